What follows belongs to an exercise in optimizing a design on an open flow for small area, a short achievable clock period and few clock cycles; a production flow would make more cautious choices.
At most, simulation tests tie the RTL to the original design; equivalence was not proved.
Runs are listed by start time; runs that overlapped did not see each other's results, and the first one shown may already differ from the original design.
The series may have gaps, and a smaller design here may also do less where the tests do not look.
No functional check of the RTL was part of runs 1, 3 and 4.
No activity file was given, so power comes from the tool's default toggle rates.

## design/flow/run.sh

```bash
#!/bin/bash
# synth_recipe.tcl (not shown) runs the flow's synth.tcl, then flattens the netlist and writes it again
# the make line also repeats each setting of config.mk as NAME=value (left out here)
make -C /OpenROAD-flow-scripts/flow DESIGN_CONFIG=/design/flow/config.mk WORK_HOME=/design/flow/orfs CLKGATE_MAP_FILE= SYNTH_SCRIPT=/design/flow/synth_recipe.tcl finish
```

## design/flow/config.mk

```make
export PLATFORM = sky130hd
export DESIGN_NAME = biggerints_core
export DESIGN_NICKNAME = biggerints_core
export VERILOG_FILES = /design/flow/design.v
export SDC_FILE = /design/flow/constraint.sdc
export NUM_CORES = 4
export LEC_CHECK = 0
export CAP_MARGIN = 30
export CELL_PAD_IN_SITES_DETAIL_PLACEMENT = 1
export CELL_PAD_IN_SITES_GLOBAL_PLACEMENT = 2
export CORE_MARGIN = 2
export CORE_UTILIZATION = 25
export PLACE_DENSITY = 0.4
export SLEW_MARGIN = 30
```

## design/flow/constraint.sdc

```tcl
create_clock -name core_clock -period 13.0 [get_ports {clk}]
set_input_delay 2.6000 -clock core_clock [delete_from_list [all_inputs] [get_ports {clk}]]
set_output_delay 2.6000 -clock core_clock [all_outputs]
set_load 0.01 [all_outputs]
```

## design/flow/design.v

```verilog
module biggerints_core (
    input  wire        clk,
    input  wire        rst,       
    input  wire        req,
    input  wire        we,
    input  wire [3:0]  addr,      
    input  wire [63:0] wdata,
    output wire        gnt,
    output reg  [63:0] rdata
);
    localparam [3:0] ADDR_CMD    = 4'hC;
    localparam [3:0] ADDR_STATUS = 4'hD;
    reg [255:0] a_q;
    reg [255:0] b_q;
    reg [255:0] r_q;
    reg         busy;
    reg         ill;
    reg [1:0]   cmp_q;
    reg         flag_q;
    reg         ir_wr;      
    reg         ir_cmp;     
    reg [2:0]   ir_rel;     
    reg         ir_w;
    reg         ir_d;
    reg         ir_sub;     
    reg [255:0] acc;
    reg [8:0]   dq;         
    reg [4:0] cnt;       
    wire status_read = (addr == ADDR_STATUS) && !we;
    assign gnt = !busy || status_read;
    wire do_write = req && gnt && we;
    wire [3:0] cmd_op = wdata[3:0];
    wire cmd_legal = (wdata[63:6] == 58'd0) &&
                     (cmd_op >= 4'd1) && (cmd_op <= 4'd11) &&
                     (!wdata[5] || (cmd_op <= 4'd4));
    wire cmd_write = do_write && (addr == ADDR_CMD);
    wire issue     = cmd_write && cmd_legal;
    wire illegal   = cmd_write && !cmd_legal;
    always @(*) begin
        case (addr)
            4'h0: rdata = a_q[63:0];
            4'h1: rdata = a_q[127:64];
            4'h2: rdata = a_q[191:128];
            4'h3: rdata = a_q[255:192];
            4'h4: rdata = b_q[63:0];
            4'h5: rdata = b_q[127:64];
            4'h6: rdata = b_q[191:128];
            4'h7: rdata = b_q[255:192];
            4'h8: rdata = r_q[63:0];
            4'h9: rdata = r_q[127:64];
            4'hA: rdata = r_q[191:128];
            4'hB: rdata = r_q[255:192];
            4'hD: rdata = {59'd0, flag_q, cmp_q, ill, busy};
            default: rdata = 64'd0;
        endcase
    end
    wire c_mul = (cmd_op == 4'd3);
    wire c_xor = (cmd_op == 4'd4);
    wire c_add = (cmd_op == 4'd1);
    wire c_sub = !(c_add || c_mul || c_xor);    
    wire c_one = !(c_mul || c_xor);             
    wire [8:0] win [0:31];
    assign win[0] = {b_q[7:0], 1'b0};
    genvar gj;
    generate for (gj = 1; gj < 32; gj = gj + 1) begin : g_win
        assign win[gj] = b_q[8*gj+7 -: 9];
    end endgenerate
    wire [8:0] win_next = win[cnt - 5'd1];
    wire [8:0] win_top  = wdata[4] ? win[31] : win[15];
    wire [3:0] bone, btwo, bneg;
    generate for (gj = 0; gj < 4; gj = gj + 1) begin : g_booth
        wire x0 = dq[2*gj];
        wire x1 = dq[2*gj+1];
        wire x2 = dq[2*gj+2];
        assign bone[gj] = x1 ^ x0;
        assign btwo[gj] = (x2 & !x1 & !x0) | (!x2 & x1 & x0);
        assign bneg[gj] = x2 & !(x1 & x0);
    end endgenerate
    wire [256:0] a_ext = {a_q, 1'b0};
    wire [255:0] pp0;
    generate for (gj = 0; gj < 256; gj = gj + 1) begin : g_pp0
        assign pp0[gj] = ((bone[0] & a_ext[gj-0+1]) | (btwo[0] & a_ext[gj-0])) ^ bneg[0];
    end endgenerate
    wire [255:0] pp1;
    generate for (gj = 2; gj < 256; gj = gj + 1) begin : g_pp1
        assign pp1[gj] = ((bone[1] & a_ext[gj-2+1]) | (btwo[1] & a_ext[gj-2])) ^ bneg[1];
    end endgenerate
    assign pp1[1:0] = 2'd0;
    wire [255:0] pp2;
    generate for (gj = 4; gj < 256; gj = gj + 1) begin : g_pp2
        assign pp2[gj] = ((bone[2] & a_ext[gj-4+1]) | (btwo[2] & a_ext[gj-4])) ^ bneg[2];
    end endgenerate
    assign pp2[3:0] = 4'd0;
    wire [255:0] pp3;
    generate for (gj = 6; gj < 256; gj = gj + 1) begin : g_pp3
        assign pp3[gj] = ((bone[3] & a_ext[gj-6+1]) | (btwo[3] & a_ext[gj-6])) ^ bneg[3];
    end endgenerate
    assign pp3[5:0] = 6'd0;
    wire [255:0] r0 = acc | {248'd0, 8'd0 | (8'd1 & {8{bneg[0]}}) | (8'd4 & {8{bneg[1]}}) | (8'd16 & {8{bneg[2]}}) | (8'd64 & {8{bneg[3]}})};
    wire t1;
    wire t2;
    wire t3;
    wire t4;
    wire t5;
    wire t6;
    wire t7;
    wire t8;
    wire t9;
    wire t10;
    wire t11;
    wire t12;
    wire t13;
    wire t14;
    wire t15;
    wire t16;
    wire t17;
    wire t18;
    wire t19;
    wire t20;
    wire t21;
    wire t22;
    wire t23;
    wire t24;
    wire t25;
    wire t26;
    wire t27;
    wire t28;
    wire t29;
    wire t30;
    wire t31;
    wire t32;
    wire t33;
    wire t34;
    wire t35;
    wire t36;
    wire t37;
    wire t38;
    wire t39;
    wire t40;
    wire t41;
    wire t42;
    wire t43;
    wire t44;
    wire t45;
    wire t46;
    wire t47;
    wire t48;
    wire t49;
    wire t50;
    wire t51;
    wire t52;
    wire t53;
    wire t54;
    wire t55;
    wire t56;
    wire t57;
    wire t58;
    wire t59;
    wire t60;
    wire t61;
    wire t62;
    wire t63;
    wire t64;
    wire t65;
    wire t66;
    wire t67;
    wire t68;
    wire t69;
    wire t70;
    wire t71;
    wire t72;
    wire t73;
    wire t74;
    wire t75;
    wire t76;
    wire t77;
    wire t78;
    wire t79;
    wire t80;
    wire t81;
    wire t82;
    wire t83;
    wire t84;
    wire t85;
    wire t86;
    wire t87;
    wire t88;
    wire t89;
    wire t90;
    wire t91;
    wire t92;
    wire t93;
    wire t94;
    wire t95;
    wire t96;
    wire t97;
    wire t98;
    wire t99;
    wire t100;
    wire t101;
    wire t102;
    wire t103;
    wire t104;
    wire t105;
    wire t106;
    wire t107;
    wire t108;
    wire t109;
    wire t110;
    wire t111;
    wire t112;
    wire t113;
    wire t114;
    wire t115;
    wire t116;
    wire t117;
    wire t118;
    wire t119;
    wire t120;
    wire t121;
    wire t122;
    wire t123;
    wire t124;
    wire t125;
    wire t126;
    wire t127;
    wire t128;
    wire t129;
    wire t130;
    wire t131;
    wire t132;
    wire t133;
    wire t134;
    wire t135;
    wire t136;
    wire t137;
    wire t138;
    wire t139;
    wire t140;
    wire t141;
    wire t142;
    wire t143;
    wire t144;
    wire t145;
    wire t146;
    wire t147;
    wire t148;
    wire t149;
    wire t150;
    wire t151;
    wire t152;
    wire t153;
    wire t154;
    wire t155;
    wire t156;
    wire t157;
    wire t158;
    wire t159;
    wire t160;
    wire t161;
    wire t162;
    wire t163;
    wire t164;
    wire t165;
    wire t166;
    wire t167;
    wire t168;
    wire t169;
    wire t170;
    wire t171;
    wire t172;
    wire t173;
    wire t174;
    wire t175;
    wire t176;
    wire t177;
    wire t178;
    wire t179;
    wire t180;
    wire t181;
    wire t182;
    wire t183;
    wire t184;
    wire t185;
    wire t186;
    wire t187;
    wire t188;
    wire t189;
    wire t190;
    wire t191;
    wire t192;
    wire t193;
    wire t194;
    wire t195;
    wire t196;
    wire t197;
    wire t198;
    wire t199;
    wire t200;
    wire t201;
    wire t202;
    wire t203;
    wire t204;
    wire t205;
    wire t206;
    wire t207;
    wire t208;
    wire t209;
    wire t210;
    wire t211;
    wire t212;
    wire t213;
    wire t214;
    wire t215;
    wire t216;
    wire t217;
    wire t218;
    wire t219;
    wire t220;
    wire t221;
    wire t222;
    wire t223;
    wire t224;
    wire t225;
    wire t226;
    wire t227;
    wire t228;
    wire t229;
    wire t230;
    wire t231;
    wire t232;
    wire t233;
    wire t234;
    wire t235;
    wire t236;
    wire t237;
    wire t238;
    wire t239;
    wire t240;
    wire t241;
    wire t242;
    wire t243;
    wire t244;
    wire t245;
    wire t246;
    wire t247;
    wire t248;
    wire t249;
    wire t250;
    wire t251;
    wire t252;
    wire t253;
    wire t254;
    wire t255;
    wire t256;
    wire t257;
    wire t258;
    wire t259;
    wire t260;
    wire t261;
    wire t262;
    wire t263;
    wire t264;
    wire t265;
    wire t266;
    wire t267;
    wire t268;
    wire t269;
    wire t270;
    wire t271;
    wire t272;
    wire t273;
    wire t274;
    wire t275;
    wire t276;
    wire t277;
    wire t278;
    wire t279;
    wire t280;
    wire t281;
    wire t282;
    wire t283;
    wire t284;
    wire t285;
    wire t286;
    wire t287;
    wire t288;
    wire t289;
    wire t290;
    wire t291;
    wire t292;
    wire t293;
    wire t294;
    wire t295;
    wire t296;
    wire t297;
    wire t298;
    wire t299;
    wire t300;
    wire t301;
    wire t302;
    wire t303;
    wire t304;
    wire t305;
    wire t306;
    wire t307;
    wire t308;
    wire t309;
    wire t310;
    wire t311;
    wire t312;
    wire t313;
    wire t314;
    wire t315;
    wire t316;
    wire t317;
    wire t318;
    wire t319;
    wire t320;
    wire t321;
    wire t322;
    wire t323;
    wire t324;
    wire t325;
    wire t326;
    wire t327;
    wire t328;
    wire t329;
    wire t330;
    wire t331;
    wire t332;
    wire t333;
    wire t334;
    wire t335;
    wire t336;
    wire t337;
    wire t338;
    wire t339;
    wire t340;
    wire t341;
    wire t342;
    wire t343;
    wire t344;
    wire t345;
    wire t346;
    wire t347;
    wire t348;
    wire t349;
    wire t350;
    wire t351;
    wire t352;
    wire t353;
    wire t354;
    wire t355;
    wire t356;
    wire t357;
    wire t358;
    wire t359;
    wire t360;
    wire t361;
    wire t362;
    wire t363;
    wire t364;
    wire t365;
    wire t366;
    wire t367;
    wire t368;
    wire t369;
    wire t370;
    wire t371;
    wire t372;
    wire t373;
    wire t374;
    wire t375;
    wire t376;
    wire t377;
    wire t378;
    wire t379;
    wire t380;
    wire t381;
    wire t382;
    wire t383;
    wire t384;
    wire t385;
    wire t386;
    wire t387;
    wire t388;
    wire t389;
    wire t390;
    wire t391;
    wire t392;
    wire t393;
    wire t394;
    wire t395;
    wire t396;
    wire t397;
    wire t398;
    wire t399;
    wire t400;
    wire t401;
    wire t402;
    wire t403;
    wire t404;
    wire t405;
    wire t406;
    wire t407;
    wire t408;
    wire t409;
    wire t410;
    wire t411;
    wire t412;
    wire t413;
    wire t414;
    wire t415;
    wire t416;
    wire t417;
    wire t418;
    wire t419;
    wire t420;
    wire t421;
    wire t422;
    wire t423;
    wire t424;
    wire t425;
    wire t426;
    wire t427;
    wire t428;
    wire t429;
    wire t430;
    wire t431;
    wire t432;
    wire t433;
    wire t434;
    wire t435;
    wire t436;
    wire t437;
    wire t438;
    wire t439;
    wire t440;
    wire t441;
    wire t442;
    wire t443;
    wire t444;
    wire t445;
    wire t446;
    wire t447;
    wire t448;
    wire t449;
    wire t450;
    wire t451;
    wire t452;
    wire t453;
    wire t454;
    wire t455;
    wire t456;
    wire t457;
    wire t458;
    wire t459;
    wire t460;
    wire t461;
    wire t462;
    wire t463;
    wire t464;
    wire t465;
    wire t466;
    wire t467;
    wire t468;
    wire t469;
    wire t470;
    wire t471;
    wire t472;
    wire t473;
    wire t474;
    wire t475;
    wire t476;
    wire t477;
    wire t478;
    wire t479;
    wire t480;
    wire t481;
    wire t482;
    wire t483;
    wire t484;
    wire t485;
    wire t486;
    wire t487;
    wire t488;
    wire t489;
    wire t490;
    wire t491;
    wire t492;
    wire t493;
    wire t494;
    wire t495;
    wire t496;
    wire t497;
    wire t498;
    wire t499;
    wire t500;
    wire t501;
    wire t502;
    wire t503;
    wire t504;
    wire t505;
    wire t506;
    wire t507;
    wire t508;
    wire t509;
    wire t510;
    wire t511;
    wire t512;
    wire t513;
    wire t514;
    wire t515;
    wire t516;
    wire t517;
    wire t518;
    wire t519;
    wire t520;
    wire t521;
    wire t522;
    wire t523;
    wire t524;
    wire t525;
    wire t526;
    wire t527;
    wire t528;
    wire t529;
    wire t530;
    wire t531;
    wire t532;
    wire t533;
    wire t534;
    wire t535;
    wire t536;
    wire t537;
    wire t538;
    wire t539;
    wire t540;
    wire t541;
    wire t542;
    wire t543;
    wire t544;
    wire t545;
    wire t546;
    wire t547;
    wire t548;
    wire t549;
    wire t550;
    wire t551;
    wire t552;
    wire t553;
    wire t554;
    wire t555;
    wire t556;
    wire t557;
    wire t558;
    wire t559;
    wire t560;
    wire t561;
    wire t562;
    wire t563;
    wire t564;
    wire t565;
    wire t566;
    wire t567;
    wire t568;
    wire t569;
    wire t570;
    wire t571;
    wire t572;
    wire t573;
    wire t574;
    wire t575;
    wire t576;
    wire t577;
    wire t578;
    wire t579;
    wire t580;
    wire t581;
    wire t582;
    wire t583;
    wire t584;
    wire t585;
    wire t586;
    wire t587;
    wire t588;
    wire t589;
    wire t590;
    wire t591;
    wire t592;
    wire t593;
    wire t594;
    wire t595;
    wire t596;
    wire t597;
    wire t598;
    wire t599;
    wire t600;
    wire t601;
    wire t602;
    wire t603;
    wire t604;
    wire t605;
    wire t606;
    wire t607;
    wire t608;
    wire t609;
    wire t610;
    wire t611;
    wire t612;
    wire t613;
    wire t614;
    wire t615;
    wire t616;
    wire t617;
    wire t618;
    wire t619;
    wire t620;
    wire t621;
    wire t622;
    wire t623;
    wire t624;
    wire t625;
    wire t626;
    wire t627;
    wire t628;
    wire t629;
    wire t630;
    wire t631;
    wire t632;
    wire t633;
    wire t634;
    wire t635;
    wire t636;
    wire t637;
    wire t638;
    wire t639;
    wire t640;
    wire t641;
    wire t642;
    wire t643;
    wire t644;
    wire t645;
    wire t646;
    wire t647;
    wire t648;
    wire t649;
    wire t650;
    wire t651;
    wire t652;
    wire t653;
    wire t654;
    wire t655;
    wire t656;
    wire t657;
    wire t658;
    wire t659;
    wire t660;
    wire t661;
    wire t662;
    wire t663;
    wire t664;
    wire t665;
    wire t666;
    wire t667;
    wire t668;
    wire t669;
    wire t670;
    wire t671;
    wire t672;
    wire t673;
    wire t674;
    wire t675;
    wire t676;
    wire t677;
    wire t678;
    wire t679;
    wire t680;
    wire t681;
    wire t682;
    wire t683;
    wire t684;
    wire t685;
    wire t686;
    wire t687;
    wire t688;
    wire t689;
    wire t690;
    wire t691;
    wire t692;
    wire t693;
    wire t694;
    wire t695;
    wire t696;
    wire t697;
    wire t698;
    wire t699;
    wire t700;
    wire t701;
    wire t702;
    wire t703;
    wire t704;
    wire t705;
    wire t706;
    wire t707;
    wire t708;
    wire t709;
    wire t710;
    wire t711;
    wire t712;
    wire t713;
    wire t714;
    wire t715;
    wire t716;
    wire t717;
    wire t718;
    wire t719;
    wire t720;
    wire t721;
    wire t722;
    wire t723;
    wire t724;
    wire t725;
    wire t726;
    wire t727;
    wire t728;
    wire t729;
    wire t730;
    wire t731;
    wire t732;
    wire t733;
    wire t734;
    wire t735;
    wire t736;
    wire t737;
    wire t738;
    wire t739;
    wire t740;
    wire t741;
    wire t742;
    wire t743;
    wire t744;
    wire t745;
    wire t746;
    wire t747;
    wire t748;
    wire t749;
    wire t750;
    wire t751;
    wire t752;
    wire t753;
    wire t754;
    wire t755;
    wire t756;
    wire t757;
    wire t758;
    wire t759;
    wire t760;
    wire t761;
    wire t762;
    wire t763;
    wire t764;
    wire t765;
    wire t766;
    wire t767;
    wire t768;
    wire t769;
    wire t770;
    wire t771;
    wire t772;
    wire t773;
    wire t774;
    wire t775;
    wire t776;
    wire t777;
    wire t778;
    wire t779;
    wire t780;
    wire t781;
    wire t782;
    wire t783;
    wire t784;
    wire t785;
    wire t786;
    wire t787;
    wire t788;
    wire t789;
    wire t790;
    wire t791;
    wire t792;
    wire t793;
    wire t794;
    wire t795;
    wire t796;
    wire t797;
    wire t798;
    wire t799;
    wire t800;
    wire t801;
    wire t802;
    wire t803;
    wire t804;
    wire t805;
    wire t806;
    wire t807;
    wire t808;
    wire t809;
    wire t810;
    wire t811;
    wire t812;
    wire t813;
    wire t814;
    wire t815;
    wire t816;
    wire t817;
    wire t818;
    wire t819;
    wire t820;
    wire t821;
    wire t822;
    wire t823;
    wire t824;
    wire t825;
    wire t826;
    wire t827;
    wire t828;
    wire t829;
    wire t830;
    wire t831;
    wire t832;
    wire t833;
    wire t834;
    wire t835;
    wire t836;
    wire t837;
    wire t838;
    wire t839;
    wire t840;
    wire t841;
    wire t842;
    wire t843;
    wire t844;
    wire t845;
    wire t846;
    wire t847;
    wire t848;
    wire t849;
    wire t850;
    wire t851;
    wire t852;
    wire t853;
    wire t854;
    wire t855;
    wire t856;
    wire t857;
    wire t858;
    wire t859;
    wire t860;
    wire t861;
    wire t862;
    wire t863;
    wire t864;
    wire t865;
    wire t866;
    wire t867;
    wire t868;
    wire t869;
    wire t870;
    wire t871;
    wire t872;
    wire t873;
    wire t874;
    wire t875;
    wire t876;
    wire t877;
    wire t878;
    wire t879;
    wire t880;
    wire t881;
    wire t882;
    wire t883;
    wire t884;
    wire t885;
    wire t886;
    wire t887;
    wire t888;
    wire t889;
    wire t890;
    wire t891;
    wire t892;
    wire t893;
    wire t894;
    wire t895;
    wire t896;
    wire t897;
    wire t898;
    wire t899;
    wire t900;
    wire t901;
    wire t902;
    wire t903;
    wire t904;
    wire t905;
    wire t906;
    wire t907;
    wire t908;
    wire t909;
    wire t910;
    wire t911;
    wire t912;
    wire t913;
    wire t914;
    wire t915;
    wire t916;
    wire t917;
    wire t918;
    wire t919;
    wire t920;
    wire t921;
    wire t922;
    wire t923;
    wire t924;
    wire t925;
    wire t926;
    wire t927;
    wire t928;
    wire t929;
    wire t930;
    wire t931;
    wire t932;
    wire t933;
    wire t934;
    wire t935;
    wire t936;
    wire t937;
    wire t938;
    wire t939;
    wire t940;
    wire t941;
    wire t942;
    wire t943;
    wire t944;
    wire t945;
    wire t946;
    wire t947;
    wire t948;
    wire t949;
    wire t950;
    wire t951;
    wire t952;
    wire t953;
    wire t954;
    wire t955;
    wire t956;
    wire t957;
    wire t958;
    wire t959;
    wire t960;
    wire t961;
    wire t962;
    wire t963;
    wire t964;
    wire t965;
    wire t966;
    wire t967;
    wire t968;
    wire t969;
    wire t970;
    wire t971;
    wire t972;
    wire t973;
    wire t974;
    wire t975;
    wire t976;
    wire t977;
    wire t978;
    wire t979;
    wire t980;
    wire t981;
    wire t982;
    wire t983;
    wire t984;
    wire t985;
    wire t986;
    wire t987;
    wire t988;
    wire t989;
    wire t990;
    wire t991;
    wire t992;
    wire t993;
    wire t994;
    wire t995;
    wire t996;
    wire t997;
    wire t998;
    wire t999;
    wire t1000;
    wire t1001;
    wire t1002;
    wire t1003;
    wire t1004;
    wire t1005;
    wire t1006;
    wire t1007;
    wire t1008;
    wire t1009;
    wire t1010;
    wire t1011;
    wire t1012;
    wire t1013;
    wire t1014;
    wire t1015;
    wire t1016;
    wire t1017;
    wire t1018;
    wire t1019;
    wire t1020;
    wire t1021;
    wire t1022;
    wire t1023;
    wire t1024;
    wire t1025;
    wire t1026;
    wire t1027;
    wire t1028;
    wire t1029;
    wire t1030;
    wire t1031;
    wire t1032;
    wire t1033;
    wire t1034;
    wire t1035;
    wire t1036;
    wire t1037;
    wire t1038;
    wire t1039;
    wire t1040;
    wire t1041;
    wire t1042;
    wire t1043;
    wire t1044;
    wire t1045;
    wire t1046;
    wire t1047;
    wire t1048;
    wire t1049;
    wire t1050;
    wire t1051;
    wire t1052;
    wire t1053;
    wire t1054;
    wire t1055;
    wire t1056;
    wire t1057;
    wire t1058;
    wire t1059;
    wire t1060;
    wire t1061;
    wire t1062;
    wire t1063;
    wire t1064;
    wire t1065;
    wire t1066;
    wire t1067;
    wire t1068;
    wire t1069;
    wire t1070;
    wire t1071;
    wire t1072;
    wire t1073;
    wire t1074;
    wire t1075;
    wire t1076;
    wire t1077;
    wire t1078;
    wire t1079;
    wire t1080;
    wire t1081;
    wire t1082;
    wire t1083;
    wire t1084;
    wire t1085;
    wire t1086;
    wire t1087;
    wire t1088;
    wire t1089;
    wire t1090;
    wire t1091;
    wire t1092;
    wire t1093;
    wire t1094;
    wire t1095;
    wire t1096;
    wire t1097;
    wire t1098;
    wire t1099;
    wire t1100;
    wire t1101;
    wire t1102;
    wire t1103;
    wire t1104;
    wire t1105;
    wire t1106;
    wire t1107;
    wire t1108;
    wire t1109;
    wire t1110;
    wire t1111;
    wire t1112;
    wire t1113;
    wire t1114;
    wire t1115;
    wire t1116;
    wire t1117;
    wire t1118;
    wire t1119;
    wire t1120;
    wire t1121;
    wire t1122;
    wire t1123;
    wire t1124;
    wire t1125;
    wire t1126;
    wire t1127;
    wire t1128;
    wire t1129;
    wire t1130;
    wire t1131;
    wire t1132;
    wire t1133;
    wire t1134;
    wire t1135;
    wire t1136;
    wire t1137;
    wire t1138;
    wire t1139;
    wire t1140;
    wire t1141;
    wire t1142;
    wire t1143;
    wire t1144;
    wire t1145;
    wire t1146;
    wire t1147;
    wire t1148;
    wire t1149;
    wire t1150;
    wire t1151;
    wire t1152;
    wire t1153;
    wire t1154;
    wire t1155;
    wire t1156;
    wire t1157;
    wire t1158;
    wire t1159;
    wire t1160;
    wire t1161;
    wire t1162;
    wire t1163;
    wire t1164;
    wire t1165;
    wire t1166;
    wire t1167;
    wire t1168;
    wire t1169;
    wire t1170;
    wire t1171;
    wire t1172;
    wire t1173;
    wire t1174;
    wire t1175;
    wire t1176;
    wire t1177;
    wire t1178;
    wire t1179;
    wire t1180;
    wire t1181;
    wire t1182;
    wire t1183;
    wire t1184;
    wire t1185;
    wire t1186;
    wire t1187;
    wire t1188;
    wire t1189;
    wire t1190;
    wire t1191;
    wire t1192;
    wire t1193;
    wire t1194;
    wire t1195;
    wire t1196;
    wire t1197;
    wire t1198;
    wire t1199;
    wire t1200;
    wire t1201;
    wire t1202;
    wire t1203;
    wire t1204;
    wire t1205;
    wire t1206;
    wire t1207;
    wire t1208;
    wire t1209;
    wire t1210;
    wire t1211;
    wire t1212;
    wire t1213;
    wire t1214;
    wire t1215;
    wire t1216;
    wire t1217;
    wire t1218;
    wire t1219;
    wire t1220;
    wire t1221;
    wire t1222;
    wire t1223;
    wire t1224;
    wire t1225;
    wire t1226;
    wire t1227;
    wire t1228;
    wire t1229;
    wire t1230;
    wire t1231;
    wire t1232;
    wire t1233;
    wire t1234;
    wire t1235;
    wire t1236;
    wire t1237;
    wire t1238;
    wire t1239;
    wire t1240;
    wire t1241;
    wire t1242;
    wire t1243;
    wire t1244;
    wire t1245;
    wire t1246;
    wire t1247;
    wire t1248;
    wire t1249;
    wire t1250;
    wire t1251;
    wire t1252;
    wire t1253;
    wire t1254;
    wire t1255;
    wire t1256;
    wire t1257;
    wire t1258;
    wire t1259;
    wire t1260;
    wire t1261;
    wire t1262;
    wire t1263;
    wire t1264;
    wire t1265;
    wire t1266;
    wire t1267;
    wire t1268;
    wire t1269;
    wire t1270;
    wire t1271;
    wire t1272;
    wire t1273;
    wire t1274;
    wire t1275;
    wire t1276;
    wire t1277;
    wire t1278;
    wire t1279;
    wire t1280;
    wire t1281;
    wire t1282;
    wire t1283;
    wire t1284;
    wire t1285;
    wire t1286;
    wire t1287;
    wire t1288;
    wire t1289;
    wire t1290;
    wire t1291;
    wire t1292;
    wire t1293;
    wire t1294;
    wire t1295;
    wire t1296;
    wire t1297;
    wire t1298;
    wire t1299;
    wire t1300;
    wire t1301;
    wire t1302;
    wire t1303;
    wire t1304;
    wire t1305;
    wire t1306;
    wire t1307;
    wire t1308;
    wire t1309;
    wire t1310;
    wire t1311;
    wire t1312;
    wire t1313;
    wire t1314;
    wire t1315;
    wire t1316;
    wire t1317;
    wire t1318;
    wire t1319;
    wire t1320;
    wire t1321;
    wire t1322;
    wire t1323;
    wire t1324;
    wire t1325;
    wire t1326;
    wire t1327;
    wire t1328;
    wire t1329;
    wire t1330;
    wire t1331;
    wire t1332;
    wire t1333;
    wire t1334;
    wire t1335;
    wire t1336;
    wire t1337;
    wire t1338;
    wire t1339;
    wire t1340;
    wire t1341;
    wire t1342;
    wire t1343;
    wire t1344;
    wire t1345;
    wire t1346;
    wire t1347;
    wire t1348;
    wire t1349;
    wire t1350;
    wire t1351;
    wire t1352;
    wire t1353;
    wire t1354;
    wire t1355;
    wire t1356;
    wire t1357;
    wire t1358;
    wire t1359;
    wire t1360;
    wire t1361;
    wire t1362;
    wire t1363;
    wire t1364;
    wire t1365;
    wire t1366;
    wire t1367;
    wire t1368;
    wire t1369;
    wire t1370;
    wire t1371;
    wire t1372;
    wire t1373;
    wire t1374;
    wire t1375;
    wire t1376;
    wire t1377;
    wire t1378;
    wire t1379;
    wire t1380;
    wire t1381;
    wire t1382;
    wire t1383;
    wire t1384;
    wire t1385;
    wire t1386;
    wire t1387;
    wire t1388;
    wire t1389;
    wire t1390;
    wire t1391;
    wire t1392;
    wire t1393;
    wire t1394;
    wire t1395;
    wire t1396;
    wire t1397;
    wire t1398;
    wire t1399;
    wire t1400;
    wire t1401;
    wire t1402;
    wire t1403;
    wire t1404;
    wire t1405;
    wire t1406;
    wire t1407;
    wire t1408;
    wire t1409;
    wire t1410;
    wire t1411;
    wire t1412;
    wire t1413;
    wire t1414;
    wire t1415;
    wire t1416;
    wire t1417;
    wire t1418;
    wire t1419;
    wire t1420;
    wire t1421;
    wire t1422;
    wire t1423;
    wire t1424;
    wire t1425;
    wire t1426;
    wire t1427;
    wire t1428;
    wire t1429;
    wire t1430;
    wire t1431;
    wire t1432;
    wire t1433;
    wire t1434;
    wire t1435;
    wire t1436;
    wire t1437;
    wire t1438;
    wire t1439;
    wire t1440;
    wire t1441;
    wire t1442;
    wire t1443;
    wire t1444;
    wire t1445;
    wire t1446;
    wire t1447;
    wire t1448;
    wire t1449;
    wire t1450;
    wire t1451;
    wire t1452;
    wire t1453;
    wire t1454;
    wire t1455;
    wire t1456;
    wire t1457;
    wire t1458;
    wire t1459;
    wire t1460;
    wire t1461;
    wire t1462;
    wire t1463;
    wire t1464;
    wire t1465;
    wire t1466;
    wire t1467;
    wire t1468;
    wire t1469;
    wire t1470;
    wire t1471;
    wire t1472;
    wire t1473;
    wire t1474;
    wire t1475;
    wire t1476;
    wire t1477;
    wire t1478;
    wire t1479;
    wire t1480;
    wire t1481;
    wire t1482;
    wire t1483;
    wire t1484;
    wire t1485;
    wire t1486;
    wire t1487;
    wire t1488;
    wire t1489;
    wire t1490;
    wire t1491;
    wire t1492;
    wire t1493;
    wire t1494;
    wire t1495;
    wire t1496;
    wire t1497;
    wire t1498;
    wire t1499;
    wire t1500;
    wire t1501;
    wire t1502;
    wire t1503;
    wire t1504;
    wire t1505;
    wire t1506;
    wire t1507;
    wire t1508;
    wire t1509;
    wire t1510;
    wire t1511;
    wire t1512;
    assign t1 = r0[6] ^ pp0[6];
    assign t2 = r0[6] & pp0[6];
    assign t3 = r0[7] ^ pp0[7] ^ pp1[7];
    assign t4 = (r0[7] & pp0[7]) | (r0[7] & pp1[7]) | (pp0[7] & pp1[7]);
    assign t5 = r0[8] ^ pp0[8] ^ pp1[8];
    assign t6 = (r0[8] & pp0[8]) | (r0[8] & pp1[8]) | (pp0[8] & pp1[8]);
    assign t7 = r0[9] ^ pp0[9] ^ pp1[9];
    assign t8 = (r0[9] & pp0[9]) | (r0[9] & pp1[9]) | (pp0[9] & pp1[9]);
    assign t9 = r0[10] ^ pp0[10] ^ pp1[10];
    assign t10 = (r0[10] & pp0[10]) | (r0[10] & pp1[10]) | (pp0[10] & pp1[10]);
    assign t11 = r0[11] ^ pp0[11] ^ pp1[11];
    assign t12 = (r0[11] & pp0[11]) | (r0[11] & pp1[11]) | (pp0[11] & pp1[11]);
    assign t13 = r0[12] ^ pp0[12] ^ pp1[12];
    assign t14 = (r0[12] & pp0[12]) | (r0[12] & pp1[12]) | (pp0[12] & pp1[12]);
    assign t15 = r0[13] ^ pp0[13] ^ pp1[13];
    assign t16 = (r0[13] & pp0[13]) | (r0[13] & pp1[13]) | (pp0[13] & pp1[13]);
    assign t17 = r0[14] ^ pp0[14] ^ pp1[14];
    assign t18 = (r0[14] & pp0[14]) | (r0[14] & pp1[14]) | (pp0[14] & pp1[14]);
    assign t19 = r0[15] ^ pp0[15] ^ pp1[15];
    assign t20 = (r0[15] & pp0[15]) | (r0[15] & pp1[15]) | (pp0[15] & pp1[15]);
    assign t21 = r0[16] ^ pp0[16] ^ pp1[16];
    assign t22 = (r0[16] & pp0[16]) | (r0[16] & pp1[16]) | (pp0[16] & pp1[16]);
    assign t23 = r0[17] ^ pp0[17] ^ pp1[17];
    assign t24 = (r0[17] & pp0[17]) | (r0[17] & pp1[17]) | (pp0[17] & pp1[17]);
    assign t25 = r0[18] ^ pp0[18] ^ pp1[18];
    assign t26 = (r0[18] & pp0[18]) | (r0[18] & pp1[18]) | (pp0[18] & pp1[18]);
    assign t27 = r0[19] ^ pp0[19] ^ pp1[19];
    assign t28 = (r0[19] & pp0[19]) | (r0[19] & pp1[19]) | (pp0[19] & pp1[19]);
    assign t29 = r0[20] ^ pp0[20] ^ pp1[20];
    assign t30 = (r0[20] & pp0[20]) | (r0[20] & pp1[20]) | (pp0[20] & pp1[20]);
    assign t31 = r0[21] ^ pp0[21] ^ pp1[21];
    assign t32 = (r0[21] & pp0[21]) | (r0[21] & pp1[21]) | (pp0[21] & pp1[21]);
    assign t33 = r0[22] ^ pp0[22] ^ pp1[22];
    assign t34 = (r0[22] & pp0[22]) | (r0[22] & pp1[22]) | (pp0[22] & pp1[22]);
    assign t35 = r0[23] ^ pp0[23] ^ pp1[23];
    assign t36 = (r0[23] & pp0[23]) | (r0[23] & pp1[23]) | (pp0[23] & pp1[23]);
    assign t37 = r0[24] ^ pp0[24] ^ pp1[24];
    assign t38 = (r0[24] & pp0[24]) | (r0[24] & pp1[24]) | (pp0[24] & pp1[24]);
    assign t39 = r0[25] ^ pp0[25] ^ pp1[25];
    assign t40 = (r0[25] & pp0[25]) | (r0[25] & pp1[25]) | (pp0[25] & pp1[25]);
    assign t41 = r0[26] ^ pp0[26] ^ pp1[26];
    assign t42 = (r0[26] & pp0[26]) | (r0[26] & pp1[26]) | (pp0[26] & pp1[26]);
    assign t43 = r0[27] ^ pp0[27] ^ pp1[27];
    assign t44 = (r0[27] & pp0[27]) | (r0[27] & pp1[27]) | (pp0[27] & pp1[27]);
    assign t45 = r0[28] ^ pp0[28] ^ pp1[28];
    assign t46 = (r0[28] & pp0[28]) | (r0[28] & pp1[28]) | (pp0[28] & pp1[28]);
    assign t47 = r0[29] ^ pp0[29] ^ pp1[29];
    assign t48 = (r0[29] & pp0[29]) | (r0[29] & pp1[29]) | (pp0[29] & pp1[29]);
    assign t49 = r0[30] ^ pp0[30] ^ pp1[30];
    assign t50 = (r0[30] & pp0[30]) | (r0[30] & pp1[30]) | (pp0[30] & pp1[30]);
    assign t51 = r0[31] ^ pp0[31] ^ pp1[31];
    assign t52 = (r0[31] & pp0[31]) | (r0[31] & pp1[31]) | (pp0[31] & pp1[31]);
    assign t53 = r0[32] ^ pp0[32] ^ pp1[32];
    assign t54 = (r0[32] & pp0[32]) | (r0[32] & pp1[32]) | (pp0[32] & pp1[32]);
    assign t55 = r0[33] ^ pp0[33] ^ pp1[33];
    assign t56 = (r0[33] & pp0[33]) | (r0[33] & pp1[33]) | (pp0[33] & pp1[33]);
    assign t57 = r0[34] ^ pp0[34] ^ pp1[34];
    assign t58 = (r0[34] & pp0[34]) | (r0[34] & pp1[34]) | (pp0[34] & pp1[34]);
    assign t59 = r0[35] ^ pp0[35] ^ pp1[35];
    assign t60 = (r0[35] & pp0[35]) | (r0[35] & pp1[35]) | (pp0[35] & pp1[35]);
    assign t61 = r0[36] ^ pp0[36] ^ pp1[36];
    assign t62 = (r0[36] & pp0[36]) | (r0[36] & pp1[36]) | (pp0[36] & pp1[36]);
    assign t63 = r0[37] ^ pp0[37] ^ pp1[37];
    assign t64 = (r0[37] & pp0[37]) | (r0[37] & pp1[37]) | (pp0[37] & pp1[37]);
    assign t65 = r0[38] ^ pp0[38] ^ pp1[38];
    assign t66 = (r0[38] & pp0[38]) | (r0[38] & pp1[38]) | (pp0[38] & pp1[38]);
    assign t67 = r0[39] ^ pp0[39] ^ pp1[39];
    assign t68 = (r0[39] & pp0[39]) | (r0[39] & pp1[39]) | (pp0[39] & pp1[39]);
    assign t69 = r0[40] ^ pp0[40] ^ pp1[40];
    assign t70 = (r0[40] & pp0[40]) | (r0[40] & pp1[40]) | (pp0[40] & pp1[40]);
    assign t71 = r0[41] ^ pp0[41] ^ pp1[41];
    assign t72 = (r0[41] & pp0[41]) | (r0[41] & pp1[41]) | (pp0[41] & pp1[41]);
    assign t73 = r0[42] ^ pp0[42] ^ pp1[42];
    assign t74 = (r0[42] & pp0[42]) | (r0[42] & pp1[42]) | (pp0[42] & pp1[42]);
    assign t75 = r0[43] ^ pp0[43] ^ pp1[43];
    assign t76 = (r0[43] & pp0[43]) | (r0[43] & pp1[43]) | (pp0[43] & pp1[43]);
    assign t77 = r0[44] ^ pp0[44] ^ pp1[44];
    assign t78 = (r0[44] & pp0[44]) | (r0[44] & pp1[44]) | (pp0[44] & pp1[44]);
    assign t79 = r0[45] ^ pp0[45] ^ pp1[45];
    assign t80 = (r0[45] & pp0[45]) | (r0[45] & pp1[45]) | (pp0[45] & pp1[45]);
    assign t81 = r0[46] ^ pp0[46] ^ pp1[46];
    assign t82 = (r0[46] & pp0[46]) | (r0[46] & pp1[46]) | (pp0[46] & pp1[46]);
    assign t83 = r0[47] ^ pp0[47] ^ pp1[47];
    assign t84 = (r0[47] & pp0[47]) | (r0[47] & pp1[47]) | (pp0[47] & pp1[47]);
    assign t85 = r0[48] ^ pp0[48] ^ pp1[48];
    assign t86 = (r0[48] & pp0[48]) | (r0[48] & pp1[48]) | (pp0[48] & pp1[48]);
    assign t87 = r0[49] ^ pp0[49] ^ pp1[49];
    assign t88 = (r0[49] & pp0[49]) | (r0[49] & pp1[49]) | (pp0[49] & pp1[49]);
    assign t89 = r0[50] ^ pp0[50] ^ pp1[50];
    assign t90 = (r0[50] & pp0[50]) | (r0[50] & pp1[50]) | (pp0[50] & pp1[50]);
    assign t91 = r0[51] ^ pp0[51] ^ pp1[51];
    assign t92 = (r0[51] & pp0[51]) | (r0[51] & pp1[51]) | (pp0[51] & pp1[51]);
    assign t93 = r0[52] ^ pp0[52] ^ pp1[52];
    assign t94 = (r0[52] & pp0[52]) | (r0[52] & pp1[52]) | (pp0[52] & pp1[52]);
    assign t95 = r0[53] ^ pp0[53] ^ pp1[53];
    assign t96 = (r0[53] & pp0[53]) | (r0[53] & pp1[53]) | (pp0[53] & pp1[53]);
    assign t97 = r0[54] ^ pp0[54] ^ pp1[54];
    assign t98 = (r0[54] & pp0[54]) | (r0[54] & pp1[54]) | (pp0[54] & pp1[54]);
    assign t99 = r0[55] ^ pp0[55] ^ pp1[55];
    assign t100 = (r0[55] & pp0[55]) | (r0[55] & pp1[55]) | (pp0[55] & pp1[55]);
    assign t101 = r0[56] ^ pp0[56] ^ pp1[56];
    assign t102 = (r0[56] & pp0[56]) | (r0[56] & pp1[56]) | (pp0[56] & pp1[56]);
    assign t103 = r0[57] ^ pp0[57] ^ pp1[57];
    assign t104 = (r0[57] & pp0[57]) | (r0[57] & pp1[57]) | (pp0[57] & pp1[57]);
    assign t105 = r0[58] ^ pp0[58] ^ pp1[58];
    assign t106 = (r0[58] & pp0[58]) | (r0[58] & pp1[58]) | (pp0[58] & pp1[58]);
    assign t107 = r0[59] ^ pp0[59] ^ pp1[59];
    assign t108 = (r0[59] & pp0[59]) | (r0[59] & pp1[59]) | (pp0[59] & pp1[59]);
    assign t109 = r0[60] ^ pp0[60] ^ pp1[60];
    assign t110 = (r0[60] & pp0[60]) | (r0[60] & pp1[60]) | (pp0[60] & pp1[60]);
    assign t111 = r0[61] ^ pp0[61] ^ pp1[61];
    assign t112 = (r0[61] & pp0[61]) | (r0[61] & pp1[61]) | (pp0[61] & pp1[61]);
    assign t113 = r0[62] ^ pp0[62] ^ pp1[62];
    assign t114 = (r0[62] & pp0[62]) | (r0[62] & pp1[62]) | (pp0[62] & pp1[62]);
    assign t115 = r0[63] ^ pp0[63] ^ pp1[63];
    assign t116 = (r0[63] & pp0[63]) | (r0[63] & pp1[63]) | (pp0[63] & pp1[63]);
    assign t117 = r0[64] ^ pp0[64] ^ pp1[64];
    assign t118 = (r0[64] & pp0[64]) | (r0[64] & pp1[64]) | (pp0[64] & pp1[64]);
    assign t119 = r0[65] ^ pp0[65] ^ pp1[65];
    assign t120 = (r0[65] & pp0[65]) | (r0[65] & pp1[65]) | (pp0[65] & pp1[65]);
    assign t121 = r0[66] ^ pp0[66] ^ pp1[66];
    assign t122 = (r0[66] & pp0[66]) | (r0[66] & pp1[66]) | (pp0[66] & pp1[66]);
    assign t123 = r0[67] ^ pp0[67] ^ pp1[67];
    assign t124 = (r0[67] & pp0[67]) | (r0[67] & pp1[67]) | (pp0[67] & pp1[67]);
    assign t125 = r0[68] ^ pp0[68] ^ pp1[68];
    assign t126 = (r0[68] & pp0[68]) | (r0[68] & pp1[68]) | (pp0[68] & pp1[68]);
    assign t127 = r0[69] ^ pp0[69] ^ pp1[69];
    assign t128 = (r0[69] & pp0[69]) | (r0[69] & pp1[69]) | (pp0[69] & pp1[69]);
    assign t129 = r0[70] ^ pp0[70] ^ pp1[70];
    assign t130 = (r0[70] & pp0[70]) | (r0[70] & pp1[70]) | (pp0[70] & pp1[70]);
    assign t131 = r0[71] ^ pp0[71] ^ pp1[71];
    assign t132 = (r0[71] & pp0[71]) | (r0[71] & pp1[71]) | (pp0[71] & pp1[71]);
    assign t133 = r0[72] ^ pp0[72] ^ pp1[72];
    assign t134 = (r0[72] & pp0[72]) | (r0[72] & pp1[72]) | (pp0[72] & pp1[72]);
    assign t135 = r0[73] ^ pp0[73] ^ pp1[73];
    assign t136 = (r0[73] & pp0[73]) | (r0[73] & pp1[73]) | (pp0[73] & pp1[73]);
    assign t137 = r0[74] ^ pp0[74] ^ pp1[74];
    assign t138 = (r0[74] & pp0[74]) | (r0[74] & pp1[74]) | (pp0[74] & pp1[74]);
    assign t139 = r0[75] ^ pp0[75] ^ pp1[75];
    assign t140 = (r0[75] & pp0[75]) | (r0[75] & pp1[75]) | (pp0[75] & pp1[75]);
    assign t141 = r0[76] ^ pp0[76] ^ pp1[76];
    assign t142 = (r0[76] & pp0[76]) | (r0[76] & pp1[76]) | (pp0[76] & pp1[76]);
    assign t143 = r0[77] ^ pp0[77] ^ pp1[77];
    assign t144 = (r0[77] & pp0[77]) | (r0[77] & pp1[77]) | (pp0[77] & pp1[77]);
    assign t145 = r0[78] ^ pp0[78] ^ pp1[78];
    assign t146 = (r0[78] & pp0[78]) | (r0[78] & pp1[78]) | (pp0[78] & pp1[78]);
    assign t147 = r0[79] ^ pp0[79] ^ pp1[79];
    assign t148 = (r0[79] & pp0[79]) | (r0[79] & pp1[79]) | (pp0[79] & pp1[79]);
    assign t149 = r0[80] ^ pp0[80] ^ pp1[80];
    assign t150 = (r0[80] & pp0[80]) | (r0[80] & pp1[80]) | (pp0[80] & pp1[80]);
    assign t151 = r0[81] ^ pp0[81] ^ pp1[81];
    assign t152 = (r0[81] & pp0[81]) | (r0[81] & pp1[81]) | (pp0[81] & pp1[81]);
    assign t153 = r0[82] ^ pp0[82] ^ pp1[82];
    assign t154 = (r0[82] & pp0[82]) | (r0[82] & pp1[82]) | (pp0[82] & pp1[82]);
    assign t155 = r0[83] ^ pp0[83] ^ pp1[83];
    assign t156 = (r0[83] & pp0[83]) | (r0[83] & pp1[83]) | (pp0[83] & pp1[83]);
    assign t157 = r0[84] ^ pp0[84] ^ pp1[84];
    assign t158 = (r0[84] & pp0[84]) | (r0[84] & pp1[84]) | (pp0[84] & pp1[84]);
    assign t159 = r0[85] ^ pp0[85] ^ pp1[85];
    assign t160 = (r0[85] & pp0[85]) | (r0[85] & pp1[85]) | (pp0[85] & pp1[85]);
    assign t161 = r0[86] ^ pp0[86] ^ pp1[86];
    assign t162 = (r0[86] & pp0[86]) | (r0[86] & pp1[86]) | (pp0[86] & pp1[86]);
    assign t163 = r0[87] ^ pp0[87] ^ pp1[87];
    assign t164 = (r0[87] & pp0[87]) | (r0[87] & pp1[87]) | (pp0[87] & pp1[87]);
    assign t165 = r0[88] ^ pp0[88] ^ pp1[88];
    assign t166 = (r0[88] & pp0[88]) | (r0[88] & pp1[88]) | (pp0[88] & pp1[88]);
    assign t167 = r0[89] ^ pp0[89] ^ pp1[89];
    assign t168 = (r0[89] & pp0[89]) | (r0[89] & pp1[89]) | (pp0[89] & pp1[89]);
    assign t169 = r0[90] ^ pp0[90] ^ pp1[90];
    assign t170 = (r0[90] & pp0[90]) | (r0[90] & pp1[90]) | (pp0[90] & pp1[90]);
    assign t171 = r0[91] ^ pp0[91] ^ pp1[91];
    assign t172 = (r0[91] & pp0[91]) | (r0[91] & pp1[91]) | (pp0[91] & pp1[91]);
    assign t173 = r0[92] ^ pp0[92] ^ pp1[92];
    assign t174 = (r0[92] & pp0[92]) | (r0[92] & pp1[92]) | (pp0[92] & pp1[92]);
    assign t175 = r0[93] ^ pp0[93] ^ pp1[93];
    assign t176 = (r0[93] & pp0[93]) | (r0[93] & pp1[93]) | (pp0[93] & pp1[93]);
    assign t177 = r0[94] ^ pp0[94] ^ pp1[94];
    assign t178 = (r0[94] & pp0[94]) | (r0[94] & pp1[94]) | (pp0[94] & pp1[94]);
    assign t179 = r0[95] ^ pp0[95] ^ pp1[95];
    assign t180 = (r0[95] & pp0[95]) | (r0[95] & pp1[95]) | (pp0[95] & pp1[95]);
    assign t181 = r0[96] ^ pp0[96] ^ pp1[96];
    assign t182 = (r0[96] & pp0[96]) | (r0[96] & pp1[96]) | (pp0[96] & pp1[96]);
    assign t183 = r0[97] ^ pp0[97] ^ pp1[97];
    assign t184 = (r0[97] & pp0[97]) | (r0[97] & pp1[97]) | (pp0[97] & pp1[97]);
    assign t185 = r0[98] ^ pp0[98] ^ pp1[98];
    assign t186 = (r0[98] & pp0[98]) | (r0[98] & pp1[98]) | (pp0[98] & pp1[98]);
    assign t187 = r0[99] ^ pp0[99] ^ pp1[99];
    assign t188 = (r0[99] & pp0[99]) | (r0[99] & pp1[99]) | (pp0[99] & pp1[99]);
    assign t189 = r0[100] ^ pp0[100] ^ pp1[100];
    assign t190 = (r0[100] & pp0[100]) | (r0[100] & pp1[100]) | (pp0[100] & pp1[100]);
    assign t191 = r0[101] ^ pp0[101] ^ pp1[101];
    assign t192 = (r0[101] & pp0[101]) | (r0[101] & pp1[101]) | (pp0[101] & pp1[101]);
    assign t193 = r0[102] ^ pp0[102] ^ pp1[102];
    assign t194 = (r0[102] & pp0[102]) | (r0[102] & pp1[102]) | (pp0[102] & pp1[102]);
    assign t195 = r0[103] ^ pp0[103] ^ pp1[103];
    assign t196 = (r0[103] & pp0[103]) | (r0[103] & pp1[103]) | (pp0[103] & pp1[103]);
    assign t197 = r0[104] ^ pp0[104] ^ pp1[104];
    assign t198 = (r0[104] & pp0[104]) | (r0[104] & pp1[104]) | (pp0[104] & pp1[104]);
    assign t199 = r0[105] ^ pp0[105] ^ pp1[105];
    assign t200 = (r0[105] & pp0[105]) | (r0[105] & pp1[105]) | (pp0[105] & pp1[105]);
    assign t201 = r0[106] ^ pp0[106] ^ pp1[106];
    assign t202 = (r0[106] & pp0[106]) | (r0[106] & pp1[106]) | (pp0[106] & pp1[106]);
    assign t203 = r0[107] ^ pp0[107] ^ pp1[107];
    assign t204 = (r0[107] & pp0[107]) | (r0[107] & pp1[107]) | (pp0[107] & pp1[107]);
    assign t205 = r0[108] ^ pp0[108] ^ pp1[108];
    assign t206 = (r0[108] & pp0[108]) | (r0[108] & pp1[108]) | (pp0[108] & pp1[108]);
    assign t207 = r0[109] ^ pp0[109] ^ pp1[109];
    assign t208 = (r0[109] & pp0[109]) | (r0[109] & pp1[109]) | (pp0[109] & pp1[109]);
    assign t209 = r0[110] ^ pp0[110] ^ pp1[110];
    assign t210 = (r0[110] & pp0[110]) | (r0[110] & pp1[110]) | (pp0[110] & pp1[110]);
    assign t211 = r0[111] ^ pp0[111] ^ pp1[111];
    assign t212 = (r0[111] & pp0[111]) | (r0[111] & pp1[111]) | (pp0[111] & pp1[111]);
    assign t213 = r0[112] ^ pp0[112] ^ pp1[112];
    assign t214 = (r0[112] & pp0[112]) | (r0[112] & pp1[112]) | (pp0[112] & pp1[112]);
    assign t215 = r0[113] ^ pp0[113] ^ pp1[113];
    assign t216 = (r0[113] & pp0[113]) | (r0[113] & pp1[113]) | (pp0[113] & pp1[113]);
    assign t217 = r0[114] ^ pp0[114] ^ pp1[114];
    assign t218 = (r0[114] & pp0[114]) | (r0[114] & pp1[114]) | (pp0[114] & pp1[114]);
    assign t219 = r0[115] ^ pp0[115] ^ pp1[115];
    assign t220 = (r0[115] & pp0[115]) | (r0[115] & pp1[115]) | (pp0[115] & pp1[115]);
    assign t221 = r0[116] ^ pp0[116] ^ pp1[116];
    assign t222 = (r0[116] & pp0[116]) | (r0[116] & pp1[116]) | (pp0[116] & pp1[116]);
    assign t223 = r0[117] ^ pp0[117] ^ pp1[117];
    assign t224 = (r0[117] & pp0[117]) | (r0[117] & pp1[117]) | (pp0[117] & pp1[117]);
    assign t225 = r0[118] ^ pp0[118] ^ pp1[118];
    assign t226 = (r0[118] & pp0[118]) | (r0[118] & pp1[118]) | (pp0[118] & pp1[118]);
    assign t227 = r0[119] ^ pp0[119] ^ pp1[119];
    assign t228 = (r0[119] & pp0[119]) | (r0[119] & pp1[119]) | (pp0[119] & pp1[119]);
    assign t229 = r0[120] ^ pp0[120] ^ pp1[120];
    assign t230 = (r0[120] & pp0[120]) | (r0[120] & pp1[120]) | (pp0[120] & pp1[120]);
    assign t231 = r0[121] ^ pp0[121] ^ pp1[121];
    assign t232 = (r0[121] & pp0[121]) | (r0[121] & pp1[121]) | (pp0[121] & pp1[121]);
    assign t233 = r0[122] ^ pp0[122] ^ pp1[122];
    assign t234 = (r0[122] & pp0[122]) | (r0[122] & pp1[122]) | (pp0[122] & pp1[122]);
    assign t235 = r0[123] ^ pp0[123] ^ pp1[123];
    assign t236 = (r0[123] & pp0[123]) | (r0[123] & pp1[123]) | (pp0[123] & pp1[123]);
    assign t237 = r0[124] ^ pp0[124] ^ pp1[124];
    assign t238 = (r0[124] & pp0[124]) | (r0[124] & pp1[124]) | (pp0[124] & pp1[124]);
    assign t239 = r0[125] ^ pp0[125] ^ pp1[125];
    assign t240 = (r0[125] & pp0[125]) | (r0[125] & pp1[125]) | (pp0[125] & pp1[125]);
    assign t241 = r0[126] ^ pp0[126] ^ pp1[126];
    assign t242 = (r0[126] & pp0[126]) | (r0[126] & pp1[126]) | (pp0[126] & pp1[126]);
    assign t243 = r0[127] ^ pp0[127] ^ pp1[127];
    assign t244 = (r0[127] & pp0[127]) | (r0[127] & pp1[127]) | (pp0[127] & pp1[127]);
    assign t245 = r0[128] ^ pp0[128] ^ pp1[128];
    assign t246 = (r0[128] & pp0[128]) | (r0[128] & pp1[128]) | (pp0[128] & pp1[128]);
    assign t247 = r0[129] ^ pp0[129] ^ pp1[129];
    assign t248 = (r0[129] & pp0[129]) | (r0[129] & pp1[129]) | (pp0[129] & pp1[129]);
    assign t249 = r0[130] ^ pp0[130] ^ pp1[130];
    assign t250 = (r0[130] & pp0[130]) | (r0[130] & pp1[130]) | (pp0[130] & pp1[130]);
    assign t251 = r0[131] ^ pp0[131] ^ pp1[131];
    assign t252 = (r0[131] & pp0[131]) | (r0[131] & pp1[131]) | (pp0[131] & pp1[131]);
    assign t253 = r0[132] ^ pp0[132] ^ pp1[132];
    assign t254 = (r0[132] & pp0[132]) | (r0[132] & pp1[132]) | (pp0[132] & pp1[132]);
    assign t255 = r0[133] ^ pp0[133] ^ pp1[133];
    assign t256 = (r0[133] & pp0[133]) | (r0[133] & pp1[133]) | (pp0[133] & pp1[133]);
    assign t257 = r0[134] ^ pp0[134] ^ pp1[134];
    assign t258 = (r0[134] & pp0[134]) | (r0[134] & pp1[134]) | (pp0[134] & pp1[134]);
    assign t259 = r0[135] ^ pp0[135] ^ pp1[135];
    assign t260 = (r0[135] & pp0[135]) | (r0[135] & pp1[135]) | (pp0[135] & pp1[135]);
    assign t261 = r0[136] ^ pp0[136] ^ pp1[136];
    assign t262 = (r0[136] & pp0[136]) | (r0[136] & pp1[136]) | (pp0[136] & pp1[136]);
    assign t263 = r0[137] ^ pp0[137] ^ pp1[137];
    assign t264 = (r0[137] & pp0[137]) | (r0[137] & pp1[137]) | (pp0[137] & pp1[137]);
    assign t265 = r0[138] ^ pp0[138] ^ pp1[138];
    assign t266 = (r0[138] & pp0[138]) | (r0[138] & pp1[138]) | (pp0[138] & pp1[138]);
    assign t267 = r0[139] ^ pp0[139] ^ pp1[139];
    assign t268 = (r0[139] & pp0[139]) | (r0[139] & pp1[139]) | (pp0[139] & pp1[139]);
    assign t269 = r0[140] ^ pp0[140] ^ pp1[140];
    assign t270 = (r0[140] & pp0[140]) | (r0[140] & pp1[140]) | (pp0[140] & pp1[140]);
    assign t271 = r0[141] ^ pp0[141] ^ pp1[141];
    assign t272 = (r0[141] & pp0[141]) | (r0[141] & pp1[141]) | (pp0[141] & pp1[141]);
    assign t273 = r0[142] ^ pp0[142] ^ pp1[142];
    assign t274 = (r0[142] & pp0[142]) | (r0[142] & pp1[142]) | (pp0[142] & pp1[142]);
    assign t275 = r0[143] ^ pp0[143] ^ pp1[143];
    assign t276 = (r0[143] & pp0[143]) | (r0[143] & pp1[143]) | (pp0[143] & pp1[143]);
    assign t277 = r0[144] ^ pp0[144] ^ pp1[144];
    assign t278 = (r0[144] & pp0[144]) | (r0[144] & pp1[144]) | (pp0[144] & pp1[144]);
    assign t279 = r0[145] ^ pp0[145] ^ pp1[145];
    assign t280 = (r0[145] & pp0[145]) | (r0[145] & pp1[145]) | (pp0[145] & pp1[145]);
    assign t281 = r0[146] ^ pp0[146] ^ pp1[146];
    assign t282 = (r0[146] & pp0[146]) | (r0[146] & pp1[146]) | (pp0[146] & pp1[146]);
    assign t283 = r0[147] ^ pp0[147] ^ pp1[147];
    assign t284 = (r0[147] & pp0[147]) | (r0[147] & pp1[147]) | (pp0[147] & pp1[147]);
    assign t285 = r0[148] ^ pp0[148] ^ pp1[148];
    assign t286 = (r0[148] & pp0[148]) | (r0[148] & pp1[148]) | (pp0[148] & pp1[148]);
    assign t287 = r0[149] ^ pp0[149] ^ pp1[149];
    assign t288 = (r0[149] & pp0[149]) | (r0[149] & pp1[149]) | (pp0[149] & pp1[149]);
    assign t289 = r0[150] ^ pp0[150] ^ pp1[150];
    assign t290 = (r0[150] & pp0[150]) | (r0[150] & pp1[150]) | (pp0[150] & pp1[150]);
    assign t291 = r0[151] ^ pp0[151] ^ pp1[151];
    assign t292 = (r0[151] & pp0[151]) | (r0[151] & pp1[151]) | (pp0[151] & pp1[151]);
    assign t293 = r0[152] ^ pp0[152] ^ pp1[152];
    assign t294 = (r0[152] & pp0[152]) | (r0[152] & pp1[152]) | (pp0[152] & pp1[152]);
    assign t295 = r0[153] ^ pp0[153] ^ pp1[153];
    assign t296 = (r0[153] & pp0[153]) | (r0[153] & pp1[153]) | (pp0[153] & pp1[153]);
    assign t297 = r0[154] ^ pp0[154] ^ pp1[154];
    assign t298 = (r0[154] & pp0[154]) | (r0[154] & pp1[154]) | (pp0[154] & pp1[154]);
    assign t299 = r0[155] ^ pp0[155] ^ pp1[155];
    assign t300 = (r0[155] & pp0[155]) | (r0[155] & pp1[155]) | (pp0[155] & pp1[155]);
    assign t301 = r0[156] ^ pp0[156] ^ pp1[156];
    assign t302 = (r0[156] & pp0[156]) | (r0[156] & pp1[156]) | (pp0[156] & pp1[156]);
    assign t303 = r0[157] ^ pp0[157] ^ pp1[157];
    assign t304 = (r0[157] & pp0[157]) | (r0[157] & pp1[157]) | (pp0[157] & pp1[157]);
    assign t305 = r0[158] ^ pp0[158] ^ pp1[158];
    assign t306 = (r0[158] & pp0[158]) | (r0[158] & pp1[158]) | (pp0[158] & pp1[158]);
    assign t307 = r0[159] ^ pp0[159] ^ pp1[159];
    assign t308 = (r0[159] & pp0[159]) | (r0[159] & pp1[159]) | (pp0[159] & pp1[159]);
    assign t309 = r0[160] ^ pp0[160] ^ pp1[160];
    assign t310 = (r0[160] & pp0[160]) | (r0[160] & pp1[160]) | (pp0[160] & pp1[160]);
    assign t311 = r0[161] ^ pp0[161] ^ pp1[161];
    assign t312 = (r0[161] & pp0[161]) | (r0[161] & pp1[161]) | (pp0[161] & pp1[161]);
    assign t313 = r0[162] ^ pp0[162] ^ pp1[162];
    assign t314 = (r0[162] & pp0[162]) | (r0[162] & pp1[162]) | (pp0[162] & pp1[162]);
    assign t315 = r0[163] ^ pp0[163] ^ pp1[163];
    assign t316 = (r0[163] & pp0[163]) | (r0[163] & pp1[163]) | (pp0[163] & pp1[163]);
    assign t317 = r0[164] ^ pp0[164] ^ pp1[164];
    assign t318 = (r0[164] & pp0[164]) | (r0[164] & pp1[164]) | (pp0[164] & pp1[164]);
    assign t319 = r0[165] ^ pp0[165] ^ pp1[165];
    assign t320 = (r0[165] & pp0[165]) | (r0[165] & pp1[165]) | (pp0[165] & pp1[165]);
    assign t321 = r0[166] ^ pp0[166] ^ pp1[166];
    assign t322 = (r0[166] & pp0[166]) | (r0[166] & pp1[166]) | (pp0[166] & pp1[166]);
    assign t323 = r0[167] ^ pp0[167] ^ pp1[167];
    assign t324 = (r0[167] & pp0[167]) | (r0[167] & pp1[167]) | (pp0[167] & pp1[167]);
    assign t325 = r0[168] ^ pp0[168] ^ pp1[168];
    assign t326 = (r0[168] & pp0[168]) | (r0[168] & pp1[168]) | (pp0[168] & pp1[168]);
    assign t327 = r0[169] ^ pp0[169] ^ pp1[169];
    assign t328 = (r0[169] & pp0[169]) | (r0[169] & pp1[169]) | (pp0[169] & pp1[169]);
    assign t329 = r0[170] ^ pp0[170] ^ pp1[170];
    assign t330 = (r0[170] & pp0[170]) | (r0[170] & pp1[170]) | (pp0[170] & pp1[170]);
    assign t331 = r0[171] ^ pp0[171] ^ pp1[171];
    assign t332 = (r0[171] & pp0[171]) | (r0[171] & pp1[171]) | (pp0[171] & pp1[171]);
    assign t333 = r0[172] ^ pp0[172] ^ pp1[172];
    assign t334 = (r0[172] & pp0[172]) | (r0[172] & pp1[172]) | (pp0[172] & pp1[172]);
    assign t335 = r0[173] ^ pp0[173] ^ pp1[173];
    assign t336 = (r0[173] & pp0[173]) | (r0[173] & pp1[173]) | (pp0[173] & pp1[173]);
    assign t337 = r0[174] ^ pp0[174] ^ pp1[174];
    assign t338 = (r0[174] & pp0[174]) | (r0[174] & pp1[174]) | (pp0[174] & pp1[174]);
    assign t339 = r0[175] ^ pp0[175] ^ pp1[175];
    assign t340 = (r0[175] & pp0[175]) | (r0[175] & pp1[175]) | (pp0[175] & pp1[175]);
    assign t341 = r0[176] ^ pp0[176] ^ pp1[176];
    assign t342 = (r0[176] & pp0[176]) | (r0[176] & pp1[176]) | (pp0[176] & pp1[176]);
    assign t343 = r0[177] ^ pp0[177] ^ pp1[177];
    assign t344 = (r0[177] & pp0[177]) | (r0[177] & pp1[177]) | (pp0[177] & pp1[177]);
    assign t345 = r0[178] ^ pp0[178] ^ pp1[178];
    assign t346 = (r0[178] & pp0[178]) | (r0[178] & pp1[178]) | (pp0[178] & pp1[178]);
    assign t347 = r0[179] ^ pp0[179] ^ pp1[179];
    assign t348 = (r0[179] & pp0[179]) | (r0[179] & pp1[179]) | (pp0[179] & pp1[179]);
    assign t349 = r0[180] ^ pp0[180] ^ pp1[180];
    assign t350 = (r0[180] & pp0[180]) | (r0[180] & pp1[180]) | (pp0[180] & pp1[180]);
    assign t351 = r0[181] ^ pp0[181] ^ pp1[181];
    assign t352 = (r0[181] & pp0[181]) | (r0[181] & pp1[181]) | (pp0[181] & pp1[181]);
    assign t353 = r0[182] ^ pp0[182] ^ pp1[182];
    assign t354 = (r0[182] & pp0[182]) | (r0[182] & pp1[182]) | (pp0[182] & pp1[182]);
    assign t355 = r0[183] ^ pp0[183] ^ pp1[183];
    assign t356 = (r0[183] & pp0[183]) | (r0[183] & pp1[183]) | (pp0[183] & pp1[183]);
    assign t357 = r0[184] ^ pp0[184] ^ pp1[184];
    assign t358 = (r0[184] & pp0[184]) | (r0[184] & pp1[184]) | (pp0[184] & pp1[184]);
    assign t359 = r0[185] ^ pp0[185] ^ pp1[185];
    assign t360 = (r0[185] & pp0[185]) | (r0[185] & pp1[185]) | (pp0[185] & pp1[185]);
    assign t361 = r0[186] ^ pp0[186] ^ pp1[186];
    assign t362 = (r0[186] & pp0[186]) | (r0[186] & pp1[186]) | (pp0[186] & pp1[186]);
    assign t363 = r0[187] ^ pp0[187] ^ pp1[187];
    assign t364 = (r0[187] & pp0[187]) | (r0[187] & pp1[187]) | (pp0[187] & pp1[187]);
    assign t365 = r0[188] ^ pp0[188] ^ pp1[188];
    assign t366 = (r0[188] & pp0[188]) | (r0[188] & pp1[188]) | (pp0[188] & pp1[188]);
    assign t367 = r0[189] ^ pp0[189] ^ pp1[189];
    assign t368 = (r0[189] & pp0[189]) | (r0[189] & pp1[189]) | (pp0[189] & pp1[189]);
    assign t369 = r0[190] ^ pp0[190] ^ pp1[190];
    assign t370 = (r0[190] & pp0[190]) | (r0[190] & pp1[190]) | (pp0[190] & pp1[190]);
    assign t371 = r0[191] ^ pp0[191] ^ pp1[191];
    assign t372 = (r0[191] & pp0[191]) | (r0[191] & pp1[191]) | (pp0[191] & pp1[191]);
    assign t373 = r0[192] ^ pp0[192] ^ pp1[192];
    assign t374 = (r0[192] & pp0[192]) | (r0[192] & pp1[192]) | (pp0[192] & pp1[192]);
    assign t375 = r0[193] ^ pp0[193] ^ pp1[193];
    assign t376 = (r0[193] & pp0[193]) | (r0[193] & pp1[193]) | (pp0[193] & pp1[193]);
    assign t377 = r0[194] ^ pp0[194] ^ pp1[194];
    assign t378 = (r0[194] & pp0[194]) | (r0[194] & pp1[194]) | (pp0[194] & pp1[194]);
    assign t379 = r0[195] ^ pp0[195] ^ pp1[195];
    assign t380 = (r0[195] & pp0[195]) | (r0[195] & pp1[195]) | (pp0[195] & pp1[195]);
    assign t381 = r0[196] ^ pp0[196] ^ pp1[196];
    assign t382 = (r0[196] & pp0[196]) | (r0[196] & pp1[196]) | (pp0[196] & pp1[196]);
    assign t383 = r0[197] ^ pp0[197] ^ pp1[197];
    assign t384 = (r0[197] & pp0[197]) | (r0[197] & pp1[197]) | (pp0[197] & pp1[197]);
    assign t385 = r0[198] ^ pp0[198] ^ pp1[198];
    assign t386 = (r0[198] & pp0[198]) | (r0[198] & pp1[198]) | (pp0[198] & pp1[198]);
    assign t387 = r0[199] ^ pp0[199] ^ pp1[199];
    assign t388 = (r0[199] & pp0[199]) | (r0[199] & pp1[199]) | (pp0[199] & pp1[199]);
    assign t389 = r0[200] ^ pp0[200] ^ pp1[200];
    assign t390 = (r0[200] & pp0[200]) | (r0[200] & pp1[200]) | (pp0[200] & pp1[200]);
    assign t391 = r0[201] ^ pp0[201] ^ pp1[201];
    assign t392 = (r0[201] & pp0[201]) | (r0[201] & pp1[201]) | (pp0[201] & pp1[201]);
    assign t393 = r0[202] ^ pp0[202] ^ pp1[202];
    assign t394 = (r0[202] & pp0[202]) | (r0[202] & pp1[202]) | (pp0[202] & pp1[202]);
    assign t395 = r0[203] ^ pp0[203] ^ pp1[203];
    assign t396 = (r0[203] & pp0[203]) | (r0[203] & pp1[203]) | (pp0[203] & pp1[203]);
    assign t397 = r0[204] ^ pp0[204] ^ pp1[204];
    assign t398 = (r0[204] & pp0[204]) | (r0[204] & pp1[204]) | (pp0[204] & pp1[204]);
    assign t399 = r0[205] ^ pp0[205] ^ pp1[205];
    assign t400 = (r0[205] & pp0[205]) | (r0[205] & pp1[205]) | (pp0[205] & pp1[205]);
    assign t401 = r0[206] ^ pp0[206] ^ pp1[206];
    assign t402 = (r0[206] & pp0[206]) | (r0[206] & pp1[206]) | (pp0[206] & pp1[206]);
    assign t403 = r0[207] ^ pp0[207] ^ pp1[207];
    assign t404 = (r0[207] & pp0[207]) | (r0[207] & pp1[207]) | (pp0[207] & pp1[207]);
    assign t405 = r0[208] ^ pp0[208] ^ pp1[208];
    assign t406 = (r0[208] & pp0[208]) | (r0[208] & pp1[208]) | (pp0[208] & pp1[208]);
    assign t407 = r0[209] ^ pp0[209] ^ pp1[209];
    assign t408 = (r0[209] & pp0[209]) | (r0[209] & pp1[209]) | (pp0[209] & pp1[209]);
    assign t409 = r0[210] ^ pp0[210] ^ pp1[210];
    assign t410 = (r0[210] & pp0[210]) | (r0[210] & pp1[210]) | (pp0[210] & pp1[210]);
    assign t411 = r0[211] ^ pp0[211] ^ pp1[211];
    assign t412 = (r0[211] & pp0[211]) | (r0[211] & pp1[211]) | (pp0[211] & pp1[211]);
    assign t413 = r0[212] ^ pp0[212] ^ pp1[212];
    assign t414 = (r0[212] & pp0[212]) | (r0[212] & pp1[212]) | (pp0[212] & pp1[212]);
    assign t415 = r0[213] ^ pp0[213] ^ pp1[213];
    assign t416 = (r0[213] & pp0[213]) | (r0[213] & pp1[213]) | (pp0[213] & pp1[213]);
    assign t417 = r0[214] ^ pp0[214] ^ pp1[214];
    assign t418 = (r0[214] & pp0[214]) | (r0[214] & pp1[214]) | (pp0[214] & pp1[214]);
    assign t419 = r0[215] ^ pp0[215] ^ pp1[215];
    assign t420 = (r0[215] & pp0[215]) | (r0[215] & pp1[215]) | (pp0[215] & pp1[215]);
    assign t421 = r0[216] ^ pp0[216] ^ pp1[216];
    assign t422 = (r0[216] & pp0[216]) | (r0[216] & pp1[216]) | (pp0[216] & pp1[216]);
    assign t423 = r0[217] ^ pp0[217] ^ pp1[217];
    assign t424 = (r0[217] & pp0[217]) | (r0[217] & pp1[217]) | (pp0[217] & pp1[217]);
    assign t425 = r0[218] ^ pp0[218] ^ pp1[218];
    assign t426 = (r0[218] & pp0[218]) | (r0[218] & pp1[218]) | (pp0[218] & pp1[218]);
    assign t427 = r0[219] ^ pp0[219] ^ pp1[219];
    assign t428 = (r0[219] & pp0[219]) | (r0[219] & pp1[219]) | (pp0[219] & pp1[219]);
    assign t429 = r0[220] ^ pp0[220] ^ pp1[220];
    assign t430 = (r0[220] & pp0[220]) | (r0[220] & pp1[220]) | (pp0[220] & pp1[220]);
    assign t431 = r0[221] ^ pp0[221] ^ pp1[221];
    assign t432 = (r0[221] & pp0[221]) | (r0[221] & pp1[221]) | (pp0[221] & pp1[221]);
    assign t433 = r0[222] ^ pp0[222] ^ pp1[222];
    assign t434 = (r0[222] & pp0[222]) | (r0[222] & pp1[222]) | (pp0[222] & pp1[222]);
    assign t435 = r0[223] ^ pp0[223] ^ pp1[223];
    assign t436 = (r0[223] & pp0[223]) | (r0[223] & pp1[223]) | (pp0[223] & pp1[223]);
    assign t437 = r0[224] ^ pp0[224] ^ pp1[224];
    assign t438 = (r0[224] & pp0[224]) | (r0[224] & pp1[224]) | (pp0[224] & pp1[224]);
    assign t439 = r0[225] ^ pp0[225] ^ pp1[225];
    assign t440 = (r0[225] & pp0[225]) | (r0[225] & pp1[225]) | (pp0[225] & pp1[225]);
    assign t441 = r0[226] ^ pp0[226] ^ pp1[226];
    assign t442 = (r0[226] & pp0[226]) | (r0[226] & pp1[226]) | (pp0[226] & pp1[226]);
    assign t443 = r0[227] ^ pp0[227] ^ pp1[227];
    assign t444 = (r0[227] & pp0[227]) | (r0[227] & pp1[227]) | (pp0[227] & pp1[227]);
    assign t445 = r0[228] ^ pp0[228] ^ pp1[228];
    assign t446 = (r0[228] & pp0[228]) | (r0[228] & pp1[228]) | (pp0[228] & pp1[228]);
    assign t447 = r0[229] ^ pp0[229] ^ pp1[229];
    assign t448 = (r0[229] & pp0[229]) | (r0[229] & pp1[229]) | (pp0[229] & pp1[229]);
    assign t449 = r0[230] ^ pp0[230] ^ pp1[230];
    assign t450 = (r0[230] & pp0[230]) | (r0[230] & pp1[230]) | (pp0[230] & pp1[230]);
    assign t451 = r0[231] ^ pp0[231] ^ pp1[231];
    assign t452 = (r0[231] & pp0[231]) | (r0[231] & pp1[231]) | (pp0[231] & pp1[231]);
    assign t453 = r0[232] ^ pp0[232] ^ pp1[232];
    assign t454 = (r0[232] & pp0[232]) | (r0[232] & pp1[232]) | (pp0[232] & pp1[232]);
    assign t455 = r0[233] ^ pp0[233] ^ pp1[233];
    assign t456 = (r0[233] & pp0[233]) | (r0[233] & pp1[233]) | (pp0[233] & pp1[233]);
    assign t457 = r0[234] ^ pp0[234] ^ pp1[234];
    assign t458 = (r0[234] & pp0[234]) | (r0[234] & pp1[234]) | (pp0[234] & pp1[234]);
    assign t459 = r0[235] ^ pp0[235] ^ pp1[235];
    assign t460 = (r0[235] & pp0[235]) | (r0[235] & pp1[235]) | (pp0[235] & pp1[235]);
    assign t461 = r0[236] ^ pp0[236] ^ pp1[236];
    assign t462 = (r0[236] & pp0[236]) | (r0[236] & pp1[236]) | (pp0[236] & pp1[236]);
    assign t463 = r0[237] ^ pp0[237] ^ pp1[237];
    assign t464 = (r0[237] & pp0[237]) | (r0[237] & pp1[237]) | (pp0[237] & pp1[237]);
    assign t465 = r0[238] ^ pp0[238] ^ pp1[238];
    assign t466 = (r0[238] & pp0[238]) | (r0[238] & pp1[238]) | (pp0[238] & pp1[238]);
    assign t467 = r0[239] ^ pp0[239] ^ pp1[239];
    assign t468 = (r0[239] & pp0[239]) | (r0[239] & pp1[239]) | (pp0[239] & pp1[239]);
    assign t469 = r0[240] ^ pp0[240] ^ pp1[240];
    assign t470 = (r0[240] & pp0[240]) | (r0[240] & pp1[240]) | (pp0[240] & pp1[240]);
    assign t471 = r0[241] ^ pp0[241] ^ pp1[241];
    assign t472 = (r0[241] & pp0[241]) | (r0[241] & pp1[241]) | (pp0[241] & pp1[241]);
    assign t473 = r0[242] ^ pp0[242] ^ pp1[242];
    assign t474 = (r0[242] & pp0[242]) | (r0[242] & pp1[242]) | (pp0[242] & pp1[242]);
    assign t475 = r0[243] ^ pp0[243] ^ pp1[243];
    assign t476 = (r0[243] & pp0[243]) | (r0[243] & pp1[243]) | (pp0[243] & pp1[243]);
    assign t477 = r0[244] ^ pp0[244] ^ pp1[244];
    assign t478 = (r0[244] & pp0[244]) | (r0[244] & pp1[244]) | (pp0[244] & pp1[244]);
    assign t479 = r0[245] ^ pp0[245] ^ pp1[245];
    assign t480 = (r0[245] & pp0[245]) | (r0[245] & pp1[245]) | (pp0[245] & pp1[245]);
    assign t481 = r0[246] ^ pp0[246] ^ pp1[246];
    assign t482 = (r0[246] & pp0[246]) | (r0[246] & pp1[246]) | (pp0[246] & pp1[246]);
    assign t483 = r0[247] ^ pp0[247] ^ pp1[247];
    assign t484 = (r0[247] & pp0[247]) | (r0[247] & pp1[247]) | (pp0[247] & pp1[247]);
    assign t485 = r0[248] ^ pp0[248] ^ pp1[248];
    assign t486 = (r0[248] & pp0[248]) | (r0[248] & pp1[248]) | (pp0[248] & pp1[248]);
    assign t487 = r0[249] ^ pp0[249] ^ pp1[249];
    assign t488 = (r0[249] & pp0[249]) | (r0[249] & pp1[249]) | (pp0[249] & pp1[249]);
    assign t489 = r0[250] ^ pp0[250] ^ pp1[250];
    assign t490 = (r0[250] & pp0[250]) | (r0[250] & pp1[250]) | (pp0[250] & pp1[250]);
    assign t491 = r0[251] ^ pp0[251] ^ pp1[251];
    assign t492 = (r0[251] & pp0[251]) | (r0[251] & pp1[251]) | (pp0[251] & pp1[251]);
    assign t493 = r0[252] ^ pp0[252] ^ pp1[252];
    assign t494 = (r0[252] & pp0[252]) | (r0[252] & pp1[252]) | (pp0[252] & pp1[252]);
    assign t495 = r0[253] ^ pp0[253] ^ pp1[253];
    assign t496 = (r0[253] & pp0[253]) | (r0[253] & pp1[253]) | (pp0[253] & pp1[253]);
    assign t497 = r0[254] ^ pp0[254] ^ pp1[254];
    assign t498 = (r0[254] & pp0[254]) | (r0[254] & pp1[254]) | (pp0[254] & pp1[254]);
    assign t499 = r0[255] ^ pp0[255] ^ pp1[255];
    assign t500 = (r0[255] & pp0[255]) | (r0[255] & pp1[255]) | (pp0[255] & pp1[255]);
    assign t501 = r0[4] ^ pp0[4];
    assign t502 = r0[4] & pp0[4];
    assign t503 = r0[5] ^ pp0[5] ^ pp1[5];
    assign t504 = (r0[5] & pp0[5]) | (r0[5] & pp1[5]) | (pp0[5] & pp1[5]);
    assign t505 = t1 ^ pp1[6] ^ pp2[6];
    assign t506 = (t1 & pp1[6]) | (t1 & pp2[6]) | (pp1[6] & pp2[6]);
    assign t507 = t3 ^ pp2[7] ^ pp3[7];
    assign t508 = (t3 & pp2[7]) | (t3 & pp3[7]) | (pp2[7] & pp3[7]);
    assign t509 = t5 ^ pp2[8] ^ pp3[8];
    assign t510 = (t5 & pp2[8]) | (t5 & pp3[8]) | (pp2[8] & pp3[8]);
    assign t511 = t7 ^ pp2[9] ^ pp3[9];
    assign t512 = (t7 & pp2[9]) | (t7 & pp3[9]) | (pp2[9] & pp3[9]);
    assign t513 = t9 ^ pp2[10] ^ pp3[10];
    assign t514 = (t9 & pp2[10]) | (t9 & pp3[10]) | (pp2[10] & pp3[10]);
    assign t515 = t11 ^ pp2[11] ^ pp3[11];
    assign t516 = (t11 & pp2[11]) | (t11 & pp3[11]) | (pp2[11] & pp3[11]);
    assign t517 = t13 ^ pp2[12] ^ pp3[12];
    assign t518 = (t13 & pp2[12]) | (t13 & pp3[12]) | (pp2[12] & pp3[12]);
    assign t519 = t15 ^ pp2[13] ^ pp3[13];
    assign t520 = (t15 & pp2[13]) | (t15 & pp3[13]) | (pp2[13] & pp3[13]);
    assign t521 = t17 ^ pp2[14] ^ pp3[14];
    assign t522 = (t17 & pp2[14]) | (t17 & pp3[14]) | (pp2[14] & pp3[14]);
    assign t523 = t19 ^ pp2[15] ^ pp3[15];
    assign t524 = (t19 & pp2[15]) | (t19 & pp3[15]) | (pp2[15] & pp3[15]);
    assign t525 = t21 ^ pp2[16] ^ pp3[16];
    assign t526 = (t21 & pp2[16]) | (t21 & pp3[16]) | (pp2[16] & pp3[16]);
    assign t527 = t23 ^ pp2[17] ^ pp3[17];
    assign t528 = (t23 & pp2[17]) | (t23 & pp3[17]) | (pp2[17] & pp3[17]);
    assign t529 = t25 ^ pp2[18] ^ pp3[18];
    assign t530 = (t25 & pp2[18]) | (t25 & pp3[18]) | (pp2[18] & pp3[18]);
    assign t531 = t27 ^ pp2[19] ^ pp3[19];
    assign t532 = (t27 & pp2[19]) | (t27 & pp3[19]) | (pp2[19] & pp3[19]);
    assign t533 = t29 ^ pp2[20] ^ pp3[20];
    assign t534 = (t29 & pp2[20]) | (t29 & pp3[20]) | (pp2[20] & pp3[20]);
    assign t535 = t31 ^ pp2[21] ^ pp3[21];
    assign t536 = (t31 & pp2[21]) | (t31 & pp3[21]) | (pp2[21] & pp3[21]);
    assign t537 = t33 ^ pp2[22] ^ pp3[22];
    assign t538 = (t33 & pp2[22]) | (t33 & pp3[22]) | (pp2[22] & pp3[22]);
    assign t539 = t35 ^ pp2[23] ^ pp3[23];
    assign t540 = (t35 & pp2[23]) | (t35 & pp3[23]) | (pp2[23] & pp3[23]);
    assign t541 = t37 ^ pp2[24] ^ pp3[24];
    assign t542 = (t37 & pp2[24]) | (t37 & pp3[24]) | (pp2[24] & pp3[24]);
    assign t543 = t39 ^ pp2[25] ^ pp3[25];
    assign t544 = (t39 & pp2[25]) | (t39 & pp3[25]) | (pp2[25] & pp3[25]);
    assign t545 = t41 ^ pp2[26] ^ pp3[26];
    assign t546 = (t41 & pp2[26]) | (t41 & pp3[26]) | (pp2[26] & pp3[26]);
    assign t547 = t43 ^ pp2[27] ^ pp3[27];
    assign t548 = (t43 & pp2[27]) | (t43 & pp3[27]) | (pp2[27] & pp3[27]);
    assign t549 = t45 ^ pp2[28] ^ pp3[28];
    assign t550 = (t45 & pp2[28]) | (t45 & pp3[28]) | (pp2[28] & pp3[28]);
    assign t551 = t47 ^ pp2[29] ^ pp3[29];
    assign t552 = (t47 & pp2[29]) | (t47 & pp3[29]) | (pp2[29] & pp3[29]);
    assign t553 = t49 ^ pp2[30] ^ pp3[30];
    assign t554 = (t49 & pp2[30]) | (t49 & pp3[30]) | (pp2[30] & pp3[30]);
    assign t555 = t51 ^ pp2[31] ^ pp3[31];
    assign t556 = (t51 & pp2[31]) | (t51 & pp3[31]) | (pp2[31] & pp3[31]);
    assign t557 = t53 ^ pp2[32] ^ pp3[32];
    assign t558 = (t53 & pp2[32]) | (t53 & pp3[32]) | (pp2[32] & pp3[32]);
    assign t559 = t55 ^ pp2[33] ^ pp3[33];
    assign t560 = (t55 & pp2[33]) | (t55 & pp3[33]) | (pp2[33] & pp3[33]);
    assign t561 = t57 ^ pp2[34] ^ pp3[34];
    assign t562 = (t57 & pp2[34]) | (t57 & pp3[34]) | (pp2[34] & pp3[34]);
    assign t563 = t59 ^ pp2[35] ^ pp3[35];
    assign t564 = (t59 & pp2[35]) | (t59 & pp3[35]) | (pp2[35] & pp3[35]);
    assign t565 = t61 ^ pp2[36] ^ pp3[36];
    assign t566 = (t61 & pp2[36]) | (t61 & pp3[36]) | (pp2[36] & pp3[36]);
    assign t567 = t63 ^ pp2[37] ^ pp3[37];
    assign t568 = (t63 & pp2[37]) | (t63 & pp3[37]) | (pp2[37] & pp3[37]);
    assign t569 = t65 ^ pp2[38] ^ pp3[38];
    assign t570 = (t65 & pp2[38]) | (t65 & pp3[38]) | (pp2[38] & pp3[38]);
    assign t571 = t67 ^ pp2[39] ^ pp3[39];
    assign t572 = (t67 & pp2[39]) | (t67 & pp3[39]) | (pp2[39] & pp3[39]);
    assign t573 = t69 ^ pp2[40] ^ pp3[40];
    assign t574 = (t69 & pp2[40]) | (t69 & pp3[40]) | (pp2[40] & pp3[40]);
    assign t575 = t71 ^ pp2[41] ^ pp3[41];
    assign t576 = (t71 & pp2[41]) | (t71 & pp3[41]) | (pp2[41] & pp3[41]);
    assign t577 = t73 ^ pp2[42] ^ pp3[42];
    assign t578 = (t73 & pp2[42]) | (t73 & pp3[42]) | (pp2[42] & pp3[42]);
    assign t579 = t75 ^ pp2[43] ^ pp3[43];
    assign t580 = (t75 & pp2[43]) | (t75 & pp3[43]) | (pp2[43] & pp3[43]);
    assign t581 = t77 ^ pp2[44] ^ pp3[44];
    assign t582 = (t77 & pp2[44]) | (t77 & pp3[44]) | (pp2[44] & pp3[44]);
    assign t583 = t79 ^ pp2[45] ^ pp3[45];
    assign t584 = (t79 & pp2[45]) | (t79 & pp3[45]) | (pp2[45] & pp3[45]);
    assign t585 = t81 ^ pp2[46] ^ pp3[46];
    assign t586 = (t81 & pp2[46]) | (t81 & pp3[46]) | (pp2[46] & pp3[46]);
    assign t587 = t83 ^ pp2[47] ^ pp3[47];
    assign t588 = (t83 & pp2[47]) | (t83 & pp3[47]) | (pp2[47] & pp3[47]);
    assign t589 = t85 ^ pp2[48] ^ pp3[48];
    assign t590 = (t85 & pp2[48]) | (t85 & pp3[48]) | (pp2[48] & pp3[48]);
    assign t591 = t87 ^ pp2[49] ^ pp3[49];
    assign t592 = (t87 & pp2[49]) | (t87 & pp3[49]) | (pp2[49] & pp3[49]);
    assign t593 = t89 ^ pp2[50] ^ pp3[50];
    assign t594 = (t89 & pp2[50]) | (t89 & pp3[50]) | (pp2[50] & pp3[50]);
    assign t595 = t91 ^ pp2[51] ^ pp3[51];
    assign t596 = (t91 & pp2[51]) | (t91 & pp3[51]) | (pp2[51] & pp3[51]);
    assign t597 = t93 ^ pp2[52] ^ pp3[52];
    assign t598 = (t93 & pp2[52]) | (t93 & pp3[52]) | (pp2[52] & pp3[52]);
    assign t599 = t95 ^ pp2[53] ^ pp3[53];
    assign t600 = (t95 & pp2[53]) | (t95 & pp3[53]) | (pp2[53] & pp3[53]);
    assign t601 = t97 ^ pp2[54] ^ pp3[54];
    assign t602 = (t97 & pp2[54]) | (t97 & pp3[54]) | (pp2[54] & pp3[54]);
    assign t603 = t99 ^ pp2[55] ^ pp3[55];
    assign t604 = (t99 & pp2[55]) | (t99 & pp3[55]) | (pp2[55] & pp3[55]);
    assign t605 = t101 ^ pp2[56] ^ pp3[56];
    assign t606 = (t101 & pp2[56]) | (t101 & pp3[56]) | (pp2[56] & pp3[56]);
    assign t607 = t103 ^ pp2[57] ^ pp3[57];
    assign t608 = (t103 & pp2[57]) | (t103 & pp3[57]) | (pp2[57] & pp3[57]);
    assign t609 = t105 ^ pp2[58] ^ pp3[58];
    assign t610 = (t105 & pp2[58]) | (t105 & pp3[58]) | (pp2[58] & pp3[58]);
    assign t611 = t107 ^ pp2[59] ^ pp3[59];
    assign t612 = (t107 & pp2[59]) | (t107 & pp3[59]) | (pp2[59] & pp3[59]);
    assign t613 = t109 ^ pp2[60] ^ pp3[60];
    assign t614 = (t109 & pp2[60]) | (t109 & pp3[60]) | (pp2[60] & pp3[60]);
    assign t615 = t111 ^ pp2[61] ^ pp3[61];
    assign t616 = (t111 & pp2[61]) | (t111 & pp3[61]) | (pp2[61] & pp3[61]);
    assign t617 = t113 ^ pp2[62] ^ pp3[62];
    assign t618 = (t113 & pp2[62]) | (t113 & pp3[62]) | (pp2[62] & pp3[62]);
    assign t619 = t115 ^ pp2[63] ^ pp3[63];
    assign t620 = (t115 & pp2[63]) | (t115 & pp3[63]) | (pp2[63] & pp3[63]);
    assign t621 = t117 ^ pp2[64] ^ pp3[64];
    assign t622 = (t117 & pp2[64]) | (t117 & pp3[64]) | (pp2[64] & pp3[64]);
    assign t623 = t119 ^ pp2[65] ^ pp3[65];
    assign t624 = (t119 & pp2[65]) | (t119 & pp3[65]) | (pp2[65] & pp3[65]);
    assign t625 = t121 ^ pp2[66] ^ pp3[66];
    assign t626 = (t121 & pp2[66]) | (t121 & pp3[66]) | (pp2[66] & pp3[66]);
    assign t627 = t123 ^ pp2[67] ^ pp3[67];
    assign t628 = (t123 & pp2[67]) | (t123 & pp3[67]) | (pp2[67] & pp3[67]);
    assign t629 = t125 ^ pp2[68] ^ pp3[68];
    assign t630 = (t125 & pp2[68]) | (t125 & pp3[68]) | (pp2[68] & pp3[68]);
    assign t631 = t127 ^ pp2[69] ^ pp3[69];
    assign t632 = (t127 & pp2[69]) | (t127 & pp3[69]) | (pp2[69] & pp3[69]);
    assign t633 = t129 ^ pp2[70] ^ pp3[70];
    assign t634 = (t129 & pp2[70]) | (t129 & pp3[70]) | (pp2[70] & pp3[70]);
    assign t635 = t131 ^ pp2[71] ^ pp3[71];
    assign t636 = (t131 & pp2[71]) | (t131 & pp3[71]) | (pp2[71] & pp3[71]);
    assign t637 = t133 ^ pp2[72] ^ pp3[72];
    assign t638 = (t133 & pp2[72]) | (t133 & pp3[72]) | (pp2[72] & pp3[72]);
    assign t639 = t135 ^ pp2[73] ^ pp3[73];
    assign t640 = (t135 & pp2[73]) | (t135 & pp3[73]) | (pp2[73] & pp3[73]);
    assign t641 = t137 ^ pp2[74] ^ pp3[74];
    assign t642 = (t137 & pp2[74]) | (t137 & pp3[74]) | (pp2[74] & pp3[74]);
    assign t643 = t139 ^ pp2[75] ^ pp3[75];
    assign t644 = (t139 & pp2[75]) | (t139 & pp3[75]) | (pp2[75] & pp3[75]);
    assign t645 = t141 ^ pp2[76] ^ pp3[76];
    assign t646 = (t141 & pp2[76]) | (t141 & pp3[76]) | (pp2[76] & pp3[76]);
    assign t647 = t143 ^ pp2[77] ^ pp3[77];
    assign t648 = (t143 & pp2[77]) | (t143 & pp3[77]) | (pp2[77] & pp3[77]);
    assign t649 = t145 ^ pp2[78] ^ pp3[78];
    assign t650 = (t145 & pp2[78]) | (t145 & pp3[78]) | (pp2[78] & pp3[78]);
    assign t651 = t147 ^ pp2[79] ^ pp3[79];
    assign t652 = (t147 & pp2[79]) | (t147 & pp3[79]) | (pp2[79] & pp3[79]);
    assign t653 = t149 ^ pp2[80] ^ pp3[80];
    assign t654 = (t149 & pp2[80]) | (t149 & pp3[80]) | (pp2[80] & pp3[80]);
    assign t655 = t151 ^ pp2[81] ^ pp3[81];
    assign t656 = (t151 & pp2[81]) | (t151 & pp3[81]) | (pp2[81] & pp3[81]);
    assign t657 = t153 ^ pp2[82] ^ pp3[82];
    assign t658 = (t153 & pp2[82]) | (t153 & pp3[82]) | (pp2[82] & pp3[82]);
    assign t659 = t155 ^ pp2[83] ^ pp3[83];
    assign t660 = (t155 & pp2[83]) | (t155 & pp3[83]) | (pp2[83] & pp3[83]);
    assign t661 = t157 ^ pp2[84] ^ pp3[84];
    assign t662 = (t157 & pp2[84]) | (t157 & pp3[84]) | (pp2[84] & pp3[84]);
    assign t663 = t159 ^ pp2[85] ^ pp3[85];
    assign t664 = (t159 & pp2[85]) | (t159 & pp3[85]) | (pp2[85] & pp3[85]);
    assign t665 = t161 ^ pp2[86] ^ pp3[86];
    assign t666 = (t161 & pp2[86]) | (t161 & pp3[86]) | (pp2[86] & pp3[86]);
    assign t667 = t163 ^ pp2[87] ^ pp3[87];
    assign t668 = (t163 & pp2[87]) | (t163 & pp3[87]) | (pp2[87] & pp3[87]);
    assign t669 = t165 ^ pp2[88] ^ pp3[88];
    assign t670 = (t165 & pp2[88]) | (t165 & pp3[88]) | (pp2[88] & pp3[88]);
    assign t671 = t167 ^ pp2[89] ^ pp3[89];
    assign t672 = (t167 & pp2[89]) | (t167 & pp3[89]) | (pp2[89] & pp3[89]);
    assign t673 = t169 ^ pp2[90] ^ pp3[90];
    assign t674 = (t169 & pp2[90]) | (t169 & pp3[90]) | (pp2[90] & pp3[90]);
    assign t675 = t171 ^ pp2[91] ^ pp3[91];
    assign t676 = (t171 & pp2[91]) | (t171 & pp3[91]) | (pp2[91] & pp3[91]);
    assign t677 = t173 ^ pp2[92] ^ pp3[92];
    assign t678 = (t173 & pp2[92]) | (t173 & pp3[92]) | (pp2[92] & pp3[92]);
    assign t679 = t175 ^ pp2[93] ^ pp3[93];
    assign t680 = (t175 & pp2[93]) | (t175 & pp3[93]) | (pp2[93] & pp3[93]);
    assign t681 = t177 ^ pp2[94] ^ pp3[94];
    assign t682 = (t177 & pp2[94]) | (t177 & pp3[94]) | (pp2[94] & pp3[94]);
    assign t683 = t179 ^ pp2[95] ^ pp3[95];
    assign t684 = (t179 & pp2[95]) | (t179 & pp3[95]) | (pp2[95] & pp3[95]);
    assign t685 = t181 ^ pp2[96] ^ pp3[96];
    assign t686 = (t181 & pp2[96]) | (t181 & pp3[96]) | (pp2[96] & pp3[96]);
    assign t687 = t183 ^ pp2[97] ^ pp3[97];
    assign t688 = (t183 & pp2[97]) | (t183 & pp3[97]) | (pp2[97] & pp3[97]);
    assign t689 = t185 ^ pp2[98] ^ pp3[98];
    assign t690 = (t185 & pp2[98]) | (t185 & pp3[98]) | (pp2[98] & pp3[98]);
    assign t691 = t187 ^ pp2[99] ^ pp3[99];
    assign t692 = (t187 & pp2[99]) | (t187 & pp3[99]) | (pp2[99] & pp3[99]);
    assign t693 = t189 ^ pp2[100] ^ pp3[100];
    assign t694 = (t189 & pp2[100]) | (t189 & pp3[100]) | (pp2[100] & pp3[100]);
    assign t695 = t191 ^ pp2[101] ^ pp3[101];
    assign t696 = (t191 & pp2[101]) | (t191 & pp3[101]) | (pp2[101] & pp3[101]);
    assign t697 = t193 ^ pp2[102] ^ pp3[102];
    assign t698 = (t193 & pp2[102]) | (t193 & pp3[102]) | (pp2[102] & pp3[102]);
    assign t699 = t195 ^ pp2[103] ^ pp3[103];
    assign t700 = (t195 & pp2[103]) | (t195 & pp3[103]) | (pp2[103] & pp3[103]);
    assign t701 = t197 ^ pp2[104] ^ pp3[104];
    assign t702 = (t197 & pp2[104]) | (t197 & pp3[104]) | (pp2[104] & pp3[104]);
    assign t703 = t199 ^ pp2[105] ^ pp3[105];
    assign t704 = (t199 & pp2[105]) | (t199 & pp3[105]) | (pp2[105] & pp3[105]);
    assign t705 = t201 ^ pp2[106] ^ pp3[106];
    assign t706 = (t201 & pp2[106]) | (t201 & pp3[106]) | (pp2[106] & pp3[106]);
    assign t707 = t203 ^ pp2[107] ^ pp3[107];
    assign t708 = (t203 & pp2[107]) | (t203 & pp3[107]) | (pp2[107] & pp3[107]);
    assign t709 = t205 ^ pp2[108] ^ pp3[108];
    assign t710 = (t205 & pp2[108]) | (t205 & pp3[108]) | (pp2[108] & pp3[108]);
    assign t711 = t207 ^ pp2[109] ^ pp3[109];
    assign t712 = (t207 & pp2[109]) | (t207 & pp3[109]) | (pp2[109] & pp3[109]);
    assign t713 = t209 ^ pp2[110] ^ pp3[110];
    assign t714 = (t209 & pp2[110]) | (t209 & pp3[110]) | (pp2[110] & pp3[110]);
    assign t715 = t211 ^ pp2[111] ^ pp3[111];
    assign t716 = (t211 & pp2[111]) | (t211 & pp3[111]) | (pp2[111] & pp3[111]);
    assign t717 = t213 ^ pp2[112] ^ pp3[112];
    assign t718 = (t213 & pp2[112]) | (t213 & pp3[112]) | (pp2[112] & pp3[112]);
    assign t719 = t215 ^ pp2[113] ^ pp3[113];
    assign t720 = (t215 & pp2[113]) | (t215 & pp3[113]) | (pp2[113] & pp3[113]);
    assign t721 = t217 ^ pp2[114] ^ pp3[114];
    assign t722 = (t217 & pp2[114]) | (t217 & pp3[114]) | (pp2[114] & pp3[114]);
    assign t723 = t219 ^ pp2[115] ^ pp3[115];
    assign t724 = (t219 & pp2[115]) | (t219 & pp3[115]) | (pp2[115] & pp3[115]);
    assign t725 = t221 ^ pp2[116] ^ pp3[116];
    assign t726 = (t221 & pp2[116]) | (t221 & pp3[116]) | (pp2[116] & pp3[116]);
    assign t727 = t223 ^ pp2[117] ^ pp3[117];
    assign t728 = (t223 & pp2[117]) | (t223 & pp3[117]) | (pp2[117] & pp3[117]);
    assign t729 = t225 ^ pp2[118] ^ pp3[118];
    assign t730 = (t225 & pp2[118]) | (t225 & pp3[118]) | (pp2[118] & pp3[118]);
    assign t731 = t227 ^ pp2[119] ^ pp3[119];
    assign t732 = (t227 & pp2[119]) | (t227 & pp3[119]) | (pp2[119] & pp3[119]);
    assign t733 = t229 ^ pp2[120] ^ pp3[120];
    assign t734 = (t229 & pp2[120]) | (t229 & pp3[120]) | (pp2[120] & pp3[120]);
    assign t735 = t231 ^ pp2[121] ^ pp3[121];
    assign t736 = (t231 & pp2[121]) | (t231 & pp3[121]) | (pp2[121] & pp3[121]);
    assign t737 = t233 ^ pp2[122] ^ pp3[122];
    assign t738 = (t233 & pp2[122]) | (t233 & pp3[122]) | (pp2[122] & pp3[122]);
    assign t739 = t235 ^ pp2[123] ^ pp3[123];
    assign t740 = (t235 & pp2[123]) | (t235 & pp3[123]) | (pp2[123] & pp3[123]);
    assign t741 = t237 ^ pp2[124] ^ pp3[124];
    assign t742 = (t237 & pp2[124]) | (t237 & pp3[124]) | (pp2[124] & pp3[124]);
    assign t743 = t239 ^ pp2[125] ^ pp3[125];
    assign t744 = (t239 & pp2[125]) | (t239 & pp3[125]) | (pp2[125] & pp3[125]);
    assign t745 = t241 ^ pp2[126] ^ pp3[126];
    assign t746 = (t241 & pp2[126]) | (t241 & pp3[126]) | (pp2[126] & pp3[126]);
    assign t747 = t243 ^ pp2[127] ^ pp3[127];
    assign t748 = (t243 & pp2[127]) | (t243 & pp3[127]) | (pp2[127] & pp3[127]);
    assign t749 = t245 ^ pp2[128] ^ pp3[128];
    assign t750 = (t245 & pp2[128]) | (t245 & pp3[128]) | (pp2[128] & pp3[128]);
    assign t751 = t247 ^ pp2[129] ^ pp3[129];
    assign t752 = (t247 & pp2[129]) | (t247 & pp3[129]) | (pp2[129] & pp3[129]);
    assign t753 = t249 ^ pp2[130] ^ pp3[130];
    assign t754 = (t249 & pp2[130]) | (t249 & pp3[130]) | (pp2[130] & pp3[130]);
    assign t755 = t251 ^ pp2[131] ^ pp3[131];
    assign t756 = (t251 & pp2[131]) | (t251 & pp3[131]) | (pp2[131] & pp3[131]);
    assign t757 = t253 ^ pp2[132] ^ pp3[132];
    assign t758 = (t253 & pp2[132]) | (t253 & pp3[132]) | (pp2[132] & pp3[132]);
    assign t759 = t255 ^ pp2[133] ^ pp3[133];
    assign t760 = (t255 & pp2[133]) | (t255 & pp3[133]) | (pp2[133] & pp3[133]);
    assign t761 = t257 ^ pp2[134] ^ pp3[134];
    assign t762 = (t257 & pp2[134]) | (t257 & pp3[134]) | (pp2[134] & pp3[134]);
    assign t763 = t259 ^ pp2[135] ^ pp3[135];
    assign t764 = (t259 & pp2[135]) | (t259 & pp3[135]) | (pp2[135] & pp3[135]);
    assign t765 = t261 ^ pp2[136] ^ pp3[136];
    assign t766 = (t261 & pp2[136]) | (t261 & pp3[136]) | (pp2[136] & pp3[136]);
    assign t767 = t263 ^ pp2[137] ^ pp3[137];
    assign t768 = (t263 & pp2[137]) | (t263 & pp3[137]) | (pp2[137] & pp3[137]);
    assign t769 = t265 ^ pp2[138] ^ pp3[138];
    assign t770 = (t265 & pp2[138]) | (t265 & pp3[138]) | (pp2[138] & pp3[138]);
    assign t771 = t267 ^ pp2[139] ^ pp3[139];
    assign t772 = (t267 & pp2[139]) | (t267 & pp3[139]) | (pp2[139] & pp3[139]);
    assign t773 = t269 ^ pp2[140] ^ pp3[140];
    assign t774 = (t269 & pp2[140]) | (t269 & pp3[140]) | (pp2[140] & pp3[140]);
    assign t775 = t271 ^ pp2[141] ^ pp3[141];
    assign t776 = (t271 & pp2[141]) | (t271 & pp3[141]) | (pp2[141] & pp3[141]);
    assign t777 = t273 ^ pp2[142] ^ pp3[142];
    assign t778 = (t273 & pp2[142]) | (t273 & pp3[142]) | (pp2[142] & pp3[142]);
    assign t779 = t275 ^ pp2[143] ^ pp3[143];
    assign t780 = (t275 & pp2[143]) | (t275 & pp3[143]) | (pp2[143] & pp3[143]);
    assign t781 = t277 ^ pp2[144] ^ pp3[144];
    assign t782 = (t277 & pp2[144]) | (t277 & pp3[144]) | (pp2[144] & pp3[144]);
    assign t783 = t279 ^ pp2[145] ^ pp3[145];
    assign t784 = (t279 & pp2[145]) | (t279 & pp3[145]) | (pp2[145] & pp3[145]);
    assign t785 = t281 ^ pp2[146] ^ pp3[146];
    assign t786 = (t281 & pp2[146]) | (t281 & pp3[146]) | (pp2[146] & pp3[146]);
    assign t787 = t283 ^ pp2[147] ^ pp3[147];
    assign t788 = (t283 & pp2[147]) | (t283 & pp3[147]) | (pp2[147] & pp3[147]);
    assign t789 = t285 ^ pp2[148] ^ pp3[148];
    assign t790 = (t285 & pp2[148]) | (t285 & pp3[148]) | (pp2[148] & pp3[148]);
    assign t791 = t287 ^ pp2[149] ^ pp3[149];
    assign t792 = (t287 & pp2[149]) | (t287 & pp3[149]) | (pp2[149] & pp3[149]);
    assign t793 = t289 ^ pp2[150] ^ pp3[150];
    assign t794 = (t289 & pp2[150]) | (t289 & pp3[150]) | (pp2[150] & pp3[150]);
    assign t795 = t291 ^ pp2[151] ^ pp3[151];
    assign t796 = (t291 & pp2[151]) | (t291 & pp3[151]) | (pp2[151] & pp3[151]);
    assign t797 = t293 ^ pp2[152] ^ pp3[152];
    assign t798 = (t293 & pp2[152]) | (t293 & pp3[152]) | (pp2[152] & pp3[152]);
    assign t799 = t295 ^ pp2[153] ^ pp3[153];
    assign t800 = (t295 & pp2[153]) | (t295 & pp3[153]) | (pp2[153] & pp3[153]);
    assign t801 = t297 ^ pp2[154] ^ pp3[154];
    assign t802 = (t297 & pp2[154]) | (t297 & pp3[154]) | (pp2[154] & pp3[154]);
    assign t803 = t299 ^ pp2[155] ^ pp3[155];
    assign t804 = (t299 & pp2[155]) | (t299 & pp3[155]) | (pp2[155] & pp3[155]);
    assign t805 = t301 ^ pp2[156] ^ pp3[156];
    assign t806 = (t301 & pp2[156]) | (t301 & pp3[156]) | (pp2[156] & pp3[156]);
    assign t807 = t303 ^ pp2[157] ^ pp3[157];
    assign t808 = (t303 & pp2[157]) | (t303 & pp3[157]) | (pp2[157] & pp3[157]);
    assign t809 = t305 ^ pp2[158] ^ pp3[158];
    assign t810 = (t305 & pp2[158]) | (t305 & pp3[158]) | (pp2[158] & pp3[158]);
    assign t811 = t307 ^ pp2[159] ^ pp3[159];
    assign t812 = (t307 & pp2[159]) | (t307 & pp3[159]) | (pp2[159] & pp3[159]);
    assign t813 = t309 ^ pp2[160] ^ pp3[160];
    assign t814 = (t309 & pp2[160]) | (t309 & pp3[160]) | (pp2[160] & pp3[160]);
    assign t815 = t311 ^ pp2[161] ^ pp3[161];
    assign t816 = (t311 & pp2[161]) | (t311 & pp3[161]) | (pp2[161] & pp3[161]);
    assign t817 = t313 ^ pp2[162] ^ pp3[162];
    assign t818 = (t313 & pp2[162]) | (t313 & pp3[162]) | (pp2[162] & pp3[162]);
    assign t819 = t315 ^ pp2[163] ^ pp3[163];
    assign t820 = (t315 & pp2[163]) | (t315 & pp3[163]) | (pp2[163] & pp3[163]);
    assign t821 = t317 ^ pp2[164] ^ pp3[164];
    assign t822 = (t317 & pp2[164]) | (t317 & pp3[164]) | (pp2[164] & pp3[164]);
    assign t823 = t319 ^ pp2[165] ^ pp3[165];
    assign t824 = (t319 & pp2[165]) | (t319 & pp3[165]) | (pp2[165] & pp3[165]);
    assign t825 = t321 ^ pp2[166] ^ pp3[166];
    assign t826 = (t321 & pp2[166]) | (t321 & pp3[166]) | (pp2[166] & pp3[166]);
    assign t827 = t323 ^ pp2[167] ^ pp3[167];
    assign t828 = (t323 & pp2[167]) | (t323 & pp3[167]) | (pp2[167] & pp3[167]);
    assign t829 = t325 ^ pp2[168] ^ pp3[168];
    assign t830 = (t325 & pp2[168]) | (t325 & pp3[168]) | (pp2[168] & pp3[168]);
    assign t831 = t327 ^ pp2[169] ^ pp3[169];
    assign t832 = (t327 & pp2[169]) | (t327 & pp3[169]) | (pp2[169] & pp3[169]);
    assign t833 = t329 ^ pp2[170] ^ pp3[170];
    assign t834 = (t329 & pp2[170]) | (t329 & pp3[170]) | (pp2[170] & pp3[170]);
    assign t835 = t331 ^ pp2[171] ^ pp3[171];
    assign t836 = (t331 & pp2[171]) | (t331 & pp3[171]) | (pp2[171] & pp3[171]);
    assign t837 = t333 ^ pp2[172] ^ pp3[172];
    assign t838 = (t333 & pp2[172]) | (t333 & pp3[172]) | (pp2[172] & pp3[172]);
    assign t839 = t335 ^ pp2[173] ^ pp3[173];
    assign t840 = (t335 & pp2[173]) | (t335 & pp3[173]) | (pp2[173] & pp3[173]);
    assign t841 = t337 ^ pp2[174] ^ pp3[174];
    assign t842 = (t337 & pp2[174]) | (t337 & pp3[174]) | (pp2[174] & pp3[174]);
    assign t843 = t339 ^ pp2[175] ^ pp3[175];
    assign t844 = (t339 & pp2[175]) | (t339 & pp3[175]) | (pp2[175] & pp3[175]);
    assign t845 = t341 ^ pp2[176] ^ pp3[176];
    assign t846 = (t341 & pp2[176]) | (t341 & pp3[176]) | (pp2[176] & pp3[176]);
    assign t847 = t343 ^ pp2[177] ^ pp3[177];
    assign t848 = (t343 & pp2[177]) | (t343 & pp3[177]) | (pp2[177] & pp3[177]);
    assign t849 = t345 ^ pp2[178] ^ pp3[178];
    assign t850 = (t345 & pp2[178]) | (t345 & pp3[178]) | (pp2[178] & pp3[178]);
    assign t851 = t347 ^ pp2[179] ^ pp3[179];
    assign t852 = (t347 & pp2[179]) | (t347 & pp3[179]) | (pp2[179] & pp3[179]);
    assign t853 = t349 ^ pp2[180] ^ pp3[180];
    assign t854 = (t349 & pp2[180]) | (t349 & pp3[180]) | (pp2[180] & pp3[180]);
    assign t855 = t351 ^ pp2[181] ^ pp3[181];
    assign t856 = (t351 & pp2[181]) | (t351 & pp3[181]) | (pp2[181] & pp3[181]);
    assign t857 = t353 ^ pp2[182] ^ pp3[182];
    assign t858 = (t353 & pp2[182]) | (t353 & pp3[182]) | (pp2[182] & pp3[182]);
    assign t859 = t355 ^ pp2[183] ^ pp3[183];
    assign t860 = (t355 & pp2[183]) | (t355 & pp3[183]) | (pp2[183] & pp3[183]);
    assign t861 = t357 ^ pp2[184] ^ pp3[184];
    assign t862 = (t357 & pp2[184]) | (t357 & pp3[184]) | (pp2[184] & pp3[184]);
    assign t863 = t359 ^ pp2[185] ^ pp3[185];
    assign t864 = (t359 & pp2[185]) | (t359 & pp3[185]) | (pp2[185] & pp3[185]);
    assign t865 = t361 ^ pp2[186] ^ pp3[186];
    assign t866 = (t361 & pp2[186]) | (t361 & pp3[186]) | (pp2[186] & pp3[186]);
    assign t867 = t363 ^ pp2[187] ^ pp3[187];
    assign t868 = (t363 & pp2[187]) | (t363 & pp3[187]) | (pp2[187] & pp3[187]);
    assign t869 = t365 ^ pp2[188] ^ pp3[188];
    assign t870 = (t365 & pp2[188]) | (t365 & pp3[188]) | (pp2[188] & pp3[188]);
    assign t871 = t367 ^ pp2[189] ^ pp3[189];
    assign t872 = (t367 & pp2[189]) | (t367 & pp3[189]) | (pp2[189] & pp3[189]);
    assign t873 = t369 ^ pp2[190] ^ pp3[190];
    assign t874 = (t369 & pp2[190]) | (t369 & pp3[190]) | (pp2[190] & pp3[190]);
    assign t875 = t371 ^ pp2[191] ^ pp3[191];
    assign t876 = (t371 & pp2[191]) | (t371 & pp3[191]) | (pp2[191] & pp3[191]);
    assign t877 = t373 ^ pp2[192] ^ pp3[192];
    assign t878 = (t373 & pp2[192]) | (t373 & pp3[192]) | (pp2[192] & pp3[192]);
    assign t879 = t375 ^ pp2[193] ^ pp3[193];
    assign t880 = (t375 & pp2[193]) | (t375 & pp3[193]) | (pp2[193] & pp3[193]);
    assign t881 = t377 ^ pp2[194] ^ pp3[194];
    assign t882 = (t377 & pp2[194]) | (t377 & pp3[194]) | (pp2[194] & pp3[194]);
    assign t883 = t379 ^ pp2[195] ^ pp3[195];
    assign t884 = (t379 & pp2[195]) | (t379 & pp3[195]) | (pp2[195] & pp3[195]);
    assign t885 = t381 ^ pp2[196] ^ pp3[196];
    assign t886 = (t381 & pp2[196]) | (t381 & pp3[196]) | (pp2[196] & pp3[196]);
    assign t887 = t383 ^ pp2[197] ^ pp3[197];
    assign t888 = (t383 & pp2[197]) | (t383 & pp3[197]) | (pp2[197] & pp3[197]);
    assign t889 = t385 ^ pp2[198] ^ pp3[198];
    assign t890 = (t385 & pp2[198]) | (t385 & pp3[198]) | (pp2[198] & pp3[198]);
    assign t891 = t387 ^ pp2[199] ^ pp3[199];
    assign t892 = (t387 & pp2[199]) | (t387 & pp3[199]) | (pp2[199] & pp3[199]);
    assign t893 = t389 ^ pp2[200] ^ pp3[200];
    assign t894 = (t389 & pp2[200]) | (t389 & pp3[200]) | (pp2[200] & pp3[200]);
    assign t895 = t391 ^ pp2[201] ^ pp3[201];
    assign t896 = (t391 & pp2[201]) | (t391 & pp3[201]) | (pp2[201] & pp3[201]);
    assign t897 = t393 ^ pp2[202] ^ pp3[202];
    assign t898 = (t393 & pp2[202]) | (t393 & pp3[202]) | (pp2[202] & pp3[202]);
    assign t899 = t395 ^ pp2[203] ^ pp3[203];
    assign t900 = (t395 & pp2[203]) | (t395 & pp3[203]) | (pp2[203] & pp3[203]);
    assign t901 = t397 ^ pp2[204] ^ pp3[204];
    assign t902 = (t397 & pp2[204]) | (t397 & pp3[204]) | (pp2[204] & pp3[204]);
    assign t903 = t399 ^ pp2[205] ^ pp3[205];
    assign t904 = (t399 & pp2[205]) | (t399 & pp3[205]) | (pp2[205] & pp3[205]);
    assign t905 = t401 ^ pp2[206] ^ pp3[206];
    assign t906 = (t401 & pp2[206]) | (t401 & pp3[206]) | (pp2[206] & pp3[206]);
    assign t907 = t403 ^ pp2[207] ^ pp3[207];
    assign t908 = (t403 & pp2[207]) | (t403 & pp3[207]) | (pp2[207] & pp3[207]);
    assign t909 = t405 ^ pp2[208] ^ pp3[208];
    assign t910 = (t405 & pp2[208]) | (t405 & pp3[208]) | (pp2[208] & pp3[208]);
    assign t911 = t407 ^ pp2[209] ^ pp3[209];
    assign t912 = (t407 & pp2[209]) | (t407 & pp3[209]) | (pp2[209] & pp3[209]);
    assign t913 = t409 ^ pp2[210] ^ pp3[210];
    assign t914 = (t409 & pp2[210]) | (t409 & pp3[210]) | (pp2[210] & pp3[210]);
    assign t915 = t411 ^ pp2[211] ^ pp3[211];
    assign t916 = (t411 & pp2[211]) | (t411 & pp3[211]) | (pp2[211] & pp3[211]);
    assign t917 = t413 ^ pp2[212] ^ pp3[212];
    assign t918 = (t413 & pp2[212]) | (t413 & pp3[212]) | (pp2[212] & pp3[212]);
    assign t919 = t415 ^ pp2[213] ^ pp3[213];
    assign t920 = (t415 & pp2[213]) | (t415 & pp3[213]) | (pp2[213] & pp3[213]);
    assign t921 = t417 ^ pp2[214] ^ pp3[214];
    assign t922 = (t417 & pp2[214]) | (t417 & pp3[214]) | (pp2[214] & pp3[214]);
    assign t923 = t419 ^ pp2[215] ^ pp3[215];
    assign t924 = (t419 & pp2[215]) | (t419 & pp3[215]) | (pp2[215] & pp3[215]);
    assign t925 = t421 ^ pp2[216] ^ pp3[216];
    assign t926 = (t421 & pp2[216]) | (t421 & pp3[216]) | (pp2[216] & pp3[216]);
    assign t927 = t423 ^ pp2[217] ^ pp3[217];
    assign t928 = (t423 & pp2[217]) | (t423 & pp3[217]) | (pp2[217] & pp3[217]);
    assign t929 = t425 ^ pp2[218] ^ pp3[218];
    assign t930 = (t425 & pp2[218]) | (t425 & pp3[218]) | (pp2[218] & pp3[218]);
    assign t931 = t427 ^ pp2[219] ^ pp3[219];
    assign t932 = (t427 & pp2[219]) | (t427 & pp3[219]) | (pp2[219] & pp3[219]);
    assign t933 = t429 ^ pp2[220] ^ pp3[220];
    assign t934 = (t429 & pp2[220]) | (t429 & pp3[220]) | (pp2[220] & pp3[220]);
    assign t935 = t431 ^ pp2[221] ^ pp3[221];
    assign t936 = (t431 & pp2[221]) | (t431 & pp3[221]) | (pp2[221] & pp3[221]);
    assign t937 = t433 ^ pp2[222] ^ pp3[222];
    assign t938 = (t433 & pp2[222]) | (t433 & pp3[222]) | (pp2[222] & pp3[222]);
    assign t939 = t435 ^ pp2[223] ^ pp3[223];
    assign t940 = (t435 & pp2[223]) | (t435 & pp3[223]) | (pp2[223] & pp3[223]);
    assign t941 = t437 ^ pp2[224] ^ pp3[224];
    assign t942 = (t437 & pp2[224]) | (t437 & pp3[224]) | (pp2[224] & pp3[224]);
    assign t943 = t439 ^ pp2[225] ^ pp3[225];
    assign t944 = (t439 & pp2[225]) | (t439 & pp3[225]) | (pp2[225] & pp3[225]);
    assign t945 = t441 ^ pp2[226] ^ pp3[226];
    assign t946 = (t441 & pp2[226]) | (t441 & pp3[226]) | (pp2[226] & pp3[226]);
    assign t947 = t443 ^ pp2[227] ^ pp3[227];
    assign t948 = (t443 & pp2[227]) | (t443 & pp3[227]) | (pp2[227] & pp3[227]);
    assign t949 = t445 ^ pp2[228] ^ pp3[228];
    assign t950 = (t445 & pp2[228]) | (t445 & pp3[228]) | (pp2[228] & pp3[228]);
    assign t951 = t447 ^ pp2[229] ^ pp3[229];
    assign t952 = (t447 & pp2[229]) | (t447 & pp3[229]) | (pp2[229] & pp3[229]);
    assign t953 = t449 ^ pp2[230] ^ pp3[230];
    assign t954 = (t449 & pp2[230]) | (t449 & pp3[230]) | (pp2[230] & pp3[230]);
    assign t955 = t451 ^ pp2[231] ^ pp3[231];
    assign t956 = (t451 & pp2[231]) | (t451 & pp3[231]) | (pp2[231] & pp3[231]);
    assign t957 = t453 ^ pp2[232] ^ pp3[232];
    assign t958 = (t453 & pp2[232]) | (t453 & pp3[232]) | (pp2[232] & pp3[232]);
    assign t959 = t455 ^ pp2[233] ^ pp3[233];
    assign t960 = (t455 & pp2[233]) | (t455 & pp3[233]) | (pp2[233] & pp3[233]);
    assign t961 = t457 ^ pp2[234] ^ pp3[234];
    assign t962 = (t457 & pp2[234]) | (t457 & pp3[234]) | (pp2[234] & pp3[234]);
    assign t963 = t459 ^ pp2[235] ^ pp3[235];
    assign t964 = (t459 & pp2[235]) | (t459 & pp3[235]) | (pp2[235] & pp3[235]);
    assign t965 = t461 ^ pp2[236] ^ pp3[236];
    assign t966 = (t461 & pp2[236]) | (t461 & pp3[236]) | (pp2[236] & pp3[236]);
    assign t967 = t463 ^ pp2[237] ^ pp3[237];
    assign t968 = (t463 & pp2[237]) | (t463 & pp3[237]) | (pp2[237] & pp3[237]);
    assign t969 = t465 ^ pp2[238] ^ pp3[238];
    assign t970 = (t465 & pp2[238]) | (t465 & pp3[238]) | (pp2[238] & pp3[238]);
    assign t971 = t467 ^ pp2[239] ^ pp3[239];
    assign t972 = (t467 & pp2[239]) | (t467 & pp3[239]) | (pp2[239] & pp3[239]);
    assign t973 = t469 ^ pp2[240] ^ pp3[240];
    assign t974 = (t469 & pp2[240]) | (t469 & pp3[240]) | (pp2[240] & pp3[240]);
    assign t975 = t471 ^ pp2[241] ^ pp3[241];
    assign t976 = (t471 & pp2[241]) | (t471 & pp3[241]) | (pp2[241] & pp3[241]);
    assign t977 = t473 ^ pp2[242] ^ pp3[242];
    assign t978 = (t473 & pp2[242]) | (t473 & pp3[242]) | (pp2[242] & pp3[242]);
    assign t979 = t475 ^ pp2[243] ^ pp3[243];
    assign t980 = (t475 & pp2[243]) | (t475 & pp3[243]) | (pp2[243] & pp3[243]);
    assign t981 = t477 ^ pp2[244] ^ pp3[244];
    assign t982 = (t477 & pp2[244]) | (t477 & pp3[244]) | (pp2[244] & pp3[244]);
    assign t983 = t479 ^ pp2[245] ^ pp3[245];
    assign t984 = (t479 & pp2[245]) | (t479 & pp3[245]) | (pp2[245] & pp3[245]);
    assign t985 = t481 ^ pp2[246] ^ pp3[246];
    assign t986 = (t481 & pp2[246]) | (t481 & pp3[246]) | (pp2[246] & pp3[246]);
    assign t987 = t483 ^ pp2[247] ^ pp3[247];
    assign t988 = (t483 & pp2[247]) | (t483 & pp3[247]) | (pp2[247] & pp3[247]);
    assign t989 = t485 ^ pp2[248] ^ pp3[248];
    assign t990 = (t485 & pp2[248]) | (t485 & pp3[248]) | (pp2[248] & pp3[248]);
    assign t991 = t487 ^ pp2[249] ^ pp3[249];
    assign t992 = (t487 & pp2[249]) | (t487 & pp3[249]) | (pp2[249] & pp3[249]);
    assign t993 = t489 ^ pp2[250] ^ pp3[250];
    assign t994 = (t489 & pp2[250]) | (t489 & pp3[250]) | (pp2[250] & pp3[250]);
    assign t995 = t491 ^ pp2[251] ^ pp3[251];
    assign t996 = (t491 & pp2[251]) | (t491 & pp3[251]) | (pp2[251] & pp3[251]);
    assign t997 = t493 ^ pp2[252] ^ pp3[252];
    assign t998 = (t493 & pp2[252]) | (t493 & pp3[252]) | (pp2[252] & pp3[252]);
    assign t999 = t495 ^ pp2[253] ^ pp3[253];
    assign t1000 = (t495 & pp2[253]) | (t495 & pp3[253]) | (pp2[253] & pp3[253]);
    assign t1001 = t497 ^ pp2[254] ^ pp3[254];
    assign t1002 = (t497 & pp2[254]) | (t497 & pp3[254]) | (pp2[254] & pp3[254]);
    assign t1003 = t499 ^ pp2[255] ^ pp3[255];
    assign t1004 = (t499 & pp2[255]) | (t499 & pp3[255]) | (pp2[255] & pp3[255]);
    assign t1005 = r0[2] ^ pp0[2];
    assign t1006 = r0[2] & pp0[2];
    assign t1007 = r0[3] ^ pp0[3] ^ pp1[3];
    assign t1008 = (r0[3] & pp0[3]) | (r0[3] & pp1[3]) | (pp0[3] & pp1[3]);
    assign t1009 = t501 ^ pp1[4] ^ pp2[4];
    assign t1010 = (t501 & pp1[4]) | (t501 & pp2[4]) | (pp1[4] & pp2[4]);
    assign t1011 = t503 ^ pp2[5] ^ t502;
    assign t1012 = (t503 & pp2[5]) | (t503 & t502) | (pp2[5] & t502);
    assign t1013 = t505 ^ pp3[6] ^ t504;
    assign t1014 = (t505 & pp3[6]) | (t505 & t504) | (pp3[6] & t504);
    assign t1015 = t507 ^ t2 ^ t506;
    assign t1016 = (t507 & t2) | (t507 & t506) | (t2 & t506);
    assign t1017 = t509 ^ t4 ^ t508;
    assign t1018 = (t509 & t4) | (t509 & t508) | (t4 & t508);
    assign t1019 = t511 ^ t6 ^ t510;
    assign t1020 = (t511 & t6) | (t511 & t510) | (t6 & t510);
    assign t1021 = t513 ^ t8 ^ t512;
    assign t1022 = (t513 & t8) | (t513 & t512) | (t8 & t512);
    assign t1023 = t515 ^ t10 ^ t514;
    assign t1024 = (t515 & t10) | (t515 & t514) | (t10 & t514);
    assign t1025 = t517 ^ t12 ^ t516;
    assign t1026 = (t517 & t12) | (t517 & t516) | (t12 & t516);
    assign t1027 = t519 ^ t14 ^ t518;
    assign t1028 = (t519 & t14) | (t519 & t518) | (t14 & t518);
    assign t1029 = t521 ^ t16 ^ t520;
    assign t1030 = (t521 & t16) | (t521 & t520) | (t16 & t520);
    assign t1031 = t523 ^ t18 ^ t522;
    assign t1032 = (t523 & t18) | (t523 & t522) | (t18 & t522);
    assign t1033 = t525 ^ t20 ^ t524;
    assign t1034 = (t525 & t20) | (t525 & t524) | (t20 & t524);
    assign t1035 = t527 ^ t22 ^ t526;
    assign t1036 = (t527 & t22) | (t527 & t526) | (t22 & t526);
    assign t1037 = t529 ^ t24 ^ t528;
    assign t1038 = (t529 & t24) | (t529 & t528) | (t24 & t528);
    assign t1039 = t531 ^ t26 ^ t530;
    assign t1040 = (t531 & t26) | (t531 & t530) | (t26 & t530);
    assign t1041 = t533 ^ t28 ^ t532;
    assign t1042 = (t533 & t28) | (t533 & t532) | (t28 & t532);
    assign t1043 = t535 ^ t30 ^ t534;
    assign t1044 = (t535 & t30) | (t535 & t534) | (t30 & t534);
    assign t1045 = t537 ^ t32 ^ t536;
    assign t1046 = (t537 & t32) | (t537 & t536) | (t32 & t536);
    assign t1047 = t539 ^ t34 ^ t538;
    assign t1048 = (t539 & t34) | (t539 & t538) | (t34 & t538);
    assign t1049 = t541 ^ t36 ^ t540;
    assign t1050 = (t541 & t36) | (t541 & t540) | (t36 & t540);
    assign t1051 = t543 ^ t38 ^ t542;
    assign t1052 = (t543 & t38) | (t543 & t542) | (t38 & t542);
    assign t1053 = t545 ^ t40 ^ t544;
    assign t1054 = (t545 & t40) | (t545 & t544) | (t40 & t544);
    assign t1055 = t547 ^ t42 ^ t546;
    assign t1056 = (t547 & t42) | (t547 & t546) | (t42 & t546);
    assign t1057 = t549 ^ t44 ^ t548;
    assign t1058 = (t549 & t44) | (t549 & t548) | (t44 & t548);
    assign t1059 = t551 ^ t46 ^ t550;
    assign t1060 = (t551 & t46) | (t551 & t550) | (t46 & t550);
    assign t1061 = t553 ^ t48 ^ t552;
    assign t1062 = (t553 & t48) | (t553 & t552) | (t48 & t552);
    assign t1063 = t555 ^ t50 ^ t554;
    assign t1064 = (t555 & t50) | (t555 & t554) | (t50 & t554);
    assign t1065 = t557 ^ t52 ^ t556;
    assign t1066 = (t557 & t52) | (t557 & t556) | (t52 & t556);
    assign t1067 = t559 ^ t54 ^ t558;
    assign t1068 = (t559 & t54) | (t559 & t558) | (t54 & t558);
    assign t1069 = t561 ^ t56 ^ t560;
    assign t1070 = (t561 & t56) | (t561 & t560) | (t56 & t560);
    assign t1071 = t563 ^ t58 ^ t562;
    assign t1072 = (t563 & t58) | (t563 & t562) | (t58 & t562);
    assign t1073 = t565 ^ t60 ^ t564;
    assign t1074 = (t565 & t60) | (t565 & t564) | (t60 & t564);
    assign t1075 = t567 ^ t62 ^ t566;
    assign t1076 = (t567 & t62) | (t567 & t566) | (t62 & t566);
    assign t1077 = t569 ^ t64 ^ t568;
    assign t1078 = (t569 & t64) | (t569 & t568) | (t64 & t568);
    assign t1079 = t571 ^ t66 ^ t570;
    assign t1080 = (t571 & t66) | (t571 & t570) | (t66 & t570);
    assign t1081 = t573 ^ t68 ^ t572;
    assign t1082 = (t573 & t68) | (t573 & t572) | (t68 & t572);
    assign t1083 = t575 ^ t70 ^ t574;
    assign t1084 = (t575 & t70) | (t575 & t574) | (t70 & t574);
    assign t1085 = t577 ^ t72 ^ t576;
    assign t1086 = (t577 & t72) | (t577 & t576) | (t72 & t576);
    assign t1087 = t579 ^ t74 ^ t578;
    assign t1088 = (t579 & t74) | (t579 & t578) | (t74 & t578);
    assign t1089 = t581 ^ t76 ^ t580;
    assign t1090 = (t581 & t76) | (t581 & t580) | (t76 & t580);
    assign t1091 = t583 ^ t78 ^ t582;
    assign t1092 = (t583 & t78) | (t583 & t582) | (t78 & t582);
    assign t1093 = t585 ^ t80 ^ t584;
    assign t1094 = (t585 & t80) | (t585 & t584) | (t80 & t584);
    assign t1095 = t587 ^ t82 ^ t586;
    assign t1096 = (t587 & t82) | (t587 & t586) | (t82 & t586);
    assign t1097 = t589 ^ t84 ^ t588;
    assign t1098 = (t589 & t84) | (t589 & t588) | (t84 & t588);
    assign t1099 = t591 ^ t86 ^ t590;
    assign t1100 = (t591 & t86) | (t591 & t590) | (t86 & t590);
    assign t1101 = t593 ^ t88 ^ t592;
    assign t1102 = (t593 & t88) | (t593 & t592) | (t88 & t592);
    assign t1103 = t595 ^ t90 ^ t594;
    assign t1104 = (t595 & t90) | (t595 & t594) | (t90 & t594);
    assign t1105 = t597 ^ t92 ^ t596;
    assign t1106 = (t597 & t92) | (t597 & t596) | (t92 & t596);
    assign t1107 = t599 ^ t94 ^ t598;
    assign t1108 = (t599 & t94) | (t599 & t598) | (t94 & t598);
    assign t1109 = t601 ^ t96 ^ t600;
    assign t1110 = (t601 & t96) | (t601 & t600) | (t96 & t600);
    assign t1111 = t603 ^ t98 ^ t602;
    assign t1112 = (t603 & t98) | (t603 & t602) | (t98 & t602);
    assign t1113 = t605 ^ t100 ^ t604;
    assign t1114 = (t605 & t100) | (t605 & t604) | (t100 & t604);
    assign t1115 = t607 ^ t102 ^ t606;
    assign t1116 = (t607 & t102) | (t607 & t606) | (t102 & t606);
    assign t1117 = t609 ^ t104 ^ t608;
    assign t1118 = (t609 & t104) | (t609 & t608) | (t104 & t608);
    assign t1119 = t611 ^ t106 ^ t610;
    assign t1120 = (t611 & t106) | (t611 & t610) | (t106 & t610);
    assign t1121 = t613 ^ t108 ^ t612;
    assign t1122 = (t613 & t108) | (t613 & t612) | (t108 & t612);
    assign t1123 = t615 ^ t110 ^ t614;
    assign t1124 = (t615 & t110) | (t615 & t614) | (t110 & t614);
    assign t1125 = t617 ^ t112 ^ t616;
    assign t1126 = (t617 & t112) | (t617 & t616) | (t112 & t616);
    assign t1127 = t619 ^ t114 ^ t618;
    assign t1128 = (t619 & t114) | (t619 & t618) | (t114 & t618);
    assign t1129 = t621 ^ t116 ^ t620;
    assign t1130 = (t621 & t116) | (t621 & t620) | (t116 & t620);
    assign t1131 = t623 ^ t118 ^ t622;
    assign t1132 = (t623 & t118) | (t623 & t622) | (t118 & t622);
    assign t1133 = t625 ^ t120 ^ t624;
    assign t1134 = (t625 & t120) | (t625 & t624) | (t120 & t624);
    assign t1135 = t627 ^ t122 ^ t626;
    assign t1136 = (t627 & t122) | (t627 & t626) | (t122 & t626);
    assign t1137 = t629 ^ t124 ^ t628;
    assign t1138 = (t629 & t124) | (t629 & t628) | (t124 & t628);
    assign t1139 = t631 ^ t126 ^ t630;
    assign t1140 = (t631 & t126) | (t631 & t630) | (t126 & t630);
    assign t1141 = t633 ^ t128 ^ t632;
    assign t1142 = (t633 & t128) | (t633 & t632) | (t128 & t632);
    assign t1143 = t635 ^ t130 ^ t634;
    assign t1144 = (t635 & t130) | (t635 & t634) | (t130 & t634);
    assign t1145 = t637 ^ t132 ^ t636;
    assign t1146 = (t637 & t132) | (t637 & t636) | (t132 & t636);
    assign t1147 = t639 ^ t134 ^ t638;
    assign t1148 = (t639 & t134) | (t639 & t638) | (t134 & t638);
    assign t1149 = t641 ^ t136 ^ t640;
    assign t1150 = (t641 & t136) | (t641 & t640) | (t136 & t640);
    assign t1151 = t643 ^ t138 ^ t642;
    assign t1152 = (t643 & t138) | (t643 & t642) | (t138 & t642);
    assign t1153 = t645 ^ t140 ^ t644;
    assign t1154 = (t645 & t140) | (t645 & t644) | (t140 & t644);
    assign t1155 = t647 ^ t142 ^ t646;
    assign t1156 = (t647 & t142) | (t647 & t646) | (t142 & t646);
    assign t1157 = t649 ^ t144 ^ t648;
    assign t1158 = (t649 & t144) | (t649 & t648) | (t144 & t648);
    assign t1159 = t651 ^ t146 ^ t650;
    assign t1160 = (t651 & t146) | (t651 & t650) | (t146 & t650);
    assign t1161 = t653 ^ t148 ^ t652;
    assign t1162 = (t653 & t148) | (t653 & t652) | (t148 & t652);
    assign t1163 = t655 ^ t150 ^ t654;
    assign t1164 = (t655 & t150) | (t655 & t654) | (t150 & t654);
    assign t1165 = t657 ^ t152 ^ t656;
    assign t1166 = (t657 & t152) | (t657 & t656) | (t152 & t656);
    assign t1167 = t659 ^ t154 ^ t658;
    assign t1168 = (t659 & t154) | (t659 & t658) | (t154 & t658);
    assign t1169 = t661 ^ t156 ^ t660;
    assign t1170 = (t661 & t156) | (t661 & t660) | (t156 & t660);
    assign t1171 = t663 ^ t158 ^ t662;
    assign t1172 = (t663 & t158) | (t663 & t662) | (t158 & t662);
    assign t1173 = t665 ^ t160 ^ t664;
    assign t1174 = (t665 & t160) | (t665 & t664) | (t160 & t664);
    assign t1175 = t667 ^ t162 ^ t666;
    assign t1176 = (t667 & t162) | (t667 & t666) | (t162 & t666);
    assign t1177 = t669 ^ t164 ^ t668;
    assign t1178 = (t669 & t164) | (t669 & t668) | (t164 & t668);
    assign t1179 = t671 ^ t166 ^ t670;
    assign t1180 = (t671 & t166) | (t671 & t670) | (t166 & t670);
    assign t1181 = t673 ^ t168 ^ t672;
    assign t1182 = (t673 & t168) | (t673 & t672) | (t168 & t672);
    assign t1183 = t675 ^ t170 ^ t674;
    assign t1184 = (t675 & t170) | (t675 & t674) | (t170 & t674);
    assign t1185 = t677 ^ t172 ^ t676;
    assign t1186 = (t677 & t172) | (t677 & t676) | (t172 & t676);
    assign t1187 = t679 ^ t174 ^ t678;
    assign t1188 = (t679 & t174) | (t679 & t678) | (t174 & t678);
    assign t1189 = t681 ^ t176 ^ t680;
    assign t1190 = (t681 & t176) | (t681 & t680) | (t176 & t680);
    assign t1191 = t683 ^ t178 ^ t682;
    assign t1192 = (t683 & t178) | (t683 & t682) | (t178 & t682);
    assign t1193 = t685 ^ t180 ^ t684;
    assign t1194 = (t685 & t180) | (t685 & t684) | (t180 & t684);
    assign t1195 = t687 ^ t182 ^ t686;
    assign t1196 = (t687 & t182) | (t687 & t686) | (t182 & t686);
    assign t1197 = t689 ^ t184 ^ t688;
    assign t1198 = (t689 & t184) | (t689 & t688) | (t184 & t688);
    assign t1199 = t691 ^ t186 ^ t690;
    assign t1200 = (t691 & t186) | (t691 & t690) | (t186 & t690);
    assign t1201 = t693 ^ t188 ^ t692;
    assign t1202 = (t693 & t188) | (t693 & t692) | (t188 & t692);
    assign t1203 = t695 ^ t190 ^ t694;
    assign t1204 = (t695 & t190) | (t695 & t694) | (t190 & t694);
    assign t1205 = t697 ^ t192 ^ t696;
    assign t1206 = (t697 & t192) | (t697 & t696) | (t192 & t696);
    assign t1207 = t699 ^ t194 ^ t698;
    assign t1208 = (t699 & t194) | (t699 & t698) | (t194 & t698);
    assign t1209 = t701 ^ t196 ^ t700;
    assign t1210 = (t701 & t196) | (t701 & t700) | (t196 & t700);
    assign t1211 = t703 ^ t198 ^ t702;
    assign t1212 = (t703 & t198) | (t703 & t702) | (t198 & t702);
    assign t1213 = t705 ^ t200 ^ t704;
    assign t1214 = (t705 & t200) | (t705 & t704) | (t200 & t704);
    assign t1215 = t707 ^ t202 ^ t706;
    assign t1216 = (t707 & t202) | (t707 & t706) | (t202 & t706);
    assign t1217 = t709 ^ t204 ^ t708;
    assign t1218 = (t709 & t204) | (t709 & t708) | (t204 & t708);
    assign t1219 = t711 ^ t206 ^ t710;
    assign t1220 = (t711 & t206) | (t711 & t710) | (t206 & t710);
    assign t1221 = t713 ^ t208 ^ t712;
    assign t1222 = (t713 & t208) | (t713 & t712) | (t208 & t712);
    assign t1223 = t715 ^ t210 ^ t714;
    assign t1224 = (t715 & t210) | (t715 & t714) | (t210 & t714);
    assign t1225 = t717 ^ t212 ^ t716;
    assign t1226 = (t717 & t212) | (t717 & t716) | (t212 & t716);
    assign t1227 = t719 ^ t214 ^ t718;
    assign t1228 = (t719 & t214) | (t719 & t718) | (t214 & t718);
    assign t1229 = t721 ^ t216 ^ t720;
    assign t1230 = (t721 & t216) | (t721 & t720) | (t216 & t720);
    assign t1231 = t723 ^ t218 ^ t722;
    assign t1232 = (t723 & t218) | (t723 & t722) | (t218 & t722);
    assign t1233 = t725 ^ t220 ^ t724;
    assign t1234 = (t725 & t220) | (t725 & t724) | (t220 & t724);
    assign t1235 = t727 ^ t222 ^ t726;
    assign t1236 = (t727 & t222) | (t727 & t726) | (t222 & t726);
    assign t1237 = t729 ^ t224 ^ t728;
    assign t1238 = (t729 & t224) | (t729 & t728) | (t224 & t728);
    assign t1239 = t731 ^ t226 ^ t730;
    assign t1240 = (t731 & t226) | (t731 & t730) | (t226 & t730);
    assign t1241 = t733 ^ t228 ^ t732;
    assign t1242 = (t733 & t228) | (t733 & t732) | (t228 & t732);
    assign t1243 = t735 ^ t230 ^ t734;
    assign t1244 = (t735 & t230) | (t735 & t734) | (t230 & t734);
    assign t1245 = t737 ^ t232 ^ t736;
    assign t1246 = (t737 & t232) | (t737 & t736) | (t232 & t736);
    assign t1247 = t739 ^ t234 ^ t738;
    assign t1248 = (t739 & t234) | (t739 & t738) | (t234 & t738);
    assign t1249 = t741 ^ t236 ^ t740;
    assign t1250 = (t741 & t236) | (t741 & t740) | (t236 & t740);
    assign t1251 = t743 ^ t238 ^ t742;
    assign t1252 = (t743 & t238) | (t743 & t742) | (t238 & t742);
    assign t1253 = t745 ^ t240 ^ t744;
    assign t1254 = (t745 & t240) | (t745 & t744) | (t240 & t744);
    assign t1255 = t747 ^ t242 ^ t746;
    assign t1256 = (t747 & t242) | (t747 & t746) | (t242 & t746);
    assign t1257 = t749 ^ t244 ^ t748;
    assign t1258 = (t749 & t244) | (t749 & t748) | (t244 & t748);
    assign t1259 = t751 ^ t246 ^ t750;
    assign t1260 = (t751 & t246) | (t751 & t750) | (t246 & t750);
    assign t1261 = t753 ^ t248 ^ t752;
    assign t1262 = (t753 & t248) | (t753 & t752) | (t248 & t752);
    assign t1263 = t755 ^ t250 ^ t754;
    assign t1264 = (t755 & t250) | (t755 & t754) | (t250 & t754);
    assign t1265 = t757 ^ t252 ^ t756;
    assign t1266 = (t757 & t252) | (t757 & t756) | (t252 & t756);
    assign t1267 = t759 ^ t254 ^ t758;
    assign t1268 = (t759 & t254) | (t759 & t758) | (t254 & t758);
    assign t1269 = t761 ^ t256 ^ t760;
    assign t1270 = (t761 & t256) | (t761 & t760) | (t256 & t760);
    assign t1271 = t763 ^ t258 ^ t762;
    assign t1272 = (t763 & t258) | (t763 & t762) | (t258 & t762);
    assign t1273 = t765 ^ t260 ^ t764;
    assign t1274 = (t765 & t260) | (t765 & t764) | (t260 & t764);
    assign t1275 = t767 ^ t262 ^ t766;
    assign t1276 = (t767 & t262) | (t767 & t766) | (t262 & t766);
    assign t1277 = t769 ^ t264 ^ t768;
    assign t1278 = (t769 & t264) | (t769 & t768) | (t264 & t768);
    assign t1279 = t771 ^ t266 ^ t770;
    assign t1280 = (t771 & t266) | (t771 & t770) | (t266 & t770);
    assign t1281 = t773 ^ t268 ^ t772;
    assign t1282 = (t773 & t268) | (t773 & t772) | (t268 & t772);
    assign t1283 = t775 ^ t270 ^ t774;
    assign t1284 = (t775 & t270) | (t775 & t774) | (t270 & t774);
    assign t1285 = t777 ^ t272 ^ t776;
    assign t1286 = (t777 & t272) | (t777 & t776) | (t272 & t776);
    assign t1287 = t779 ^ t274 ^ t778;
    assign t1288 = (t779 & t274) | (t779 & t778) | (t274 & t778);
    assign t1289 = t781 ^ t276 ^ t780;
    assign t1290 = (t781 & t276) | (t781 & t780) | (t276 & t780);
    assign t1291 = t783 ^ t278 ^ t782;
    assign t1292 = (t783 & t278) | (t783 & t782) | (t278 & t782);
    assign t1293 = t785 ^ t280 ^ t784;
    assign t1294 = (t785 & t280) | (t785 & t784) | (t280 & t784);
    assign t1295 = t787 ^ t282 ^ t786;
    assign t1296 = (t787 & t282) | (t787 & t786) | (t282 & t786);
    assign t1297 = t789 ^ t284 ^ t788;
    assign t1298 = (t789 & t284) | (t789 & t788) | (t284 & t788);
    assign t1299 = t791 ^ t286 ^ t790;
    assign t1300 = (t791 & t286) | (t791 & t790) | (t286 & t790);
    assign t1301 = t793 ^ t288 ^ t792;
    assign t1302 = (t793 & t288) | (t793 & t792) | (t288 & t792);
    assign t1303 = t795 ^ t290 ^ t794;
    assign t1304 = (t795 & t290) | (t795 & t794) | (t290 & t794);
    assign t1305 = t797 ^ t292 ^ t796;
    assign t1306 = (t797 & t292) | (t797 & t796) | (t292 & t796);
    assign t1307 = t799 ^ t294 ^ t798;
    assign t1308 = (t799 & t294) | (t799 & t798) | (t294 & t798);
    assign t1309 = t801 ^ t296 ^ t800;
    assign t1310 = (t801 & t296) | (t801 & t800) | (t296 & t800);
    assign t1311 = t803 ^ t298 ^ t802;
    assign t1312 = (t803 & t298) | (t803 & t802) | (t298 & t802);
    assign t1313 = t805 ^ t300 ^ t804;
    assign t1314 = (t805 & t300) | (t805 & t804) | (t300 & t804);
    assign t1315 = t807 ^ t302 ^ t806;
    assign t1316 = (t807 & t302) | (t807 & t806) | (t302 & t806);
    assign t1317 = t809 ^ t304 ^ t808;
    assign t1318 = (t809 & t304) | (t809 & t808) | (t304 & t808);
    assign t1319 = t811 ^ t306 ^ t810;
    assign t1320 = (t811 & t306) | (t811 & t810) | (t306 & t810);
    assign t1321 = t813 ^ t308 ^ t812;
    assign t1322 = (t813 & t308) | (t813 & t812) | (t308 & t812);
    assign t1323 = t815 ^ t310 ^ t814;
    assign t1324 = (t815 & t310) | (t815 & t814) | (t310 & t814);
    assign t1325 = t817 ^ t312 ^ t816;
    assign t1326 = (t817 & t312) | (t817 & t816) | (t312 & t816);
    assign t1327 = t819 ^ t314 ^ t818;
    assign t1328 = (t819 & t314) | (t819 & t818) | (t314 & t818);
    assign t1329 = t821 ^ t316 ^ t820;
    assign t1330 = (t821 & t316) | (t821 & t820) | (t316 & t820);
    assign t1331 = t823 ^ t318 ^ t822;
    assign t1332 = (t823 & t318) | (t823 & t822) | (t318 & t822);
    assign t1333 = t825 ^ t320 ^ t824;
    assign t1334 = (t825 & t320) | (t825 & t824) | (t320 & t824);
    assign t1335 = t827 ^ t322 ^ t826;
    assign t1336 = (t827 & t322) | (t827 & t826) | (t322 & t826);
    assign t1337 = t829 ^ t324 ^ t828;
    assign t1338 = (t829 & t324) | (t829 & t828) | (t324 & t828);
    assign t1339 = t831 ^ t326 ^ t830;
    assign t1340 = (t831 & t326) | (t831 & t830) | (t326 & t830);
    assign t1341 = t833 ^ t328 ^ t832;
    assign t1342 = (t833 & t328) | (t833 & t832) | (t328 & t832);
    assign t1343 = t835 ^ t330 ^ t834;
    assign t1344 = (t835 & t330) | (t835 & t834) | (t330 & t834);
    assign t1345 = t837 ^ t332 ^ t836;
    assign t1346 = (t837 & t332) | (t837 & t836) | (t332 & t836);
    assign t1347 = t839 ^ t334 ^ t838;
    assign t1348 = (t839 & t334) | (t839 & t838) | (t334 & t838);
    assign t1349 = t841 ^ t336 ^ t840;
    assign t1350 = (t841 & t336) | (t841 & t840) | (t336 & t840);
    assign t1351 = t843 ^ t338 ^ t842;
    assign t1352 = (t843 & t338) | (t843 & t842) | (t338 & t842);
    assign t1353 = t845 ^ t340 ^ t844;
    assign t1354 = (t845 & t340) | (t845 & t844) | (t340 & t844);
    assign t1355 = t847 ^ t342 ^ t846;
    assign t1356 = (t847 & t342) | (t847 & t846) | (t342 & t846);
    assign t1357 = t849 ^ t344 ^ t848;
    assign t1358 = (t849 & t344) | (t849 & t848) | (t344 & t848);
    assign t1359 = t851 ^ t346 ^ t850;
    assign t1360 = (t851 & t346) | (t851 & t850) | (t346 & t850);
    assign t1361 = t853 ^ t348 ^ t852;
    assign t1362 = (t853 & t348) | (t853 & t852) | (t348 & t852);
    assign t1363 = t855 ^ t350 ^ t854;
    assign t1364 = (t855 & t350) | (t855 & t854) | (t350 & t854);
    assign t1365 = t857 ^ t352 ^ t856;
    assign t1366 = (t857 & t352) | (t857 & t856) | (t352 & t856);
    assign t1367 = t859 ^ t354 ^ t858;
    assign t1368 = (t859 & t354) | (t859 & t858) | (t354 & t858);
    assign t1369 = t861 ^ t356 ^ t860;
    assign t1370 = (t861 & t356) | (t861 & t860) | (t356 & t860);
    assign t1371 = t863 ^ t358 ^ t862;
    assign t1372 = (t863 & t358) | (t863 & t862) | (t358 & t862);
    assign t1373 = t865 ^ t360 ^ t864;
    assign t1374 = (t865 & t360) | (t865 & t864) | (t360 & t864);
    assign t1375 = t867 ^ t362 ^ t866;
    assign t1376 = (t867 & t362) | (t867 & t866) | (t362 & t866);
    assign t1377 = t869 ^ t364 ^ t868;
    assign t1378 = (t869 & t364) | (t869 & t868) | (t364 & t868);
    assign t1379 = t871 ^ t366 ^ t870;
    assign t1380 = (t871 & t366) | (t871 & t870) | (t366 & t870);
    assign t1381 = t873 ^ t368 ^ t872;
    assign t1382 = (t873 & t368) | (t873 & t872) | (t368 & t872);
    assign t1383 = t875 ^ t370 ^ t874;
    assign t1384 = (t875 & t370) | (t875 & t874) | (t370 & t874);
    assign t1385 = t877 ^ t372 ^ t876;
    assign t1386 = (t877 & t372) | (t877 & t876) | (t372 & t876);
    assign t1387 = t879 ^ t374 ^ t878;
    assign t1388 = (t879 & t374) | (t879 & t878) | (t374 & t878);
    assign t1389 = t881 ^ t376 ^ t880;
    assign t1390 = (t881 & t376) | (t881 & t880) | (t376 & t880);
    assign t1391 = t883 ^ t378 ^ t882;
    assign t1392 = (t883 & t378) | (t883 & t882) | (t378 & t882);
    assign t1393 = t885 ^ t380 ^ t884;
    assign t1394 = (t885 & t380) | (t885 & t884) | (t380 & t884);
    assign t1395 = t887 ^ t382 ^ t886;
    assign t1396 = (t887 & t382) | (t887 & t886) | (t382 & t886);
    assign t1397 = t889 ^ t384 ^ t888;
    assign t1398 = (t889 & t384) | (t889 & t888) | (t384 & t888);
    assign t1399 = t891 ^ t386 ^ t890;
    assign t1400 = (t891 & t386) | (t891 & t890) | (t386 & t890);
    assign t1401 = t893 ^ t388 ^ t892;
    assign t1402 = (t893 & t388) | (t893 & t892) | (t388 & t892);
    assign t1403 = t895 ^ t390 ^ t894;
    assign t1404 = (t895 & t390) | (t895 & t894) | (t390 & t894);
    assign t1405 = t897 ^ t392 ^ t896;
    assign t1406 = (t897 & t392) | (t897 & t896) | (t392 & t896);
    assign t1407 = t899 ^ t394 ^ t898;
    assign t1408 = (t899 & t394) | (t899 & t898) | (t394 & t898);
    assign t1409 = t901 ^ t396 ^ t900;
    assign t1410 = (t901 & t396) | (t901 & t900) | (t396 & t900);
    assign t1411 = t903 ^ t398 ^ t902;
    assign t1412 = (t903 & t398) | (t903 & t902) | (t398 & t902);
    assign t1413 = t905 ^ t400 ^ t904;
    assign t1414 = (t905 & t400) | (t905 & t904) | (t400 & t904);
    assign t1415 = t907 ^ t402 ^ t906;
    assign t1416 = (t907 & t402) | (t907 & t906) | (t402 & t906);
    assign t1417 = t909 ^ t404 ^ t908;
    assign t1418 = (t909 & t404) | (t909 & t908) | (t404 & t908);
    assign t1419 = t911 ^ t406 ^ t910;
    assign t1420 = (t911 & t406) | (t911 & t910) | (t406 & t910);
    assign t1421 = t913 ^ t408 ^ t912;
    assign t1422 = (t913 & t408) | (t913 & t912) | (t408 & t912);
    assign t1423 = t915 ^ t410 ^ t914;
    assign t1424 = (t915 & t410) | (t915 & t914) | (t410 & t914);
    assign t1425 = t917 ^ t412 ^ t916;
    assign t1426 = (t917 & t412) | (t917 & t916) | (t412 & t916);
    assign t1427 = t919 ^ t414 ^ t918;
    assign t1428 = (t919 & t414) | (t919 & t918) | (t414 & t918);
    assign t1429 = t921 ^ t416 ^ t920;
    assign t1430 = (t921 & t416) | (t921 & t920) | (t416 & t920);
    assign t1431 = t923 ^ t418 ^ t922;
    assign t1432 = (t923 & t418) | (t923 & t922) | (t418 & t922);
    assign t1433 = t925 ^ t420 ^ t924;
    assign t1434 = (t925 & t420) | (t925 & t924) | (t420 & t924);
    assign t1435 = t927 ^ t422 ^ t926;
    assign t1436 = (t927 & t422) | (t927 & t926) | (t422 & t926);
    assign t1437 = t929 ^ t424 ^ t928;
    assign t1438 = (t929 & t424) | (t929 & t928) | (t424 & t928);
    assign t1439 = t931 ^ t426 ^ t930;
    assign t1440 = (t931 & t426) | (t931 & t930) | (t426 & t930);
    assign t1441 = t933 ^ t428 ^ t932;
    assign t1442 = (t933 & t428) | (t933 & t932) | (t428 & t932);
    assign t1443 = t935 ^ t430 ^ t934;
    assign t1444 = (t935 & t430) | (t935 & t934) | (t430 & t934);
    assign t1445 = t937 ^ t432 ^ t936;
    assign t1446 = (t937 & t432) | (t937 & t936) | (t432 & t936);
    assign t1447 = t939 ^ t434 ^ t938;
    assign t1448 = (t939 & t434) | (t939 & t938) | (t434 & t938);
    assign t1449 = t941 ^ t436 ^ t940;
    assign t1450 = (t941 & t436) | (t941 & t940) | (t436 & t940);
    assign t1451 = t943 ^ t438 ^ t942;
    assign t1452 = (t943 & t438) | (t943 & t942) | (t438 & t942);
    assign t1453 = t945 ^ t440 ^ t944;
    assign t1454 = (t945 & t440) | (t945 & t944) | (t440 & t944);
    assign t1455 = t947 ^ t442 ^ t946;
    assign t1456 = (t947 & t442) | (t947 & t946) | (t442 & t946);
    assign t1457 = t949 ^ t444 ^ t948;
    assign t1458 = (t949 & t444) | (t949 & t948) | (t444 & t948);
    assign t1459 = t951 ^ t446 ^ t950;
    assign t1460 = (t951 & t446) | (t951 & t950) | (t446 & t950);
    assign t1461 = t953 ^ t448 ^ t952;
    assign t1462 = (t953 & t448) | (t953 & t952) | (t448 & t952);
    assign t1463 = t955 ^ t450 ^ t954;
    assign t1464 = (t955 & t450) | (t955 & t954) | (t450 & t954);
    assign t1465 = t957 ^ t452 ^ t956;
    assign t1466 = (t957 & t452) | (t957 & t956) | (t452 & t956);
    assign t1467 = t959 ^ t454 ^ t958;
    assign t1468 = (t959 & t454) | (t959 & t958) | (t454 & t958);
    assign t1469 = t961 ^ t456 ^ t960;
    assign t1470 = (t961 & t456) | (t961 & t960) | (t456 & t960);
    assign t1471 = t963 ^ t458 ^ t962;
    assign t1472 = (t963 & t458) | (t963 & t962) | (t458 & t962);
    assign t1473 = t965 ^ t460 ^ t964;
    assign t1474 = (t965 & t460) | (t965 & t964) | (t460 & t964);
    assign t1475 = t967 ^ t462 ^ t966;
    assign t1476 = (t967 & t462) | (t967 & t966) | (t462 & t966);
    assign t1477 = t969 ^ t464 ^ t968;
    assign t1478 = (t969 & t464) | (t969 & t968) | (t464 & t968);
    assign t1479 = t971 ^ t466 ^ t970;
    assign t1480 = (t971 & t466) | (t971 & t970) | (t466 & t970);
    assign t1481 = t973 ^ t468 ^ t972;
    assign t1482 = (t973 & t468) | (t973 & t972) | (t468 & t972);
    assign t1483 = t975 ^ t470 ^ t974;
    assign t1484 = (t975 & t470) | (t975 & t974) | (t470 & t974);
    assign t1485 = t977 ^ t472 ^ t976;
    assign t1486 = (t977 & t472) | (t977 & t976) | (t472 & t976);
    assign t1487 = t979 ^ t474 ^ t978;
    assign t1488 = (t979 & t474) | (t979 & t978) | (t474 & t978);
    assign t1489 = t981 ^ t476 ^ t980;
    assign t1490 = (t981 & t476) | (t981 & t980) | (t476 & t980);
    assign t1491 = t983 ^ t478 ^ t982;
    assign t1492 = (t983 & t478) | (t983 & t982) | (t478 & t982);
    assign t1493 = t985 ^ t480 ^ t984;
    assign t1494 = (t985 & t480) | (t985 & t984) | (t480 & t984);
    assign t1495 = t987 ^ t482 ^ t986;
    assign t1496 = (t987 & t482) | (t987 & t986) | (t482 & t986);
    assign t1497 = t989 ^ t484 ^ t988;
    assign t1498 = (t989 & t484) | (t989 & t988) | (t484 & t988);
    assign t1499 = t991 ^ t486 ^ t990;
    assign t1500 = (t991 & t486) | (t991 & t990) | (t486 & t990);
    assign t1501 = t993 ^ t488 ^ t992;
    assign t1502 = (t993 & t488) | (t993 & t992) | (t488 & t992);
    assign t1503 = t995 ^ t490 ^ t994;
    assign t1504 = (t995 & t490) | (t995 & t994) | (t490 & t994);
    assign t1505 = t997 ^ t492 ^ t996;
    assign t1506 = (t997 & t492) | (t997 & t996) | (t492 & t996);
    assign t1507 = t999 ^ t494 ^ t998;
    assign t1508 = (t999 & t494) | (t999 & t998) | (t494 & t998);
    assign t1509 = t1001 ^ t496 ^ t1000;
    assign t1510 = (t1001 & t496) | (t1001 & t1000) | (t496 & t1000);
    assign t1511 = t1003 ^ t498 ^ t1002;
    assign t1512 = (t1003 & t498) | (t1003 & t1002) | (t498 & t1002);
    wire [255:0] fx, fy;
    assign fx[0] = r0[0];
    assign fy[0] = pp0[0];
    assign fx[1] = r0[1];
    assign fy[1] = pp0[1];
    assign fx[2] = t1005;
    assign fy[2] = pp1[2];
    assign fx[3] = t1007;
    assign fy[3] = t1006;
    assign fx[4] = t1009;
    assign fy[4] = t1008;
    assign fx[5] = t1011;
    assign fy[5] = t1010;
    assign fx[6] = t1013;
    assign fy[6] = t1012;
    assign fx[7] = t1015;
    assign fy[7] = t1014;
    assign fx[8] = t1017;
    assign fy[8] = t1016;
    assign fx[9] = t1019;
    assign fy[9] = t1018;
    assign fx[10] = t1021;
    assign fy[10] = t1020;
    assign fx[11] = t1023;
    assign fy[11] = t1022;
    assign fx[12] = t1025;
    assign fy[12] = t1024;
    assign fx[13] = t1027;
    assign fy[13] = t1026;
    assign fx[14] = t1029;
    assign fy[14] = t1028;
    assign fx[15] = t1031;
    assign fy[15] = t1030;
    assign fx[16] = t1033;
    assign fy[16] = t1032;
    assign fx[17] = t1035;
    assign fy[17] = t1034;
    assign fx[18] = t1037;
    assign fy[18] = t1036;
    assign fx[19] = t1039;
    assign fy[19] = t1038;
    assign fx[20] = t1041;
    assign fy[20] = t1040;
    assign fx[21] = t1043;
    assign fy[21] = t1042;
    assign fx[22] = t1045;
    assign fy[22] = t1044;
    assign fx[23] = t1047;
    assign fy[23] = t1046;
    assign fx[24] = t1049;
    assign fy[24] = t1048;
    assign fx[25] = t1051;
    assign fy[25] = t1050;
    assign fx[26] = t1053;
    assign fy[26] = t1052;
    assign fx[27] = t1055;
    assign fy[27] = t1054;
    assign fx[28] = t1057;
    assign fy[28] = t1056;
    assign fx[29] = t1059;
    assign fy[29] = t1058;
    assign fx[30] = t1061;
    assign fy[30] = t1060;
    assign fx[31] = t1063;
    assign fy[31] = t1062;
    assign fx[32] = t1065;
    assign fy[32] = t1064;
    assign fx[33] = t1067;
    assign fy[33] = t1066;
    assign fx[34] = t1069;
    assign fy[34] = t1068;
    assign fx[35] = t1071;
    assign fy[35] = t1070;
    assign fx[36] = t1073;
    assign fy[36] = t1072;
    assign fx[37] = t1075;
    assign fy[37] = t1074;
    assign fx[38] = t1077;
    assign fy[38] = t1076;
    assign fx[39] = t1079;
    assign fy[39] = t1078;
    assign fx[40] = t1081;
    assign fy[40] = t1080;
    assign fx[41] = t1083;
    assign fy[41] = t1082;
    assign fx[42] = t1085;
    assign fy[42] = t1084;
    assign fx[43] = t1087;
    assign fy[43] = t1086;
    assign fx[44] = t1089;
    assign fy[44] = t1088;
    assign fx[45] = t1091;
    assign fy[45] = t1090;
    assign fx[46] = t1093;
    assign fy[46] = t1092;
    assign fx[47] = t1095;
    assign fy[47] = t1094;
    assign fx[48] = t1097;
    assign fy[48] = t1096;
    assign fx[49] = t1099;
    assign fy[49] = t1098;
    assign fx[50] = t1101;
    assign fy[50] = t1100;
    assign fx[51] = t1103;
    assign fy[51] = t1102;
    assign fx[52] = t1105;
    assign fy[52] = t1104;
    assign fx[53] = t1107;
    assign fy[53] = t1106;
    assign fx[54] = t1109;
    assign fy[54] = t1108;
    assign fx[55] = t1111;
    assign fy[55] = t1110;
    assign fx[56] = t1113;
    assign fy[56] = t1112;
    assign fx[57] = t1115;
    assign fy[57] = t1114;
    assign fx[58] = t1117;
    assign fy[58] = t1116;
    assign fx[59] = t1119;
    assign fy[59] = t1118;
    assign fx[60] = t1121;
    assign fy[60] = t1120;
    assign fx[61] = t1123;
    assign fy[61] = t1122;
    assign fx[62] = t1125;
    assign fy[62] = t1124;
    assign fx[63] = t1127;
    assign fy[63] = t1126;
    assign fx[64] = t1129;
    assign fy[64] = t1128;
    assign fx[65] = t1131;
    assign fy[65] = t1130;
    assign fx[66] = t1133;
    assign fy[66] = t1132;
    assign fx[67] = t1135;
    assign fy[67] = t1134;
    assign fx[68] = t1137;
    assign fy[68] = t1136;
    assign fx[69] = t1139;
    assign fy[69] = t1138;
    assign fx[70] = t1141;
    assign fy[70] = t1140;
    assign fx[71] = t1143;
    assign fy[71] = t1142;
    assign fx[72] = t1145;
    assign fy[72] = t1144;
    assign fx[73] = t1147;
    assign fy[73] = t1146;
    assign fx[74] = t1149;
    assign fy[74] = t1148;
    assign fx[75] = t1151;
    assign fy[75] = t1150;
    assign fx[76] = t1153;
    assign fy[76] = t1152;
    assign fx[77] = t1155;
    assign fy[77] = t1154;
    assign fx[78] = t1157;
    assign fy[78] = t1156;
    assign fx[79] = t1159;
    assign fy[79] = t1158;
    assign fx[80] = t1161;
    assign fy[80] = t1160;
    assign fx[81] = t1163;
    assign fy[81] = t1162;
    assign fx[82] = t1165;
    assign fy[82] = t1164;
    assign fx[83] = t1167;
    assign fy[83] = t1166;
    assign fx[84] = t1169;
    assign fy[84] = t1168;
    assign fx[85] = t1171;
    assign fy[85] = t1170;
    assign fx[86] = t1173;
    assign fy[86] = t1172;
    assign fx[87] = t1175;
    assign fy[87] = t1174;
    assign fx[88] = t1177;
    assign fy[88] = t1176;
    assign fx[89] = t1179;
    assign fy[89] = t1178;
    assign fx[90] = t1181;
    assign fy[90] = t1180;
    assign fx[91] = t1183;
    assign fy[91] = t1182;
    assign fx[92] = t1185;
    assign fy[92] = t1184;
    assign fx[93] = t1187;
    assign fy[93] = t1186;
    assign fx[94] = t1189;
    assign fy[94] = t1188;
    assign fx[95] = t1191;
    assign fy[95] = t1190;
    assign fx[96] = t1193;
    assign fy[96] = t1192;
    assign fx[97] = t1195;
    assign fy[97] = t1194;
    assign fx[98] = t1197;
    assign fy[98] = t1196;
    assign fx[99] = t1199;
    assign fy[99] = t1198;
    assign fx[100] = t1201;
    assign fy[100] = t1200;
    assign fx[101] = t1203;
    assign fy[101] = t1202;
    assign fx[102] = t1205;
    assign fy[102] = t1204;
    assign fx[103] = t1207;
    assign fy[103] = t1206;
    assign fx[104] = t1209;
    assign fy[104] = t1208;
    assign fx[105] = t1211;
    assign fy[105] = t1210;
    assign fx[106] = t1213;
    assign fy[106] = t1212;
    assign fx[107] = t1215;
    assign fy[107] = t1214;
    assign fx[108] = t1217;
    assign fy[108] = t1216;
    assign fx[109] = t1219;
    assign fy[109] = t1218;
    assign fx[110] = t1221;
    assign fy[110] = t1220;
    assign fx[111] = t1223;
    assign fy[111] = t1222;
    assign fx[112] = t1225;
    assign fy[112] = t1224;
    assign fx[113] = t1227;
    assign fy[113] = t1226;
    assign fx[114] = t1229;
    assign fy[114] = t1228;
    assign fx[115] = t1231;
    assign fy[115] = t1230;
    assign fx[116] = t1233;
    assign fy[116] = t1232;
    assign fx[117] = t1235;
    assign fy[117] = t1234;
    assign fx[118] = t1237;
    assign fy[118] = t1236;
    assign fx[119] = t1239;
    assign fy[119] = t1238;
    assign fx[120] = t1241;
    assign fy[120] = t1240;
    assign fx[121] = t1243;
    assign fy[121] = t1242;
    assign fx[122] = t1245;
    assign fy[122] = t1244;
    assign fx[123] = t1247;
    assign fy[123] = t1246;
    assign fx[124] = t1249;
    assign fy[124] = t1248;
    assign fx[125] = t1251;
    assign fy[125] = t1250;
    assign fx[126] = t1253;
    assign fy[126] = t1252;
    assign fx[127] = t1255;
    assign fy[127] = t1254;
    assign fx[128] = t1257;
    assign fy[128] = t1256;
    assign fx[129] = t1259;
    assign fy[129] = t1258;
    assign fx[130] = t1261;
    assign fy[130] = t1260;
    assign fx[131] = t1263;
    assign fy[131] = t1262;
    assign fx[132] = t1265;
    assign fy[132] = t1264;
    assign fx[133] = t1267;
    assign fy[133] = t1266;
    assign fx[134] = t1269;
    assign fy[134] = t1268;
    assign fx[135] = t1271;
    assign fy[135] = t1270;
    assign fx[136] = t1273;
    assign fy[136] = t1272;
    assign fx[137] = t1275;
    assign fy[137] = t1274;
    assign fx[138] = t1277;
    assign fy[138] = t1276;
    assign fx[139] = t1279;
    assign fy[139] = t1278;
    assign fx[140] = t1281;
    assign fy[140] = t1280;
    assign fx[141] = t1283;
    assign fy[141] = t1282;
    assign fx[142] = t1285;
    assign fy[142] = t1284;
    assign fx[143] = t1287;
    assign fy[143] = t1286;
    assign fx[144] = t1289;
    assign fy[144] = t1288;
    assign fx[145] = t1291;
    assign fy[145] = t1290;
    assign fx[146] = t1293;
    assign fy[146] = t1292;
    assign fx[147] = t1295;
    assign fy[147] = t1294;
    assign fx[148] = t1297;
    assign fy[148] = t1296;
    assign fx[149] = t1299;
    assign fy[149] = t1298;
    assign fx[150] = t1301;
    assign fy[150] = t1300;
    assign fx[151] = t1303;
    assign fy[151] = t1302;
    assign fx[152] = t1305;
    assign fy[152] = t1304;
    assign fx[153] = t1307;
    assign fy[153] = t1306;
    assign fx[154] = t1309;
    assign fy[154] = t1308;
    assign fx[155] = t1311;
    assign fy[155] = t1310;
    assign fx[156] = t1313;
    assign fy[156] = t1312;
    assign fx[157] = t1315;
    assign fy[157] = t1314;
    assign fx[158] = t1317;
    assign fy[158] = t1316;
    assign fx[159] = t1319;
    assign fy[159] = t1318;
    assign fx[160] = t1321;
    assign fy[160] = t1320;
    assign fx[161] = t1323;
    assign fy[161] = t1322;
    assign fx[162] = t1325;
    assign fy[162] = t1324;
    assign fx[163] = t1327;
    assign fy[163] = t1326;
    assign fx[164] = t1329;
    assign fy[164] = t1328;
    assign fx[165] = t1331;
    assign fy[165] = t1330;
    assign fx[166] = t1333;
    assign fy[166] = t1332;
    assign fx[167] = t1335;
    assign fy[167] = t1334;
    assign fx[168] = t1337;
    assign fy[168] = t1336;
    assign fx[169] = t1339;
    assign fy[169] = t1338;
    assign fx[170] = t1341;
    assign fy[170] = t1340;
    assign fx[171] = t1343;
    assign fy[171] = t1342;
    assign fx[172] = t1345;
    assign fy[172] = t1344;
    assign fx[173] = t1347;
    assign fy[173] = t1346;
    assign fx[174] = t1349;
    assign fy[174] = t1348;
    assign fx[175] = t1351;
    assign fy[175] = t1350;
    assign fx[176] = t1353;
    assign fy[176] = t1352;
    assign fx[177] = t1355;
    assign fy[177] = t1354;
    assign fx[178] = t1357;
    assign fy[178] = t1356;
    assign fx[179] = t1359;
    assign fy[179] = t1358;
    assign fx[180] = t1361;
    assign fy[180] = t1360;
    assign fx[181] = t1363;
    assign fy[181] = t1362;
    assign fx[182] = t1365;
    assign fy[182] = t1364;
    assign fx[183] = t1367;
    assign fy[183] = t1366;
    assign fx[184] = t1369;
    assign fy[184] = t1368;
    assign fx[185] = t1371;
    assign fy[185] = t1370;
    assign fx[186] = t1373;
    assign fy[186] = t1372;
    assign fx[187] = t1375;
    assign fy[187] = t1374;
    assign fx[188] = t1377;
    assign fy[188] = t1376;
    assign fx[189] = t1379;
    assign fy[189] = t1378;
    assign fx[190] = t1381;
    assign fy[190] = t1380;
    assign fx[191] = t1383;
    assign fy[191] = t1382;
    assign fx[192] = t1385;
    assign fy[192] = t1384;
    assign fx[193] = t1387;
    assign fy[193] = t1386;
    assign fx[194] = t1389;
    assign fy[194] = t1388;
    assign fx[195] = t1391;
    assign fy[195] = t1390;
    assign fx[196] = t1393;
    assign fy[196] = t1392;
    assign fx[197] = t1395;
    assign fy[197] = t1394;
    assign fx[198] = t1397;
    assign fy[198] = t1396;
    assign fx[199] = t1399;
    assign fy[199] = t1398;
    assign fx[200] = t1401;
    assign fy[200] = t1400;
    assign fx[201] = t1403;
    assign fy[201] = t1402;
    assign fx[202] = t1405;
    assign fy[202] = t1404;
    assign fx[203] = t1407;
    assign fy[203] = t1406;
    assign fx[204] = t1409;
    assign fy[204] = t1408;
    assign fx[205] = t1411;
    assign fy[205] = t1410;
    assign fx[206] = t1413;
    assign fy[206] = t1412;
    assign fx[207] = t1415;
    assign fy[207] = t1414;
    assign fx[208] = t1417;
    assign fy[208] = t1416;
    assign fx[209] = t1419;
    assign fy[209] = t1418;
    assign fx[210] = t1421;
    assign fy[210] = t1420;
    assign fx[211] = t1423;
    assign fy[211] = t1422;
    assign fx[212] = t1425;
    assign fy[212] = t1424;
    assign fx[213] = t1427;
    assign fy[213] = t1426;
    assign fx[214] = t1429;
    assign fy[214] = t1428;
    assign fx[215] = t1431;
    assign fy[215] = t1430;
    assign fx[216] = t1433;
    assign fy[216] = t1432;
    assign fx[217] = t1435;
    assign fy[217] = t1434;
    assign fx[218] = t1437;
    assign fy[218] = t1436;
    assign fx[219] = t1439;
    assign fy[219] = t1438;
    assign fx[220] = t1441;
    assign fy[220] = t1440;
    assign fx[221] = t1443;
    assign fy[221] = t1442;
    assign fx[222] = t1445;
    assign fy[222] = t1444;
    assign fx[223] = t1447;
    assign fy[223] = t1446;
    assign fx[224] = t1449;
    assign fy[224] = t1448;
    assign fx[225] = t1451;
    assign fy[225] = t1450;
    assign fx[226] = t1453;
    assign fy[226] = t1452;
    assign fx[227] = t1455;
    assign fy[227] = t1454;
    assign fx[228] = t1457;
    assign fy[228] = t1456;
    assign fx[229] = t1459;
    assign fy[229] = t1458;
    assign fx[230] = t1461;
    assign fy[230] = t1460;
    assign fx[231] = t1463;
    assign fy[231] = t1462;
    assign fx[232] = t1465;
    assign fy[232] = t1464;
    assign fx[233] = t1467;
    assign fy[233] = t1466;
    assign fx[234] = t1469;
    assign fy[234] = t1468;
    assign fx[235] = t1471;
    assign fy[235] = t1470;
    assign fx[236] = t1473;
    assign fy[236] = t1472;
    assign fx[237] = t1475;
    assign fy[237] = t1474;
    assign fx[238] = t1477;
    assign fy[238] = t1476;
    assign fx[239] = t1479;
    assign fy[239] = t1478;
    assign fx[240] = t1481;
    assign fy[240] = t1480;
    assign fx[241] = t1483;
    assign fy[241] = t1482;
    assign fx[242] = t1485;
    assign fy[242] = t1484;
    assign fx[243] = t1487;
    assign fy[243] = t1486;
    assign fx[244] = t1489;
    assign fy[244] = t1488;
    assign fx[245] = t1491;
    assign fy[245] = t1490;
    assign fx[246] = t1493;
    assign fy[246] = t1492;
    assign fx[247] = t1495;
    assign fy[247] = t1494;
    assign fx[248] = t1497;
    assign fy[248] = t1496;
    assign fx[249] = t1499;
    assign fy[249] = t1498;
    assign fx[250] = t1501;
    assign fy[250] = t1500;
    assign fx[251] = t1503;
    assign fy[251] = t1502;
    assign fx[252] = t1505;
    assign fy[252] = t1504;
    assign fx[253] = t1507;
    assign fy[253] = t1506;
    assign fx[254] = t1509;
    assign fy[254] = t1508;
    assign fx[255] = t1511;
    assign fy[255] = t1510;
    wire [255:0] pg_p = fx ^ fy;
    wire [255:0] pg_g = fx & fy;
    wire [256:0] cy;
    assign cy[0] = ir_sub;
    wire g0c = pg_g[0] | (pg_p[0] & ir_sub);
    wire pg1 = pg_g[1] | (pg_p[1] & g0c);
    wire pg2 = pg_g[3] | (pg_p[3] & pg_g[2]);
    wire pp_2 = pg_p[3] & pg_p[2];
    wire pg3 = pg_g[5] | (pg_p[5] & pg_g[4]);
    wire pp_3 = pg_p[5] & pg_p[4];
    wire pg4 = pg_g[7] | (pg_p[7] & pg_g[6]);
    wire pp_4 = pg_p[7] & pg_p[6];
    wire pg5 = pg_g[9] | (pg_p[9] & pg_g[8]);
    wire pp_5 = pg_p[9] & pg_p[8];
    wire pg6 = pg_g[11] | (pg_p[11] & pg_g[10]);
    wire pp_6 = pg_p[11] & pg_p[10];
    wire pg7 = pg_g[13] | (pg_p[13] & pg_g[12]);
    wire pp_7 = pg_p[13] & pg_p[12];
    wire pg8 = pg_g[15] | (pg_p[15] & pg_g[14]);
    wire pp_8 = pg_p[15] & pg_p[14];
    wire pg9 = pg_g[17] | (pg_p[17] & pg_g[16]);
    wire pp_9 = pg_p[17] & pg_p[16];
    wire pg10 = pg_g[19] | (pg_p[19] & pg_g[18]);
    wire pp_10 = pg_p[19] & pg_p[18];
    wire pg11 = pg_g[21] | (pg_p[21] & pg_g[20]);
    wire pp_11 = pg_p[21] & pg_p[20];
    wire pg12 = pg_g[23] | (pg_p[23] & pg_g[22]);
    wire pp_12 = pg_p[23] & pg_p[22];
    wire pg13 = pg_g[25] | (pg_p[25] & pg_g[24]);
    wire pp_13 = pg_p[25] & pg_p[24];
    wire pg14 = pg_g[27] | (pg_p[27] & pg_g[26]);
    wire pp_14 = pg_p[27] & pg_p[26];
    wire pg15 = pg_g[29] | (pg_p[29] & pg_g[28]);
    wire pp_15 = pg_p[29] & pg_p[28];
    wire pg16 = pg_g[31] | (pg_p[31] & pg_g[30]);
    wire pp_16 = pg_p[31] & pg_p[30];
    wire pg17 = pg_g[33] | (pg_p[33] & pg_g[32]);
    wire pp_17 = pg_p[33] & pg_p[32];
    wire pg18 = pg_g[35] | (pg_p[35] & pg_g[34]);
    wire pp_18 = pg_p[35] & pg_p[34];
    wire pg19 = pg_g[37] | (pg_p[37] & pg_g[36]);
    wire pp_19 = pg_p[37] & pg_p[36];
    wire pg20 = pg_g[39] | (pg_p[39] & pg_g[38]);
    wire pp_20 = pg_p[39] & pg_p[38];
    wire pg21 = pg_g[41] | (pg_p[41] & pg_g[40]);
    wire pp_21 = pg_p[41] & pg_p[40];
    wire pg22 = pg_g[43] | (pg_p[43] & pg_g[42]);
    wire pp_22 = pg_p[43] & pg_p[42];
    wire pg23 = pg_g[45] | (pg_p[45] & pg_g[44]);
    wire pp_23 = pg_p[45] & pg_p[44];
    wire pg24 = pg_g[47] | (pg_p[47] & pg_g[46]);
    wire pp_24 = pg_p[47] & pg_p[46];
    wire pg25 = pg_g[49] | (pg_p[49] & pg_g[48]);
    wire pp_25 = pg_p[49] & pg_p[48];
    wire pg26 = pg_g[51] | (pg_p[51] & pg_g[50]);
    wire pp_26 = pg_p[51] & pg_p[50];
    wire pg27 = pg_g[53] | (pg_p[53] & pg_g[52]);
    wire pp_27 = pg_p[53] & pg_p[52];
    wire pg28 = pg_g[55] | (pg_p[55] & pg_g[54]);
    wire pp_28 = pg_p[55] & pg_p[54];
    wire pg29 = pg_g[57] | (pg_p[57] & pg_g[56]);
    wire pp_29 = pg_p[57] & pg_p[56];
    wire pg30 = pg_g[59] | (pg_p[59] & pg_g[58]);
    wire pp_30 = pg_p[59] & pg_p[58];
    wire pg31 = pg_g[61] | (pg_p[61] & pg_g[60]);
    wire pp_31 = pg_p[61] & pg_p[60];
    wire pg32 = pg_g[63] | (pg_p[63] & pg_g[62]);
    wire pp_32 = pg_p[63] & pg_p[62];
    wire pg33 = pg_g[65] | (pg_p[65] & pg_g[64]);
    wire pp_33 = pg_p[65] & pg_p[64];
    wire pg34 = pg_g[67] | (pg_p[67] & pg_g[66]);
    wire pp_34 = pg_p[67] & pg_p[66];
    wire pg35 = pg_g[69] | (pg_p[69] & pg_g[68]);
    wire pp_35 = pg_p[69] & pg_p[68];
    wire pg36 = pg_g[71] | (pg_p[71] & pg_g[70]);
    wire pp_36 = pg_p[71] & pg_p[70];
    wire pg37 = pg_g[73] | (pg_p[73] & pg_g[72]);
    wire pp_37 = pg_p[73] & pg_p[72];
    wire pg38 = pg_g[75] | (pg_p[75] & pg_g[74]);
    wire pp_38 = pg_p[75] & pg_p[74];
    wire pg39 = pg_g[77] | (pg_p[77] & pg_g[76]);
    wire pp_39 = pg_p[77] & pg_p[76];
    wire pg40 = pg_g[79] | (pg_p[79] & pg_g[78]);
    wire pp_40 = pg_p[79] & pg_p[78];
    wire pg41 = pg_g[81] | (pg_p[81] & pg_g[80]);
    wire pp_41 = pg_p[81] & pg_p[80];
    wire pg42 = pg_g[83] | (pg_p[83] & pg_g[82]);
    wire pp_42 = pg_p[83] & pg_p[82];
    wire pg43 = pg_g[85] | (pg_p[85] & pg_g[84]);
    wire pp_43 = pg_p[85] & pg_p[84];
    wire pg44 = pg_g[87] | (pg_p[87] & pg_g[86]);
    wire pp_44 = pg_p[87] & pg_p[86];
    wire pg45 = pg_g[89] | (pg_p[89] & pg_g[88]);
    wire pp_45 = pg_p[89] & pg_p[88];
    wire pg46 = pg_g[91] | (pg_p[91] & pg_g[90]);
    wire pp_46 = pg_p[91] & pg_p[90];
    wire pg47 = pg_g[93] | (pg_p[93] & pg_g[92]);
    wire pp_47 = pg_p[93] & pg_p[92];
    wire pg48 = pg_g[95] | (pg_p[95] & pg_g[94]);
    wire pp_48 = pg_p[95] & pg_p[94];
    wire pg49 = pg_g[97] | (pg_p[97] & pg_g[96]);
    wire pp_49 = pg_p[97] & pg_p[96];
    wire pg50 = pg_g[99] | (pg_p[99] & pg_g[98]);
    wire pp_50 = pg_p[99] & pg_p[98];
    wire pg51 = pg_g[101] | (pg_p[101] & pg_g[100]);
    wire pp_51 = pg_p[101] & pg_p[100];
    wire pg52 = pg_g[103] | (pg_p[103] & pg_g[102]);
    wire pp_52 = pg_p[103] & pg_p[102];
    wire pg53 = pg_g[105] | (pg_p[105] & pg_g[104]);
    wire pp_53 = pg_p[105] & pg_p[104];
    wire pg54 = pg_g[107] | (pg_p[107] & pg_g[106]);
    wire pp_54 = pg_p[107] & pg_p[106];
    wire pg55 = pg_g[109] | (pg_p[109] & pg_g[108]);
    wire pp_55 = pg_p[109] & pg_p[108];
    wire pg56 = pg_g[111] | (pg_p[111] & pg_g[110]);
    wire pp_56 = pg_p[111] & pg_p[110];
    wire pg57 = pg_g[113] | (pg_p[113] & pg_g[112]);
    wire pp_57 = pg_p[113] & pg_p[112];
    wire pg58 = pg_g[115] | (pg_p[115] & pg_g[114]);
    wire pp_58 = pg_p[115] & pg_p[114];
    wire pg59 = pg_g[117] | (pg_p[117] & pg_g[116]);
    wire pp_59 = pg_p[117] & pg_p[116];
    wire pg60 = pg_g[119] | (pg_p[119] & pg_g[118]);
    wire pp_60 = pg_p[119] & pg_p[118];
    wire pg61 = pg_g[121] | (pg_p[121] & pg_g[120]);
    wire pp_61 = pg_p[121] & pg_p[120];
    wire pg62 = pg_g[123] | (pg_p[123] & pg_g[122]);
    wire pp_62 = pg_p[123] & pg_p[122];
    wire pg63 = pg_g[125] | (pg_p[125] & pg_g[124]);
    wire pp_63 = pg_p[125] & pg_p[124];
    wire pg64 = pg_g[127] | (pg_p[127] & pg_g[126]);
    wire pp_64 = pg_p[127] & pg_p[126];
    wire pg65 = pg_g[129] | (pg_p[129] & pg_g[128]);
    wire pp_65 = pg_p[129] & pg_p[128];
    wire pg66 = pg_g[131] | (pg_p[131] & pg_g[130]);
    wire pp_66 = pg_p[131] & pg_p[130];
    wire pg67 = pg_g[133] | (pg_p[133] & pg_g[132]);
    wire pp_67 = pg_p[133] & pg_p[132];
    wire pg68 = pg_g[135] | (pg_p[135] & pg_g[134]);
    wire pp_68 = pg_p[135] & pg_p[134];
    wire pg69 = pg_g[137] | (pg_p[137] & pg_g[136]);
    wire pp_69 = pg_p[137] & pg_p[136];
    wire pg70 = pg_g[139] | (pg_p[139] & pg_g[138]);
    wire pp_70 = pg_p[139] & pg_p[138];
    wire pg71 = pg_g[141] | (pg_p[141] & pg_g[140]);
    wire pp_71 = pg_p[141] & pg_p[140];
    wire pg72 = pg_g[143] | (pg_p[143] & pg_g[142]);
    wire pp_72 = pg_p[143] & pg_p[142];
    wire pg73 = pg_g[145] | (pg_p[145] & pg_g[144]);
    wire pp_73 = pg_p[145] & pg_p[144];
    wire pg74 = pg_g[147] | (pg_p[147] & pg_g[146]);
    wire pp_74 = pg_p[147] & pg_p[146];
    wire pg75 = pg_g[149] | (pg_p[149] & pg_g[148]);
    wire pp_75 = pg_p[149] & pg_p[148];
    wire pg76 = pg_g[151] | (pg_p[151] & pg_g[150]);
    wire pp_76 = pg_p[151] & pg_p[150];
    wire pg77 = pg_g[153] | (pg_p[153] & pg_g[152]);
    wire pp_77 = pg_p[153] & pg_p[152];
    wire pg78 = pg_g[155] | (pg_p[155] & pg_g[154]);
    wire pp_78 = pg_p[155] & pg_p[154];
    wire pg79 = pg_g[157] | (pg_p[157] & pg_g[156]);
    wire pp_79 = pg_p[157] & pg_p[156];
    wire pg80 = pg_g[159] | (pg_p[159] & pg_g[158]);
    wire pp_80 = pg_p[159] & pg_p[158];
    wire pg81 = pg_g[161] | (pg_p[161] & pg_g[160]);
    wire pp_81 = pg_p[161] & pg_p[160];
    wire pg82 = pg_g[163] | (pg_p[163] & pg_g[162]);
    wire pp_82 = pg_p[163] & pg_p[162];
    wire pg83 = pg_g[165] | (pg_p[165] & pg_g[164]);
    wire pp_83 = pg_p[165] & pg_p[164];
    wire pg84 = pg_g[167] | (pg_p[167] & pg_g[166]);
    wire pp_84 = pg_p[167] & pg_p[166];
    wire pg85 = pg_g[169] | (pg_p[169] & pg_g[168]);
    wire pp_85 = pg_p[169] & pg_p[168];
    wire pg86 = pg_g[171] | (pg_p[171] & pg_g[170]);
    wire pp_86 = pg_p[171] & pg_p[170];
    wire pg87 = pg_g[173] | (pg_p[173] & pg_g[172]);
    wire pp_87 = pg_p[173] & pg_p[172];
    wire pg88 = pg_g[175] | (pg_p[175] & pg_g[174]);
    wire pp_88 = pg_p[175] & pg_p[174];
    wire pg89 = pg_g[177] | (pg_p[177] & pg_g[176]);
    wire pp_89 = pg_p[177] & pg_p[176];
    wire pg90 = pg_g[179] | (pg_p[179] & pg_g[178]);
    wire pp_90 = pg_p[179] & pg_p[178];
    wire pg91 = pg_g[181] | (pg_p[181] & pg_g[180]);
    wire pp_91 = pg_p[181] & pg_p[180];
    wire pg92 = pg_g[183] | (pg_p[183] & pg_g[182]);
    wire pp_92 = pg_p[183] & pg_p[182];
    wire pg93 = pg_g[185] | (pg_p[185] & pg_g[184]);
    wire pp_93 = pg_p[185] & pg_p[184];
    wire pg94 = pg_g[187] | (pg_p[187] & pg_g[186]);
    wire pp_94 = pg_p[187] & pg_p[186];
    wire pg95 = pg_g[189] | (pg_p[189] & pg_g[188]);
    wire pp_95 = pg_p[189] & pg_p[188];
    wire pg96 = pg_g[191] | (pg_p[191] & pg_g[190]);
    wire pp_96 = pg_p[191] & pg_p[190];
    wire pg97 = pg_g[193] | (pg_p[193] & pg_g[192]);
    wire pp_97 = pg_p[193] & pg_p[192];
    wire pg98 = pg_g[195] | (pg_p[195] & pg_g[194]);
    wire pp_98 = pg_p[195] & pg_p[194];
    wire pg99 = pg_g[197] | (pg_p[197] & pg_g[196]);
    wire pp_99 = pg_p[197] & pg_p[196];
    wire pg100 = pg_g[199] | (pg_p[199] & pg_g[198]);
    wire pp_100 = pg_p[199] & pg_p[198];
    wire pg101 = pg_g[201] | (pg_p[201] & pg_g[200]);
    wire pp_101 = pg_p[201] & pg_p[200];
    wire pg102 = pg_g[203] | (pg_p[203] & pg_g[202]);
    wire pp_102 = pg_p[203] & pg_p[202];
    wire pg103 = pg_g[205] | (pg_p[205] & pg_g[204]);
    wire pp_103 = pg_p[205] & pg_p[204];
    wire pg104 = pg_g[207] | (pg_p[207] & pg_g[206]);
    wire pp_104 = pg_p[207] & pg_p[206];
    wire pg105 = pg_g[209] | (pg_p[209] & pg_g[208]);
    wire pp_105 = pg_p[209] & pg_p[208];
    wire pg106 = pg_g[211] | (pg_p[211] & pg_g[210]);
    wire pp_106 = pg_p[211] & pg_p[210];
    wire pg107 = pg_g[213] | (pg_p[213] & pg_g[212]);
    wire pp_107 = pg_p[213] & pg_p[212];
    wire pg108 = pg_g[215] | (pg_p[215] & pg_g[214]);
    wire pp_108 = pg_p[215] & pg_p[214];
    wire pg109 = pg_g[217] | (pg_p[217] & pg_g[216]);
    wire pp_109 = pg_p[217] & pg_p[216];
    wire pg110 = pg_g[219] | (pg_p[219] & pg_g[218]);
    wire pp_110 = pg_p[219] & pg_p[218];
    wire pg111 = pg_g[221] | (pg_p[221] & pg_g[220]);
    wire pp_111 = pg_p[221] & pg_p[220];
    wire pg112 = pg_g[223] | (pg_p[223] & pg_g[222]);
    wire pp_112 = pg_p[223] & pg_p[222];
    wire pg113 = pg_g[225] | (pg_p[225] & pg_g[224]);
    wire pp_113 = pg_p[225] & pg_p[224];
    wire pg114 = pg_g[227] | (pg_p[227] & pg_g[226]);
    wire pp_114 = pg_p[227] & pg_p[226];
    wire pg115 = pg_g[229] | (pg_p[229] & pg_g[228]);
    wire pp_115 = pg_p[229] & pg_p[228];
    wire pg116 = pg_g[231] | (pg_p[231] & pg_g[230]);
    wire pp_116 = pg_p[231] & pg_p[230];
    wire pg117 = pg_g[233] | (pg_p[233] & pg_g[232]);
    wire pp_117 = pg_p[233] & pg_p[232];
    wire pg118 = pg_g[235] | (pg_p[235] & pg_g[234]);
    wire pp_118 = pg_p[235] & pg_p[234];
    wire pg119 = pg_g[237] | (pg_p[237] & pg_g[236]);
    wire pp_119 = pg_p[237] & pg_p[236];
    wire pg120 = pg_g[239] | (pg_p[239] & pg_g[238]);
    wire pp_120 = pg_p[239] & pg_p[238];
    wire pg121 = pg_g[241] | (pg_p[241] & pg_g[240]);
    wire pp_121 = pg_p[241] & pg_p[240];
    wire pg122 = pg_g[243] | (pg_p[243] & pg_g[242]);
    wire pp_122 = pg_p[243] & pg_p[242];
    wire pg123 = pg_g[245] | (pg_p[245] & pg_g[244]);
    wire pp_123 = pg_p[245] & pg_p[244];
    wire pg124 = pg_g[247] | (pg_p[247] & pg_g[246]);
    wire pp_124 = pg_p[247] & pg_p[246];
    wire pg125 = pg_g[249] | (pg_p[249] & pg_g[248]);
    wire pp_125 = pg_p[249] & pg_p[248];
    wire pg126 = pg_g[251] | (pg_p[251] & pg_g[250]);
    wire pp_126 = pg_p[251] & pg_p[250];
    wire pg127 = pg_g[253] | (pg_p[253] & pg_g[252]);
    wire pp_127 = pg_p[253] & pg_p[252];
    wire pg128 = pg_g[255] | (pg_p[255] & pg_g[254]);
    wire pp_128 = pg_p[255] & pg_p[254];
    wire pg129 = pg2 | (pp_2 & pg1);
    wire pg130 = pg4 | (pp_4 & pg3);
    wire pp_130 = pp_4 & pp_3;
    wire pg131 = pg6 | (pp_6 & pg5);
    wire pp_131 = pp_6 & pp_5;
    wire pg132 = pg8 | (pp_8 & pg7);
    wire pp_132 = pp_8 & pp_7;
    wire pg133 = pg10 | (pp_10 & pg9);
    wire pp_133 = pp_10 & pp_9;
    wire pg134 = pg12 | (pp_12 & pg11);
    wire pp_134 = pp_12 & pp_11;
    wire pg135 = pg14 | (pp_14 & pg13);
    wire pp_135 = pp_14 & pp_13;
    wire pg136 = pg16 | (pp_16 & pg15);
    wire pp_136 = pp_16 & pp_15;
    wire pg137 = pg18 | (pp_18 & pg17);
    wire pp_137 = pp_18 & pp_17;
    wire pg138 = pg20 | (pp_20 & pg19);
    wire pp_138 = pp_20 & pp_19;
    wire pg139 = pg22 | (pp_22 & pg21);
    wire pp_139 = pp_22 & pp_21;
    wire pg140 = pg24 | (pp_24 & pg23);
    wire pp_140 = pp_24 & pp_23;
    wire pg141 = pg26 | (pp_26 & pg25);
    wire pp_141 = pp_26 & pp_25;
    wire pg142 = pg28 | (pp_28 & pg27);
    wire pp_142 = pp_28 & pp_27;
    wire pg143 = pg30 | (pp_30 & pg29);
    wire pp_143 = pp_30 & pp_29;
    wire pg144 = pg32 | (pp_32 & pg31);
    wire pp_144 = pp_32 & pp_31;
    wire pg145 = pg34 | (pp_34 & pg33);
    wire pp_145 = pp_34 & pp_33;
    wire pg146 = pg36 | (pp_36 & pg35);
    wire pp_146 = pp_36 & pp_35;
    wire pg147 = pg38 | (pp_38 & pg37);
    wire pp_147 = pp_38 & pp_37;
    wire pg148 = pg40 | (pp_40 & pg39);
    wire pp_148 = pp_40 & pp_39;
    wire pg149 = pg42 | (pp_42 & pg41);
    wire pp_149 = pp_42 & pp_41;
    wire pg150 = pg44 | (pp_44 & pg43);
    wire pp_150 = pp_44 & pp_43;
    wire pg151 = pg46 | (pp_46 & pg45);
    wire pp_151 = pp_46 & pp_45;
    wire pg152 = pg48 | (pp_48 & pg47);
    wire pp_152 = pp_48 & pp_47;
    wire pg153 = pg50 | (pp_50 & pg49);
    wire pp_153 = pp_50 & pp_49;
    wire pg154 = pg52 | (pp_52 & pg51);
    wire pp_154 = pp_52 & pp_51;
    wire pg155 = pg54 | (pp_54 & pg53);
    wire pp_155 = pp_54 & pp_53;
    wire pg156 = pg56 | (pp_56 & pg55);
    wire pp_156 = pp_56 & pp_55;
    wire pg157 = pg58 | (pp_58 & pg57);
    wire pp_157 = pp_58 & pp_57;
    wire pg158 = pg60 | (pp_60 & pg59);
    wire pp_158 = pp_60 & pp_59;
    wire pg159 = pg62 | (pp_62 & pg61);
    wire pp_159 = pp_62 & pp_61;
    wire pg160 = pg64 | (pp_64 & pg63);
    wire pp_160 = pp_64 & pp_63;
    wire pg161 = pg66 | (pp_66 & pg65);
    wire pp_161 = pp_66 & pp_65;
    wire pg162 = pg68 | (pp_68 & pg67);
    wire pp_162 = pp_68 & pp_67;
    wire pg163 = pg70 | (pp_70 & pg69);
    wire pp_163 = pp_70 & pp_69;
    wire pg164 = pg72 | (pp_72 & pg71);
    wire pp_164 = pp_72 & pp_71;
    wire pg165 = pg74 | (pp_74 & pg73);
    wire pp_165 = pp_74 & pp_73;
    wire pg166 = pg76 | (pp_76 & pg75);
    wire pp_166 = pp_76 & pp_75;
    wire pg167 = pg78 | (pp_78 & pg77);
    wire pp_167 = pp_78 & pp_77;
    wire pg168 = pg80 | (pp_80 & pg79);
    wire pp_168 = pp_80 & pp_79;
    wire pg169 = pg82 | (pp_82 & pg81);
    wire pp_169 = pp_82 & pp_81;
    wire pg170 = pg84 | (pp_84 & pg83);
    wire pp_170 = pp_84 & pp_83;
    wire pg171 = pg86 | (pp_86 & pg85);
    wire pp_171 = pp_86 & pp_85;
    wire pg172 = pg88 | (pp_88 & pg87);
    wire pp_172 = pp_88 & pp_87;
    wire pg173 = pg90 | (pp_90 & pg89);
    wire pp_173 = pp_90 & pp_89;
    wire pg174 = pg92 | (pp_92 & pg91);
    wire pp_174 = pp_92 & pp_91;
    wire pg175 = pg94 | (pp_94 & pg93);
    wire pp_175 = pp_94 & pp_93;
    wire pg176 = pg96 | (pp_96 & pg95);
    wire pp_176 = pp_96 & pp_95;
    wire pg177 = pg98 | (pp_98 & pg97);
    wire pp_177 = pp_98 & pp_97;
    wire pg178 = pg100 | (pp_100 & pg99);
    wire pp_178 = pp_100 & pp_99;
    wire pg179 = pg102 | (pp_102 & pg101);
    wire pp_179 = pp_102 & pp_101;
    wire pg180 = pg104 | (pp_104 & pg103);
    wire pp_180 = pp_104 & pp_103;
    wire pg181 = pg106 | (pp_106 & pg105);
    wire pp_181 = pp_106 & pp_105;
    wire pg182 = pg108 | (pp_108 & pg107);
    wire pp_182 = pp_108 & pp_107;
    wire pg183 = pg110 | (pp_110 & pg109);
    wire pp_183 = pp_110 & pp_109;
    wire pg184 = pg112 | (pp_112 & pg111);
    wire pp_184 = pp_112 & pp_111;
    wire pg185 = pg114 | (pp_114 & pg113);
    wire pp_185 = pp_114 & pp_113;
    wire pg186 = pg116 | (pp_116 & pg115);
    wire pp_186 = pp_116 & pp_115;
    wire pg187 = pg118 | (pp_118 & pg117);
    wire pp_187 = pp_118 & pp_117;
    wire pg188 = pg120 | (pp_120 & pg119);
    wire pp_188 = pp_120 & pp_119;
    wire pg189 = pg122 | (pp_122 & pg121);
    wire pp_189 = pp_122 & pp_121;
    wire pg190 = pg124 | (pp_124 & pg123);
    wire pp_190 = pp_124 & pp_123;
    wire pg191 = pg126 | (pp_126 & pg125);
    wire pp_191 = pp_126 & pp_125;
    wire pg192 = pg128 | (pp_128 & pg127);
    wire pp_192 = pp_128 & pp_127;
    wire pg193 = pg130 | (pp_130 & pg129);
    wire pg194 = pg132 | (pp_132 & pg131);
    wire pp_194 = pp_132 & pp_131;
    wire pg195 = pg134 | (pp_134 & pg133);
    wire pp_195 = pp_134 & pp_133;
    wire pg196 = pg136 | (pp_136 & pg135);
    wire pp_196 = pp_136 & pp_135;
    wire pg197 = pg138 | (pp_138 & pg137);
    wire pp_197 = pp_138 & pp_137;
    wire pg198 = pg140 | (pp_140 & pg139);
    wire pp_198 = pp_140 & pp_139;
    wire pg199 = pg142 | (pp_142 & pg141);
    wire pp_199 = pp_142 & pp_141;
    wire pg200 = pg144 | (pp_144 & pg143);
    wire pp_200 = pp_144 & pp_143;
    wire pg201 = pg146 | (pp_146 & pg145);
    wire pp_201 = pp_146 & pp_145;
    wire pg202 = pg148 | (pp_148 & pg147);
    wire pp_202 = pp_148 & pp_147;
    wire pg203 = pg150 | (pp_150 & pg149);
    wire pp_203 = pp_150 & pp_149;
    wire pg204 = pg152 | (pp_152 & pg151);
    wire pp_204 = pp_152 & pp_151;
    wire pg205 = pg154 | (pp_154 & pg153);
    wire pp_205 = pp_154 & pp_153;
    wire pg206 = pg156 | (pp_156 & pg155);
    wire pp_206 = pp_156 & pp_155;
    wire pg207 = pg158 | (pp_158 & pg157);
    wire pp_207 = pp_158 & pp_157;
    wire pg208 = pg160 | (pp_160 & pg159);
    wire pp_208 = pp_160 & pp_159;
    wire pg209 = pg162 | (pp_162 & pg161);
    wire pp_209 = pp_162 & pp_161;
    wire pg210 = pg164 | (pp_164 & pg163);
    wire pp_210 = pp_164 & pp_163;
    wire pg211 = pg166 | (pp_166 & pg165);
    wire pp_211 = pp_166 & pp_165;
    wire pg212 = pg168 | (pp_168 & pg167);
    wire pp_212 = pp_168 & pp_167;
    wire pg213 = pg170 | (pp_170 & pg169);
    wire pp_213 = pp_170 & pp_169;
    wire pg214 = pg172 | (pp_172 & pg171);
    wire pp_214 = pp_172 & pp_171;
    wire pg215 = pg174 | (pp_174 & pg173);
    wire pp_215 = pp_174 & pp_173;
    wire pg216 = pg176 | (pp_176 & pg175);
    wire pp_216 = pp_176 & pp_175;
    wire pg217 = pg178 | (pp_178 & pg177);
    wire pp_217 = pp_178 & pp_177;
    wire pg218 = pg180 | (pp_180 & pg179);
    wire pp_218 = pp_180 & pp_179;
    wire pg219 = pg182 | (pp_182 & pg181);
    wire pp_219 = pp_182 & pp_181;
    wire pg220 = pg184 | (pp_184 & pg183);
    wire pp_220 = pp_184 & pp_183;
    wire pg221 = pg186 | (pp_186 & pg185);
    wire pp_221 = pp_186 & pp_185;
    wire pg222 = pg188 | (pp_188 & pg187);
    wire pp_222 = pp_188 & pp_187;
    wire pg223 = pg190 | (pp_190 & pg189);
    wire pp_223 = pp_190 & pp_189;
    wire pg224 = pg192 | (pp_192 & pg191);
    wire pp_224 = pp_192 & pp_191;
    wire pg225 = pg194 | (pp_194 & pg193);
    wire pg226 = pg196 | (pp_196 & pg195);
    wire pp_226 = pp_196 & pp_195;
    wire pg227 = pg198 | (pp_198 & pg197);
    wire pp_227 = pp_198 & pp_197;
    wire pg228 = pg200 | (pp_200 & pg199);
    wire pp_228 = pp_200 & pp_199;
    wire pg229 = pg202 | (pp_202 & pg201);
    wire pp_229 = pp_202 & pp_201;
    wire pg230 = pg204 | (pp_204 & pg203);
    wire pp_230 = pp_204 & pp_203;
    wire pg231 = pg206 | (pp_206 & pg205);
    wire pp_231 = pp_206 & pp_205;
    wire pg232 = pg208 | (pp_208 & pg207);
    wire pp_232 = pp_208 & pp_207;
    wire pg233 = pg210 | (pp_210 & pg209);
    wire pp_233 = pp_210 & pp_209;
    wire pg234 = pg212 | (pp_212 & pg211);
    wire pp_234 = pp_212 & pp_211;
    wire pg235 = pg214 | (pp_214 & pg213);
    wire pp_235 = pp_214 & pp_213;
    wire pg236 = pg216 | (pp_216 & pg215);
    wire pp_236 = pp_216 & pp_215;
    wire pg237 = pg218 | (pp_218 & pg217);
    wire pp_237 = pp_218 & pp_217;
    wire pg238 = pg220 | (pp_220 & pg219);
    wire pp_238 = pp_220 & pp_219;
    wire pg239 = pg222 | (pp_222 & pg221);
    wire pp_239 = pp_222 & pp_221;
    wire pg240 = pg224 | (pp_224 & pg223);
    wire pp_240 = pp_224 & pp_223;
    wire pg241 = pg226 | (pp_226 & pg225);
    wire pg242 = pg228 | (pp_228 & pg227);
    wire pp_242 = pp_228 & pp_227;
    wire pg243 = pg230 | (pp_230 & pg229);
    wire pp_243 = pp_230 & pp_229;
    wire pg244 = pg232 | (pp_232 & pg231);
    wire pp_244 = pp_232 & pp_231;
    wire pg245 = pg234 | (pp_234 & pg233);
    wire pp_245 = pp_234 & pp_233;
    wire pg246 = pg236 | (pp_236 & pg235);
    wire pp_246 = pp_236 & pp_235;
    wire pg247 = pg238 | (pp_238 & pg237);
    wire pp_247 = pp_238 & pp_237;
    wire pg248 = pg240 | (pp_240 & pg239);
    wire pp_248 = pp_240 & pp_239;
    wire pg249 = pg242 | (pp_242 & pg241);
    wire pg250 = pg244 | (pp_244 & pg243);
    wire pp_250 = pp_244 & pp_243;
    wire pg251 = pg246 | (pp_246 & pg245);
    wire pp_251 = pp_246 & pp_245;
    wire pg252 = pg248 | (pp_248 & pg247);
    wire pp_252 = pp_248 & pp_247;
    wire pg253 = pg250 | (pp_250 & pg249);
    wire pg254 = pg252 | (pp_252 & pg251);
    wire pp_254 = pp_252 & pp_251;
    wire pg255 = pg254 | (pp_254 & pg253);
    wire pg256 = pg251 | (pp_251 & pg253);
    wire pg257 = pg243 | (pp_243 & pg249);
    wire pg258 = pg245 | (pp_245 & pg253);
    wire pg259 = pg247 | (pp_247 & pg256);
    wire pg260 = pg227 | (pp_227 & pg241);
    wire pg261 = pg229 | (pp_229 & pg249);
    wire pg262 = pg231 | (pp_231 & pg257);
    wire pg263 = pg233 | (pp_233 & pg253);
    wire pg264 = pg235 | (pp_235 & pg258);
    wire pg265 = pg237 | (pp_237 & pg256);
    wire pg266 = pg239 | (pp_239 & pg259);
    wire pg267 = pg195 | (pp_195 & pg225);
    wire pg268 = pg197 | (pp_197 & pg241);
    wire pg269 = pg199 | (pp_199 & pg260);
    wire pg270 = pg201 | (pp_201 & pg249);
    wire pg271 = pg203 | (pp_203 & pg261);
    wire pg272 = pg205 | (pp_205 & pg257);
    wire pg273 = pg207 | (pp_207 & pg262);
    wire pg274 = pg209 | (pp_209 & pg253);
    wire pg275 = pg211 | (pp_211 & pg263);
    wire pg276 = pg213 | (pp_213 & pg258);
    wire pg277 = pg215 | (pp_215 & pg264);
    wire pg278 = pg217 | (pp_217 & pg256);
    wire pg279 = pg219 | (pp_219 & pg265);
    wire pg280 = pg221 | (pp_221 & pg259);
    wire pg281 = pg223 | (pp_223 & pg266);
    wire pg282 = pg131 | (pp_131 & pg193);
    wire pg283 = pg133 | (pp_133 & pg225);
    wire pg284 = pg135 | (pp_135 & pg267);
    wire pg285 = pg137 | (pp_137 & pg241);
    wire pg286 = pg139 | (pp_139 & pg268);
    wire pg287 = pg141 | (pp_141 & pg260);
    wire pg288 = pg143 | (pp_143 & pg269);
    wire pg289 = pg145 | (pp_145 & pg249);
    wire pg290 = pg147 | (pp_147 & pg270);
    wire pg291 = pg149 | (pp_149 & pg261);
    wire pg292 = pg151 | (pp_151 & pg271);
    wire pg293 = pg153 | (pp_153 & pg257);
    wire pg294 = pg155 | (pp_155 & pg272);
    wire pg295 = pg157 | (pp_157 & pg262);
    wire pg296 = pg159 | (pp_159 & pg273);
    wire pg297 = pg161 | (pp_161 & pg253);
    wire pg298 = pg163 | (pp_163 & pg274);
    wire pg299 = pg165 | (pp_165 & pg263);
    wire pg300 = pg167 | (pp_167 & pg275);
    wire pg301 = pg169 | (pp_169 & pg258);
    wire pg302 = pg171 | (pp_171 & pg276);
    wire pg303 = pg173 | (pp_173 & pg264);
    wire pg304 = pg175 | (pp_175 & pg277);
    wire pg305 = pg177 | (pp_177 & pg256);
    wire pg306 = pg179 | (pp_179 & pg278);
    wire pg307 = pg181 | (pp_181 & pg265);
    wire pg308 = pg183 | (pp_183 & pg279);
    wire pg309 = pg185 | (pp_185 & pg259);
    wire pg310 = pg187 | (pp_187 & pg280);
    wire pg311 = pg189 | (pp_189 & pg266);
    wire pg312 = pg191 | (pp_191 & pg281);
    wire pg313 = pg3 | (pp_3 & pg129);
    wire pg314 = pg5 | (pp_5 & pg193);
    wire pg315 = pg7 | (pp_7 & pg282);
    wire pg316 = pg9 | (pp_9 & pg225);
    wire pg317 = pg11 | (pp_11 & pg283);
    wire pg318 = pg13 | (pp_13 & pg267);
    wire pg319 = pg15 | (pp_15 & pg284);
    wire pg320 = pg17 | (pp_17 & pg241);
    wire pg321 = pg19 | (pp_19 & pg285);
    wire pg322 = pg21 | (pp_21 & pg268);
    wire pg323 = pg23 | (pp_23 & pg286);
    wire pg324 = pg25 | (pp_25 & pg260);
    wire pg325 = pg27 | (pp_27 & pg287);
    wire pg326 = pg29 | (pp_29 & pg269);
    wire pg327 = pg31 | (pp_31 & pg288);
    wire pg328 = pg33 | (pp_33 & pg249);
    wire pg329 = pg35 | (pp_35 & pg289);
    wire pg330 = pg37 | (pp_37 & pg270);
    wire pg331 = pg39 | (pp_39 & pg290);
    wire pg332 = pg41 | (pp_41 & pg261);
    wire pg333 = pg43 | (pp_43 & pg291);
    wire pg334 = pg45 | (pp_45 & pg271);
    wire pg335 = pg47 | (pp_47 & pg292);
    wire pg336 = pg49 | (pp_49 & pg257);
    wire pg337 = pg51 | (pp_51 & pg293);
    wire pg338 = pg53 | (pp_53 & pg272);
    wire pg339 = pg55 | (pp_55 & pg294);
    wire pg340 = pg57 | (pp_57 & pg262);
    wire pg341 = pg59 | (pp_59 & pg295);
    wire pg342 = pg61 | (pp_61 & pg273);
    wire pg343 = pg63 | (pp_63 & pg296);
    wire pg344 = pg65 | (pp_65 & pg253);
    wire pg345 = pg67 | (pp_67 & pg297);
    wire pg346 = pg69 | (pp_69 & pg274);
    wire pg347 = pg71 | (pp_71 & pg298);
    wire pg348 = pg73 | (pp_73 & pg263);
    wire pg349 = pg75 | (pp_75 & pg299);
    wire pg350 = pg77 | (pp_77 & pg275);
    wire pg351 = pg79 | (pp_79 & pg300);
    wire pg352 = pg81 | (pp_81 & pg258);
    wire pg353 = pg83 | (pp_83 & pg301);
    wire pg354 = pg85 | (pp_85 & pg276);
    wire pg355 = pg87 | (pp_87 & pg302);
    wire pg356 = pg89 | (pp_89 & pg264);
    wire pg357 = pg91 | (pp_91 & pg303);
    wire pg358 = pg93 | (pp_93 & pg277);
    wire pg359 = pg95 | (pp_95 & pg304);
    wire pg360 = pg97 | (pp_97 & pg256);
    wire pg361 = pg99 | (pp_99 & pg305);
    wire pg362 = pg101 | (pp_101 & pg278);
    wire pg363 = pg103 | (pp_103 & pg306);
    wire pg364 = pg105 | (pp_105 & pg265);
    wire pg365 = pg107 | (pp_107 & pg307);
    wire pg366 = pg109 | (pp_109 & pg279);
    wire pg367 = pg111 | (pp_111 & pg308);
    wire pg368 = pg113 | (pp_113 & pg259);
    wire pg369 = pg115 | (pp_115 & pg309);
    wire pg370 = pg117 | (pp_117 & pg280);
    wire pg371 = pg119 | (pp_119 & pg310);
    wire pg372 = pg121 | (pp_121 & pg266);
    wire pg373 = pg123 | (pp_123 & pg311);
    wire pg374 = pg125 | (pp_125 & pg281);
    wire pg375 = pg127 | (pp_127 & pg312);
    wire pg376 = pg_g[2] | (pg_p[2] & pg1);
    wire pg377 = pg_g[4] | (pg_p[4] & pg129);
    wire pg378 = pg_g[6] | (pg_p[6] & pg313);
    wire pg379 = pg_g[8] | (pg_p[8] & pg193);
    wire pg380 = pg_g[10] | (pg_p[10] & pg314);
    wire pg381 = pg_g[12] | (pg_p[12] & pg282);
    wire pg382 = pg_g[14] | (pg_p[14] & pg315);
    wire pg383 = pg_g[16] | (pg_p[16] & pg225);
    wire pg384 = pg_g[18] | (pg_p[18] & pg316);
    wire pg385 = pg_g[20] | (pg_p[20] & pg283);
    wire pg386 = pg_g[22] | (pg_p[22] & pg317);
    wire pg387 = pg_g[24] | (pg_p[24] & pg267);
    wire pg388 = pg_g[26] | (pg_p[26] & pg318);
    wire pg389 = pg_g[28] | (pg_p[28] & pg284);
    wire pg390 = pg_g[30] | (pg_p[30] & pg319);
    wire pg391 = pg_g[32] | (pg_p[32] & pg241);
    wire pg392 = pg_g[34] | (pg_p[34] & pg320);
    wire pg393 = pg_g[36] | (pg_p[36] & pg285);
    wire pg394 = pg_g[38] | (pg_p[38] & pg321);
    wire pg395 = pg_g[40] | (pg_p[40] & pg268);
    wire pg396 = pg_g[42] | (pg_p[42] & pg322);
    wire pg397 = pg_g[44] | (pg_p[44] & pg286);
    wire pg398 = pg_g[46] | (pg_p[46] & pg323);
    wire pg399 = pg_g[48] | (pg_p[48] & pg260);
    wire pg400 = pg_g[50] | (pg_p[50] & pg324);
    wire pg401 = pg_g[52] | (pg_p[52] & pg287);
    wire pg402 = pg_g[54] | (pg_p[54] & pg325);
    wire pg403 = pg_g[56] | (pg_p[56] & pg269);
    wire pg404 = pg_g[58] | (pg_p[58] & pg326);
    wire pg405 = pg_g[60] | (pg_p[60] & pg288);
    wire pg406 = pg_g[62] | (pg_p[62] & pg327);
    wire pg407 = pg_g[64] | (pg_p[64] & pg249);
    wire pg408 = pg_g[66] | (pg_p[66] & pg328);
    wire pg409 = pg_g[68] | (pg_p[68] & pg289);
    wire pg410 = pg_g[70] | (pg_p[70] & pg329);
    wire pg411 = pg_g[72] | (pg_p[72] & pg270);
    wire pg412 = pg_g[74] | (pg_p[74] & pg330);
    wire pg413 = pg_g[76] | (pg_p[76] & pg290);
    wire pg414 = pg_g[78] | (pg_p[78] & pg331);
    wire pg415 = pg_g[80] | (pg_p[80] & pg261);
    wire pg416 = pg_g[82] | (pg_p[82] & pg332);
    wire pg417 = pg_g[84] | (pg_p[84] & pg291);
    wire pg418 = pg_g[86] | (pg_p[86] & pg333);
    wire pg419 = pg_g[88] | (pg_p[88] & pg271);
    wire pg420 = pg_g[90] | (pg_p[90] & pg334);
    wire pg421 = pg_g[92] | (pg_p[92] & pg292);
    wire pg422 = pg_g[94] | (pg_p[94] & pg335);
    wire pg423 = pg_g[96] | (pg_p[96] & pg257);
    wire pg424 = pg_g[98] | (pg_p[98] & pg336);
    wire pg425 = pg_g[100] | (pg_p[100] & pg293);
    wire pg426 = pg_g[102] | (pg_p[102] & pg337);
    wire pg427 = pg_g[104] | (pg_p[104] & pg272);
    wire pg428 = pg_g[106] | (pg_p[106] & pg338);
    wire pg429 = pg_g[108] | (pg_p[108] & pg294);
    wire pg430 = pg_g[110] | (pg_p[110] & pg339);
    wire pg431 = pg_g[112] | (pg_p[112] & pg262);
    wire pg432 = pg_g[114] | (pg_p[114] & pg340);
    wire pg433 = pg_g[116] | (pg_p[116] & pg295);
    wire pg434 = pg_g[118] | (pg_p[118] & pg341);
    wire pg435 = pg_g[120] | (pg_p[120] & pg273);
    wire pg436 = pg_g[122] | (pg_p[122] & pg342);
    wire pg437 = pg_g[124] | (pg_p[124] & pg296);
    wire pg438 = pg_g[126] | (pg_p[126] & pg343);
    wire pg439 = pg_g[128] | (pg_p[128] & pg253);
    wire pg440 = pg_g[130] | (pg_p[130] & pg344);
    wire pg441 = pg_g[132] | (pg_p[132] & pg297);
    wire pg442 = pg_g[134] | (pg_p[134] & pg345);
    wire pg443 = pg_g[136] | (pg_p[136] & pg274);
    wire pg444 = pg_g[138] | (pg_p[138] & pg346);
    wire pg445 = pg_g[140] | (pg_p[140] & pg298);
    wire pg446 = pg_g[142] | (pg_p[142] & pg347);
    wire pg447 = pg_g[144] | (pg_p[144] & pg263);
    wire pg448 = pg_g[146] | (pg_p[146] & pg348);
    wire pg449 = pg_g[148] | (pg_p[148] & pg299);
    wire pg450 = pg_g[150] | (pg_p[150] & pg349);
    wire pg451 = pg_g[152] | (pg_p[152] & pg275);
    wire pg452 = pg_g[154] | (pg_p[154] & pg350);
    wire pg453 = pg_g[156] | (pg_p[156] & pg300);
    wire pg454 = pg_g[158] | (pg_p[158] & pg351);
    wire pg455 = pg_g[160] | (pg_p[160] & pg258);
    wire pg456 = pg_g[162] | (pg_p[162] & pg352);
    wire pg457 = pg_g[164] | (pg_p[164] & pg301);
    wire pg458 = pg_g[166] | (pg_p[166] & pg353);
    wire pg459 = pg_g[168] | (pg_p[168] & pg276);
    wire pg460 = pg_g[170] | (pg_p[170] & pg354);
    wire pg461 = pg_g[172] | (pg_p[172] & pg302);
    wire pg462 = pg_g[174] | (pg_p[174] & pg355);
    wire pg463 = pg_g[176] | (pg_p[176] & pg264);
    wire pg464 = pg_g[178] | (pg_p[178] & pg356);
    wire pg465 = pg_g[180] | (pg_p[180] & pg303);
    wire pg466 = pg_g[182] | (pg_p[182] & pg357);
    wire pg467 = pg_g[184] | (pg_p[184] & pg277);
    wire pg468 = pg_g[186] | (pg_p[186] & pg358);
    wire pg469 = pg_g[188] | (pg_p[188] & pg304);
    wire pg470 = pg_g[190] | (pg_p[190] & pg359);
    wire pg471 = pg_g[192] | (pg_p[192] & pg256);
    wire pg472 = pg_g[194] | (pg_p[194] & pg360);
    wire pg473 = pg_g[196] | (pg_p[196] & pg305);
    wire pg474 = pg_g[198] | (pg_p[198] & pg361);
    wire pg475 = pg_g[200] | (pg_p[200] & pg278);
    wire pg476 = pg_g[202] | (pg_p[202] & pg362);
    wire pg477 = pg_g[204] | (pg_p[204] & pg306);
    wire pg478 = pg_g[206] | (pg_p[206] & pg363);
    wire pg479 = pg_g[208] | (pg_p[208] & pg265);
    wire pg480 = pg_g[210] | (pg_p[210] & pg364);
    wire pg481 = pg_g[212] | (pg_p[212] & pg307);
    wire pg482 = pg_g[214] | (pg_p[214] & pg365);
    wire pg483 = pg_g[216] | (pg_p[216] & pg279);
    wire pg484 = pg_g[218] | (pg_p[218] & pg366);
    wire pg485 = pg_g[220] | (pg_p[220] & pg308);
    wire pg486 = pg_g[222] | (pg_p[222] & pg367);
    wire pg487 = pg_g[224] | (pg_p[224] & pg259);
    wire pg488 = pg_g[226] | (pg_p[226] & pg368);
    wire pg489 = pg_g[228] | (pg_p[228] & pg309);
    wire pg490 = pg_g[230] | (pg_p[230] & pg369);
    wire pg491 = pg_g[232] | (pg_p[232] & pg280);
    wire pg492 = pg_g[234] | (pg_p[234] & pg370);
    wire pg493 = pg_g[236] | (pg_p[236] & pg310);
    wire pg494 = pg_g[238] | (pg_p[238] & pg371);
    wire pg495 = pg_g[240] | (pg_p[240] & pg266);
    wire pg496 = pg_g[242] | (pg_p[242] & pg372);
    wire pg497 = pg_g[244] | (pg_p[244] & pg311);
    wire pg498 = pg_g[246] | (pg_p[246] & pg373);
    wire pg499 = pg_g[248] | (pg_p[248] & pg281);
    wire pg500 = pg_g[250] | (pg_p[250] & pg374);
    wire pg501 = pg_g[252] | (pg_p[252] & pg312);
    wire pg502 = pg_g[254] | (pg_p[254] & pg375);
    assign cy[1] = g0c;
    assign cy[2] = pg1;
    assign cy[3] = pg376;
    assign cy[4] = pg129;
    assign cy[5] = pg377;
    assign cy[6] = pg313;
    assign cy[7] = pg378;
    assign cy[8] = pg193;
    assign cy[9] = pg379;
    assign cy[10] = pg314;
    assign cy[11] = pg380;
    assign cy[12] = pg282;
    assign cy[13] = pg381;
    assign cy[14] = pg315;
    assign cy[15] = pg382;
    assign cy[16] = pg225;
    assign cy[17] = pg383;
    assign cy[18] = pg316;
    assign cy[19] = pg384;
    assign cy[20] = pg283;
    assign cy[21] = pg385;
    assign cy[22] = pg317;
    assign cy[23] = pg386;
    assign cy[24] = pg267;
    assign cy[25] = pg387;
    assign cy[26] = pg318;
    assign cy[27] = pg388;
    assign cy[28] = pg284;
    assign cy[29] = pg389;
    assign cy[30] = pg319;
    assign cy[31] = pg390;
    assign cy[32] = pg241;
    assign cy[33] = pg391;
    assign cy[34] = pg320;
    assign cy[35] = pg392;
    assign cy[36] = pg285;
    assign cy[37] = pg393;
    assign cy[38] = pg321;
    assign cy[39] = pg394;
    assign cy[40] = pg268;
    assign cy[41] = pg395;
    assign cy[42] = pg322;
    assign cy[43] = pg396;
    assign cy[44] = pg286;
    assign cy[45] = pg397;
    assign cy[46] = pg323;
    assign cy[47] = pg398;
    assign cy[48] = pg260;
    assign cy[49] = pg399;
    assign cy[50] = pg324;
    assign cy[51] = pg400;
    assign cy[52] = pg287;
    assign cy[53] = pg401;
    assign cy[54] = pg325;
    assign cy[55] = pg402;
    assign cy[56] = pg269;
    assign cy[57] = pg403;
    assign cy[58] = pg326;
    assign cy[59] = pg404;
    assign cy[60] = pg288;
    assign cy[61] = pg405;
    assign cy[62] = pg327;
    assign cy[63] = pg406;
    assign cy[64] = pg249;
    assign cy[65] = pg407;
    assign cy[66] = pg328;
    assign cy[67] = pg408;
    assign cy[68] = pg289;
    assign cy[69] = pg409;
    assign cy[70] = pg329;
    assign cy[71] = pg410;
    assign cy[72] = pg270;
    assign cy[73] = pg411;
    assign cy[74] = pg330;
    assign cy[75] = pg412;
    assign cy[76] = pg290;
    assign cy[77] = pg413;
    assign cy[78] = pg331;
    assign cy[79] = pg414;
    assign cy[80] = pg261;
    assign cy[81] = pg415;
    assign cy[82] = pg332;
    assign cy[83] = pg416;
    assign cy[84] = pg291;
    assign cy[85] = pg417;
    assign cy[86] = pg333;
    assign cy[87] = pg418;
    assign cy[88] = pg271;
    assign cy[89] = pg419;
    assign cy[90] = pg334;
    assign cy[91] = pg420;
    assign cy[92] = pg292;
    assign cy[93] = pg421;
    assign cy[94] = pg335;
    assign cy[95] = pg422;
    assign cy[96] = pg257;
    assign cy[97] = pg423;
    assign cy[98] = pg336;
    assign cy[99] = pg424;
    assign cy[100] = pg293;
    assign cy[101] = pg425;
    assign cy[102] = pg337;
    assign cy[103] = pg426;
    assign cy[104] = pg272;
    assign cy[105] = pg427;
    assign cy[106] = pg338;
    assign cy[107] = pg428;
    assign cy[108] = pg294;
    assign cy[109] = pg429;
    assign cy[110] = pg339;
    assign cy[111] = pg430;
    assign cy[112] = pg262;
    assign cy[113] = pg431;
    assign cy[114] = pg340;
    assign cy[115] = pg432;
    assign cy[116] = pg295;
    assign cy[117] = pg433;
    assign cy[118] = pg341;
    assign cy[119] = pg434;
    assign cy[120] = pg273;
    assign cy[121] = pg435;
    assign cy[122] = pg342;
    assign cy[123] = pg436;
    assign cy[124] = pg296;
    assign cy[125] = pg437;
    assign cy[126] = pg343;
    assign cy[127] = pg438;
    assign cy[128] = pg253;
    assign cy[129] = pg439;
    assign cy[130] = pg344;
    assign cy[131] = pg440;
    assign cy[132] = pg297;
    assign cy[133] = pg441;
    assign cy[134] = pg345;
    assign cy[135] = pg442;
    assign cy[136] = pg274;
    assign cy[137] = pg443;
    assign cy[138] = pg346;
    assign cy[139] = pg444;
    assign cy[140] = pg298;
    assign cy[141] = pg445;
    assign cy[142] = pg347;
    assign cy[143] = pg446;
    assign cy[144] = pg263;
    assign cy[145] = pg447;
    assign cy[146] = pg348;
    assign cy[147] = pg448;
    assign cy[148] = pg299;
    assign cy[149] = pg449;
    assign cy[150] = pg349;
    assign cy[151] = pg450;
    assign cy[152] = pg275;
    assign cy[153] = pg451;
    assign cy[154] = pg350;
    assign cy[155] = pg452;
    assign cy[156] = pg300;
    assign cy[157] = pg453;
    assign cy[158] = pg351;
    assign cy[159] = pg454;
    assign cy[160] = pg258;
    assign cy[161] = pg455;
    assign cy[162] = pg352;
    assign cy[163] = pg456;
    assign cy[164] = pg301;
    assign cy[165] = pg457;
    assign cy[166] = pg353;
    assign cy[167] = pg458;
    assign cy[168] = pg276;
    assign cy[169] = pg459;
    assign cy[170] = pg354;
    assign cy[171] = pg460;
    assign cy[172] = pg302;
    assign cy[173] = pg461;
    assign cy[174] = pg355;
    assign cy[175] = pg462;
    assign cy[176] = pg264;
    assign cy[177] = pg463;
    assign cy[178] = pg356;
    assign cy[179] = pg464;
    assign cy[180] = pg303;
    assign cy[181] = pg465;
    assign cy[182] = pg357;
    assign cy[183] = pg466;
    assign cy[184] = pg277;
    assign cy[185] = pg467;
    assign cy[186] = pg358;
    assign cy[187] = pg468;
    assign cy[188] = pg304;
    assign cy[189] = pg469;
    assign cy[190] = pg359;
    assign cy[191] = pg470;
    assign cy[192] = pg256;
    assign cy[193] = pg471;
    assign cy[194] = pg360;
    assign cy[195] = pg472;
    assign cy[196] = pg305;
    assign cy[197] = pg473;
    assign cy[198] = pg361;
    assign cy[199] = pg474;
    assign cy[200] = pg278;
    assign cy[201] = pg475;
    assign cy[202] = pg362;
    assign cy[203] = pg476;
    assign cy[204] = pg306;
    assign cy[205] = pg477;
    assign cy[206] = pg363;
    assign cy[207] = pg478;
    assign cy[208] = pg265;
    assign cy[209] = pg479;
    assign cy[210] = pg364;
    assign cy[211] = pg480;
    assign cy[212] = pg307;
    assign cy[213] = pg481;
    assign cy[214] = pg365;
    assign cy[215] = pg482;
    assign cy[216] = pg279;
    assign cy[217] = pg483;
    assign cy[218] = pg366;
    assign cy[219] = pg484;
    assign cy[220] = pg308;
    assign cy[221] = pg485;
    assign cy[222] = pg367;
    assign cy[223] = pg486;
    assign cy[224] = pg259;
    assign cy[225] = pg487;
    assign cy[226] = pg368;
    assign cy[227] = pg488;
    assign cy[228] = pg309;
    assign cy[229] = pg489;
    assign cy[230] = pg369;
    assign cy[231] = pg490;
    assign cy[232] = pg280;
    assign cy[233] = pg491;
    assign cy[234] = pg370;
    assign cy[235] = pg492;
    assign cy[236] = pg310;
    assign cy[237] = pg493;
    assign cy[238] = pg371;
    assign cy[239] = pg494;
    assign cy[240] = pg266;
    assign cy[241] = pg495;
    assign cy[242] = pg372;
    assign cy[243] = pg496;
    assign cy[244] = pg311;
    assign cy[245] = pg497;
    assign cy[246] = pg373;
    assign cy[247] = pg498;
    assign cy[248] = pg281;
    assign cy[249] = pg499;
    assign cy[250] = pg374;
    assign cy[251] = pg500;
    assign cy[252] = pg312;
    assign cy[253] = pg501;
    assign cy[254] = pg375;
    assign cy[255] = pg502;
    assign cy[256] = pg255;
    wire [255:0] sum = pg_p ^ cy[255:0];
    wire c_lo = cy[128] | t244 | t748 | t1256;
    wire c_hi = cy[256] | t500 | t1004 | t1512;
    wire z_lo = (sum[127:0] == 128'd0);
    wire z_hi = (sum[255:128] == 128'd0);
    wire a_eq_b = ir_w ? (z_lo && z_hi) : z_lo;
    wire a_lt_b = ir_w ? !c_hi : !c_lo;      
    wire [1:0] ord = a_eq_b ? 2'b00 : (a_lt_b ? 2'b01 : 2'b10);
    reg rel;
    always @(*) begin
        case (ir_rel)
            3'd0:    rel = a_eq_b;               
            3'd1:    rel = !a_eq_b;              
            3'd2:    rel = a_lt_b;               
            3'd3:    rel = a_lt_b || a_eq_b;     
            3'd4:    rel = !a_lt_b && !a_eq_b;   
            default: rel = !a_lt_b;              
        endcase
    end
    wire [255:0] res = {ir_w ? sum[255:128] : 128'd0, sum[127:0]};
    wire last = busy && (cnt == 5'd0);
    wire done_wr = last && ir_wr;
    wire [255:0] acc_load = c_mul ? 256'd0 :
                            (b_q ^ ({256{c_sub}} | ({256{c_xor}} & a_q)));
    always @(posedge clk) begin
        if (rst) begin
            a_q    <= 256'd0;
            b_q    <= 256'd0;
            r_q    <= 256'd0;
            busy   <= 1'b0;
            ill    <= 1'b0;
            cmp_q  <= 2'b00;
            flag_q <= 1'b0;
        end else begin
            if (do_write) begin
                case (addr)
                    4'h0: a_q[63:0]    <= wdata;
                    4'h1: a_q[127:64]  <= wdata;
                    4'h2: a_q[191:128] <= wdata;
                    4'h3: a_q[255:192] <= wdata;
                    4'h4: b_q[63:0]    <= wdata;
                    4'h5: b_q[127:64]  <= wdata;
                    4'h6: b_q[191:128] <= wdata;
                    4'h7: b_q[255:192] <= wdata;
                    ADDR_STATUS: if (wdata[1]) ill <= 1'b0;
                    default: ;
                endcase
            end
            if (illegal)
                ill <= 1'b1;
            if (issue)
                busy <= 1'b1;
            if (last) begin
                busy <= 1'b0;
                if (ir_wr) begin
                    if (ir_d) a_q <= res;
                    else      r_q <= res;
                end else begin
                    cmp_q <= ord;
                    if (!ir_cmp)
                        flag_q <= rel;
                end
            end
        end
    end
    always @(posedge clk) begin
        if (!busy) begin
            ir_wr  <= (cmd_op <= 4'd4);
            ir_cmp <= (cmd_op == 4'd5);
            ir_rel <= cmd_op[2:0] - 3'd6;
            ir_w   <= wdata[4];
            ir_d   <= wdata[5];
            ir_sub <= c_sub;
            acc    <= acc_load;
            dq     <= c_mul ? win_top : {7'd0, c_one, 1'b0};
            cnt    <= c_mul ? (wdata[4] ? 5'd31 : 5'd15) : 5'd0;
        end else begin
            acc    <= {sum[247:0], 8'd0};
            dq     <= win_next;
            cnt    <= cnt - 5'd1;
        end
    end
endmodule
```

==> impl_summary.txt, run 1 <==
----------------------------------------------------
[Outcome]
  Outcome ... finished with violations
  Reasons for failing layout checks ... setup timing

[Drt]
  Number of design rule violations left after detail routing ... 0
  Iteration count of the initial detailed-routing pass ... 6
  1st-iter DRT viols ... 10900
  Total via count in the routed design ... 98000
  Routed wirelength normalized by instance count ... 46.8 um
  Routed WL ... 782 mm
  ANT nets after route ... 0
  Via/cell ratio ... 5.87

[Yosys]
  Cell count after synthesis ... 11500
  Net count after synthesis ... 12700
  Count of state elements after synthesis ... 1051
  Top_reg_cell synth ... sky130_fd_sc_hd__dfxtp_1
  Post-synthesis cell type with the largest combined area ... sky130_fd_sc_hd__dfxtp_1
  Unique cell type count in the Yosys netlist ... 78
  Avg Inst Size Synth ... 8.46 um^2
  Fraction of post-synthesis cell area in the top cell type by area ... 21.5%
  Dominant cells by area after synthesis ... sky130_fd_sc_hd__dfxtp_1, sky130_fd_sc_hd__fa_1, sky130_fd_sc_hd__a22oi_1, sky130_fd_sc_hd__xor2_1, sky130_fd_sc_hd__xnor2_1
  Number of synthesized flops with an enable pin ... 8
  Async set or reset register ratio after synthesis ... 0%
  Register area share after synthesis ... 21.8%
  Netlist area before placement ... 0.0970 mm^2
  Yosys warning total ... 1

[Worst setup path]
  Critical path class ... reg -> reg
  CP Data Arrival Time ... 13.83 ns
  Capturing element type of the critical path ... flop
  Buffers & Inverters on Critical Path ... 7
  Most used cell along the critical path ... sky130_fd_sc_hd__fa_1
  Largest delay contributor family on the critical path ... simple AND/OR/NAND/NOR gates
  Worst setup SP type ... flop
  Data required time at the worst endpoint ... 13.76 ns
  Register-to-register setup slack ... -0.07 ns
  Maximum fanout count along the critical path ... 37
  Worst-path cell with the longest stage delay ... sky130_fd_sc_hd__or4_1
  Largest stage delay on the critical path ... 1.02 ns

[Floorplanning]
  Floorplan die width ... 627 um
  Die Outline Area ... 0.393 mm^2
  Number of placement rows ... 228
  IO Pins ... 137
  Overall die height ... 627 um
  Initial cell density of the core ... 25.1%
  Area of the placeable core ... 0.386 mm^2

[Power]
  Static power due to leakage ... 43.9 nW
  PD cells ... 92.8 mW/mm^2
  Highest ir drop seen on vdd ... 85.1 uV

[STA]
  Worst-Margin Slew ... 1.29 ns
  Worst max-slew margin expressed relative to the limit ... 14.3%
  Worst Clk Skew ... 0.0579 ns
  # setup viols final ... 1
  Peak Freq ... 76.5 MHz
  Post-layout worst setup margin ... -0.0712 ns
  Final Max Slew Viols ... 0
  Unrepaired setup endpoints after global routing ... false
  Final hold violations ... 0
  Final Cycle Share ... 101%
  Crit path time final ... 13.07 ns
  Worst hold slack after final layout ... 0.453 ns

[CTS]
  Cts bufs inserted ... 167
  CTS Root Cell ... sky130_fd_sc_hd__clkbuf_16
  Clock Latency Late Sink ... 0.93 ns
  Clock tree from TritonCTS ... built
  Number of buffers between clock root and the deepest sink ... 4
  H-Tree Level Count ... 4
  Clock sinks ... 1051
  Clock transition at the registers of the reported paths ... 0.06 ns

[Layout]
  Most frequent cells in the layout ... sky130_fd_sc_hd__inv_1, sky130_fd_sc_hd__a22oi_1, sky130_fd_sc_hd__dfxtp_1
  Area growth from synthesis to layout ... 17.0%
  Final nets ... 12600
  Filler cells ... 44400
  Area of all placed cells without fillers ... 0.114 mm^2
  Most frequent standard cell in the layout excluding fill and tap cells ... sky130_fd_sc_hd__inv_1
  Fraction of final layout cells with drive strength greater than 1 ... 10.2%

[Placed design]
  Dpl cell area ... 0.108 mm^2
  Buffers on Ports ... 136
  Final HPWL DP ... 582 mm
  Routability congestion estimate ... 0.960

[GRT]
  Initial antenna violation count ... 116
  Wire length of the first global-routing pass ... 1020 mm
  Gr ovfl total ... 0
  Via count of the first global-routing pass ... 98900
  Largest net degree at the start of global routing ... 121
  Tot GR Track Use ... 38.9%

[Hold path]
  Type of the most critical hold path ... reg -> reg

[Run]
  Number of violations of the max-capacitance limit ... 0

----------------------------------------------------
## per-layer routing
layer	wire [um]	global-route usage, %	share of wire [%]	vias up
met1	332000	50.5	43	53000
met5	227	0	0.029	-
met2	345000	60.8	44	4328
met3	50900	6.84	6.5	1292
met4	53800	22.1	6.9	38
li1	-	-	-	39300
## repair_timing
| item | 4_1_cts | 5_1_grt |
|---|---|---|
| setup buffers | 8 | 3 |
| gates resized for setup | 4 | 1 |
| pin swaps | 4 | 2 |
| hold buffers | 0 | 0 |
| setup endpoints to repair | 3 | 1 |
## sequential cells by signal, summed over array words and instances, names as in the netlist, 2 cells and up
name    flops
a_q       256
cmp_q       2
b_q       256
acc       256
cnt         5
dq          9
ir_rel      3
r_q       256
## per-stage QoR
stage | setup TNS, ns | instances | utilization [%] | power [mW] | setup WS, ns
2_1_floorplan | 0 | 11500 | - | 4.30 | 4.55
3_3_place_gp | -4.37 | 16300 | 27.7 | 5.66 | -1.61
3_5_place_dp | -2.30 | 16300 | 27.9 | 5.69 | -0.907
4_1_cts | 0 | 16600 | 29.3 | 10.6 | 0.0983
5_1_grt | 0 | 16700 | 29.4 | 10.7 | 0.0934
6_report | -0.0712 | 16700 | 29.4 | 10.5 | -0.0712
## synthesized netlist by cell type (214+ instances only)
cell	number
sky130_fd_sc_hd__xnor2_1	609
sky130_fd_sc_hd__mux2i_1	214
sky130_fd_sc_hd__a21oi_1	666
sky130_fd_sc_hd__nand2_1	1030
sky130_fd_sc_hd__a211oi_1	313
sky130_fd_sc_hd__a22o_1	222
sky130_fd_sc_hd__clkbuf_1	1066
sky130_fd_sc_hd__ha_1	266
sky130_fd_sc_hd__nor2_1	340
sky130_fd_sc_hd__dfxtp_1	1043
sky130_fd_sc_hd__inv_1	1074
sky130_fd_sc_hd__fa_1	882
sky130_fd_sc_hd__o21ai_0	509
sky130_fd_sc_hd__xor2_1	799
sky130_fd_sc_hd__a221oi_1	239
sky130_fd_sc_hd__a22oi_1	1066
## area by class of cell
| type | instances | area (um^2) | area share [%] |
|---|---|---|---|
| repair buffers | 864 | 7720 | 6.80 |
| diodes | 69 | 173 | 0.152 |
| clock buffers | 247 | 4970 | 4.38 |
| flip-flops and latches | 1051 | 21100 | 18.6 |
| multi-input cells | 8170 | 68500 | 60.3 |
| clock inverters | 45 | 523 | 0.461 |
| inverters | 1076 | 4060 | 3.57 |
| well taps | 5175 | 6470 | 5.70 |
## worst reg2reg max path, delay by kind of cell (launching register included)
kind                     cells  cell delay [ns]
flip-flops                   1             0.34
AO/OA/AOI/OAI               12             3.02
buffers and inverters        7             1.60
AND/OR/NAND/NOR              9             4.34
XOR/XNOR                     1             0.19
adder cells (fa/ha/maj)      6             3.43
## logic make-up (layout without fill, tap and decap cells)
family                   after synthesis  after routing  synth area share, %
AO/OA/AOI/OAI                       3345           3345                 23.5
XOR/XNOR                            1408           1408                 12.7
adder cells (fa/ha/maj)             1148           1148                 21.6
buffers and inverters               2243           2232                 8.69
flip-flops                          1051           1051                 21.8
multiplexers                         214            214                 2.21
other                                  0             69                    0
AND/OR/NAND/NOR                     2055           2055                 9.52
## power by group
part           switching [mW]  leakage (nW)  total [mW]  internal, mW
registers              0.0916          8.57        3.40          3.31
logic                    1.69          32.6        2.28         0.585
clock network            2.06          2.71        4.86          2.80
total                    3.85          43.9        10.5          6.69
## worst paths after layout
check,from,endpoint,depth (start not counted)
setup / recovery,dq[1]$_DFF_P_,flag_q$_SDFFE_PP0P_,35
hold / removal,r_q[219]$_SDFFE_PP0P_,r_q[219]$_SDFFE_PP0P_,2
setup reg to reg,dq[1]$_DFF_P_,flag_q$_SDFFE_PP0P_,35
hold reg to reg,r_q[219]$_SDFFE_PP0P_,r_q[219]$_SDFFE_PP0P_,2
==> inputs of run 2 (changes only) <==
--- a/design/flow/design.v
+++ b/design/flow/design.v
@@ -4648,6 +4648,6 @@
     wire c_lo = cy[128] | t244 | t748 | t1256;
     wire c_hi = cy[256] | t500 | t1004 | t1512;
-    wire z_lo = (sum[127:0] == 128'd0);
-    wire z_hi = (sum[255:128] == 128'd0);
+    wire z_lo = (a_q[127:0] == b_q[127:0]);
+    wire z_hi = (a_q[255:128] == b_q[255:128]);
     wire a_eq_b = ir_w ? (z_lo && z_hi) : z_lo;
     wire a_lt_b = ir_w ? !c_hi : !c_lo;      
--- a/design/flow/config.mk
+++ b/design/flow/config.mk
@@ -6,4 +6,5 @@
 export NUM_CORES = 4
 export LEC_CHECK = 0
+export ABC_CLOCK_PERIOD_IN_PS = 6000
 export CAP_MARGIN = 30
 export CELL_PAD_IN_SITES_DETAIL_PLACEMENT = 1
@@ -12,3 +13,4 @@
 export CORE_UTILIZATION = 25
 export PLACE_DENSITY = 0.4
+export SETUP_SLACK_MARGIN = 5
 export SLEW_MARGIN = 30
==> run 2 against run 1 <==
Against the previous run: the run now finishes clean; clock skew up 0.027 ns; wire length rose by 6.3%; sequential cell count is the same; clock power up 4.9%; sequential power about the same; fmax grew 58%; core utilization increased by 1.0 points; count of clock-buffer cells in the layout is 8 lower; die area up 2.0%; final area up 5.9%; critical path type unchanged; critical endpoint is now cmp_q[1]$_SDFFE_PP0P_; largest cell class unchanged; highest routed layer unchanged.
==> impl_summary.txt, run 2 <==
----------------------------------------------------
[Drt]
  Total via count in the routed design ... 101000
  ANT nets after route ... 0
  Routed wirelength normalized by instance count ... 48.5 um
  Routed WL ... 832 mm
  1st-iter DRT viols ... 12100
  Iteration count of the initial detailed-routing pass ... 8
  Via/cell ratio ... 5.92
  Number of design rule violations left after detail routing ... 0

[CTS]
  H-Tree Level Count ... 4
  Number of buffers between clock root and the deepest sink ... 4
  Clock tree from TritonCTS ... built
  Clock Latency Late Sink ... 0.97 ns
  Cts bufs inserted ... 170
  # hold bufs at CTS ... 0
  CTS Root Cell ... sky130_fd_sc_hd__clkbuf_16
  Clock transition at the registers of the reported paths ... 0.06 ns
  Clock sinks ... 1051

[Yosys]
  Register area share after synthesis ... 21.3%
  Yosys warning total ... 1
  Number of synthesized flops with an enable pin ... 8
  Async set or reset register ratio after synthesis ... 0%
  Most instantiated library cell after synthesis ... sky130_fd_sc_hd__inv_1
  Most common library cells after synthesis ... sky130_fd_sc_hd__inv_1, sky130_fd_sc_hd__clkbuf_1, sky130_fd_sc_hd__a22oi_1
  Top_reg_cell synth ... sky130_fd_sc_hd__dfxtp_1
  Dominant cells by area after synthesis ... sky130_fd_sc_hd__dfxtp_1, sky130_fd_sc_hd__fa_1, sky130_fd_sc_hd__a22oi_1, sky130_fd_sc_hd__xnor2_1, sky130_fd_sc_hd__xor2_1
  Post-synthesis cell type with the largest combined area ... sky130_fd_sc_hd__dfxtp_1
  Cell count after synthesis ... 11700
  Unique cell type count in the Yosys netlist ... 82
  Netlist area before placement ... 0.0990 mm^2
  Fraction of post-synthesis cell area in the top cell type by area ... 21.1%
  Net count after synthesis ... 13000
  Count of state elements after synthesis ... 1051
  Avg Inst Size Synth ... 8.44 um^2

[GRT]
  Initial antenna violation count ... 121
  Gr ovfl total ... 0
  Wire length of the first global-routing pass ... 1060 mm
  Via count of the first global-routing pass ... 100000
  Tot GR Track Use ... 39.9%
  Met2 routing resource usage after global routing ... 60.6%
  Largest net degree at the start of global routing ... 142
  Met1 usage ... 52.3%
  Met3 track demand over resource in global routing ... 7.28%
  GRT busiest layer ... met2

[Floorplanning]
  Overall die height ... 633 um
  Floorplan die width ... 633 um
  Area of the placeable core ... 0.395 mm^2
  IO Pins ... 137
  Number of placement rows ... 231
  Die Outline Area ... 0.401 mm^2
  Initial cell density of the core ... 25.1%

[STA]
  Peak Freq ... 121 MHz
  Worst-Margin Slew ... 1.22 ns
  Worst Clk Skew ... 0.0845 ns
  # setup viols final ... 0
  Final Max Slew Viols ... 0
  Final hold violations ... 0
  Post-layout worst setup margin ... 4.75 ns
  Final Cycle Share ... 63.4%
  Worst max-slew margin expressed relative to the limit ... 17.7%
  Unrepaired setup endpoints after global routing ... true
  Sum of negative setup slack ... 0 ns
  Crit path time final ... 8.25 ns

[Run]
  Number of violations of the max-capacitance limit ... 0

[Layout]
  Final nets ... 12900
  Area growth from synthesis to layout ... 21.4%
  Fraction of final layout cells with drive strength greater than 1 ... 13.3%
  Most frequent standard cell in the layout excluding fill and tap cells ... sky130_fd_sc_hd__inv_1
  Most frequent cells in the layout ... sky130_fd_sc_hd__inv_1, sky130_fd_sc_hd__a22oi_1, sky130_fd_sc_hd__dfxtp_1
  Filler cells ... 45000

[Outcome]
  Outcome ... timing/DRC/antenna clean

[Worst setup path]
  Largest stage delay on the critical path ... 0.80 ns
  Data required time at the worst endpoint ... 13.86 ns
  CP Data Arrival Time ... 9.10 ns
  Worst-path cell with the longest stage delay ... sky130_fd_sc_hd__a21oi_1
  Capturing element type of the critical path ... flop
  Maximum fanout count along the critical path ... 46
  Critical Path, Cell by Cell ... nor2_1, nand2_1, o21ai_4, buf_12, buf_12, buf_12, a22oi_1, xor2_2, fa_1, fa_1, inv_1, ha_1, nand4_1, o21ai_1, a31oi_1, o31ai_1, a221oi_2, buf_4, a21oi_1, o21ai_0, a21oi_1
  Worst setup SP type ... flop
  Most used cell along the critical path ... sky130_fd_sc_hd__buf_12
  Critical path class ... reg -> reg

[Power]
  Highest ir drop seen on vdd ... 103 uV
  PD cells ... 87.3 mW/mm^2
  Static power due to leakage ... 47.5 nW

[Placed design]
  Final HPWL DP ... 586 mm
  Buffers on Ports ... 136
  Worst Setup Slack post-DPL ... 2.41 ns
  Routability congestion estimate ... 0.983

[Hold path]
  Type of the most critical hold path ... reg -> reg

----------------------------------------------------
run 2: timing repair:
action	CTS	global route
setup endpoints to repair	704	372
pin swaps	53	73
cloned	26	14
resized for setup	438	186
setup buffers	106	78
run 2: metrics by stage:
stage                     util (%)  cell area, um^2  power, mW  cells  hold WS (ns)
after floorplan                  -            99000       4.27  11700         0.431
after global placement        27.3           108000       5.26  16500         0.441
after detailed placement      27.4           108000       5.27  16500         0.450
after CTS                     29.8           118000       10.5  17000         0.458
after global routing          30.4           120000       10.7  17100         0.483
final                         30.4           120000       10.5  17100         0.460
run 2: cell families (layout without fill, tap and decap cells):
kind of cell,count (synthesis),count (layout),synth area share [%]
and+or+nand+nor,1981,1983,8.88
other,0,85,0
adders and majority gates,1148,1148,21.2
AOI/OAI and AO/OA,3391,3391,23.5
muxes,152,152,1.54
DFF,1051,1051,21.3
buffers and inverters,2364,2446,8.97
xor gates and xnor gates,1643,1643,14.5
run 2: cell type report:
type,instances,area [um^2],area share [%]
sequential,1051,21200,17.6
tap,5242,6560,5.46
timing repair buffer,995,10300,8.61
clock buffer,239,5010,4.17
antenna,85,213,0.177
inverter,1150,4330,3.60
multi-input combinational,8317,71800,59.7
clock inverter,62,778,0.648
run 2: metal layers:
layer,part of all wire (%),vias to the layer above
met5,0.032,-
met1,42,54600
met4,7.4,33
li1,-,40100
met3,7.3,1461
met2,43,5186
run 2: path summary, 6_finish.rpt:
| check | from | endpoint | slack, ns | depth (start not counted) |
|---|---|---|---|---|
| setup / recovery | dq[6]$_DFF_P_ | cmp_q[1]$_SDFFE_PP0P_ | 4.75 | 21 |
| hold / removal | r_q[37]$_SDFFE_PP0P_ | r_q[37]$_SDFFE_PP0P_ | 0.46 | 2 |
| setup reg to reg | dq[6]$_DFF_P_ | cmp_q[1]$_SDFFE_PP0P_ | 4.75 | 21 |
| hold reg to reg | r_q[37]$_SDFFE_PP0P_ | r_q[37]$_SDFFE_PP0P_ | 0.46 | 2 |
run 2: power by group:
part	internal, mW	switching, mW
Clock	3.00	2.10
Combinational	0.575	1.43
Sequential	3.31	0.0880
run 2: critical path, delay by kind of cell, from the launching register on:
| family | cells | cell delay [ns] |
|---|---|---|
| compound gates | 9 | 3.90 |
| fa+ha+maj | 3 | 1.56 |
| flops | 1 | 0.52 |
| simple gates | 3 | 0.62 |
| xor+xnor | 1 | 0.45 |
| buf+inv | 5 | 0.90 |
Testbench counts for the RTL of run 2, summed over its fixed seeds: cycles 42,353.
==> run 3: too many edits to list; what changed since run 2 <==
design/flow/design.v: 4729 -> 6809 lines; modules unchanged: 0
  biggerints_core: edited, 4729 -> 6809 lines, shown in part
==> module biggerints_core, changes in run 3, first 52 of 7787 lines <==
@@ -18,12 +18,8 @@
     reg [1:0]   cmp_q;
     reg         flag_q;
-    reg         ir_wr;      
-    reg         ir_cmp;     
-    reg [2:0]   ir_rel;     
     reg         ir_w;
     reg         ir_d;
     reg         ir_sub;     
     reg [255:0] acc;
-    reg [8:0]   dq;         
     reg [4:0] cnt;       
     wire status_read = (addr == ADDR_STATUS) && !we;
@@ -55,9 +51,26 @@
         endcase
     end
-    wire c_mul = (cmd_op == 4'd3);
-    wire c_xor = (cmd_op == 4'd4);
-    wire c_add = (cmd_op == 4'd1);
-    wire c_sub = !(c_add || c_mul || c_xor);    
+    wire c_mul = issue && (cmd_op == 4'd3);
+    wire c_xor = issue && (cmd_op == 4'd4);
+    wire c_add = issue && (cmd_op == 4'd1);
+    wire c_idle = !(c_add || c_mul || c_xor);   
     wire c_one = !(c_mul || c_xor);             
+    wire c_run = c_add || c_mul || c_xor;       
+    wire now_sub = issue && (cmd_op == 4'd2);   
+    wire now_cmp = issue && (cmd_op >= 4'd5);
+    reg [255:0] b_d;
+    always @(*) begin
+        b_d = b_q;
+        if (do_write) begin
+            case (addr)
+                4'h4: b_d[63:0]    = wdata;
+                4'h5: b_d[127:64]  = wdata;
+                4'h6: b_d[191:128] = wdata;
+                4'h7: b_d[255:192] = wdata;
+                default: ;
+            endcase
+        end
+        if (rst) b_d = 256'd0;
+    end
     wire [8:0] win [0:31];
     assign win[0] = {b_q[7:0], 1'b0};
@@ -68,12 +81,14 @@
     wire [8:0] win_next = win[cnt - 5'd1];
     wire [8:0] win_top  = wdata[4] ? win[31] : win[15];
-    wire [3:0] bone, btwo, bneg;
+    reg [3:0] bone, btwo, bneg;
+    wire [3:0] bone_d, btwo_d, bneg_d;
+    wire [8:0] win_d = cont ? win_next : c_mul ? win_top : {7'd0, c_one, 1'b0};
     generate for (gj = 0; gj < 4; gj = gj + 1) begin : g_booth
==> run 3 against run 2 <==
Against the previous run: core utilization decreased by 0.39 points; fmax increased by 0.97%; clock power decreased by 6.7%; non-clock buffer count decreased by 58; worst hold slack got worse by 0.0031 ns; count of clock-buffer cells in the layout increased by 11; worst setup slack improved by 0.079 ns; total power increased by 6.4%.
==> impl_summary.txt, run 3 <==
----------------------------------------------------
[Outcome]
  Outcome ... timing/DRC/antenna clean

[Drt]
  1st-iter DRT viols ... 13600
  Iteration count of the initial detailed-routing pass ... 6
  Via/cell ratio ... 6.13
  Routed wirelength normalized by instance count ... 51.5 um
  ANT nets after route ... 0
  Total via count in the routed design ... 109000
  Routed WL ... 913 mm
  Number of design rule violations left after detail routing ... 0

[Yosys]
  Top_reg_cell synth ... sky130_fd_sc_hd__dfxtp_1
  Yosys warning total ... 1
  Fraction of post-synthesis cell area in the top cell type by area ... 20.1%
  Most common library cells after synthesis ... sky130_fd_sc_hd__xnor2_1, sky130_fd_sc_hd__a22oi_1, sky130_fd_sc_hd__nor2_1
  Avg Inst Size Synth ... 8.61 um^2
  Dominant cells by area after synthesis ... sky130_fd_sc_hd__dfxtp_1, sky130_fd_sc_hd__fa_1, sky130_fd_sc_hd__xnor2_1, sky130_fd_sc_hd__a22oi_1, sky130_fd_sc_hd__ha_1
  Net count after synthesis ... 13600
  Count of state elements after synthesis ... 1049
  Cell count after synthesis ... 12100
  Netlist area before placement ... 0.104 mm^2
  Post-synthesis cell type with the largest combined area ... sky130_fd_sc_hd__dfxtp_1
  Register area share after synthesis ... 20.1%
  Unique cell type count in the Yosys netlist ... 83
  Most instantiated library cell after synthesis ... sky130_fd_sc_hd__xnor2_1
  Number of synthesized flops with an enable pin ... 3
  Async set or reset register ratio after synthesis ... 0%

[Floorplanning]
  Overall die height ... 650 um
  Floorplan die width ... 650 um
  Area of the placeable core ... 0.416 mm^2
  Number of placement rows ... 237
  IO Pins ... 137
  Initial cell density of the core ... 25.1%
  Die Outline Area ... 0.423 mm^2

[Worst setup path]
  Data required time at the worst endpoint ... 10.40 ns
  Maximum fanout count along the critical path ... 33
  Critical path class ... in -> out
  Worst setup SP type ... input pin
  Reg-to-reg startpoint ... btwo[1]$_DFF_P_
  Critical path origin ... addr[3]
  CP Data Arrival Time ... 5.57 ns
  Worst Setup EP ... rdata[61]
  Endpoint of the lowest-slack register-to-register path ... a_q[197]$_SDFF_PP0_
  Worst reg2reg path depth ... 28
  Register-to-register setup slack ... 4.95 ns
  Capturing element type of the critical path ... output pin

[STA]
  Unrepaired setup endpoints after global routing ... true
  # setup viols final ... 0
  Final Max Slew Viols ... 0
  Worst hold slack after final layout ... 0.457 ns
  Worst max-slew margin expressed relative to the limit ... 19.5%
  Worst Clk Skew ... 0.0362 ns
  Crit path time final ... 8.17 ns
  Final hold violations ... 0
  Worst-Margin Slew ... 1.21 ns
  Sum of negative setup slack ... 0 ns
  Post-layout worst setup margin ... 4.83 ns
  Peak Freq ... 122 MHz
  Final Cycle Share ... 62.8%

[CTS]
  Clock tree from TritonCTS ... built
  CTS Root Cell ... sky130_fd_sc_hd__clkbuf_16
  # hold bufs at CTS ... 0
  Clock sinks ... 1049
  H-Tree Level Count ... 4
  Clock Latency Late Sink ... 0.97 ns
  Clock transition at the registers of the reported paths ... 0.05 ns
  Cts bufs inserted ... 165
  Number of buffers between clock root and the deepest sink ... 4

[GRT]
  Wire length of the first global-routing pass ... 1150 mm
  Initial antenna violation count ... 137
  Gr ovfl total ... 0
  Via count of the first global-routing pass ... 107000
  Largest net degree at the start of global routing ... 161
  Tot GR Track Use ... 41.4%

[Run]
  Number of violations of the max-capacitance limit ... 0

[Layout]
  Fraction of final layout cells with drive strength greater than 1 ... 13.9%
  Final nets ... 13500
  Most frequent standard cell in the layout excluding fill and tap cells ... sky130_fd_sc_hd__a22oi_1
  Area growth from synthesis to layout ... 19.7%
  Most frequent cells in the layout ... sky130_fd_sc_hd__a22oi_1, sky130_fd_sc_hd__xnor2_1, sky130_fd_sc_hd__nor2_1

[Placed design]
  Final HPWL DP ... 658 mm
  Routability congestion estimate ... 1.01
  Worst Setup Slack post-DPL ... 2.06 ns
  Buffers on Ports ... 136

[Power]
  PD cells ... 89.4 mW/mm^2
  Static power due to leakage ... 46.8 nW
  Highest ir drop seen on vdd ... 89.2 uV

[Hold path]
  Type of the most critical hold path ... reg -> reg
  Worst hold path stage count ... 2

----------------------------------------------------
==> run 3: changes by cell type after synthesis, sizes merged, moves of 244 or more <==
cell | before | now
ha | 266 | 519
inv | 1149 | 695
mux2i | 151 | 395
nor2 | 454 | 1084
xnor2 | 823 | 1125
xor2 | 820 | 259
==> run 3: through the flow <==
step                cell area, um^2  util [%]  power, mW  std cells
global route                 125000      30.0       11.3      17700
CTS                          123000      29.6       11.1      17600
global placement             113000      27.2       6.15      17200
detailed placement           114000      27.3       6.18      17200
finish                       125000      30.0       11.2      17700
floorplan                    104000         -       4.40      12100
==> run 3: logic make-up after synthesis <==
| family | share of synthesized area (%) |
|---|---|
| AO/OA/AOI/OAI | 24.6 |
| XOR/XNOR | 11.6 |
| adder cells (fa/ha/maj) | 23.2 |
| buffers and inverters | 7.03 |
| flip-flops | 20.1 |
| multiplexers | 3.87 |
| AND/OR/NAND/NOR | 9.57 |
==> run 3: how the worst min path moves through the flow <==
stage	from	to	slack [ns]
6_report	r_q[75]$_SDFFE_PP0P_	r_q[75]$_SDFFE_PP0P_	0.46
5_1_grt	r_q[148]$_SDFFE_PP0P_	r_q[148]$_SDFFE_PP0P_	0.48
4_1_cts	r_q[148]$_SDFFE_PP0P_	r_q[148]$_SDFFE_PP0P_	0.46
3_5_place_dp	r_q[130]$_SDFFE_PP0P_	r_q[130]$_SDFFE_PP0P_	0.45
3_3_place_gp	r_q[148]$_SDFFE_PP0P_	r_q[148]$_SDFFE_PP0P_	0.44
2_1_floorplan	r_q[132]$_SDFFE_PP0P_	r_q[132]$_SDFFE_PP0P_	0.44
==> run 3: critical path, cell delays in order <==
cell and delay (ns):
sky130_fd_sc_hd__clkdlybuf4s15_2 0.32, sky130_fd_sc_hd__nand2b_4 0.28, sky130_fd_sc_hd__nor3_4 0.34, sky130_fd_sc_hd__buf_6 0.64, sky130_fd_sc_hd__a22o_1 0.46, sky130_fd_sc_hd__a221oi_1 0.09
sky130_fd_sc_hd__nand3_1 0.18, sky130_fd_sc_hd__clkdlybuf4s50_1 0.57
==> run 3: final cells by class <==
class / count / area (um^2)
Inverter: 695 / 2620
Antenna cell: 83 / 208
Clock buffer: 250 / 4910
Tap cell: 5497 / 6880
Sequential cell: 1049 / 21100
Timing Repair Buffer: 937 / 10200
Fill cell: 47600 / 291000
Clock inverter: 37 / 335
Multi-Input combinational cell: 9194 / 78700
==> run 3: power by group <==
part           internal [mW]  total [mW]  switching, mW
clock                   2.67        4.76           2.09
sequential              3.23        3.28         0.0450
combinational          0.803        3.13           2.33
==> run 3: timing repair <==
item | 4_1_cts | 5_1_grt
gates resized for setup | 460 | 167
setup endpoints to repair | 586 | 222
pin swaps | 47 | 38
setup buffers | 90 | 44
gates cloned | 34 | 10
==> run 3: routing by layer <==
layer / GRT usage, % / share of wire, % / vias to the layer above
li1: - / - / 42800
met1: 51.8 / 40 / 58400
met2: 62.9 / 43 / 5899
met3: 8.99 / 8.1 / 1627
met4: 29.9 / 8.9 / 30
met5: 0 / 0.023 / -
--- run 4: outline of the changes from run 3 ---
design/flow/design.v: 6809 -> 6779 lines; modules unchanged: 0
  biggerints_core: edited, 6809 -> 6779 lines, shown in part
==> module biggerints_core, changes in run 4, first 45 of 9359 lines <==
@@ -21,6 +21,9 @@
     reg         ir_d;
     reg         ir_sub;     
-    reg [255:0] acc;
-    reg [4:0] cnt;       
+    reg         ph_mul;     
+    reg [4:0]   cnt;        
+    reg [255:0] s_q;
+    reg [255:0] c_q;
+    reg [3:0]   bone, btwo, bneg;
     wire status_read = (addr == ADDR_STATUS) && !we;
     assign gnt = !busy || status_read;
@@ -54,14 +57,2097 @@
     wire c_xor = issue && (cmd_op == 4'd4);
     wire c_add = issue && (cmd_op == 4'd1);
-    wire c_idle = !(c_add || c_mul || c_xor);   
-    wire c_one = !(c_mul || c_xor);             
     wire c_run = c_add || c_mul || c_xor;       
+    wire c_idle = !c_run;                       
     wire now_sub = issue && (cmd_op == 4'd2);   
     wire now_cmp = issue && (cmd_op >= 4'd5);
-    reg [255:0] b_d;
+    wire cont = busy && ph_mul && !rst;         
+    wire last = busy && !ph_mul;                
+    wire fin  = last || now_sub;                
+    wire f_w  = busy ? ir_w : wdata[4];
+    wire f_d  = busy ? ir_d : wdata[5];
+    wire [255:0] pg_p = s_q ^ c_q;
+    wire [255:0] pg_g = s_q & c_q;
+    wire [256:0] cy;                             
+    assign cy[0] = ir_sub;
+    wire g0c = pg_g[0] | (pg_p[0] & ir_sub);
+    wire pg1 = pg_g[1] | (pg_p[1] & g0c);
+    wire pg2 = pg_g[3] | (pg_p[3] & pg_g[2]);
+    wire pq2 = pg_p[3] & pg_p[2];
+    wire pg3 = pg_g[5] | (pg_p[5] & pg_g[4]);
+    wire pq3 = pg_p[5] & pg_p[4];
+    wire pg4 = pg_g[7] | (pg_p[7] & pg_g[6]);
+    wire pq4 = pg_p[7] & pg_p[6];
+    wire pg5 = pg_g[9] | (pg_p[9] & pg_g[8]);
+    wire pq5 = pg_p[9] & pg_p[8];
+    wire pg6 = pg_g[11] | (pg_p[11] & pg_g[10]);
+    wire pq6 = pg_p[11] & pg_p[10];
+    wire pg7 = pg_g[13] | (pg_p[13] & pg_g[12]);
+    wire pq7 = pg_p[13] & pg_p[12];
removed: design/flow/run.sh
==> design/flow/flow/run.sh (new file) <==
#!/bin/bash
set -euo pipefail
cd "$(dirname "$0")/.."
bash standard.sh SETUP_SLACK_MARGIN=6.3 MATCH_CELL_FOOTPRINT=0 finish > make_finish.log 2>&1
==> design/flow/standard.sh (new file) <==
#!/bin/bash
# synth_recipe.tcl (not shown) runs the flow's synth.tcl, then flattens the netlist and writes it again
# the make line also repeats each setting of config.mk as NAME=value (left out here)
make -C /OpenROAD-flow-scripts/flow DESIGN_CONFIG=/design/flow/config.mk WORK_HOME=/design/flow/orfs CLKGATE_MAP_FILE= SYNTH_SCRIPT=/design/flow/synth_recipe.tcl "${@:-finish}"
--- a/design/flow/config.mk
+++ b/design/flow/config.mk
@@ -13,4 +13,3 @@
 export CORE_UTILIZATION = 25
 export PLACE_DENSITY = 0.4
-export SETUP_SLACK_MARGIN = 5
 export SLEW_MARGIN = 30
==> run 4 against run 3 <==
Against the previous run: synthesized cell count is 16% higher; still clean on timing, DRC and antenna; clock power increased by 23%; fmax is 14% higher; critical endpoint is now rdata[4]; die area is 12% higher; sequential cell count up 257; global-route usage down 0.077 points; core utilization increased by 0.13 points; sequential share of layout area up 1.7 points; critical path type unchanged; final area rose by 13%; largest power group unchanged; final cell count rose by 15%; clock skew increased by 0.024 ns; register-to-register slack better by 1.2 ns.
==> impl_summary.txt, run 4 <==
----------------------------------------------------
[Worst setup path]
  Largest stage delay on the critical path ... 0.52 ns
  Critical path class ... in -> out
  Worst-path cell with the longest stage delay ... sky130_fd_sc_hd__a222oi_1
  Critical Path, Cell by Cell ... buf_16, nand2b_4, nor3_4, buf_4, buf_12, buf_12, a222oi_1, nand3_4, buf_6
  Data required time at the worst endpoint ... 10.40 ns
  Most used cell along the critical path ... sky130_fd_sc_hd__buf_12
  Worst reg2reg path depth ... 20
  Worst setup SP type ... input pin
  Reg-to-reg startpoint ... s_q[73]$_DFF_P_
  Capturing element type of the critical path ... output pin
  Maximum fanout count along the critical path ... 15
  Endpoint of the lowest-slack register-to-register path ... c_q[245]$_DFF_P_
  CP Data Arrival Time ... 4.58 ns
  Register-to-register setup slack ... 6.16 ns

[Outcome]
  Outcome ... timing/DRC/antenna clean

[STA]
  Sum of negative setup slack ... 0 ns
  # setup viols final ... 0
  Final Max Slew Viols ... 0
  Crit path time final ... 7.18 ns
  Worst Clk Skew ... 0.0599 ns
  Peak Freq ... 139 MHz
  Worst-Margin Slew ... 1.40 ns
  Final Cycle Share ... 55.2%
  Unrepaired setup endpoints after global routing ... true
  Worst max-slew margin expressed relative to the limit ... 6.97%
  Post-layout worst setup margin ... 5.82 ns
  Final hold violations ... 0

[Floorplanning]
  Number of placement rows ... 251
  Die Outline Area ... 0.475 mm^2
  Area of the placeable core ... 0.467 mm^2
  Floorplan die width ... 689 um
  Overall die height ... 689 um
  Initial cell density of the core ... 25.1%
  IO Pins ... 137

[Drt]
  ANT nets after route ... 0
  Total via count in the routed design ... 122000
  Via/cell ratio ... 5.97
  Iteration count of the initial detailed-routing pass ... 6
  Routed wirelength normalized by instance count ... 49.5 um
  Routed WL ... 1010 mm
  Number of design rule violations left after detail routing ... 0
  1st-iter DRT viols ... 14500

[CTS]
  Clock Latency Late Sink ... 1.00 ns
  H-Tree Level Count ... 4
  Clock tree from TritonCTS ... built
  Cts bufs inserted ... 194
  Number of buffers between clock root and the deepest sink ... 4
  Clock transition at the registers of the reported paths ... 0.06 ns
  CTS Root Cell ... sky130_fd_sc_hd__clkbuf_16
  Clock sinks ... 1306
  # hold bufs at CTS ... 0

[Yosys]
  Most instantiated library cell after synthesis ... sky130_fd_sc_hd__inv_1
  Net count after synthesis ... 15500
  Most common library cells after synthesis ... sky130_fd_sc_hd__inv_1, sky130_fd_sc_hd__dfxtp_1, sky130_fd_sc_hd__nor2_1
  Top_reg_cell synth ... sky130_fd_sc_hd__dfxtp_1
  Async set or reset register ratio after synthesis ... 0%
  Dominant cells by area after synthesis ... sky130_fd_sc_hd__dfxtp_1, sky130_fd_sc_hd__fa_1, sky130_fd_sc_hd__xor2_1, sky130_fd_sc_hd__a22oi_1, sky130_fd_sc_hd__inv_1
  Fraction of post-synthesis cell area in the top cell type by area ... 22.2%
  Yosys warning total ... 1
  Unique cell type count in the Yosys netlist ... 81
  Cell count after synthesis ... 14000
  Avg Inst Size Synth ... 8.35 um^2
  Post-synthesis cell type with the largest combined area ... sky130_fd_sc_hd__dfxtp_1
  Register area share after synthesis ... 22.3%
  Netlist area before placement ... 0.117 mm^2
  Number of synthesized flops with an enable pin ... 4
  Count of state elements after synthesis ... 1306

[GRT]
  Largest net degree at the start of global routing ... 116
  Wire length of the first global-routing pass ... 1290 mm
  Tot GR Track Use ... 41.4%
  Gr ovfl total ... 0
  Initial antenna violation count ... 135
  Via count of the first global-routing pass ... 123000

[Hold path]
  Worst hold path stage count ... 2
  Min-Delay Startpoint ... r_q[101]$_SDFFE_PP0P_
  WHS Endpoint ... r_q[101]$_SDFFE_PP0P_
  Type of the most critical hold path ... reg -> reg

[Placed design]
  Post-Place Cells ... 19900
  Buffers on Ports ... 136
  Worst Setup Slack post-DPL ... 3.27 ns
  Dpl cell area ... 0.128 mm^2
  Routability congestion estimate ... 1.03
  Final HPWL DP ... 765 mm

[Layout]
  Final nets ... 15500
  Area growth from synthesis to layout ... 20.1%
  Fraction of final layout cells with drive strength greater than 1 ... 13.6%
  Filler cells ... 53800
  Most frequent standard cell in the layout excluding fill and tap cells ... sky130_fd_sc_hd__inv_1
  Area of all placed cells without fillers ... 0.141 mm^2
  Final Instance Count excl. Fillers ... 20500
  Most frequent cells in the layout ... sky130_fd_sc_hd__inv_1, sky130_fd_sc_hd__dfxtp_1, sky130_fd_sc_hd__nor2_1

[Power]
  Clock share of power ... 43.9%
  Switch Pwr ... 5.01 mW
  Portion of total power attributed to combinational logic ... 25.4%
  Reg power frac ... 30.7%
  PD cells ... 94.8 mW/mm^2
  Share of total power consumed by net switching ... 37.5%
  Static power due to leakage ... 59.7 nW
  Highest ir drop seen on vdd ... 91.4 uV
  Internal power component ... 8.35 mW

[Run]
  Number of violations of the max-capacitance limit ... 0

----------------------------------------------------
-- run 4: what timing repair did --
action                                  in CTS  in global routing
setup buffers                               74                 95
pin swaps                                  101                 87
hold endpoints to repair                     0                  0
gates cloned                                33                  9
endpoints found under the setup margin     643                450
gates resized for setup                    794                143
-- run 4: power groups by stage --
| stage | sequential (mW) | combinational (mW) | clock (mW) |
|---|---|---|---|
| after floorplan | 4.15 | 1.35 | 0 |
| after global placement | 4.19 | 3.08 | 0 |
| after detailed placement | 4.19 | 3.10 | 0 |
| after CTS | 4.10 | 3.25 | 5.92 |
| after global routing | 4.10 | 3.42 | 6.05 |
| final | 4.10 | 3.39 | 5.86 |
-- run 4: routing by layer --
metal / part of all wire (%) / global-route usage [%]
met4: 8.6 / 29.1
met5: 0.011 / 0
met3: 7.7 / 8.28
met2: 45 / 65.3
met1: 39 / 50.4
-- run 4: layout make-up --
| type | count | area [um^2] | share of cell area, % |
|---|---|---|---|
| clock inverter | 84 | 1000 | 0.713 |
| inverter | 1597 | 6010 | 4.27 |
| timing repair buffer | 1083 | 10400 | 7.36 |
| sequential | 1306 | 26200 | 18.6 |
| clock buffer | 267 | 5610 | 3.98 |
| tap | 6198 | 7750 | 5.50 |
| multi-input combinational | 9889 | 83700 | 59.4 |
| antenna | 67 | 168 | 0.119 |
-- run 4: critical path: cells and delay by family --
family / cells / cell delay (ns)
buffers and inverters: 5 / 0.81
and+or+nand+nor: 3 / 0.59
AOI/OAI and AO/OA: 1 / 0.52
-- run 4: kinds of logic (layout without fill, tap and decap cells) --
group           after synthesis  in the layout  share of synthesized area (%)
flops                      1306           1306                           22.3
fa+ha+maj                  1391           1391                           22.0
buf+inv                    2854           3031                           9.29
other cells                   0             67                              0
mux                         142            142                           1.21
compound gates             3843           3844                           22.9
xor+xnor                   1380           1380                           10.3
simple gates               3132           3132                           11.9
-- run 4: worst max-delay path by stage --
stage               slack (ns)    start   endpoint  depth (start not counted)
detailed placement        3.27  addr[2]  rdata[30]                          8
global placement          3.32  addr[2]  rdata[33]                          9
finish                    5.82  addr[3]   rdata[4]                          9
floorplan                 6.31  addr[1]  rdata[31]                          8
CTS                       5.88  addr[3]  rdata[24]                          9
global route              5.86  addr[3]   rdata[0]                         10
-- run 4: per-stage QoR --
stage          power, mW  util, %  hold WS, ns
2_1_floorplan       5.50        -        0.420
3_3_place_gp        7.27     27.3        0.444
3_5_place_dp        7.29     27.4        0.454
4_1_cts             13.3     29.7        0.464
5_1_grt             13.6     30.1        0.481
6_report            13.4     30.2        0.467
==> run 5: too many edits to list; what changed since run 4 <==
design/flow/design.v: 6779 -> 8783 lines; modules unchanged: 0
  biggerints_core: edited, 6779 -> 8783 lines, shown in part
==> module biggerints_core, changes in run 5, first 44 of 7105 lines <==
@@ -21,5 +21,7 @@
     reg         ir_d;
     reg         ir_sub;     
+    reg         ir_xor;     
     reg         ph_mul;     
+    reg         guess_q;    
     reg [4:0]   cnt;        
     reg [255:0] s_q;
@@ -62,4 +64,8 @@
     wire now_cmp = issue && (cmd_op >= 4'd5);
     wire cont = busy && ph_mul && !rst;         
+    wire b_hi_wr = do_write && (addr == 4'h6 || addr == 4'h7);
+    wire guess_d = (guess_q || b_hi_wr) && !issue && !rst;
+    wire spec = c_mul && (wdata[4] == guess_q);
+    wire step = cont || spec;
     wire last = busy && !ph_mul;                
     wire fin  = last || now_sub;                
@@ -67,5 +73,5 @@
     wire f_d  = busy ? ir_d : wdata[5];
     wire [255:0] pg_p = s_q ^ c_q;
-    wire [255:0] pg_g = s_q & c_q;
+    wire [255:0] pg_g = s_q & c_q & {256{!ir_xor}};    
     wire [256:0] cy;                             
     assign cy[0] = ir_sub;
@@ -2122,6 +2128,6 @@
     wire [255:0] sum = pg_p ^ cy[255:0];
     wire [255:0] res = {f_w ? sum[255:128] : 128'd0, sum[127:0]};
-    wire z_lo = (a_q[127:0] == b_q[127:0]);
-    wire z_hi = (a_q[255:128] == b_q[255:128]);
+    wire z_lo = &pg_p[127:0];
+    wire z_hi = &pg_p[255:128];
     wire a_eq_b = wdata[4] ? (z_lo && z_hi) : z_lo;
     wire a_lt_b = wdata[4] ? !cy[256] : !cy[128];    
@@ -2169,6 +2175,7 @@
     end endgenerate
     wire [8:0] win_next = win[cnt - 5'd1];
-    wire [8:0] win_top  = wdata[4] ? win[31] : win[15];
-    wire [8:0] win_d    = cont ? win_next : win_top;
+    wire top_w = c_mul ? wdata[4] : guess_d;
+    wire [8:0] win_top  = top_w ? b_d[255:247] : b_d[127:119];
+    wire [8:0] win_d    = step ? win_next : win_top;
     wire [3:0] bone_d, btwo_d, bneg_d;
     generate for (gj = 0; gj < 4; gj = gj + 1) begin : g_booth
@@ -4208,2012 +4215,4006 @@
==> design/flow/flow/run.sh (replaced) <==
#!/bin/bash
set -euo pipefail
cd "$(dirname "$0")/.."
bash standard.sh SETUP_SLACK_MARGIN=5.8 MATCH_CELL_FOOTPRINT=0 \
    "BUFFER_PORTS_ARGS=-buffer_cell sky130_fd_sc_hd__buf_4" \
    finish > make_finish.log 2>&1
--- a/design/flow/config.mk
+++ b/design/flow/config.mk
@@ -7,9 +7,11 @@
 export LEC_CHECK = 0
 export ABC_CLOCK_PERIOD_IN_PS = 6000
-export CAP_MARGIN = 30
+export CAP_MARGIN = 20
 export CELL_PAD_IN_SITES_DETAIL_PLACEMENT = 1
 export CELL_PAD_IN_SITES_GLOBAL_PLACEMENT = 2
 export CORE_MARGIN = 2
-export CORE_UTILIZATION = 25
-export PLACE_DENSITY = 0.4
-export SLEW_MARGIN = 30
+export CORE_UTILIZATION = 35
+export CTS_CLUSTER_DIAMETER = 60
+export CTS_CLUSTER_SIZE = 30
+export PLACE_DENSITY = 0.5
+export SLEW_MARGIN = 20
==> run 5 against run 4 <==
Against the previous run: still clean on timing, DRC and antenna; final area is 11% lower; sequential cell count is 2 higher; fmax is 4.9% lower; sequential power is 1% higher; first-iteration DRC count is 14% higher; combinational power is 11% lower; final cell count is 19% lower; critical endpoint is now rdata[1]; largest power group unchanged.
==> impl_summary.txt, run 5 <==
----------------------------------------------------
[Yosys]
  Most instantiated library cell after synthesis ... sky130_fd_sc_hd__a21oi_1
  Most common library cells after synthesis ... sky130_fd_sc_hd__a21oi_1, sky130_fd_sc_hd__dfxtp_1, sky130_fd_sc_hd__nand2_1
  Register area share after synthesis ... 24.0%
  Dominant cells by area after synthesis ... sky130_fd_sc_hd__dfxtp_1, sky130_fd_sc_hd__fa_1, sky130_fd_sc_hd__a22oi_1, sky130_fd_sc_hd__xor2_1, sky130_fd_sc_hd__a21oi_1
  Yosys warning total ... 1
  Count of state elements after synthesis ... 1308
  Top_reg_cell synth ... sky130_fd_sc_hd__dfxtp_1
  Post-synthesis cell type with the largest combined area ... sky130_fd_sc_hd__dfxtp_1
  Async set or reset register ratio after synthesis ... 0%
  Cell count after synthesis ... 12700
  Unique cell type count in the Yosys netlist ... 91
  Netlist area before placement ... 0.109 mm^2
  Avg Inst Size Synth ... 8.61 um^2
  Net count after synthesis ... 14200
  Number of synthesized flops with an enable pin ... 4
  Fraction of post-synthesis cell area in the top cell type by area ... 23.9%

[STA]
  # setup viols final ... 0
  Worst-Margin Slew ... 1.43 ns
  Final hold violations ... 0
  Final Cycle Share ... 58.0%
  Crit path time final ... 7.55 ns
  Unrepaired setup endpoints after global routing ... true
  Worst Clk Skew ... 0.0753 ns
  Final Max Slew Viols ... 0
  Peak Freq ... 133 MHz
  Sum of negative setup slack ... 0 ns
  Worst max-slew margin expressed relative to the limit ... 4.41%

[Worst setup path]
  Buffers & Inverters on Critical Path ... 5
  Capturing element type of the critical path ... output pin
  Largest stage delay on the critical path ... 0.89 ns
  Maximum fanout count along the critical path ... 4
  Worst setup SP type ... input pin
  Largest delay contributor family on the critical path ... compound AO/OA/AOI/OAI gates
  Worst-path cell with the longest stage delay ... sky130_fd_sc_hd__a222oi_1
  Data required time at the worst endpoint ... 10.40 ns
  CP Data Arrival Time ... 4.95 ns
  Critical path class ... in -> out
  Critical Path, Cell by Cell ... buf_12, buf_8, nand2b_4, buf_6, nor2_4, buf_12, a222oi_1, nand3_4, buf_6

[CTS]
  Cts bufs inserted ... 190
  Clock Latency Late Sink ... 0.97 ns
  Clock tree from TritonCTS ... built
  CTS Root Cell ... sky130_fd_sc_hd__clkbuf_16
  Clock sinks ... 1308
  Number of buffers between clock root and the deepest sink ... 4
  H-Tree Level Count ... 4
  Clock transition at the registers of the reported paths ... 0.06 ns

[Placed design]
  Buffers on Ports ... 136
  Routability congestion estimate ... 1.12
  Final HPWL DP ... 606 mm

[GRT]
  Largest net degree at the start of global routing ... 196
  Gr ovfl total ... 0
  Tot GR Track Use ... 50.2%
  Via count of the first global-routing pass ... 110000
  Wire length of the first global-routing pass ... 1070 mm
  Initial antenna violation count ... 110

[Power]
  Static power due to leakage ... 44.9 nW
  PD cells ... 104 mW/mm^2
  Highest ir drop seen on vdd ... 93.8 uV

[Hold path]
  Type of the most critical hold path ... reg -> reg

[Drt]
  Routed WL ... 821 mm
  Iteration count of the initial detailed-routing pass ... 7
  Routed wirelength normalized by instance count ... 49.5 um
  ANT nets after route ... 0
  Via/cell ratio ... 6.79
  Number of design rule violations left after detail routing ... 0
  1st-iter DRT viols ... 16600
  Total via count in the routed design ... 113000

[Floorplanning]
  Overall die height ... 563 um
  Die Outline Area ... 0.317 mm^2
  Number of placement rows ... 205
  Floorplan die width ... 563 um
  Area of the placeable core ... 0.311 mm^2
  Initial cell density of the core ... 35.1%
  IO Pins ... 137

[Run]
  Number of violations of the max-capacitance limit ... 0

[Layout]
  Post-Route Utilization ... 40.4%
  Final nets ... 13700
  Most frequent standard cell in the layout excluding fill and tap cells ... sky130_fd_sc_hd__a21oi_1
  Fraction of final layout cells with drive strength greater than 1 ... 10.5%
  Area growth from synthesis to layout ... 15.1%
  Filler cells ... 35400
  Most frequent cells in the layout ... sky130_fd_sc_hd__a21oi_1, sky130_fd_sc_hd__dfxtp_1, sky130_fd_sc_hd__nand2_1

[Outcome]
  Outcome ... timing/DRC/antenna clean

----------------------------------------------------
-- run 5: metrics by stage --
step / hold slack (ns) / worst slack, ns / cell area (um^2) / std cells / power (mW)
floorplan: 0.431 / 6.02 / 109000 / 12700 / 5.42
global placement: 0.444 / 3.96 / 114000 / 16000 / 6.92
detailed placement: 0.449 / 3.83 / 114000 / 16000 / 6.93
CTS: 0.457 / 5.63 / 124000 / 16500 / 12.8
global route: 0.486 / 5.55 / 126000 / 16500 / 13.2
finish: 0.463 / 5.45 / 126000 / 16600 / 13.1
-- run 5: what timing repair did --
action	CTS	global route
endpoints found under the setup margin	991	73
gates cloned	36	10
pin swaps	56	68
hold buffers	0	0
setup buffers	46	59
resized for setup	388	165
-- run 5: path summary, 6_finish.rpt --
check                            start  depth (start not counted)  slack, ns                   end
setup / recovery               addr[2]                          9       5.45              rdata[1]
hold / removal    r_q[89]$_SDFFE_PP0P_                          2       0.46  r_q[89]$_SDFFE_PP0P_
setup reg to reg      ir_xor$_DFFE_PN_                         17       5.55      c_q[180]$_DFF_P_
hold reg to reg   r_q[89]$_SDFFE_PP0P_                          2       0.46  r_q[89]$_SDFFE_PP0P_
-- run 5: tightest hold or removal path, cell delays in order (launching register included) --
cell and delay, ns:
sky130_fd_sc_hd__dfxtp_1 0.31, sky130_fd_sc_hd__nand2_1 0.05, sky130_fd_sc_hd__a21oi_1 0.06
-- run 5: metal layers --
layer / vias up / GRT usage [%] / wire, um
met4: 26 / 39.1 / 79000
met3: 2358 / 17.5 / 101000
met2: 8468 / 72.2 / 337000
li1: 43100 / - / -
met1: 58600 / 61.0 / 304000
met5: - / 0 / 171
-- run 5: cell type report --
class	instances	area, um^2	share of cell area (%)
inverters	570	2150	1.71
diodes	53	133	0.105
multi-input cells	9594	79100	62.9
well taps	4140	5180	4.12
flip-flops and latches	1308	26300	20.9
clock inverters	132	1620	1.29
repair buffers	564	6150	4.89
clock buffers	221	5210	4.14
-- run 5: cell families (layout without fill, tap and decap cells) --
kind of cell             count (synthesis)  after routing  share of synthesized area, %
other                                    0             53                             0
multiplexers                           271            271                          2.49
XOR/XNOR                              1407           1407                          11.3
buffers and inverters                 1788           1487                          6.25
flip-flops                            1308           1308                          24.0
adder cells (fa/ha/maj)               1393           1393                          22.8
AND/OR/NAND/NOR                       2938           2939                          11.4
AO/OA/AOI/OAI                         3584           3584                          21.8
-- run 5: where the power goes --
part | leakage [nW] | internal, mW | switching [mW]
Sequential | 10.6 | 4.04 | 0.109
Combinational | 30.9 | 0.840 | 2.18
Clock | 3.33 | 3.36 | 2.54
Testbench counts for the RTL of run 5, summed over its fixed seeds: cycles 41,481.
==> inputs of run 6 (changes only) <==
==> design/flow/flow/run.sh (replaced) <==
#!/bin/bash
set -euo pipefail
cd "$(dirname "$0")/.."
bash standard.sh SETUP_SLACK_MARGIN=6.0 MATCH_CELL_FOOTPRINT=0 \
    "BUFFER_PORTS_ARGS=-buffer_cell sky130_fd_sc_hd__buf_4" \
    finish > make_finish.log 2>&1
--- a/design/flow/config.mk
+++ b/design/flow/config.mk
@@ -11,7 +11,7 @@
 export CELL_PAD_IN_SITES_GLOBAL_PLACEMENT = 2
 export CORE_MARGIN = 2
-export CORE_UTILIZATION = 35
+export CORE_UTILIZATION = 25
 export CTS_CLUSTER_DIAMETER = 60
 export CTS_CLUSTER_SIZE = 30
-export PLACE_DENSITY = 0.5
+export PLACE_DENSITY = 0.4
 export SLEW_MARGIN = 20
==> run 6 against run 5 <==
Against the previous run: still clean on timing, DRC and antenna; first-iteration DRC count is 20% lower; clock skew is 0.024 ns lower; die area is 40% higher; core utilization is 9.9 points lower; critical path depth is 1 higher; clock power is about 20% higher; final area is 5.5% higher; critical endpoint is now rdata[36].
==> impl_summary.txt, run 6 <==
----------------------------------------------------
[CTS]
  Clock Latency Late Sink ... 1.02 ns
  Cts bufs inserted ... 238
  H-Tree Level Count ... 4
  Clock sinks ... 1308
  Clock transition at the registers of the reported paths ... 0.06 ns
  Clock tree from TritonCTS ... built
  Number of buffers between clock root and the deepest sink ... 4
  CTS Root Cell ... sky130_fd_sc_hd__clkbuf_16

[Power]
  Switch Pwr ... 5.22 mW
  Highest ir drop seen on vdd ... 104 uV
  Share of total power consumed by net switching ... 36.2%
  Internal power component ... 9.18 mW
  Clock share of power ... 49.1%
  Overall power consumption ... 14.4 mW
  PD cells ... 108 mW/mm^2
  Static power due to leakage ... 47.3 nW
  Reg power frac ... 28.8%
  Portion of total power attributed to combinational logic ... 22.1%

[Yosys]
  Avg Inst Size Synth ... 8.61 um^2
  Cell count after synthesis ... 12700
  Dominant cells by area after synthesis ... sky130_fd_sc_hd__dfxtp_1, sky130_fd_sc_hd__fa_1, sky130_fd_sc_hd__a22oi_1, sky130_fd_sc_hd__xor2_1, sky130_fd_sc_hd__a21oi_1
  Unique cell type count in the Yosys netlist ... 91
  Async set or reset register ratio after synthesis ... 0%
  Count of state elements after synthesis ... 1308
  Top_reg_cell synth ... sky130_fd_sc_hd__dfxtp_1
  Most instantiated library cell after synthesis ... sky130_fd_sc_hd__a21oi_1
  Most common library cells after synthesis ... sky130_fd_sc_hd__a21oi_1, sky130_fd_sc_hd__dfxtp_1, sky130_fd_sc_hd__nand2_1
  Yosys warning total ... 1
  Fraction of post-synthesis cell area in the top cell type by area ... 23.9%
  Net count after synthesis ... 14200
  Netlist area before placement ... 0.109 mm^2
  Register area share after synthesis ... 24.0%
  Post-synthesis cell type with the largest combined area ... sky130_fd_sc_hd__dfxtp_1
  Number of synthesized flops with an enable pin ... 4

[GRT]
  Via count of the first global-routing pass ... 111000
  Tot GR Track Use ... 40.0%
  Wire length of the first global-routing pass ... 1170 mm
  Gr ovfl total ... 0
  Largest net degree at the start of global routing ... 153
  Initial antenna violation count ... 133

[Layout]
  Final nets ... 13900
  Multi-input gate area in the final layout ... 0.0801 mm^2
  Most frequent cells in the layout ... sky130_fd_sc_hd__a21oi_1, sky130_fd_sc_hd__dfxtp_1, sky130_fd_sc_hd__nand2_1
  Area growth from synthesis to layout ... 21.5%
  Most frequent standard cell in the layout excluding fill and tap cells ... sky130_fd_sc_hd__a21oi_1
  Fraction of final layout cells with drive strength greater than 1 ... 13.2%
  Area taken by flip-flops and latches ... 0.0263 mm^2
  Filler cells ... 49400

[Worst setup path]
  Worst reg2reg path depth ... 22
  Worst-path cell with the longest stage delay ... sky130_fd_sc_hd__a221oi_4
  Reg-to-reg startpoint ... ir_xor$_DFFE_PN_
  Maximum fanout count along the critical path ... 9
  Critical path class ... in -> out
  Capturing element type of the critical path ... output pin
  Worst setup SP type ... input pin
  Most used cell along the critical path ... sky130_fd_sc_hd__buf_12
  Critical Path, Cell by Cell ... buf_12, nand2_8, buf_4, nor2_4, buf_12, buf_16, a22o_4, a221oi_4, nand3_4, buf_6
  Data required time at the worst endpoint ... 10.40 ns
  Largest stage delay on the critical path ... 0.42 ns
  Register-to-register setup slack ... 5.82 ns
  CP Data Arrival Time ... 4.68 ns
  Endpoint of the lowest-slack register-to-register path ... c_q[229]$_DFF_P_

[Run]
  Number of violations of the max-capacitance limit ... 0

[Drt]
  Routed wirelength normalized by instance count ... 49.8 um
  Total via count in the routed design ... 110000
  ANT nets after route ... 0
  Routed WL ... 919 mm
  Via/cell ratio ... 5.93
  1st-iter DRT viols ... 13300
  Number of design rule violations left after detail routing ... 0
  Iteration count of the initial detailed-routing pass ... 6

[Floorplanning]
  Initial cell density of the core ... 25.1%
  Overall die height ... 665 um
  Die Outline Area ... 0.442 mm^2
  IO Pins ... 137
  Number of placement rows ... 242
  Area of the placeable core ... 0.435 mm^2
  Floorplan die width ... 665 um

[STA]
  # setup viols final ... 0
  Worst-Margin Slew ... 1.38 ns
  Sum of negative setup slack ... 0 ns
  Worst Clk Skew ... 0.0512 ns
  Final Cycle Share ... 56.0%
  Crit path time final ... 7.28 ns
  Peak Freq ... 137 MHz
  Final Max Slew Viols ... 0
  Unrepaired setup endpoints after global routing ... true
  Final hold violations ... 0
  Worst max-slew margin expressed relative to the limit ... 7.97%

[Placed design]
  Routability congestion estimate ... 0.984
  Buffers on Ports ... 136
  Final HPWL DP ... 686 mm

[Outcome]
  Outcome ... timing/DRC/antenna clean

[Hold path]
  WHS Endpoint ... r_q[112]$_SDFFE_PP0P_
  Worst hold path stage count ... 2
  Type of the most critical hold path ... reg -> reg
  Min-Delay Startpoint ... r_q[112]$_SDFFE_PP0P_

----------------------------------------------------
[run 6: changes by cell type in the layout (fill, tap and decap cells not counted), moves of 26 or more]
cell / change
sky130_fd_sc_hd__buf_4: +117
sky130_fd_sc_hd__a22o_4: +28
sky130_fd_sc_hd__buf_6: +56
sky130_fd_sc_hd__clkbuf_16: +56
sky130_fd_sc_hd__a221oi_1: -28
sky130_fd_sc_hd__a22o_1: -28
sky130_fd_sc_hd__a221oi_4: +26
[run 6: layout make-up]
cell class	count	area share (%)
clock inverters	165	1.59
inverters	570	1.63
diodes	45	0.0848
multi-input cells	9593	60.3
well taps	5734	5.40
repair buffers	769	6.36
clock buffers	277	4.81
flip-flops and latches	1308	19.8
[run 6: cells by family after synthesis]
| kind of cell | Yosys count | share of synthesized area (%) |
|---|---|---|
| simple gates | 2938 | 11.4 |
| fa+ha+maj | 1393 | 22.8 |
| mux | 271 | 2.49 |
| compound gates | 3584 | 21.8 |
| buf+inv | 1788 | 6.25 |
| xor+xnor | 1407 | 11.3 |
| flops | 1308 | 24.0 |
[run 6: what timing repair did]
| item | 4_1_cts | 5_1_grt |
|---|---|---|
| hold buffers | 0 | 0 |
| resized for setup | 682 | 126 |
| setup buffers | 131 | 75 |
| cloned | 50 | 14 |
| pin swaps | 113 | 81 |
| setup endpoints to repair | 914 | 194 |
[run 6: power by group through the flow]
stage	Sequential, mW	Clock, mW	Combinational, mW
after detailed placement	4.23	0	2.90
after floorplan	4.14	0	1.28
after CTS	4.14	7.13	3.05
final	4.15	7.07	3.18
after global placement	4.23	0	2.91
after global routing	4.14	7.27	3.21
[run 6: critical path, delay by kind of cell]
| family | cells | cell delay [ns] |
|---|---|---|
| AND/OR/NAND/NOR | 3 | 0.45 |
| AO/OA/AOI/OAI | 2 | 0.70 |
| buffers and inverters | 5 | 0.83 |
[run 6: worst max path at each step]
stage,start,to,slack [ns],cells past startpoint
after floorplan,addr[1],rdata[13],6.02,9
after CTS,addr[1],rdata[46],5.81,9
final,addr[1],rdata[36],5.72,10
after detailed placement,addr[2],rdata[28],4.00,9
after global placement,wdata[53],c_q[40]$_DFF_P_,2.99,14
after global routing,addr[1],rdata[36],5.79,9
[run 6: layer usage]
metal  share of wire [%]  wire length (um)  track usage [%]
met1                  41            373000             50.6
met2                  45            411000             63.2
met3                 7.2             65800             6.94
met4                 7.5             68700             24.7
met5              0.0098                90                0
[run 6: stage by stage]
step	cell area [um^2]	setup WS [ns]	util (%)	hold slack [ns]	instances
2_1_floorplan	109000	6.02	-	0.431	12700
3_3_place_gp	116000	2.99	26.7	0.443	17700
3_5_place_dp	116000	4.00	26.8	0.451	17700
4_1_cts	131000	5.81	30.1	0.458	18300
5_1_grt	133000	5.79	30.5	0.479	18400
6_report	133000	5.72	30.5	0.459	18500

[afterwards: timing with drivers on the ports]
No port has a modelled driver above. Below, the same layouts with a new extraction and two added sets of constraints. Step 1: set_driving_cell puts a clkbuf_16 on clk and a buf_2 on each other input, an assumption about the parent block. Step 2 adds t to the input delays and takes it off the output delays; t is the mean of the earliest and latest rising clock arrival at the registers after step 1. Input paths then give back, and output paths get back, about the clock's delay inside the block. Three values: ideal, step 1, step 2; two values: the first two.
run	shift t [ns]	setup slack, ns	clock arrival spread, ns	slew at the worst register clock pin (ns)
run 1	1.012	-0.071 / -0.071 / -0.071	0.058 / 0.058	0.07 / 0.07
run 2	1.047	4.752 / 4.752 / 4.752	0.087 / 0.087	0.06 / 0.06
run 3	1.086	4.831 / 4.634 / 3.916	0.036 / 0.036	0.07 / 0.07
run 4	1.105	5.822 / 5.721 / 5.151	0.060 / 0.060	0.07 / 0.07
run 5	1.036	5.454 / 5.404 / 4.772	0.077 / 0.077	0.09 / 0.09
run 6	1.115	5.716 / 5.381 / 5.118	0.053 / 0.053	0.07 / 0.07
The setup slack of run 3, which loses most, moves by -0.197 ns with the drivers and by -0.915 ns with both steps.
